What follows belongs to an exercise in optimizing a design on an open flow for small area, a short achievable clock period and few clock cycles; a production flow would make more cautious choices. Where RTL was checked, it was by simulation tests only, not by an equivalence proof against the original. Runs are listed by start time; runs that overlapped did not see each other's results, and the first one shown may already differ from the original design. Some runs may be left out. An edit can pass the tests and still lose a function that they never use. Function not checked in runs 6 to 11 and 14 to 19: the RTL went through the layout flow alone.

`flow/design.v`:
```
module bsb_dtvalid (
    input  wire [15:0] year,
    input  wire [7:0]  mon,
    input  wire [7:0]  day,
    input  wire [7:0]  hour,
    input  wire [7:0]  min,
    input  wire [7:0]  sec,
    output wire        valid
);
    wire leap = ((year % 16'd4) == 16'd0) &&
                (((year % 16'd100) != 16'd0) || ((year % 16'd400) == 16'd0));
    reg [7:0] dim;
    always @(*) begin
        case (mon)
            8'd4, 8'd6, 8'd9, 8'd11: dim = 8'd30;
            8'd2:                    dim = leap ? 8'd29 : 8'd28;
            default:                 dim = 8'd31;
        endcase
    end
    assign valid = (mon >= 8'd1) && (mon <= 8'd12) &&
                   (day >= 8'd1) && (day <= 8'd31) &&
                   (hour <= 8'd23) && (min <= 8'd59) && (sec <= 8'd59) &&
                   (day <= dim);
endmodule
module bsb_dec (
    input  wire [2:0]  tag,
    input  wire [15:0] div,
    input  wire [7:0]  plen,
    input  wire [95:0] pay,
    output reg  [7:0]  err,
    output reg  [7:0]  flag,
    output reg  [31:0] int_v,
    output reg  [31:0] mnum,
    output reg  [31:0] mden,
    output reg  [15:0] year,
    output reg  [7:0]  mon,
    output reg  [7:0]  day,
    output reg  [7:0]  wday,
    output reg  [7:0]  hour,
    output reg  [7:0]  min,
    output reg  [7:0]  sec,
    output reg  [7:0]  trail,
    output reg  [1:0]  sn,
    output reg         smark,
    output reg  [20:0] sh,
    output reg  [23:0] sm,
    output reg  [23:0] eh,
    output reg  [23:0] em
);
    wire [7:0] b0  = pay[7:0];
    wire [7:0] b1  = pay[15:8];
    wire [7:0] b2  = pay[23:16];
    wire [7:0] b3  = pay[31:24];
    wire [7:0] b4  = pay[39:32];
    wire [7:0] b5  = pay[47:40];
    wire [7:0] b6  = pay[55:48];
    wire [7:0] b7  = pay[63:56];
    wire [7:0] b8  = pay[71:64];
    wire [31:0] raw16 = {{16{b1[7]}}, b1, b2};
    wire [15:0] dt_year = 16'd1900 + {8'd0, b1};
    wire dt_ok;
    bsb_dtvalid u_dtvalid (
        .year(dt_year), .mon(b2), .day(b3), .hour(b5), .min(b6), .sec(b7),
        .valid(dt_ok)
    );
    reg [1:0] sch_n;
    reg       sch_mark;
    reg       sch_short;
    always @(*) begin
        sch_n     = 2'd0;
        sch_mark  = 1'b0;
        sch_short = 1'b0;
        if (plen < 8'd4) begin
            sch_short = 1'b1;
        end else if (b0[7]) begin
            sch_n = 2'd1; sch_mark = 1'b1;
        end else if (plen < 8'd8) begin
            sch_n = 2'd1; sch_short = (plen > 8'd4);
        end else if (b4[7]) begin
            sch_n = 2'd2; sch_mark = 1'b1;
        end else if (plen < 8'd12) begin
            sch_n = 2'd2; sch_short = (plen > 8'd8);
        end else begin
            sch_n = 2'd3; sch_mark = b8[7];
        end
    end
    integer i;
    always @(*) begin
        err   = 8'h00;
        flag  = b0;
        int_v = raw16;
        mnum  = raw16;
        mden  = {16'd0, div};
        year  = dt_year;
        mon   = b2;
        day   = b3;
        wday  = b4;
        hour  = b5;
        min   = b6;
        sec   = b7;
        trail = b8;
        sn    = sch_n;
        smark = sch_mark;
        sh    = 21'd0;
        sm    = 24'd0;
        eh    = 24'd0;
        em    = 24'd0;
        for (i = 0; i < 3; i = i + 1) begin
            if (i < sch_n) begin
                sh[7*i +: 7] = pay[32*i +: 7];
                sm[8*i +: 8] = pay[32*i + 8 +: 8];
                eh[8*i +: 8] = pay[32*i + 16 +: 8];
                em[8*i +: 8] = pay[32*i + 24 +: 8];
            end
        end
        case (tag)
            3'd0, 3'd1: begin
                if (plen < 8'd3) err = 8'h06;
            end
            3'd2: begin
                if (div == 16'd0)     err = 8'hFF;
                else if (plen < 8'd3) err = 8'h06;
            end
            3'd3: begin
                if (plen < 8'd9)  err = 8'h06;
                else if (!dt_ok)  err = 8'h07;
            end
            3'd4: begin
                if (sch_short) err = 8'h06;
            end
            3'd5: begin
                int_v = {24'd0, b1};
                if (plen < 8'd2) err = 8'h06;
            end
            default: err = 8'h05;
        endcase
    end
endmodule
module bsb_enc (
    input  wire [2:0]  tag,
    input  wire [7:0]  v_flag,
    input  wire [31:0] v_int,
    input  wire [15:0] v_year,
    input  wire [7:0]  v_mon,
    input  wire [7:0]  v_day,
    input  wire [7:0]  v_wday,
    input  wire [7:0]  v_hour,
    input  wire [7:0]  v_min,
    input  wire [7:0]  v_sec,
    input  wire [7:0]  v_trail,
    input  wire [1:0]  v_sn,
    input  wire        v_smark,
    input  wire [20:0] v_sh,
    input  wire [23:0] v_sm,
    input  wire [23:0] v_eh,
    input  wire [23:0] v_em,
    output reg  [7:0]  err,
    output reg  [95:0] pay,
    output reg  [7:0]  plen
);
    wire dt_ok;
    bsb_dtvalid u_dtvalid (
        .year(v_year), .mon(v_mon), .day(v_day), .hour(v_hour), .min(v_min), .sec(v_sec),
        .valid(dt_ok)
    );
    wire int16_ok = ($signed(v_int) >= -32'sd32768) && ($signed(v_int) <= 32'sd32767);
    wire enum_ok  = (v_int[31:8] == 24'd0);
    wire year_ok  = (v_year >= 16'd1900) && (v_year <= 16'd2155);
    wire [15:0] year_off = v_year - 16'd1900;
    integer i;
    always @(*) begin
        err  = 8'h00;
        pay  = 96'd0;
        plen = 8'd0;
        case (tag)
            3'd0, 3'd1: begin
                if (!int16_ok) err = 8'h08;
                pay[23:0] = {v_int[7:0], v_int[15:8], v_flag};
                plen = 8'd3;
            end
            3'd3: begin
                if (!dt_ok)        err = 8'h07;
                else if (!year_ok) err = 8'h08;
                pay[71:0] = {v_trail, v_sec, v_min, v_hour, v_wday, v_day, v_mon,
                             year_off[7:0], v_flag};
                plen = 8'd9;
            end
            3'd4: begin
                if (v_sn == 2'd0) err = 8'h08;
                for (i = 0; i < 3; i = i + 1) begin
                    if (i < v_sn) begin
                        pay[32*i +: 8]      = {(v_smark && (i == v_sn - 1)), v_sh[7*i +: 7]};
                        pay[32*i + 8 +: 8]  = v_sm[8*i +: 8];
                        pay[32*i + 16 +: 8] = v_eh[8*i +: 8];
                        pay[32*i + 24 +: 8] = v_em[8*i +: 8];
                    end
                end
                plen = v_smark ? 8'd12 : {4'd0, v_sn, 2'b00};
            end
            3'd5: begin
                if (!enum_ok) err = 8'h08;
                pay[15:0] = {v_int[7:0], v_flag};
                plen = 8'd2;
            end
            default: err = 8'h05;    
        endcase
    end
endmodule
module bsb_fenc (
    input  wire        clk,
    input  wire        rst,
    input  wire        go,
    input  wire [31:0] mnum,
    input  wire [15:0] div,
    input  wire [31:0] mden,
    output reg         fin,
    output reg  [15:0] q16,
    output reg         ovf
);
    localparam F_IDLE = 2'd0, F_DIV = 2'd1, F_RND = 2'd2;
    reg [1:0]  st;
    reg [5:0]  cnt;
    reg        neg;
    reg [47:0] nq;     
    reg [32:0] rem;
    wire [31:0] mag   = mnum[31] ? (32'd0 - mnum) : mnum;
    wire [47:0] prod  = mag * div;
    wire [32:0] rem_sh  = {rem[31:0], nq[47]};
    wire        ge      = (rem_sh >= {1'b0, mden});
    wire [32:0] rem_nxt = ge ? (rem_sh - {1'b0, mden}) : rem_sh;
    wire [33:0] two_r   = {rem, 1'b0};
    wire        up      = (two_r > {2'b0, mden}) || ((two_r == {2'b0, mden}) && nq[0]);
    wire [48:0] mq      = {1'b0, nq} + {48'd0, up};
    wire        too_big = neg ? (mq > 49'd32768) : (mq > 49'd32767);
    wire [15:0] mq16    = mq[15:0];
    always @(posedge clk) begin
        if (rst) begin
            st  <= F_IDLE;
            fin <= 1'b0;
        end else begin
            fin <= 1'b0;
            case (st)
                F_IDLE: begin
                    if (go) begin
                        neg <= mnum[31];
                        nq  <= prod;
                        rem <= 33'd0;
                        cnt <= 6'd0;
                        st  <= F_DIV;
                    end
                end
                F_DIV: begin
                    rem <= rem_nxt;
                    nq  <= {nq[46:0], ge};
                    cnt <= cnt + 6'd1;
                    if (cnt == 6'd47) st <= F_RND;
                end
                F_RND: begin
                    q16 <= neg ? (16'd0 - mq16) : mq16;
                    ovf <= too_big;
                    fin <= 1'b1;
                    st  <= F_IDLE;
                end
                default: st <= F_IDLE;
            endcase
        end
    end
endmodule
module bsb_pcodec (
    input  wire        clk,
    input  wire        rst,
    input  wire        start,
    input  wire        op,         
    input  wire [2:0]  tag,
    input  wire [15:0] div,
    input  wire [7:0]  plen,
    input  wire [95:0] pay_in,
    input  wire [7:0]  v_flag,
    input  wire [31:0] v_int,
    input  wire [31:0] v_mnum,
    input  wire [31:0] v_mden,
    input  wire [15:0] v_year,
    input  wire [7:0]  v_mon,
    input  wire [7:0]  v_day,
    input  wire [7:0]  v_wday,
    input  wire [7:0]  v_hour,
    input  wire [7:0]  v_min,
    input  wire [7:0]  v_sec,
    input  wire [7:0]  v_trail,
    input  wire [1:0]  v_sn,
    input  wire        v_smark,
    input  wire [20:0] v_sh,
    input  wire [23:0] v_sm,
    input  wire [23:0] v_eh,
    input  wire [23:0] v_em,
    output wire        ready,
    output reg         done,
    output reg  [7:0]  err,
    output reg  [2:0]  o_tag,
    output reg  [7:0]  o_flag,
    output reg  [31:0] o_int,
    output reg  [31:0] o_mnum,
    output reg  [31:0] o_mden,
    output reg  [15:0] o_year,
    output reg  [7:0]  o_mon,
    output reg  [7:0]  o_day,
    output reg  [7:0]  o_wday,
    output reg  [7:0]  o_hour,
    output reg  [7:0]  o_min,
    output reg  [7:0]  o_sec,
    output reg  [7:0]  o_trail,
    output reg  [1:0]  o_sn,
    output reg         o_smark,
    output reg  [20:0] o_sh,
    output reg  [23:0] o_sm,
    output reg  [23:0] o_eh,
    output reg  [23:0] o_em,
    output reg  [95:0] o_pay,
    output reg  [7:0]  o_plen
);
    localparam S_IDLE = 2'd0, S_EXEC = 2'd1, S_FLT = 2'd2;
    reg [1:0] state;
    assign ready = (state == S_IDLE);
    reg        r_op;
    reg [2:0]  r_tag;
    reg [15:0] r_div;
    reg [7:0]  r_plen;
    reg [95:0] r_pay;
    reg [7:0]  r_flag;
    reg [31:0] r_int, r_mnum, r_mden;
    reg [15:0] r_year;
    reg [7:0]  r_mon, r_day, r_wday, r_hour, r_min, r_sec, r_trail;
    reg [1:0]  r_sn;
    reg        r_smark;
    reg [20:0] r_sh;
    reg [23:0] r_sm, r_eh, r_em;
    wire [7:0]  d_err, d_flag, d_mon, d_day, d_wday, d_hour, d_min, d_sec, d_trail;
    wire [31:0] d_int, d_mnum, d_mden;
    wire [15:0] d_year;
    wire [1:0]  d_sn;
    wire        d_smark;
    wire [20:0] d_sh;
    wire [23:0] d_sm, d_eh, d_em;
    bsb_dec u_dec (
        .tag(r_tag), .div(r_div), .plen(r_plen), .pay(r_pay),
        .err(d_err), .flag(d_flag), .int_v(d_int), .mnum(d_mnum), .mden(d_mden),
        .year(d_year), .mon(d_mon), .day(d_day), .wday(d_wday), .hour(d_hour),
        .min(d_min), .sec(d_sec), .trail(d_trail), .sn(d_sn), .smark(d_smark),
        .sh(d_sh), .sm(d_sm), .eh(d_eh), .em(d_em)
    );
    wire [7:0]  e_err, e_plen;
    wire [95:0] e_pay;
    bsb_enc u_enc (
        .tag(r_tag), .v_flag(r_flag), .v_int(r_int), .v_year(r_year),
        .v_mon(r_mon), .v_day(r_day), .v_wday(r_wday), .v_hour(r_hour),
        .v_min(r_min), .v_sec(r_sec), .v_trail(r_trail), .v_sn(r_sn),
        .v_smark(r_smark), .v_sh(r_sh), .v_sm(r_sm), .v_eh(r_eh), .v_em(r_em),
        .err(e_err), .pay(e_pay), .plen(e_plen)
    );
    wire        f_go = (state == S_EXEC) && r_op && (r_tag == 3'd2) &&
                       (r_div != 16'd0) && (r_mden != 32'd0);
    wire        f_fin, f_ovf;
    wire [15:0] f_q;
    bsb_fenc u_fenc (
        .clk(clk), .rst(rst), .go(f_go),
        .mnum(r_mnum), .div(r_div), .mden(r_mden),
        .fin(f_fin), .q16(f_q), .ovf(f_ovf)
    );
    always @(posedge clk) begin
        if (rst) begin
            state <= S_IDLE;
            done  <= 1'b0;
        end else begin
            done <= 1'b0;
            case (state)
                S_IDLE: begin
                    if (start) begin
                        r_op    <= op;
                        r_tag   <= tag;
                        r_div   <= div;
                        r_plen  <= plen;
                        r_pay   <= pay_in;
                        r_flag  <= v_flag;
                        r_int   <= v_int;
                        r_mnum  <= v_mnum;
                        r_mden  <= v_mden;
                        r_year  <= v_year;
                        r_mon   <= v_mon;
                        r_day   <= v_day;
                        r_wday  <= v_wday;
                        r_hour  <= v_hour;
                        r_min   <= v_min;
                        r_sec   <= v_sec;
                        r_trail <= v_trail;
                        r_sn    <= v_sn;
                        r_smark <= v_smark;
                        r_sh    <= v_sh;
                        r_sm    <= v_sm;
                        r_eh    <= v_eh;
                        r_em    <= v_em;
                        state   <= S_EXEC;
                    end
                end
                S_EXEC: begin
                    if (!r_op) begin
                        err     <= d_err;
                        o_tag   <= r_tag;
                        o_flag  <= d_flag;
                        o_int   <= d_int;
                        o_mnum  <= d_mnum;
                        o_mden  <= d_mden;
                        o_year  <= d_year;
                        o_mon   <= d_mon;
                        o_day   <= d_day;
                        o_wday  <= d_wday;
                        o_hour  <= d_hour;
                        o_min   <= d_min;
                        o_sec   <= d_sec;
                        o_trail <= d_trail;
                        o_sn    <= d_sn;
                        o_smark <= d_smark;
                        o_sh    <= d_sh;
                        o_sm    <= d_sm;
                        o_eh    <= d_eh;
                        o_em    <= d_em;
                        done    <= 1'b1;
                        state   <= S_IDLE;
                    end else if (r_tag == 3'd2) begin
                        o_pay  <= 96'd0;
                        o_plen <= 8'd3;
                        if (r_div == 16'd0) begin
                            err   <= 8'hFF;
                            done  <= 1'b1;
                            state <= S_IDLE;
                        end else if (r_mden == 32'd0) begin
                            err   <= 8'h08;
                            done  <= 1'b1;
                            state <= S_IDLE;
                        end else begin
                            state <= S_FLT;
                        end
                    end else begin
                        err    <= e_err;
                        o_pay  <= e_pay;
                        o_plen <= e_plen;
                        done   <= 1'b1;
                        state  <= S_IDLE;
                    end
                end
                S_FLT: begin
                    if (f_fin) begin
                        err        <= f_ovf ? 8'h08 : 8'h00;
                        o_pay[23:0] <= {f_q[7:0], f_q[15:8], r_flag};
                        done       <= 1'b1;
                        state      <= S_IDLE;
                    end
                end
                default: state <= S_IDLE;
            endcase
        end
    end
endmodule
```
`flow/run.sh`:
```
#!/bin/bash
# synth_recipe.tcl (not shown) runs the flow's synth.tcl, then flattens the netlist and writes it again
# the make line also repeats each setting of config.mk as NAME=value (left out here)
make -C /OpenROAD-flow-scripts/flow DESIGN_CONFIG=/design/flow/config.mk WORK_HOME=/design/flow/orfs CLKGATE_MAP_FILE= SYNTH_SCRIPT=/design/flow/synth_recipe.tcl finish
```
`flow/config.mk`:
```
export PLATFORM = sky130hd
export DESIGN_NAME = bsb_pcodec
export DESIGN_NICKNAME = bsb_pcodec
export VERILOG_FILES = /design/flow/design.v
export SDC_FILE = /design/flow/constraint.sdc
export NUM_CORES = 4
export LEC_CHECK = 0
export CAP_MARGIN = 20
export CORE_MARGIN = 2
export CORE_UTILIZATION = 40
export SLEW_MARGIN = 20
```
`flow/constraint.sdc`:
```
create_clock -name core_clock -period 10.0 [get_ports {clk}]
set_input_delay 2.0000 -clock core_clock [delete_from_list [all_inputs] [get_ports {clk}]]
set_output_delay 2.0000 -clock core_clock [all_outputs]
set_load 0.01 [all_outputs]
```
==> results.yml, run 1 <==
timing:
  period_share: 0.946
  final.setup.tns_ns: 0
  worst_pin_slew_ns: 1.06
  max_freq_mhz: 106
  layout_min_cycle_time_ns: 9.46
  slew_violations: 0
  hold_violations: 0
  fin_skew_ns: 0.0373
  fin_ws_ns: 0.541
  rsz0062_at_grt: "false"
  slew_headroom: 0.292
  setup_viol: 0
min_path:
  hold_path_class: "reg2reg"
placed_design:
  port_buffers: 763
  dp_slack_ns: 0.331
  place_hpwl_mm: 122
  gp_congestion: 0.903
clock_network:
  clock_sink_count: 825
  postCtsHoldBufs: 0
  h-tree-depth: 3
  cts_tree: "done"
  cts_buffer_depth: 3
  numCtsBuffers: 94
  clk_pin_slew_worst_paths_ns: 0.06
  cts_root_buf: "clkbuf_16"
  clk_latency_ns: 0.71
critical_path:
  cp_slowest_cell: "or4_4"
  crit_buf_inv: 5
  crit_top_cell: "fa_1"
  crit_family: "adder cells"
  crit_type: "reg2reg"
  start_kind: "register"
  cpPeakStageDelay_ns: 0.55
  crit_fanout: 4
  critical_path_arrival_ns: 9.87
  crit_required_ns: 10.41
  cp-end-kind: "register"
routing:
  wl_mm: 155
  wl_per_cell_um: 22.6
  vias_per_cell: 5.21
  num_vias: 35800
  drc: 0
  ant_nets: 0
  first_iter_violations: 2679
  firstDrtPassIters: 6
logic_synthesis:
  ys_async_sr_fraction: 0
  netlist_area_um2: 51000
  synthXorXnorAreaFrac: 0.0265
  synth-compound-area-share: 0.0843
  post_synth_fa_ha_maj_area_fraction: 0.207
  yosysWarnings: 5
  ys_ff_latch: 825
  synth_comb_area_leader: "adder cells"
  syn-mean-instance-area_um2: 11.7
  synth_edf_count: 819
  ys_types: 105
  ys_seq_area_frac: 0.485
  synth-simple-area-share: 0.131
  synth_mux_area_frac: 0.00550
  synth_cells: 4361
  synthFlopType: "edfxtp_1"
grt:
  grt_pass1_vias: 35700
  overflow: 0
  antenna_found_initial: 38
  grt_pass1_wl_mm: 229
  grt_usage: 0.235
  grt_max_degree: 155
floorplanning:
  dieArea_um2: 130000
  core_um2: 127000
  io_pins: 788
  die_w_um: 361
  die_h_um: 361
  rows: 131
  start_util: 0.401
final_layout:
  regArea_um2: 24700
  num-fill-cells: 11300
  drive_gt1_frac: 0.0620
  layout.nets: 6089
  multi_input_area_um2: 23500
  syn_to_final_growth_pct: 24.9
run_status:
  status: "finished clean"
flow_run:
  cap_violations: 0
## cell usage in the layout, fill, tap and decap left out, drive strengths merged, types with 15 or more instances in the layout
cell | Yosys | layout
edfxtp | 819 | 819
clkdlybuf4s50 | 0 | 763
nand2 | 563 | 563
inv | 503 | 505
fa | 419 | 419
and2 | 236 | 236
nor2 | 216 | 216
ha | 172 | 172
o21ai | 155 | 155
a21oi | 129 | 129
clkbuf | 162 | 121
xnor2 | 107 | 107
buf | 81 | 99
nand3 | 82 | 82
a22oi | 59 | 59
nor2b | 58 | 58
xor2 | 45 | 45
nor4 | 44 | 44
clkinv | 0 | 39
nand4 | 36 | 36
nor3 | 32 | 32
nand2b | 31 | 31
a21o | 27 | 27
o21bai | 27 | 27
a31oi | 25 | 25
diode | 0 | 24
conb | 1 | 24
o21a | 23 | 23
a22o | 22 | 22
o31ai | 20 | 20
and3 | 18 | 18
mux2 | 18 | 18
a211oi | 18 | 18
or3 | 15 | 15
o211ai | 15 | 15
## flip-flops by register name, summed over array words and instances, names as in the netlist, 10 cells and up
| name | count |
|---|---|
| o_em | 24 |
| o_year | 10 |
| r_mnum | 32 |
| r_sm | 24 |
| o_pay | 96 |
| r_div | 16 |
| o_mnum | 16 |
| o_eh | 24 |
| r_sh | 21 |
| o_sh | 21 |
| r_int | 32 |
| r_mden | 32 |
| u_fenc.nq | 48 |
| r_em | 24 |
| u_fenc.rem | 33 |
| o_int | 16 |
| o_mden | 16 |
| r_eh | 24 |
| u_fenc.q16 | 16 |
| o_sm | 24 |
| r_year | 16 |
| r_pay | 96 |
## cell type report
type,count,share of cell area
Sequential cell,825,0.388
Multi-Input combinational cell,2813,0.368
Timing Repair Buffer,862,0.133
Clock buffer,121,0.0388
Tap cell,1662,0.0326
Inverter,503,0.0296
Clock inverter,52,0.00903
Antenna cell,24,0.000943
## Yosys cell counts, types with 13 or more instances
master	instances	area [um^2]
xor2_1	44	385
inv_1	503	1890
a22oi_1	58	435
nand4_1	36	225
nor3_1	31	155
or3_1	15	93.8
nor3b_1	14	105
nand2b_1	31	194
buf_4	70	526
a21o_1	27	203
and3_1	17	106
nor4_1	43	269
o21a_1	22	165
clkbuf_1	162	608
xnor2_1	105	920
nand2_1	562	2110
o21bai_1	27	203
edfxtp_1	819	24600
a31oi_1	25	156
nor2b_1	58	363
nor2_1	215	807
and2_1	235	1470
o211ai_1	15	113
a211oi_1	15	113
a22o_1	22	193
a21oi_1	125	626
mux2_2	17	191
nand3_1	82	410
o31ai_1	20	150
o21ai_0	150	751
fa_1	419	8390
or4_1	13	97.6
ha_1	172	2150
## what timing repair did
action                                  in CTS  in global routing
setup buffers                                0                  4
gates resized for setup                      0                  9
endpoints found under the setup margin       0                  4
## logic make-up (layout without fill, tap and decap cells)
group,after synthesis,after routing
DFF,825,825
and+or+nand+nor,1387,1387
AOI/OAI and AO/OA,631,631
muxes,25,25
buffers and inverters,746,1538
other,1,48
adders and majority gates,594,594
xor gates and xnor gates,152,152
## worst paths after layout
path	end	slack, ns	cells past startpoint	from
worst max-delay path	u_fenc.nq[47]	0.54	35	r_mnum[2]
worst min-delay path	o_hour[2]	0.44	0	r_pay[42]
worst max register to register	u_fenc.nq[47]	0.54	35	r_mnum[2]
worst min register to register	o_hour[2]	0.44	0	r_pay[42]
## per-stage QoR
stage	util	hold WS [ns]	cells	area, um^2
3_5_place_dp	0.476	0.423	6661	60500
4_1_cts	0.500	0.437	6834	63600
2_1_floorplan	-	0.417	4384	51100
5_1_grt	0.501	0.449	6861	63700
3_3_place_gp	0.476	0.420	6661	60500
6_report	0.502	0.438	6862	63700
## metal layers
| metal | part of all wire | global-route usage | vias up |
|---|---|---|---|
| met5 | 0.00030 | 0 | - |
| met4 | 0.041 | 0.0971 | 6 |
| met3 | 0.060 | 0.0428 | 271 |
| met2 | 0.52 | 0.422 | 1151 |
| met1 | 0.38 | 0.275 | 18000 |
| li1 | - | - | 16300 |
Testbench counts, summed over its fixed seeds: cycles 152,850.
Power of run 1 is not shown: the default activity estimate is doubtful for this run.
==> run 2, diff against run 1 <==
==> flow/design.v (replaced) <==
module bsb_dtvalid (
    input  wire       leap,
    input  wire [7:0] mon,
    input  wire [7:0] day,
    input  wire [7:0] hour,
    input  wire [7:0] min,
    input  wire [7:0] sec,
    output wire       valid
);
    wire m30 = (mon == 8'd4) || (mon == 8'd6) || (mon == 8'd9) || (mon == 8'd11);
    wire feb = (mon == 8'd2);
    wire day_ok = (day <= 8'd28) || (day == 8'd29 && (!feb || leap)) ||
                  (day == 8'd30 && !feb) || (day == 8'd31 && !feb && !m30);
    assign valid = (mon >= 8'd1) && (mon <= 8'd12) &&
                   (day >= 8'd1) && day_ok &&
                   (hour <= 8'd23) && (min <= 8'd59) && (sec <= 8'd59);
endmodule
module bsb_leap16 (
    input  wire [15:0] y,
    output wire        leap
);
    wire signed [10:0] s = $signed({3'd0, y[9:5], 3'd0}) - $signed({6'd0, y[9:5]}) +
                           $signed({6'd0, y[4:0]}) - $signed({5'd0, y[15:10]});
    wire d25 = (s == -11'sd50) || (s == -11'sd25) || (s == 11'sd0) || (s == 11'sd25) ||
               (s == 11'sd50) || (s == 11'sd75) || (s == 11'sd100) || (s == 11'sd125) ||
               (s == 11'sd150) || (s == 11'sd175) || (s == 11'sd200) || (s == 11'sd225);
    assign leap = (y[1:0] == 2'd0) && (!d25 || (y[3:2] == 2'd0));
endmodule
module bsb_fenc (
    input  wire        clk,
    input  wire        rst,
    input  wire        go,
    input  wire [3:0]  p,       
    input  wire        neg,
    input  wire [31:0] mag,
    input  wire [15:0] d,
    input  wire [31:0] den,
    output wire        idle,
    output wire        fin,     
    output wire        ovf,
    output wire [15:0] q16
);
    localparam F_IDLE = 2'd0, F_MUL = 2'd1, F_DIV = 2'd2, F_RND = 2'd3;
    reg [1:0]  st;
    reg [3:0]  cnt;
    reg        first;
    reg        sgn;
    reg [47:0] x;       
    wire [18:0] dext = {2'b00, d, 1'b0};
    wire [2:0]  grp  = dext[{cnt, 1'b0} +: 3];
    wire        b_neg = grp[2] & ~(grp[1] & grp[0]);
    wire        b_two = (grp == 3'b011) || (grp == 3'b100);
    wire        b_one = grp[1] ^ grp[0];
    wire [32:0] mm    = b_two ? {mag, 1'b0} : (b_one ? {1'b0, mag} : 33'd0);
    wire [47:0] addend = {15'd0, mm} ^ {48{b_neg}};
    wire [47:0] x_mul = {x[45:0], 2'b00} + addend + {47'd0, b_neg};
    wire [32:0] sa   = {x[47:16], x[15]};
    wire [33:0] ta   = {1'b0, sa} - {2'b00, den};
    wire        qa   = ~ta[33];
    wire [31:0] ra   = qa ? ta[31:0] : sa[31:0];
    wire [32:0] sb   = {ra, x[14]};
    wire [33:0] tb   = {1'b0, sb} - {2'b00, den};
    wire        qb   = ~tb[33];
    wire [31:0] rb   = qb ? tb[31:0] : sb[31:0];
    wire        big  = (x[47:16] >= den);      
    wire [15:0] qt   = x[15:0];
    wire [33:0] th   = {1'b0, x[47:16], 1'b0} - {2'b00, den};
    wire        half = ~th[33];
    wire        tie  = (th == 34'd0);
    wire        up   = half & (~tie | qt[0]);
    wire        ovf_p = qt[15] | ((&qt[14:0]) & up);
    wire        ovf_n = qt[15] & ((|qt[14:0]) | up);
    wire        early = (st == F_DIV) && first && big;
    assign idle = (st == F_IDLE);
    assign fin = early || (st == F_RND);
    assign ovf = early || (sgn ? ovf_n : ovf_p);
    assign q16 = (qt ^ {16{sgn}}) + {15'd0, up ^ sgn};
    always @(posedge clk) begin
        if (rst) begin
            st  <= F_IDLE;
        end else begin
            case (st)
                F_IDLE: begin
                    if (go) begin
                        x   <= 48'd0;
                        cnt <= p;
                        sgn <= neg;
                        st  <= F_MUL;
                    end
                end
                F_MUL: begin
                    x   <= x_mul;
                    cnt <= cnt - 4'd1;
                    first <= 1'b1;
                    if (cnt == 4'd0) begin
                        cnt <= 4'd7;
                        st  <= F_DIV;
                    end
                end
                F_DIV: begin
                    first <= 1'b0;
                    x   <= {rb, x[13:0], qa, qb};
                    cnt <= cnt - 4'd1;
                    if (first && big) begin
                        st  <= F_IDLE;
                    end else if (cnt == 4'd0) begin
                        st  <= F_RND;
                    end
                end
                F_RND: begin
                    st  <= F_IDLE;
                end
            endcase
        end
    end
endmodule
module bsb_pcodec (
    input  wire        clk,
    input  wire        rst,
    input  wire        start,
    input  wire        op,         
    input  wire [2:0]  tag,
    input  wire [15:0] div,
    input  wire [7:0]  plen,
    input  wire [95:0] pay_in,
    input  wire [7:0]  v_flag,
    input  wire [31:0] v_int,
    input  wire [31:0] v_mnum,
    input  wire [31:0] v_mden,
    input  wire [15:0] v_year,
    input  wire [7:0]  v_mon,
    input  wire [7:0]  v_day,
    input  wire [7:0]  v_wday,
    input  wire [7:0]  v_hour,
    input  wire [7:0]  v_min,
    input  wire [7:0]  v_sec,
    input  wire [7:0]  v_trail,
    input  wire [1:0]  v_sn,
    input  wire        v_smark,
    input  wire [20:0] v_sh,
    input  wire [23:0] v_sm,
    input  wire [23:0] v_eh,
    input  wire [23:0] v_em,
    output wire        ready,
    output reg         done,
    output wire [7:0]  err,
    output wire [2:0]  o_tag,
    output wire [7:0]  o_flag,
    output wire [31:0] o_int,
    output wire [31:0] o_mnum,
    output wire [31:0] o_mden,
    output wire [15:0] o_year,
    output wire [7:0]  o_mon,
    output wire [7:0]  o_day,
    output wire [7:0]  o_wday,
    output wire [7:0]  o_hour,
    output wire [7:0]  o_min,
    output wire [7:0]  o_sec,
    output wire [7:0]  o_trail,
    output wire [1:0]  o_sn,
    output wire        o_smark,
    output wire [20:0] o_sh,
    output wire [23:0] o_sm,
    output wire [23:0] o_eh,
    output wire [23:0] o_em,
    output wire [95:0] o_pay,
    output wire [7:0]  o_plen
);
    localparam [2:0] E_OK = 3'd0, E_UNK = 3'd1, E_SHORT = 3'd2, E_DT = 3'd3,
                     E_RANGE = 3'd4, E_ILL = 3'd7;
    reg [95:0] r;         
    reg [2:0]  r_err;
    reg [2:0]  r_tag;
    reg [1:0]  r_sn;
    reg        r_smark;
    wire [7:0] pb0 = pay_in[7:0];
    wire [7:0] pb1 = pay_in[15:8];
    wire [7:0] pb2 = pay_in[23:16];
    wire [7:0] pb3 = pay_in[31:24];
    wire [7:0] pb4 = pay_in[39:32];
    wire [7:0] pb5 = pay_in[47:40];
    wire [7:0] pb6 = pay_in[55:48];
    wire [7:0] pb7 = pay_in[63:56];
    wire [7:0] pb8 = pay_in[71:64];
    wire        f_idle, f_fin, f_ovf;
    wire [15:0] f_q;
    assign ready = f_idle;
    wire acc  = start & f_idle;
    wire f_go = acc & op & (tag == 3'd2) & (div != 16'd0) & (v_mden != 32'd0);
    reg [3:0] f_p;
    always @(*) begin
        if (div[15])         f_p = 4'd8;
        else if (|div[14:13]) f_p = 4'd7;
        else if (|div[12:11]) f_p = 4'd6;
        else if (|div[10:9])  f_p = 4'd5;
        else if (|div[8:7])   f_p = 4'd4;
        else if (|div[6:5])   f_p = 4'd3;
        else if (|div[4:3])   f_p = 4'd2;
        else if (|div[2:1])   f_p = 4'd1;
        else                  f_p = 4'd0;
    end
    wire [31:0] mag = v_mnum[31] ? (32'd0 - v_mnum) : v_mnum;
    bsb_fenc u_fenc (
        .clk(clk), .rst(rst), .go(f_go), .p(f_p), .neg(v_mnum[31]),
        .mag(r[63:32]), .d(r[23:8]), .den(r[95:64]),
        .idle(f_idle), .fin(f_fin), .ovf(f_ovf), .q16(f_q)
    );
    wire leap_e;
    bsb_leap16 u_leap (.y(v_year), .leap(leap_e));
    wire leap_d = (pb1[1:0] == 2'd0) && (pb1 != 8'd0) && (pb1 != 8'd200);
    wire dt_ok;
    bsb_dtvalid u_dt (
        .leap(op ? leap_e : leap_d),
        .mon(op ? v_mon : pb2), .day(op ? v_day : pb3), .hour(op ? v_hour : pb5),
        .min(op ? v_min : pb6), .sec(op ? v_sec : pb7), .valid(dt_ok)
    );
    wire year_ok = (v_year[15:8] == 8'h07 && v_year[7:0] >= 8'h6C) ||
                   (v_year[15:8] == 8'h08 && v_year[7:0] <= 8'h6B);
    wire [7:0] year_off = v_year[7:0] - 8'h6C;
    wire d_en0 = (plen >= 8'd4);
    wire d_en1 = (plen >= 8'd8) && !pb0[7];
    wire d_en2 = (plen >= 8'd12) && !pb0[7] && !pb4[7];
    wire d_mark = (d_en0 && pb0[7]) || (d_en1 && pb4[7]) || (d_en2 && pb8[7]);
    wire [1:0] d_n = d_en2 ? 2'd3 : d_en1 ? 2'd2 : d_en0 ? 2'd1 : 2'd0;
    wire d_short = (plen < 8'd4) ||
                   (!pb0[7] && plen > 8'd4 && plen < 8'd8) ||
                   (!pb0[7] && !pb4[7] && plen > 8'd8 && plen < 8'd12);
    wire e_en0 = (v_sn != 2'd0);
    wire e_en1 = v_sn[1];
    wire e_en2 = (v_sn == 2'd3);
    wire [95:0] e_sch = {
        v_em[23:16], v_eh[23:16], v_sm[23:16], v_smark && (v_sn == 2'd3), v_sh[20:14],
        v_em[15:8],  v_eh[15:8],  v_sm[15:8],  v_smark && (v_sn == 2'd2), v_sh[13:7],
        v_em[7:0],   v_eh[7:0],   v_sm[7:0],   v_smark && (v_sn == 2'd1), v_sh[6:0]};
    wire [95:0] sch_src = op ? e_sch : pay_in;
    wire en0 = op ? e_en0 : d_en0;
    wire en1 = op ? e_en1 : d_en1;
    wire en2 = op ? e_en2 : d_en2;
    wire [95:0] sch = sch_src & {{32{en2}}, {32{en1}}, {32{en0}}};
    reg [95:0] cap;
    always @(*) begin
        cap = pay_in;
        if (tag == 3'd4) begin
            cap = sch;
        end else if (!op) begin
            if (tag == 3'd2) cap[39:24] = div;
        end else begin
            case (tag)
                3'd2:    cap = {v_mden, mag, 8'd0, div, v_flag};
                3'd3:    cap = {24'd0, v_trail, v_sec, v_min, v_hour, v_wday, v_day,
                                v_mon, year_off, v_flag};
                3'd5:    cap = {72'd0, v_int[7:0], v_int[7:0], v_flag};
                default: cap = {72'd0, v_int[7:0], v_int[15:8], v_flag};
            endcase
        end
    end
    reg [2:0] c;
    always @(*) begin
        c = E_OK;
        if (tag[2:1] == 2'b11) c = E_UNK;
        else if (!op) begin
            case (tag)
                3'd0, 3'd1: if (plen < 8'd3) c = E_SHORT;
                3'd2: if (div == 16'd0) c = E_ILL;
                      else if (plen < 8'd3) c = E_SHORT;
                3'd3: if (plen < 8'd9) c = E_SHORT;
                      else if (!dt_ok) c = E_DT;
                3'd4: if (d_short) c = E_SHORT;
                default: if (plen < 8'd2) c = E_SHORT;
            endcase
        end else begin
            case (tag)
                3'd0, 3'd1: if (v_int[31:15] != {17{v_int[15]}}) c = E_RANGE;
                3'd2: if (div == 16'd0) c = E_ILL;
                      else if (v_mden == 32'd0) c = E_RANGE;
                3'd3: if (!dt_ok) c = E_DT;
                      else if (!year_ok) c = E_RANGE;
                3'd4: if (v_sn == 2'd0) c = E_RANGE;
                default: if (v_int[31:8] != 24'd0) c = E_RANGE;
            endcase
        end
    end
    always @(posedge clk) begin
        if (rst) begin
            done <= 1'b0;
        end else begin
            done <= (acc && !f_go) || f_fin;
            if (acc) begin
                r       <= cap;
                r_err   <= c;
                r_tag   <= tag;
                r_sn    <= op ? v_sn : d_n;
                r_smark <= op ? v_smark : d_mark;
            end else if (f_fin) begin
                r[23:8] <= {f_q[7:0], f_q[15:8]};
                r_err   <= f_ovf ? E_RANGE : E_OK;
            end
        end
    end
    assign err     = {{4{r_err[2] & r_err[1]}}, r_err[2], r_err[1] | r_err[0], r_err[1], r_err[0]};
    assign o_tag   = r_tag;
    assign o_flag  = r[7:0];
    assign o_int   = (r_tag == 3'd5) ? {24'd0, r[15:8]} : {{16{r[15]}}, r[15:8], r[23:16]};
    assign o_mnum  = o_int;
    assign o_mden  = {16'd0, r[39:24]};
    assign o_year  = 16'd1900 + {8'd0, r[15:8]};
    assign o_mon   = r[23:16];
    assign o_day   = r[31:24];
    assign o_wday  = r[39:32];
    assign o_hour  = r[47:40];
    assign o_min   = r[55:48];
    assign o_sec   = r[63:56];
    assign o_trail = r[71:64];
    assign o_sn    = r_sn;
    assign o_smark = r_smark;
    assign o_sh    = {r[70:64], r[38:32], r[6:0]};
    assign o_sm    = {r[79:72], r[47:40], r[15:8]};
    assign o_eh    = {r[87:80], r[55:48], r[23:16]};
    assign o_em    = {r[95:88], r[63:56], r[31:24]};
    assign o_pay   = r;
    assign o_plen  = (r_tag == 3'd3) ? 8'd9 :
                     (r_tag == 3'd4) ? (r_smark ? 8'd12 : {4'd0, r_sn, 2'b00}) :
                     (r_tag == 3'd5) ? 8'd2 : 8'd3;
endmodule
==> results.yml, run 2 <==
clock_network:
  numCtsBuffers: 17
  h-tree-depth: 4
  postCtsSetupBuffers: 0
  cts_tree: "done"
  cts_root_buf: "clkbuf_16"
  clk_latency_ns: 0.52
  post_cts_resized: 0
  clock_sink_count: 162
  cts_buffer_depth: 2
  clk_pin_slew_worst_paths_ns: 0.09
  postCtsHoldBufs: 0
logic_synthesis:
  yosysMostFrequentCell: "a21oi_1"
  ys_top_cells_by_count: "a21oi_1 (284), buf_4 (255), nand2_1 (239)"
  ys_async_sr_fraction: 0
  netlist_area_um2: 23200
  syn-mean-instance-area_um2: 7.78
  ys_types: 87
  synthFlopType: "edfxtp_1"
  ys_ff_latch: 162
  synth_edf_count: 159
  synth_area_leaders: "edfxtp_1 (21%), ha_1 (9.3%), buf_4 (8.2%)"
  ys_seq_area_frac: 0.208
  yosysWarnings: 2
  yosys.area.top_type: "edfxtp_1"
  synth_cells: 2988
  yosysTopAreaCellShare: 0.205
timing:
  rsz0062_at_grt: "false"
  slew_headroom: 0.0906
  period_share: 0.722
  setup_viol: 0
  layout_min_cycle_time_ns: 7.22
  max_freq_mhz: 139
  worst_pin_slew_ns: 1.35
  final.setup.tns_ns: 0
  fin_skew_ns: 0.0238
  hold_violations: 0
  slew_violations: 0
routing:
  wl_per_cell_um: 28.7
  num_vias: 25900
  firstDrtPassIters: 5
  vias_per_cell: 6.17
  first_iter_violations: 2818
  ant_nets: 0
  wl_mm: 121
  drc: 0
final_layout:
  top_register: "r"
  largest_register_ffs: 96
  final_cell_mix: "clkdlybuf4s50_1 (761), a21oi_1 (282), nand2_1 (237), o21ai_0 (216), nor2_1 (212)"
  regArea_um2: 4830
  drive_gt1_frac: 0.0371
  num-fill-cells: 5493
  layout.nets: 3984
  syn_to_final_growth_pct: 30.8
  mostFrequentLayoutCell: "clkdlybuf4s50_1"
  top_regs: "r x96, u_fenc.x x48, u_fenc.cnt x4"
  multi_input_area_um2: 15600
grt:
  overflow: 0
  grt_pass1_wl_mm: 168
  antenna_found_initial: 21
  grt_max_degree: 67
  grt_pass1_vias: 24000
  grt_usage: 0.384
placed_design:
  gp_congestion: 1.01
  place_hpwl_mm: 100
  port_buffers: 763
critical_path:
  critical_path_arrival_ns: 7.45
  cp_slowest_cell: "nor4_1"
  crit_type: "reg2reg"
  ff2ff_path_depth: 21
  start_kind: "register"
  crit_fanout: 9
  cpPeakStageDelay_ns: 0.95
  worstPathCellList: "inv_1, ha_1, a21oi_1, o22ai_1, o21ai_0, o2111ai_1, or3_1, nor4_1, nand4_1, nor4_1, nor2_1, xor2_1, ha_1, ha_1, o21ai_0, nor2_1, nand2_1, o31a_1, o22ai_1, xnor2_1, o22ai_1"
  cp-end-kind: "register"
  crit_required_ns: 10.23
flow_run:
  cap_violations: 0
floorplanning:
  io_pins: 788
  die_w_um: 245
  start_util: 0.403
  dieArea_um2: 60000
  core_um2: 57600
  rows: 88
  die_h_um: 245
min_path:
  whs_path_depth: 2
  hold_path_class: "reg2reg"
run_status:
  status: "finished clean"
-- run 2: cell types whose count changed in the layout (fill, tap and decap cells not counted), sizes merged, moves of 101 or more --
cell	before	now
clkbuf	121	20
and2	236	21
nand2	563	240
a21oi	129	284
fa	419	7
inv	505	117
edfxtp	819	159
-- run 2: final cells by class --
| type | instances | share of cell area |
|---|---|---|
| clock buffer | 20 | 0.0150 |
| antenna | 16 | 0.00132 |
| timing repair buffer | 791 | 0.258 |
| inverter | 112 | 0.0138 |
| sequential | 162 | 0.159 |
| multi-input combinational | 2322 | 0.515 |
| clock inverter | 12 | 0.00638 |
| tap | 765 | 0.0315 |
-- run 2: cells by family (layout without fill, tap and decap cells) --
group | after synthesis | in the layout | synth area share
compound gates | 932 | 932 | 0.252
mux | 111 | 111 | 0.0508
xor+xnor | 228 | 228 | 0.0859
other cells | 1 | 40 | 0.000161
flops | 162 | 162 | 0.208
buf+inv | 527 | 935 | 0.126
simple gates | 848 | 848 | 0.178
fa+ha+maj | 179 | 179 | 0.0987
-- run 2: final timing paths --
| path | slack, ns | end | from |
|---|---|---|---|
| min | 0.61 | u_fenc.st[1] | u_fenc.st[1] |
| min reg2reg | 0.61 | u_fenc.st[1] | u_fenc.st[1] |
| max reg2reg | 2.78 | r[14] | r[77] |
| max | 2.78 | r[14] | r[77] |
-- run 2: routing by layer --
metal  GRT usage  wire length (um)  vias to the layer above
li1            -                 -                    11600
met1       0.512             49200                    12600
met2       0.615             54900                     1534
met3      0.0857             12600                      189
met4       0.125              3880                       12
met5           0                85                        -
-- run 2: stage by stage --
stage               cell area (um^2)  setup slack, ns  std cells  hold slack [ns]  utilization
floorplan                      23300             2.54       3011            0.498            -
global placement               29700             3.02       4151            0.511        0.515
detailed placement             29700             2.92       4151            0.545        0.515
CTS                            30300             2.99       4183            0.559        0.526
global route                   30400             2.35       4186            0.613        0.527
finish                         30400             2.78       4200            0.608        0.528
-- run 2: worst max-delay path, delay by kind of cell, from the launching register on --
kind	cells	cell delay, ns
compound gates	8	2.15
xor+xnor	2	0.53
flops	1	0.46
buf+inv	1	0.21
fa+ha+maj	3	0.95
simple gates	7	2.64
Testbench counts for the RTL of run 2, summed over its fixed seeds: cycles 43,882.
Power of run 2 is not shown: the default activity estimate is doubtful for this run.
==> run 3, diff against run 2 <==
--- a/flow/design.v
+++ b/flow/design.v
@@ -30,8 +30,10 @@
     input  wire        clk,
     input  wire        rst,
     input  wire        go,
-    input  wire [3:0]  p,       
+    input  wire [3:0]  p1,      
+    input  wire        pz,      
     input  wire        neg,
+    input  wire [32:0] m0,
     input  wire [31:0] mag,
     input  wire [15:0] d,
     input  wire [31:0] den,
@@ -40,10 +42,9 @@
     output wire        ovf,
     output wire [15:0] q16
 );
-    localparam F_IDLE = 2'd0, F_MUL = 2'd1, F_DIV = 2'd2, F_RND = 2'd3;
-    reg [1:0]  st;
+    localparam F_IDLE = 3'd0, F_MUL = 3'd1, F_NORM = 3'd2, F_DIV = 3'd3, F_RND = 3'd4;
+    reg [2:0]  st;
     reg [3:0]  cnt;
-    reg        first;
     reg        sgn;
     reg [47:0] x;       
     wire [18:0] dext = {2'b00, d, 1'b0};
@@ -54,6 +55,10 @@
     wire [32:0] mm    = b_two ? {mag, 1'b0} : (b_one ? {1'b0, mag} : 33'd0);
     wire [47:0] addend = {15'd0, mm} ^ {48{b_neg}};
     wire [47:0] x_mul = {x[45:0], 2'b00} + addend + {47'd0, b_neg};
+    wire        big  = (x[47:16] >= den);                        
+    wire        lt0  = (x[47:32] == 16'd0) && (x[31:0] < den);   
+    wire        lt8  = (x[47:40] == 8'd0) && (x[39:8] < den);    
+    wire        up0  = x[31] || ({x[30:0], 1'b0} > den);
     wire [32:0] sa   = {x[47:16], x[15]};
     wire [33:0] ta   = {1'b0, sa} - {2'b00, den};
     wire        qa   = ~ta[33];
@@ -62,54 +67,51 @@
     wire [33:0] tb   = {1'b0, sb} - {2'b00, den};
     wire        qb   = ~tb[33];
     wire [31:0] rb   = qb ? tb[31:0] : sb[31:0];
-    wire        big  = (x[47:16] >= den);      
     wire [15:0] qt   = x[15:0];
-    wire [33:0] th   = {1'b0, x[47:16], 1'b0} - {2'b00, den};
-    wire        half = ~th[33];
-    wire        tie  = (th == 34'd0);
+    wire        half = ({x[47:16], 1'b0} >= {1'b0, den});
+    wire        tie  = ({x[47:16], 1'b0} == {1'b0, den});
     wire        up   = half & (~tie | qt[0]);
     wire        ovf_p = qt[15] | ((&qt[14:0]) & up);
     wire        ovf_n = qt[15] & ((|qt[14:0]) | up);
-    wire        early = (st == F_DIV) && first && big;
+    wire [15:0] qs   = qt ^ {16{sgn}};
+    wire [15:0] qs1  = qs + 16'd1;
+    wire [15:0] q_r  = (up ^ sgn) ? qs1 : qs;
+    wire        nfin = (st == F_NORM) && (big || lt0);
     assign idle = (st == F_IDLE);
-    assign fin = early || (st == F_RND);
-    assign ovf = early || (sgn ? ovf_n : ovf_p);
-    assign q16 = (qt ^ {16{sgn}}) + {15'd0, up ^ sgn};
+    assign fin  = nfin || (st == F_RND);
+    assign ovf  = (st == F_NORM) ? big : (sgn ? ovf_n : ovf_p);
+    assign q16  = (st == F_NORM) ? {{15{sgn & up0}}, up0} : q_r;
     always @(posedge clk) begin
+        case (st)
+            F_MUL:   x <= x_mul;
+            F_NORM:  x <= lt8 ? {x[39:0], 8'd0} : x;
+            F_DIV:   x <= {rb, x[13:0], qa, qb};
+            default: x <= {15'd0, m0};
+        endcase
         if (rst) begin
             st  <= F_IDLE;
         end else begin
             case (st)
                 F_IDLE: begin
                     if (go) begin
-                        x   <= 48'd0;
-                        cnt <= p;
+                        cnt <= p1;
                         sgn <= neg;
-                        st  <= F_MUL;
+                        st  <= pz ? F_NORM : F_MUL;
                     end
                 end
                 F_MUL: begin
-                    x   <= x_mul;
                     cnt <= cnt - 4'd1;
-                    first <= 1'b1;
-                    if (cnt == 4'd0) begin
-                        cnt <= 4'd7;
-                        st  <= F_DIV;
-                    end
+                    if (cnt == 4'd0) st <= F_NORM;
+                end
+                F_NORM: begin
+                    cnt <= lt8 ? 4'd3 : 4'd7;
+                    st  <= nfin ? F_IDLE : F_DIV;
                 end
                 F_DIV: begin
-                    first <= 1'b0;
-                    x   <= {rb, x[13:0], qa, qb};
                     cnt <= cnt - 4'd1;
-                    if (first && big) begin
-                        st  <= F_IDLE;
-                    end else if (cnt == 4'd0) begin
-                        st  <= F_RND;
-                    end
-                end
-                F_RND: begin
-                    st  <= F_IDLE;
+                    if (cnt == 4'd0) st <= F_RND;
                 end
+                default: st <= F_IDLE;
             endcase
         end
     end
@@ -171,8 +173,7 @@
     reg [95:0] r;         
     reg [2:0]  r_err;
     reg [2:0]  r_tag;
-    reg [1:0]  r_sn;
-    reg        r_smark;
+    reg [3:0]  r_s;       
     wire [7:0] pb0 = pay_in[7:0];
     wire [7:0] pb1 = pay_in[15:8];
     wire [7:0] pb2 = pay_in[23:16];
@@ -187,21 +188,32 @@
     assign ready = f_idle;
     wire acc  = start & f_idle;
     wire f_go = acc & op & (tag == 3'd2) & (div != 16'd0) & (v_mden != 32'd0);
-    reg [3:0] f_p;
+    reg [3:0] f_p1;
+    reg       f_two;
     always @(*) begin
-        if (div[15])         f_p = 4'd8;
-        else if (|div[14:13]) f_p = 4'd7;
-        else if (|div[12:11]) f_p = 4'd6;
-        else if (|div[10:9])  f_p = 4'd5;
-        else if (|div[8:7])   f_p = 4'd4;
-        else if (|div[6:5])   f_p = 4'd3;
-        else if (|div[4:3])   f_p = 4'd2;
-        else if (|div[2:1])   f_p = 4'd1;
-        else                  f_p = 4'd0;
+        f_two = 1'b0;
+        if (div[15])          begin f_p1 = 4'd7; end
+        else if (div[14])     begin f_p1 = 4'd6; f_two = div[13]; end
+        else if (div[13])     begin f_p1 = 4'd6; end
+        else if (div[12])     begin f_p1 = 4'd5; f_two = div[11]; end
+        else if (div[11])     begin f_p1 = 4'd5; end
+        else if (div[10])     begin f_p1 = 4'd4; f_two = div[9]; end
+        else if (div[9])      begin f_p1 = 4'd4; end
+        else if (div[8])      begin f_p1 = 4'd3; f_two = div[7]; end
+        else if (div[7])      begin f_p1 = 4'd3; end
+        else if (div[6])      begin f_p1 = 4'd2; f_two = div[5]; end
+        else if (div[5])      begin f_p1 = 4'd2; end
+        else if (div[4])      begin f_p1 = 4'd1; f_two = div[3]; end
+        else if (div[3])      begin f_p1 = 4'd1; end
+        else if (div[2])      begin f_p1 = 4'd0; f_two = div[1]; end
+        else if (div[1])      begin f_p1 = 4'd0; end
+        else                  begin f_p1 = 4'd15; end
     end
+    wire f_pz = (div[15:1] == 15'd0);
     wire [31:0] mag = v_mnum[31] ? (32'd0 - v_mnum) : v_mnum;
+    wire [32:0] f_m0 = f_two ? {mag, 1'b0} : {1'b0, mag};
     bsb_fenc u_fenc (
-        .clk(clk), .rst(rst), .go(f_go), .p(f_p), .neg(v_mnum[31]),
+        .clk(clk), .rst(rst), .go(f_go), .p1(f_p1), .pz(f_pz), .neg(v_mnum[31]), .m0(f_m0),
         .mag(r[63:32]), .d(r[23:8]), .den(r[95:64]),
         .idle(f_idle), .fin(f_fin), .ovf(f_ovf), .q16(f_q)
     );
@@ -237,13 +249,28 @@
     wire en1 = op ? e_en1 : d_en1;
     wire en2 = op ? e_en2 : d_en2;
     wire [95:0] sch = sch_src & {{32{en2}}, {32{en1}}, {32{en0}}};
+    wire [8:0] dy = {1'b0, pb1} + 9'h06C;    
+    reg [3:0] e_plen;
+    always @(*) begin
+        case (tag)
+            3'd3:    e_plen = 4'd9;
+            3'd4:    e_plen = v_smark ? 4'd12 : {v_sn, 2'b00};
+            3'd5:    e_plen = 4'd2;
+            default: e_plen = 4'd3;
+        endcase
+    end
     reg [95:0] cap;
     always @(*) begin
         cap = pay_in;
         if (tag == 3'd4) begin
             cap = sch;
         end else if (!op) begin
-            if (tag == 3'd2) cap[39:24] = div;
+            case (tag)
+                3'd2: cap[39:24] = div;
+                3'd3: cap[15:8]  = dy[7:0];            
+                3'd5: cap[23:8]  = {pb1, 8'd0};        
+                default: ;
+            endcase
         end else begin
             case (tag)
                 3'd2:    cap = {v_mden, mag, 8'd0, div, v_flag};
@@ -289,8 +316,7 @@
                 r       <= cap;
                 r_err   <= c;
                 r_tag   <= tag;
-                r_sn    <= op ? v_sn : d_n;
-                r_smark <= op ? v_smark : d_mark;
+                r_s     <= op ? e_plen : {dy[8], d_mark, d_n};
             end else if (f_fin) begin
                 r[23:8] <= {f_q[7:0], f_q[15:8]};
                 r_err   <= f_ovf ? E_RANGE : E_OK;
@@ -300,10 +326,10 @@
     assign err     = {{4{r_err[2] & r_err[1]}}, r_err[2], r_err[1] | r_err[0], r_err[1], r_err[0]};
     assign o_tag   = r_tag;
     assign o_flag  = r[7:0];
-    assign o_int   = (r_tag == 3'd5) ? {24'd0, r[15:8]} : {{16{r[15]}}, r[15:8], r[23:16]};
+    assign o_int   = {{16{r[15]}}, r[15:8], r[23:16]};
     assign o_mnum  = o_int;
     assign o_mden  = {16'd0, r[39:24]};
-    assign o_year  = 16'd1900 + {8'd0, r[15:8]};
+    assign o_year  = {4'd0, r_s[3], {3{~r_s[3]}}, r[15:8]};
     assign o_mon   = r[23:16];
     assign o_day   = r[31:24];
     assign o_wday  = r[39:32];
@@ -311,14 +337,12 @@
     assign o_min   = r[55:48];
     assign o_sec   = r[63:56];
     assign o_trail = r[71:64];
-    assign o_sn    = r_sn;
-    assign o_smark = r_smark;
+    assign o_sn    = r_s[1:0];
+    assign o_smark = r_s[2];
     assign o_sh    = {r[70:64], r[38:32], r[6:0]};
     assign o_sm    = {r[79:72], r[47:40], r[15:8]};
     assign o_eh    = {r[87:80], r[55:48], r[23:16]};
     assign o_em    = {r[95:88], r[63:56], r[31:24]};
     assign o_pay   = r;
-    assign o_plen  = (r_tag == 3'd3) ? 8'd9 :
-                     (r_tag == 3'd4) ? (r_smark ? 8'd12 : {4'd0, r_sn, 2'b00}) :
-                     (r_tag == 3'd5) ? 8'd2 : 8'd3;
+    assign o_plen  = {4'd0, r_s};
 endmodule
==> results.yml, run 3 <==
routing:
  wl_mm: 142
  num_vias: 29100
  wl_per_cell_um: 31.2
  first_iter_violations: 3827
  ant_nets: 0
  firstDrtPassIters: 7
  vias_per_cell: 6.42
  drc: 0
min_path:
  hold_path_class: "reg2reg"
grt:
  antenna_found_initial: 33
  grt_max_degree: 70
  grt_pass1_wl_mm: 198
  grt_pass1_vias: 27200
  overflow: 0
  grt_usage: 0.411
clock_network:
  cts_root_buf: "clkbuf_16"
  postCtsHoldBufs: 0
  post_cts_resized: 0
  cts_buffer_depth: 2
  numCtsBuffers: 17
  clk_latency_ns: 0.51
  clk_pin_slew_worst_paths_ns: 0.08
  clock_sink_count: 163
  h-tree-depth: 4
  postCtsSetupBuffers: 0
  cts_tree: "done"
timing:
  max_freq_mhz: 133
  worst_pin_slew_ns: 1.21
  period_share: 0.754
  fin_skew_ns: 0.0163
  layout_min_cycle_time_ns: 7.54
  setup_viol: 0
  slew_violations: 0
  slew_headroom: 0.185
  rsz0062_at_grt: "false"
  final.setup.tns_ns: 0
  hold_violations: 0
floorplanning:
  rows: 92
  die_h_um: 257
  dieArea_um2: 65800
  die_w_um: 257
  io_pins: 788
  core_um2: 63100
  start_util: 0.405
logic_synthesis:
  synth_edf_count: 159
  yosysTopAreaCellShare: 0.187
  ys_seq_area_frac: 0.190
  syn-mean-instance-area_um2: 7.91
  synth_mux_area_frac: 0.0487
  yosys.area.top_type: "edfxtp_1"
  post_synth_fa_ha_maj_area_fraction: 0.134
  ys_top_cells_by_count: "a21oi_1 (309), buf_4 (278), ha_1 (263)"
  synth-compound-area-share: 0.278
  netlist_area_um2: 25500
  yosysMostFrequentCell: "a21oi_1"
  yosysWarnings: 2
  ys_ff_latch: 163
  synthXorXnorAreaFrac: 0.0642
  synth-simple-area-share: 0.164
  ys_async_sr_fraction: 0
  synth_cells: 3227
  synthFlopType: "edfxtp_1"
  synth_comb_area_leader: "compound AO/OA/AOI/OAI gates"
  ys_types: 86
  synth_area_leaders: "edfxtp_1 (19%), ha_1 (13%), buf_4 (8.2%)"
critical_path:
  worstPathCellList: "ha_1, nand4_1, nor3_1, o21ai_0, nand3_1, a21o_1, mux2i_1, ha_1, nor2b_1, o2111ai_1, a31oi_1, a21oi_1, o21ai_0, nand3_1, a311oi_1, or2_1, buf_4, mux2_1, a221oi_1, a21oi_1"
  cp_slowest_cell: "a21o_1"
  start_kind: "register"
  crit_fanout: 38
  crit_buf_inv: 1
  critical_path_arrival_ns: 7.77
  crit_required_ns: 10.23
  crit_type: "reg2reg"
  crit_family: "compound AO/OA/AOI/OAI gates"
  cp-end-kind: "register"
  cpPeakStageDelay_ns: 0.79
final_layout:
  top_regs: "r x96, u_fenc.x x48"
  largest_register_ffs: 96
  top_register: "r"
  regArea_um2: 4850
  drive_gt1_frac: 0.0426
  final_cell_mix: "clkdlybuf4s50_1 (761), a21oi_1 (306), ha_1 (263), nand2_1 (252), o21ai_0 (208)"
  mostFrequentLayoutCell: "clkdlybuf4s50_1"
  layout.nets: 4321
  multi_input_area_um2: 17800
  num-fill-cells: 6003
  syn_to_final_growth_pct: 28.6
run_status:
  status: "finished clean"
placed_design:
  port_buffers: 763
  gp_congestion: 1.07
  place_hpwl_mm: 114
flow_run:
  cap_violations: 0
-- run 3: cells by family (layout without fill, tap and decap cells) --
logic type,after synthesis,in the layout
xor+xnor,187,187
compound gates,1092,1092
buf+inv,536,951
mux,115,115
simple gates,863,863
flops,163,163
other cells,1,43
fa+ha+maj,270,270
-- run 3: layout make-up --
| type | instances | share of cell area |
|---|---|---|
| timing repair buffer | 813 | 0.245 |
| clock buffer | 17 | 0.0130 |
| multi-input combinational | 2551 | 0.543 |
| inverter | 106 | 0.0121 |
| sequential | 163 | 0.148 |
| clock inverter | 15 | 0.00606 |
| antenna | 19 | 0.00145 |
| tap | 846 | 0.0322 |
-- run 3: per-layer routing --
| metal | GRT usage | vias up | routed length [um] |
|---|---|---|---|
| met1 | 0.559 | 14000 | 58200 |
| met3 | 0.120 | 278 | 17100 |
| met2 | 0.597 | 2005 | 59300 |
| met4 | 0.189 | 8 | 6920 |
| met5 | 0 | - | 57 |
| li1 | - | 12700 | - |
-- run 3: through the flow --
step	utilization	std cells	setup slack (ns)	cell area [um^2]	hold slack (ns)
after floorplan	-	3250	2.94	25600	0.590
after global placement	0.509	4477	2.82	32100	0.697
after detailed placement	0.509	4477	2.70	32100	0.703
after CTS	0.519	4509	2.69	32700	0.718
after global routing	0.520	4521	2.05	32800	0.791
final	0.520	4530	2.46	32800	0.723
-- run 3: worst paths after layout --
check	startpoint	to	slack (ns)	cells after the start
hold reg to reg	u_fenc.st[0]	u_fenc.st[0]	0.72	4
setup reg to reg	u_fenc.x[28]	u_fenc.x[29]	2.46	20
setup / recovery	u_fenc.x[28]	u_fenc.x[29]	2.46	20
hold / removal	u_fenc.st[0]	u_fenc.st[0]	0.72	4
-- run 3: worst register-to-register path, cell delays in order (launching register included) --
cell and delay [ns]:
edfxtp_1 0.61, ha_1 0.53, nand4_1 0.21, nor3_1 0.43, o21ai_0 0.21, nand3_1 0.39, a21o_1 0.79, mux2i_1 0.32
ha_1 0.34, nor2b_1 0.17, o2111ai_1 0.19, a31oi_1 0.40, a21oi_1 0.28, o21ai_0 0.49, nand3_1 0.20, a311oi_1 0.29
or2_1 0.15, buf_4 0.45, mux2_1 0.41, a221oi_1 0.32, a21oi_1 0.08
Testbench counts for the RTL of run 3, summed over its fixed seeds: cycles 36,206.
Power of run 3 is not shown: the default activity estimate is doubtful for this run.
==> run 4, diff against run 3 <==
==> flow/flow/run.sh (new file) <==
#!/bin/bash
# The standard layout, with the port buffers made of the smallest buffer cell
# (sky130_fd_sc_hd__buf_1) instead of the one buffer_ports picks by default.
set -euo pipefail
bash standard.sh "BUFFER_PORTS_ARGS=-buffer_cell sky130_fd_sc_hd__buf_1" finish > standard_flow.log 2>&1
==> flow/standard.sh (new file) <==
#!/bin/bash
# synth_recipe.tcl (not shown) runs the flow's synth.tcl, then flattens the netlist and writes it again
# the make line also repeats each setting of config.mk as NAME=value (left out here)
make -C /OpenROAD-flow-scripts/flow DESIGN_CONFIG=/design/flow/config.mk WORK_HOME=/design/flow/orfs CLKGATE_MAP_FILE= SYNTH_SCRIPT=/design/flow/synth_recipe.tcl "${@:-finish}"
removed: flow/run.sh
==> results.yml, run 4 <==
run_status:
  status: "finished clean"
timing:
  setup_viol: 0
  max_freq_mhz: 129
  worst_pin_slew_ns: 1.19
  layout_min_cycle_time_ns: 7.75
  slew_violations: 0
  hold_violations: 0
  period_share: 0.775
  final.setup.tns_ns: 0
  fin_skew_ns: 0.0209
  rsz0062_at_grt: "false"
  slew_headroom: 0.204
logic_synthesis:
  ys_types: 86
  yosys.area.top_type: "edfxtp_1"
  syn-mean-instance-area_um2: 7.91
  ys_ff_latch: 163
  synth_edf_count: 159
  ys_seq_area_frac: 0.190
  synth_cells: 3227
  synthFlopType: "edfxtp_1"
  yosysTopAreaCellShare: 0.187
  netlist_area_um2: 25500
  yosysMostFrequentCell: "a21oi_1"
  yosysWarnings: 2
  synth_area_leaders: "edfxtp_1 (19%), ha_1 (13%), buf_4 (8.2%)"
  ys_top_cells_by_count: "a21oi_1 (309), buf_4 (278), ha_1 (263)"
  ys_async_sr_fraction: 0
floorplanning:
  core_um2: 63100
  start_util: 0.405
  dieArea_um2: 65800
  die_w_um: 257
  io_pins: 788
  die_h_um: 257
  rows: 92
clock_network:
  cts_tree: "done"
  clk_pin_slew_worst_paths_ns: 0.09
  cts_root_buf: "clkbuf_16"
  postCtsHoldBufs: 0
  h-tree-depth: 4
  post_cts_resized: 0
  cts_buffer_depth: 2
  clock_sink_count: 163
  postCtsSetupBuffers: 0
  clk_latency_ns: 0.52
  numCtsBuffers: 17
critical_path:
  cp-end-kind: "register"
  rrSetupSlack_ns: 2.25
  critical_path_arrival_ns: 8.01
  cp_slowest_cell: "a21o_1"
  crit_buf_inv: 1
  crit_family: "compound AO/OA/AOI/OAI gates"
  ff2ff_path_depth: 20
  crit_fanout: 18
  crit_required_ns: 10.26
  r2r-start: "u_fenc.x[28]"
  r2r-end: "u_fenc.x[29]"
  start_kind: "register"
  cpPeakStageDelay_ns: 0.74
  crit_type: "reg2reg"
  worstPathCellList: "ha_1, nand4_1, nor3_1, o21ai_0, nand3_1, a21o_1, mux2i_1, ha_1, nor2b_1, o2111ai_1, a31oi_1, a21oi_1, o21ai_0, nand3_1, a311oi_1, or2_1, buf_4, mux2_1, a221oi_1, a21oi_1"
final_layout:
  fin_area_um2: 28000
  layout.nets: 4322
  num-fill-cells: 6723
  top_register: "r"
  top_regs: "r x96, u_fenc.x x48"
  final_cell_mix: "buf_1 (761), a21oi_1 (306), ha_1 (263), nand2_1 (252), o21ai_0 (207)"
  mostFrequentLayoutCell: "buf_1"
  largest_register_ffs: 96
  drive_gt1_frac: 0.0423
  syn_to_final_growth_pct: 9.80
placed_design:
  dpl_cell_area_um2: 27400
  place_hpwl_mm: 109
  gp_congestion: 1.04
  port_buffers: 763
min_path:
  whs_path_depth: 3
  hold_end: "u_fenc.st[2]"
  hold_path_class: "reg2reg"
  min-delay-start: "u_fenc.st[1]"
flow_run:
  cap_violations: 0
grt:
  grt_usage: 0.391
  grt_max_degree: 67
  grt.met2_usage: 0.561
  grt_pass1_wl_mm: 186
  antenna_found_initial: 46
  overflow: 0
  top_usage_layer: "met2"
  grt_util_met1: 0.530
  grt_pass1_vias: 25800
  met3_usage: 0.125
routing:
  ant_nets: 0
  vias_per_cell: 6.25
  first_iter_violations: 3566
  firstDrtPassIters: 6
  wl_mm: 134
  drc: 0
  wl_per_cell_um: 29.6
  num_vias: 28400
## run 4: per-stage QoR
step | utilization | hold slack [ns] | worst slack, ns | instances
2_1_floorplan | - | 0.590 | 2.94 | 3250
3_3_place_gp | 0.433 | 0.734 | 2.66 | 4480
3_5_place_dp | 0.434 | 0.751 | 2.48 | 4480
4_1_cts | 0.443 | 0.762 | 2.47 | 4512
5_1_grt | 0.444 | 0.795 | 1.84 | 4529
6_report | 0.444 | 0.772 | 2.25 | 4542
## run 4: worst register-to-register path, delay by kind of cell, from the launching register on
kind	cells	cell delay, ns
flops	1	0.63
simple gates	6	2.04
mux	2	0.65
fa+ha+maj	2	0.88
buf+inv	1	0.37
compound gates	9	2.90
## run 4: metal layers
layer / part of all wire / routed length, um
met5: 0.00092 / 123
met4: 0.044 / 5890
met2: 0.42 / 55900
met3: 0.13 / 16900
met1: 0.41 / 55400
## run 4: logic make-up after synthesis
logic type,after synthesis,share of synthesized area
multiplexers,115,0.0487
AND/OR/NAND/NOR,863,0.164
adder cells (fa/ha/maj),270,0.134
other,1,0.000147
buffers and inverters,536,0.120
flip-flops,163,0.190
AO/OA/AOI/OAI,1092,0.278
XOR/XNOR,187,0.0642
## run 4: area by class of cell
type	count	area (um^2)	area share
Inverter	106	398	0.0142
Timing Repair Buffer	814	3250	0.116
Clock inverter	15	153	0.00545
Clock buffer	17	425	0.0152
Sequential cell	163	4850	0.173
Antenna cell	30	75.1	0.00268
Tap cell	846	1060	0.0378
Multi-Input combinational cell	2551	17800	0.635
## run 4: worst max-delay path by stage
stage                            start      endpoint  slack, ns  cells after the start
after floorplan                    rst         r[10]       2.94                      3
after global placement    u_fenc.x[28]  u_fenc.x[29]       2.66                     20
after detailed placement  u_fenc.x[28]  u_fenc.x[29]       2.48                     20
after CTS                 u_fenc.x[28]  u_fenc.x[29]       2.47                     20
after global routing      u_fenc.x[28]  u_fenc.x[29]       1.84                     20
final                     u_fenc.x[28]  u_fenc.x[29]       2.25                     20
Power of run 4 is not shown: the default activity estimate is doubtful for this run.
==> run 5, diff against run 4 <==
--- a/flow/config.mk
+++ b/flow/config.mk
@@ -8,4 +8,5 @@
 export CAP_MARGIN = 20
 export CORE_MARGIN = 2
 export CORE_UTILIZATION = 40
+export SETUP_SLACK_MARGIN = 5
 export SLEW_MARGIN = 20
==> results.yml, run 5 <==
clock_network:
  cts_tree: "done"
  postCtsHoldBufs: 0
  clock_sink_count: 163
  numCtsBuffers: 17
  cts_buffer_depth: 2
  clk_latency_ns: 0.52
  h-tree-depth: 4
  clk_pin_slew_worst_paths_ns: 0.09
  cts_root_buf: "clkbuf_16"
timing:
  worst_pin_slew_ns: 1.21
  final.setup.tns_ns: 0
  hold_violations: 0
  period_share: 0.554
  max_freq_mhz: 181
  fin_ws_ns: 4.46
  slew_headroom: 0.193
  setup_viol: 0
  layout_min_cycle_time_ns: 5.54
  fin_skew_ns: 0.0231
  holdWs_ns: 0.753
  slew_violations: 0
  rsz0062_at_grt: "true"
critical_path:
  worstPathCellList: "buf_6, inv_2, fa_2, nor2b_2, o31a_1, o2111a_2, o2111a_2, a21oi_1, nand2_1, xor2_1, mux2_2, ha_2, nand4_1, nor2_2, nand2_2, o21ai_4, nand3_2, a311oi_2, or2_4, buf_12, mux2_4, a222oi_1, o21ai_1"
  r2r-end: "u_fenc.x[24]"
  r2r-start: "u_fenc.x[16]"
  critical_path_arrival_ns: 5.79
  cp-end-kind: "register"
  cpPeakStageDelay_ns: 0.54
  ff2ff_path_depth: 23
  crit_buf_inv: 3
  crit_family: "compound AO/OA/AOI/OAI gates"
  crit_type: "reg2reg"
  start_kind: "register"
  cp_slowest_cell: "edfxtp_1"
  crit_top_cell: "o2111a_2"
  crit_fanout: 7
  rrSetupSlack_ns: 4.46
  crit_required_ns: 10.25
placed_design:
  gp_congestion: 1.04
  dp_slack_ns: 3.28
  port_buffers: 763
  place_hpwl_mm: 109
routing:
  drc: 0
  first_iter_violations: 4017
  firstDrtPassIters: 7
  wl_mm: 144
  ant_nets: 0
  vias_per_cell: 6.37
  num_vias: 30600
  wl_per_cell_um: 30.0
final_layout:
  final_cell_mix: "buf_1 (756), buf_4 (266), a21oi_1 (264), nand2_1 (246), ha_1 (210)"
  syn_to_final_growth_pct: 26.5
  largest_register_ffs: 96
  mostFrequentLayoutCell: "buf_1"
  top_regs: "r x96, u_fenc.x x48"
  drive_gt1_frac: 0.180
  top_register: "r"
  layout.nets: 4575
grt:
  grt_max_degree: 156
  grt_usage: 0.413
  antenna_found_initial: 52
  overflow: 0
  grt_pass1_wl_mm: 198
  grt_pass1_vias: 27500
logic_synthesis:
  ys_seq_area_frac: 0.190
  yosysTopAreaCellShare: 0.187
  synth_cells: 3227
  netlist_area_um2: 25500
  ys_top_cells_by_count: "a21oi_1 (309), buf_4 (278), ha_1 (263)"
  synth_area_leaders: "edfxtp_1 (19%), ha_1 (13%), buf_4 (8.2%)"
  ys_ff_latch: 163
  yosysMostFrequentCell: "a21oi_1"
  ys_async_sr_fraction: 0
  synth_edf_count: 159
  syn-mean-instance-area_um2: 7.91
  yosysWarnings: 2
  synthFlopType: "edfxtp_1"
  yosys.area.top_type: "edfxtp_1"
  ys_types: 86
floorplanning:
  rows: 92
  die_h_um: 257
  io_pins: 788
  core_um2: 63100
  die_w_um: 257
  start_util: 0.405
  dieArea_um2: 65800
flow_run:
  cap_violations: 0
min_path:
  min-delay-start: "u_fenc.st[0]"
  hold_path_class: "reg2reg"
  hold_end: "u_fenc.x[18]"
  whs_path_depth: 2
run_status:
  status: "finished clean"
-- run 5: cell count changes in the layout (fill, tap and decap cells not counted), moves of 21 or more --
| cell | change |
|---|---|
| inv_1 | -38 |
| a21oi_2 | +35 |
| a21oi_1 | -42 |
| ha_1 | -53 |
| buf_4 | +215 |
| o21ai_0 | -38 |
| ha_4 | +35 |
| o21ai_1 | +21 |
-- run 5: metrics by stage --
stage | utilization | instances | area, um^2
6_report | 0.512 | 4800 | 32300
5_1_grt | 0.511 | 4782 | 32200
4_1_cts | 0.493 | 4701 | 31100
3_5_place_dp | 0.440 | 4474 | 27700
3_3_place_gp | 0.440 | 4474 | 27700
2_1_floorplan | - | 3250 | 26200
-- run 5: kinds of logic (layout without fill, tap and decap cells) --
family | Yosys count | in the layout | synth area share
AOI/OAI and AO/OA | 1092 | 1095 | 0.278
xor gates and xnor gates | 187 | 188 | 0.0642
adders and majority gates | 270 | 270 | 0.134
buffers and inverters | 536 | 1199 | 0.120
DFF | 163 | 163 | 0.190
muxes | 115 | 117 | 0.0487
other | 1 | 59 | 0.000147
and+or+nand+nor | 863 | 863 | 0.164
-- run 5: what timing repair did --
item / in CTS / in global routing
resized for setup: 232 / 138
pin swaps: 106 / 88
endpoints found under the setup margin: 64 / 58
cloned: 8 / 2
endpoints found under the hold margin: 0 / 0
setup buffers: 187 / 62
-- run 5: area by class of cell --
class | instances | area, um^2
diodes | 35 | 87.6
clock inverters | 15 | 199
well taps | 846 | 1060
flip-flops and latches | 163 | 4850
multi-input cells | 2557 | 19800
repair buffers | 1061 | 5440
inverters | 106 | 460
clock buffers | 17 | 425
fillers | 6312 | 30800
-- run 5: layer usage --
metal  vias to the layer above  GRT usage  part of all wire
met5                         -          0            0.0026
met4                        34      0.229             0.060
met3                       443      0.143              0.13
met2                      2167      0.596              0.42
met1                     14700      0.536              0.39
li1                      13300          -                 -
-- run 5: how the worst max path moves through the flow --
stage | from | to | depth (start not counted)
3_3_place_gp | v_year[5] | r_err[1] | 16
5_1_grt | u_fenc.x[15] | u_fenc.x[24] | 24
4_1_cts | u_fenc.x[15] | u_fenc.x[24] | 24
6_report | u_fenc.x[16] | u_fenc.x[24] | 23
3_5_place_dp | v_year[5] | r_err[1] | 16
2_1_floorplan | v_year[5] | r_err[2] | 15
-- run 5: worst min-delay path, stage by stage (launching register included) --
cell	delay, ns
dfxtp_1	0.34
o211ai_1	0.14
a21oi_1	0.09
Power of run 5 is not shown: the default activity estimate is doubtful for this run.
==> run 6, diff against run 5 <==
--- a/flow/design.v
+++ b/flow/design.v
@@ -19,11 +19,343 @@
     input  wire [15:0] y,
     output wire        leap
 );
-    wire signed [10:0] s = $signed({3'd0, y[9:5], 3'd0}) - $signed({6'd0, y[9:5]}) +
-                           $signed({6'd0, y[4:0]}) - $signed({5'd0, y[15:10]});
-    wire d25 = (s == -11'sd50) || (s == -11'sd25) || (s == 11'sd0) || (s == 11'sd25) ||
-               (s == 11'sd50) || (s == 11'sd75) || (s == 11'sd100) || (s == 11'sd125) ||
-               (s == 11'sd150) || (s == 11'sd175) || (s == 11'sd200) || (s == 11'sd225);
+    function [4:0] res_lo;
+        input [7:0] a;
+        begin
+            case (a)
+                8'd0: res_lo = 5'd0;
+                8'd1: res_lo = 5'd4;
+                8'd2: res_lo = 5'd8;
+                8'd3: res_lo = 5'd12;
+                8'd4: res_lo = 5'd16;
+                8'd5: res_lo = 5'd20;
+                8'd6: res_lo = 5'd24;
+                8'd7: res_lo = 5'd3;
+                8'd8: res_lo = 5'd7;
+                8'd9: res_lo = 5'd11;
+                8'd10: res_lo = 5'd15;
+                8'd11: res_lo = 5'd19;
+                8'd12: res_lo = 5'd23;
+                8'd13: res_lo = 5'd2;
+                8'd14: res_lo = 5'd6;
+                8'd15: res_lo = 5'd10;
+                8'd16: res_lo = 5'd14;
+                8'd17: res_lo = 5'd18;
+                8'd18: res_lo = 5'd22;
+                8'd19: res_lo = 5'd1;
+                8'd20: res_lo = 5'd5;
+                8'd21: res_lo = 5'd9;
+                8'd22: res_lo = 5'd13;
+                8'd23: res_lo = 5'd17;
+                8'd24: res_lo = 5'd21;
+                8'd25: res_lo = 5'd0;
+                8'd26: res_lo = 5'd4;
+                8'd27: res_lo = 5'd8;
+                8'd28: res_lo = 5'd12;
+                8'd29: res_lo = 5'd16;
+                8'd30: res_lo = 5'd20;
+                8'd31: res_lo = 5'd24;
+                8'd32: res_lo = 5'd3;
+                8'd33: res_lo = 5'd7;
+                8'd34: res_lo = 5'd11;
+                8'd35: res_lo = 5'd15;
+                8'd36: res_lo = 5'd19;
+                8'd37: res_lo = 5'd23;
+                8'd38: res_lo = 5'd2;
+                8'd39: res_lo = 5'd6;
+                8'd40: res_lo = 5'd10;
+                8'd41: res_lo = 5'd14;
+                8'd42: res_lo = 5'd18;
+                8'd43: res_lo = 5'd22;
+                8'd44: res_lo = 5'd1;
+                8'd45: res_lo = 5'd5;
+                8'd46: res_lo = 5'd9;
+                8'd47: res_lo = 5'd13;
+                8'd48: res_lo = 5'd17;
+                8'd49: res_lo = 5'd21;
+                8'd50: res_lo = 5'd0;
+                8'd51: res_lo = 5'd4;
+                8'd52: res_lo = 5'd8;
+                8'd53: res_lo = 5'd12;
+                8'd54: res_lo = 5'd16;
+                8'd55: res_lo = 5'd20;
+                8'd56: res_lo = 5'd24;
+                8'd57: res_lo = 5'd3;
+                8'd58: res_lo = 5'd7;
+                8'd59: res_lo = 5'd11;
+                8'd60: res_lo = 5'd15;
+                8'd61: res_lo = 5'd19;
+                8'd62: res_lo = 5'd23;
+                8'd63: res_lo = 5'd2;
+                8'd64: res_lo = 5'd6;
+                8'd65: res_lo = 5'd10;
+                8'd66: res_lo = 5'd14;
+                8'd67: res_lo = 5'd18;
+                8'd68: res_lo = 5'd22;
+                8'd69: res_lo = 5'd1;
+                8'd70: res_lo = 5'd5;
+                8'd71: res_lo = 5'd9;
+                8'd72: res_lo = 5'd13;
+                8'd73: res_lo = 5'd17;
+                8'd74: res_lo = 5'd21;
+                8'd75: res_lo = 5'd0;
+                8'd76: res_lo = 5'd4;
+                8'd77: res_lo = 5'd8;
+                8'd78: res_lo = 5'd12;
+                8'd79: res_lo = 5'd16;
+                8'd80: res_lo = 5'd20;
+                8'd81: res_lo = 5'd24;
+                8'd82: res_lo = 5'd3;
+                8'd83: res_lo = 5'd7;
+                8'd84: res_lo = 5'd11;
+                8'd85: res_lo = 5'd15;
+                8'd86: res_lo = 5'd19;
+                8'd87: res_lo = 5'd23;
+                8'd88: res_lo = 5'd2;
+                8'd89: res_lo = 5'd6;
+                8'd90: res_lo = 5'd10;
+                8'd91: res_lo = 5'd14;
+                8'd92: res_lo = 5'd18;
+                8'd93: res_lo = 5'd22;
+                8'd94: res_lo = 5'd1;
+                8'd95: res_lo = 5'd5;
+                8'd96: res_lo = 5'd9;
+                8'd97: res_lo = 5'd13;
+                8'd98: res_lo = 5'd17;
+                8'd99: res_lo = 5'd21;
+                8'd100: res_lo = 5'd0;
+                8'd101: res_lo = 5'd4;
+                8'd102: res_lo = 5'd8;
+                8'd103: res_lo = 5'd12;
+                8'd104: res_lo = 5'd16;
+                8'd105: res_lo = 5'd20;
+                8'd106: res_lo = 5'd24;
+                8'd107: res_lo = 5'd3;
+                8'd108: res_lo = 5'd7;
+                8'd109: res_lo = 5'd11;
+                8'd110: res_lo = 5'd15;
+                8'd111: res_lo = 5'd19;
+                8'd112: res_lo = 5'd23;
+                8'd113: res_lo = 5'd2;
+                8'd114: res_lo = 5'd6;
+                8'd115: res_lo = 5'd10;
+                8'd116: res_lo = 5'd14;
+                8'd117: res_lo = 5'd18;
+                8'd118: res_lo = 5'd22;
+                8'd119: res_lo = 5'd1;
+                8'd120: res_lo = 5'd5;
+                8'd121: res_lo = 5'd9;
+                8'd122: res_lo = 5'd13;
+                8'd123: res_lo = 5'd17;
+                8'd124: res_lo = 5'd21;
+                8'd125: res_lo = 5'd0;
+                8'd126: res_lo = 5'd4;
+                8'd127: res_lo = 5'd8;
+                8'd128: res_lo = 5'd12;
+                8'd129: res_lo = 5'd16;
+                8'd130: res_lo = 5'd20;
+                8'd131: res_lo = 5'd24;
+                8'd132: res_lo = 5'd3;
+                8'd133: res_lo = 5'd7;
+                8'd134: res_lo = 5'd11;
+                8'd135: res_lo = 5'd15;
+                8'd136: res_lo = 5'd19;
+                8'd137: res_lo = 5'd23;
+                8'd138: res_lo = 5'd2;
+                8'd139: res_lo = 5'd6;
+                8'd140: res_lo = 5'd10;
+                8'd141: res_lo = 5'd14;
+                8'd142: res_lo = 5'd18;
+                8'd143: res_lo = 5'd22;
+                8'd144: res_lo = 5'd1;
+                8'd145: res_lo = 5'd5;
+                8'd146: res_lo = 5'd9;
+                8'd147: res_lo = 5'd13;
+                8'd148: res_lo = 5'd17;
+                8'd149: res_lo = 5'd21;
+                8'd150: res_lo = 5'd0;
+                8'd151: res_lo = 5'd4;
+                8'd152: res_lo = 5'd8;
+                8'd153: res_lo = 5'd12;
+                8'd154: res_lo = 5'd16;
+                8'd155: res_lo = 5'd20;
+                8'd156: res_lo = 5'd24;
+                8'd157: res_lo = 5'd3;
+                8'd158: res_lo = 5'd7;
+                8'd159: res_lo = 5'd11;
+                8'd160: res_lo = 5'd15;
+                8'd161: res_lo = 5'd19;
+                8'd162: res_lo = 5'd23;
+                8'd163: res_lo = 5'd2;
+                8'd164: res_lo = 5'd6;
+                8'd165: res_lo = 5'd10;
+                8'd166: res_lo = 5'd14;
+                8'd167: res_lo = 5'd18;
+                8'd168: res_lo = 5'd22;
+                8'd169: res_lo = 5'd1;
+                8'd170: res_lo = 5'd5;
+                8'd171: res_lo = 5'd9;
+                8'd172: res_lo = 5'd13;
+                8'd173: res_lo = 5'd17;
+                8'd174: res_lo = 5'd21;
+                8'd175: res_lo = 5'd0;
+                8'd176: res_lo = 5'd4;
+                8'd177: res_lo = 5'd8;
+                8'd178: res_lo = 5'd12;
+                8'd179: res_lo = 5'd16;
+                8'd180: res_lo = 5'd20;
+                8'd181: res_lo = 5'd24;
+                8'd182: res_lo = 5'd3;
+                8'd183: res_lo = 5'd7;
+                8'd184: res_lo = 5'd11;
+                8'd185: res_lo = 5'd15;
+                8'd186: res_lo = 5'd19;
+                8'd187: res_lo = 5'd23;
+                8'd188: res_lo = 5'd2;
+                8'd189: res_lo = 5'd6;
+                8'd190: res_lo = 5'd10;
+                8'd191: res_lo = 5'd14;
+                8'd192: res_lo = 5'd18;
+                8'd193: res_lo = 5'd22;
+                8'd194: res_lo = 5'd1;
+                8'd195: res_lo = 5'd5;
+                8'd196: res_lo = 5'd9;
+                8'd197: res_lo = 5'd13;
+                8'd198: res_lo = 5'd17;
+                8'd199: res_lo = 5'd21;
+                8'd200: res_lo = 5'd0;
+                8'd201: res_lo = 5'd4;
+                8'd202: res_lo = 5'd8;
+                8'd203: res_lo = 5'd12;
+                8'd204: res_lo = 5'd16;
+                8'd205: res_lo = 5'd20;
+                8'd206: res_lo = 5'd24;
+                8'd207: res_lo = 5'd3;
+                8'd208: res_lo = 5'd7;
+                8'd209: res_lo = 5'd11;
+                8'd210: res_lo = 5'd15;
+                8'd211: res_lo = 5'd19;
+                8'd212: res_lo = 5'd23;
+                8'd213: res_lo = 5'd2;
+                8'd214: res_lo = 5'd6;
+                8'd215: res_lo = 5'd10;
+                8'd216: res_lo = 5'd14;
+                8'd217: res_lo = 5'd18;
+                8'd218: res_lo = 5'd22;
+                8'd219: res_lo = 5'd1;
+                8'd220: res_lo = 5'd5;
+                8'd221: res_lo = 5'd9;
+                8'd222: res_lo = 5'd13;
+                8'd223: res_lo = 5'd17;
+                8'd224: res_lo = 5'd21;
+                8'd225: res_lo = 5'd0;
+                8'd226: res_lo = 5'd4;
+                8'd227: res_lo = 5'd8;
+                8'd228: res_lo = 5'd12;
+                8'd229: res_lo = 5'd16;
+                8'd230: res_lo = 5'd20;
+                8'd231: res_lo = 5'd24;
+                8'd232: res_lo = 5'd3;
+                8'd233: res_lo = 5'd7;
+                8'd234: res_lo = 5'd11;
+                8'd235: res_lo = 5'd15;
+                8'd236: res_lo = 5'd19;
+                8'd237: res_lo = 5'd23;
+                8'd238: res_lo = 5'd2;
+                8'd239: res_lo = 5'd6;
+                8'd240: res_lo = 5'd10;
+                8'd241: res_lo = 5'd14;
+                8'd242: res_lo = 5'd18;
+                8'd243: res_lo = 5'd22;
+                8'd244: res_lo = 5'd1;
+                8'd245: res_lo = 5'd5;
+                8'd246: res_lo = 5'd9;
+                8'd247: res_lo = 5'd13;
+                8'd248: res_lo = 5'd17;
+                8'd249: res_lo = 5'd21;
+                8'd250: res_lo = 5'd0;
+                8'd251: res_lo = 5'd4;
+                8'd252: res_lo = 5'd8;
+                8'd253: res_lo = 5'd12;
+                8'd254: res_lo = 5'd16;
+                8'd255: res_lo = 5'd20;
+                default: res_lo = 5'd0;
+            endcase
+        end
+    endfunction
+    function [4:0] res_hi;
+        input [5:0] a;
+        begin
+            case (a)
+                6'd0: res_hi = 5'd0;
+                6'd1: res_hi = 5'd1;
+                6'd2: res_hi = 5'd2;
+                6'd3: res_hi = 5'd3;
+                6'd4: res_hi = 5'd4;
+                6'd5: res_hi = 5'd5;
+                6'd6: res_hi = 5'd6;
+                6'd7: res_hi = 5'd7;
+                6'd8: res_hi = 5'd8;
+                6'd9: res_hi = 5'd9;
+                6'd10: res_hi = 5'd10;
+                6'd11: res_hi = 5'd11;
+                6'd12: res_hi = 5'd12;
+                6'd13: res_hi = 5'd13;
+                6'd14: res_hi = 5'd14;
+                6'd15: res_hi = 5'd15;
+                6'd16: res_hi = 5'd16;
+                6'd17: res_hi = 5'd17;
+                6'd18: res_hi = 5'd18;
+                6'd19: res_hi = 5'd19;
+                6'd20: res_hi = 5'd20;
+                6'd21: res_hi = 5'd21;
+                6'd22: res_hi = 5'd22;
+                6'd23: res_hi = 5'd23;
+                6'd24: res_hi = 5'd24;
+                6'd25: res_hi = 5'd0;
+                6'd26: res_hi = 5'd1;
+                6'd27: res_hi = 5'd2;
+                6'd28: res_hi = 5'd3;
+                6'd29: res_hi = 5'd4;
+                6'd30: res_hi = 5'd5;
+                6'd31: res_hi = 5'd6;
+                6'd32: res_hi = 5'd7;
+                6'd33: res_hi = 5'd8;
+                6'd34: res_hi = 5'd9;
+                6'd35: res_hi = 5'd10;
+                6'd36: res_hi = 5'd11;
+                6'd37: res_hi = 5'd12;
+                6'd38: res_hi = 5'd13;
+                6'd39: res_hi = 5'd14;
+                6'd40: res_hi = 5'd15;
+                6'd41: res_hi = 5'd16;
+                6'd42: res_hi = 5'd17;
+                6'd43: res_hi = 5'd18;
+                6'd44: res_hi = 5'd19;
+                6'd45: res_hi = 5'd20;
+                6'd46: res_hi = 5'd21;
+                6'd47: res_hi = 5'd22;
+                6'd48: res_hi = 5'd23;
+                6'd49: res_hi = 5'd24;
+                6'd50: res_hi = 5'd0;
+                6'd51: res_hi = 5'd1;
+                6'd52: res_hi = 5'd2;
+                6'd53: res_hi = 5'd3;
+                6'd54: res_hi = 5'd4;
+                6'd55: res_hi = 5'd5;
+                6'd56: res_hi = 5'd6;
+                6'd57: res_hi = 5'd7;
+                6'd58: res_hi = 5'd8;
+                6'd59: res_hi = 5'd9;
+                6'd60: res_hi = 5'd10;
+                6'd61: res_hi = 5'd11;
+                6'd62: res_hi = 5'd12;
+                6'd63: res_hi = 5'd13;
+                default: res_hi = 5'd0;
+            endcase
+        end
+    endfunction
+    wire d25 = (res_lo(y[9:2]) == res_hi(y[15:10]));
     assign leap = (y[1:0] == 2'd0) && (!d25 || (y[3:2] == 2'd0));
 endmodule
 module bsb_fenc (
@@ -63,10 +395,6 @@
     wire [33:0] ta   = {1'b0, sa} - {2'b00, den};
     wire        qa   = ~ta[33];
     wire [31:0] ra   = qa ? ta[31:0] : sa[31:0];
-    wire [32:0] sb   = {ra, x[14]};
-    wire [33:0] tb   = {1'b0, sb} - {2'b00, den};
-    wire        qb   = ~tb[33];
-    wire [31:0] rb   = qb ? tb[31:0] : sb[31:0];
     wire [15:0] qt   = x[15:0];
     wire        half = ({x[47:16], 1'b0} >= {1'b0, den});
     wire        tie  = ({x[47:16], 1'b0} == {1'b0, den});
@@ -85,7 +413,7 @@
         case (st)
             F_MUL:   x <= x_mul;
             F_NORM:  x <= lt8 ? {x[39:0], 8'd0} : x;
-            F_DIV:   x <= {rb, x[13:0], qa, qb};
+            F_DIV:   x <= {ra, x[14:0], qa};
             default: x <= {15'd0, m0};
         endcase
         if (rst) begin
@@ -104,7 +432,7 @@
                     if (cnt == 4'd0) st <= F_NORM;
                 end
                 F_NORM: begin
-                    cnt <= lt8 ? 4'd3 : 4'd7;
+                    cnt <= lt8 ? 4'd7 : 4'd15;
                     st  <= nfin ? F_IDLE : F_DIV;
                 end
                 F_DIV: begin
==> results.yml, run 6 <==
logic_synthesis:
  ys_async_sr_fraction: 0
  netlist_area_um2: 25900
  synth_edf_count: 159
  syn-mean-instance-area_um2: 7.73
  synthXorXnorAreaFrac: 0.0484
  synth_mux_area_frac: 0.0524
  synth_comb_area_leader: "compound AO/OA/AOI/OAI gates"
  synth_area_leaders: "edfxtp_1 (18%), ha_1 (11%), buf_4 (8.2%)"
  synth_cells: 3346
  yosys.area.top_type: "edfxtp_1"
  yosysTopAreaCellShare: 0.184
  ys_ff_latch: 163
  ys_seq_area_frac: 0.188
  yosysMostFrequentCell: "a21oi_1"
  synth-compound-area-share: 0.283
  yosysWarnings: 3
  ys_types: 100
  post_synth_fa_ha_maj_area_fraction: 0.115
  synth-simple-area-share: 0.185
  ys_top_cells_by_count: "a21oi_1 (336), buf_4 (281), o21ai_0 (257)"
  synthFlopType: "edfxtp_1"
grt:
  grt_usage: 0.341
  grt_max_degree: 75
  grt_pass1_wl_mm: 170
  antenna_found_initial: 20
  overflow: 0
  grt_pass1_vias: 25400
timing:
  max_freq_mhz: 202
  rsz0062_at_grt: "true"
  final.setup.tns_ns: 0
  layout_min_cycle_time_ns: 4.94
  hold_violations: 0
  holdWs_ns: 0.748
  slew_violations: 0
  worst_pin_slew_ns: 1.16
  fin_skew_ns: 0.0161
  slew_headroom: 0.225
  period_share: 0.494
  setup_viol: 0
final_layout:
  layout.nets: 4384
  largest_register_ffs: 96
  top_register: "r"
  drive_gt1_frac: 0.0853
  mostFrequentLayoutCell: "buf_1"
  syn_to_final_growth_pct: 12.4
  final_util: 0.453
  num-fill-cells: 6721
  top_regs: "r x96, u_fenc.x x48"
  final_cell_mix: "buf_1 (757), a21oi_1 (310), nand2_1 (251), o21ai_0 (242), ha_1 (207)"
  stdcell_count: 4628
critical_path:
  crit_required_ns: 10.26
  start_kind: "register"
  ff2ff_path_depth: 19
  critical_path_arrival_ns: 5.20
  crit_fanout: 7
  cp-end-kind: "register"
  crit_type: "reg2reg"
routing:
  firstDrtPassIters: 6
  ant_nets: 0
  drc: 0
  num_vias: 28900
  wl_mm: 121
  first_iter_violations: 3316
  wl_per_cell_um: 26.1
  vias_per_cell: 6.24
min_path:
  whs_path_depth: 2
  hold_path_class: "reg2reg"
clock_network:
  cts_buffer_depth: 2
  cts_tree: "done"
  h-tree-depth: 4
  clk_latency_ns: 0.52
  postCtsHoldBufs: 0
  clock_sink_count: 163
  clk_pin_slew_worst_paths_ns: 0.09
  numCtsBuffers: 17
  cts_root_buf: "clkbuf_16"
floorplanning:
  dieArea_um2: 66700
  die_h_um: 258
  start_util: 0.403
  io_pins: 788
  rows: 93
  core_um2: 64200
  die_w_um: 258
placed_design:
  place_hpwl_mm: 94.4
  placedCellCount: 4527
  port_buffers: 763
  gp_congestion: 0.991
flow_run:
  cap_violations: 0
run_status:
  status: "finished clean"
run 6: layout make-up:
class                      instances  area, um^2  share of cell area
sequential                       163        4850               0.167
inverter                          98         377              0.0129
tap                              855        1070              0.0368
clock inverter                    15         179             0.00615
antenna                           10        25.0            0.000860
timing repair buffer             859        3690               0.127
multi-input combinational       2611       18500               0.635
clock buffer                      17         425              0.0146
run 6: per-layer routing:
layer / routed length [um] / global-route usage
met3: 11500 / 0.0835
met4: 4270 / 0.116
met1: 50800 / 0.457
met5: 82 / 0
met2: 54100 / 0.536
run 6: worst max-delay path, stage by stage (launching register included):
cell and delay (ns):
edfxtp_1 0.51, mux2_4 0.37, a221oi_4 0.33, or2_4 0.31, mux2i_4 0.28, buf_12 0.15
clkbuf_16 0.15, and3_4 0.20, a21oi_4 0.04, xnor2_2 0.14, ha_2 0.35, o21ai_0 0.08
o21bai_1 0.23, o21ba_4 0.20, a211oi_4 0.37, o21ai_2 0.13, a211o_1 0.30, a21oi_2 0.20
mux2i_2 0.10, a211o_1 0.23
run 6: final timing paths:
check	from	slack (ns)	to
max	u_fenc.cnt[1]	5.06	u_fenc.x[46]
min	u_fenc.cnt[0]	0.75	u_fenc.cnt[0]
max reg2reg	u_fenc.cnt[1]	5.06	u_fenc.x[46]
min reg2reg	u_fenc.cnt[0]	0.75	u_fenc.cnt[0]
run 6: repair_timing:
action                                  CTS  global route
resized for setup                        20           127
setup buffers                            13            43
pin swaps                                 2            62
endpoints found under the setup margin   42            35
gates cloned                              2             1
run 6: logic make-up after synthesis:
kind of cell             after synthesis
flip-flops                           163
AND/OR/NAND/NOR                      942
XOR/XNOR                             143
buffers and inverters                597
other                                  1
adder cells (fa/ha/maj)              238
AO/OA/AOI/OAI                       1140
multiplexers                         122
run 6: stage by stage:
stage | cell area [um^2] | worst slack (ns)
finish | 29100 | 5.06
global route | 29100 | 4.90
CTS | 28200 | 4.90
detailed placement | 27300 | 4.10
global placement | 27300 | 4.15
floorplan | 26000 | 5.01
Power of run 6 is not shown: the default activity estimate is doubtful for this run.
==> run 7, diff against run 6 <==
==> flow/flow/run.sh (replaced) <==
#!/bin/bash
# The standard layout with two changes to how it is made:
#  - the port buffers use the smallest buffer cell (sky130_fd_sc_hd__buf_1);
#  - timing repair aims 6 ns below the clock period (SETUP_SLACK_MARGIN=6), so
#    that the achieved period is pushed well below the 10 ns target.
set -euo pipefail
bash standard.sh "BUFFER_PORTS_ARGS=-buffer_cell sky130_fd_sc_hd__buf_1" \
    "SETUP_SLACK_MARGIN=6" finish > standard_flow.log 2>&1
--- a/flow/config.mk
+++ b/flow/config.mk
@@ -8,5 +8,4 @@
 export CAP_MARGIN = 20
 export CORE_MARGIN = 2
 export CORE_UTILIZATION = 40
-export SETUP_SLACK_MARGIN = 5
 export SLEW_MARGIN = 20
==> results.yml, run 7 <==
floorplanning:
  die_h_um: 258
  rows: 93
  core_um2: 64200
  io_pins: 788
  dieArea_um2: 66700
  die_w_um: 258
  start_util: 0.403
logic_synthesis:
  yosys.area.top_type: "edfxtp_1"
  synth_cells: 3346
  syn-mean-instance-area_um2: 7.73
  ys_top_cells_by_count: "a21oi_1 (336), buf_4 (281), o21ai_0 (257)"
  ys_ff_latch: 163
  yosysWarnings: 3
  yosysTopAreaCellShare: 0.184
  ys_async_sr_fraction: 0
  synthFlopType: "edfxtp_1"
  netlist_area_um2: 25900
  synth_area_leaders: "edfxtp_1 (18%), ha_1 (11%), buf_4 (8.2%)"
  ys_seq_area_frac: 0.188
  ys_types: 100
  yosysMostFrequentCell: "a21oi_1"
  synth_edf_count: 159
timing:
  rsz0062_at_grt: "true"
  max_freq_mhz: 205
  worst_pin_slew_ns: 1.12
  layout_min_cycle_time_ns: 4.88
  setup_viol: 0
  hold_violations: 0
  slew_violations: 0
  final.setup.tns_ns: 0
  slew_headroom: 0.253
  period_share: 0.488
  fin_skew_ns: 0.0165
critical_path:
  crit_required_ns: 10.22
  cp-end-kind: "register"
  crit_type: "reg2reg"
  crit_family: "simple AND/OR/NAND/NOR gates"
  cp_slowest_cell: "edfxtp_1"
  crit_top_cell: "buf_12"
  worstPathCellList: "mux2_4, nand2_2, o211ai_1, o21ai_1, o21a_1, inv_2, ha_4, buf_12, mux2i_4, buf_6, buf_16, and3_4, a21oi_2, xnor2_1, ha_1, buf_4, nand4_1, nor4b_2, and4b_2, nor2_4, buf_12, xnor2_4, a22oi_1, o221ai_1"
  start_kind: "register"
  critical_path_arrival_ns: 5.10
  cpPeakStageDelay_ns: 0.51
  crit_buf_inv: 6
  crit_fanout: 5
routing:
  wl_mm: 123
  vias_per_cell: 6.22
  wl_per_cell_um: 26.0
  first_iter_violations: 3515
  firstDrtPassIters: 6
  num_vias: 29500
  ant_nets: 0
  drc: 0
placed_design:
  gp_congestion: 0.994
  port_buffers: 763
  place_hpwl_mm: 92.9
clock_network:
  cts_tree: "done"
  cts_buffer_depth: 2
  h-tree-depth: 4
  numCtsBuffers: 17
  clk_latency_ns: 0.50
  clock_sink_count: 163
  postCtsHoldBufs: 0
  cts_root_buf: "clkbuf_16"
  clk_pin_slew_worst_paths_ns: 0.08
final_layout:
  final_cell_mix: "buf_1 (749), a21oi_1 (296), nand2_1 (246), o21ai_0 (208), ha_1 (203)"
  drive_gt1_frac: 0.148
  regArea_um2: 4850
  syn_to_final_growth_pct: 20.6
  top_regs: "r x96, u_fenc.x x48"
  top_register: "r"
  mostFrequentLayoutCell: "buf_1"
  largest_register_ffs: 96
  multi_input_area_um2: 19300
  layout.nets: 4502
  num-fill-cells: 6502
grt:
  overflow: 0
  met3_usage: 0.0842
  grt_pass1_vias: 26400
  top_usage_layer: "met2"
  grt_pass1_wl_mm: 174
  grt_usage: 0.346
  antenna_found_initial: 17
  grt.met2_usage: 0.544
  grt_util_met1: 0.460
  grt_max_degree: 69
flow_run:
  cap_violations: 0
run_status:
  status: "finished clean"
min_path:
  hold_path_class: "reg2reg"
[run 7: cell counts after synthesis]
No cell type changed its count.
[run 7: final timing paths]
kind / from / endpoint / slack (ns) / cells past startpoint
max: u_fenc.cnt[1] / u_fenc.x[23] / 5.12 / 24
min: u_fenc.cnt[0] / u_fenc.cnt[0] / 0.73 / 1
max reg2reg: u_fenc.cnt[1] / u_fenc.x[23] / 5.12 / 24
min reg2reg: u_fenc.cnt[0] / u_fenc.cnt[0] / 0.73 / 1
[run 7: cell type report]
cell class,count,share of cell area
inverter,98,0.0125
tap,855,0.0343
timing repair inverter,1,0.000241
clock buffer,18,0.0138
sequential,163,0.156
antenna,9,0.000722
clock inverter,14,0.00537
timing repair buffer,975,0.158
multi-input combinational,2612,0.620
[run 7: repair_timing]
| action | CTS | global route |
|---|---|---|
| gates resized for setup | 215 | 145 |
| pin swaps | 116 | 89 |
| cloned | 8 | 2 |
| endpoints found under the setup margin | 176 | 99 |
| setup buffers | 99 | 67 |
[run 7: cells by family (layout without fill, tap and decap cells)]
family | Yosys count | in the layout | share of synthesized area
adders and majority gates | 238 | 238 | 0.115
and+or+nand+nor | 942 | 942 | 0.185
buffers and inverters | 597 | 1106 | 0.129
muxes | 122 | 125 | 0.0524
xor gates and xnor gates | 143 | 143 | 0.0484
DFF | 163 | 163 | 0.188
other | 1 | 33 | 0.000145
AOI/OAI and AO/OA | 1140 | 1140 | 0.283
[run 7: worst reg2reg max path, delay by kind of cell (launching register included)]
family | cells | cell delay [ns]
buf+inv | 6 | 0.76
simple gates | 6 | 1.27
xor+xnor | 2 | 0.26
flops | 1 | 0.51
fa+ha+maj | 2 | 0.52
compound gates | 6 | 0.71
mux | 2 | 0.57
[run 7: through the flow]
step | util | setup slack, ns | std cells | hold slack (ns) | instance area, um^2
5_1_grt | 0.486 | 4.96 | 4738 | 0.788 | 31200
4_1_cts | 0.466 | 5.22 | 4667 | 0.752 | 30000
6_report | 0.486 | 5.12 | 4745 | 0.734 | 31200
3_5_place_dp | 0.430 | 4.13 | 4528 | 0.746 | 27600
3_3_place_gp | 0.430 | 4.18 | 4528 | 0.743 | 27600
2_1_floorplan | - | 5.14 | 3369 | 0.646 | 26400
[run 7: layer usage]
metal  vias to the layer above  share of wire
met1                     14100           0.40
met2                      1804           0.45
met3                       248           0.11
met5                         -        0.00084
met4                        16          0.039
li1                      13400              -
Power of run 7 is not shown: the default activity estimate is doubtful for this run.
==> run 8, diff against run 7 <==
--- a/flow/design.v
+++ b/flow/design.v
@@ -363,6 +363,7 @@
     input  wire        rst,
     input  wire        go,
     input  wire [3:0]  p1,      
+    input  wire [2:0]  g_in,    
     input  wire        pz,      
     input  wire        neg,
     input  wire [32:0] m0,
@@ -377,16 +378,32 @@
     localparam F_IDLE = 3'd0, F_MUL = 3'd1, F_NORM = 3'd2, F_DIV = 3'd3, F_RND = 3'd4;
     reg [2:0]  st;
     reg [3:0]  cnt;
+    reg        first;
     reg        sgn;
     reg [47:0] x;       
-    wire [18:0] dext = {2'b00, d, 1'b0};
-    wire [2:0]  grp  = dext[{cnt, 1'b0} +: 3];
-    wire        b_neg = grp[2] & ~(grp[1] & grp[0]);
-    wire        b_two = (grp == 3'b011) || (grp == 3'b100);
-    wire        b_one = grp[1] ^ grp[0];
+    reg         b_neg, b_two, b_one;
+    wire [33:0] dext   = {17'd0, d, 1'b0};
+    wire [3:0]  cnt_nx = cnt - 4'd1;
+    wire [2:0]  grp_nx = dext[{cnt_nx, 1'b0} +: 3];
     wire [32:0] mm    = b_two ? {mag, 1'b0} : (b_one ? {1'b0, mag} : 33'd0);
     wire [47:0] addend = {15'd0, mm} ^ {48{b_neg}};
     wire [47:0] x_mul = {x[45:0], 2'b00} + addend + {47'd0, b_neg};
+    function [5:0] bitlen32;
+        input [31:0] v;
+        integer k;
+        begin
+            bitlen32 = 6'd0;
+            for (k = 0; k < 32; k = k + 1)
+                if (v[k]) bitlen32 = k + 1;
+        end
+    endfunction
+    wire [5:0]  bl_a = bitlen32(mag);
+    wire [5:0]  bl_b = bitlen32({16'd0, d});
+    wire [5:0]  bl_c = bitlen32(den);
+    wire [6:0]  bl_ab = {1'b0, bl_a} + {1'b0, bl_b};
+    wire        e_ovf = (bl_ab >= {1'b0, bl_c} + 7'd18);    
+    wire        e_q0  = (bl_ab + 7'd2 <= {1'b0, bl_c});     
+    wire        efin  = (st == F_MUL) && first && (e_ovf || e_q0);
     wire        big  = (x[47:16] >= den);                        
     wire        lt0  = (x[47:32] == 16'd0) && (x[31:0] < den);   
     wire        lt8  = (x[47:40] == 8'd0) && (x[39:8] < den);    
@@ -395,6 +412,10 @@
     wire [33:0] ta   = {1'b0, sa} - {2'b00, den};
     wire        qa   = ~ta[33];
     wire [31:0] ra   = qa ? ta[31:0] : sa[31:0];
+    wire [32:0] sb   = {ra, x[14]};
+    wire [33:0] tb   = {1'b0, sb} - {2'b00, den};
+    wire        qb   = ~tb[33];
+    wire [31:0] rb   = qb ? tb[31:0] : sb[31:0];
     wire [15:0] qt   = x[15:0];
     wire        half = ({x[47:16], 1'b0} >= {1'b0, den});
     wire        tie  = ({x[47:16], 1'b0} == {1'b0, den});
@@ -406,14 +427,14 @@
     wire [15:0] q_r  = (up ^ sgn) ? qs1 : qs;
     wire        nfin = (st == F_NORM) && (big || lt0);
     assign idle = (st == F_IDLE);
-    assign fin  = nfin || (st == F_RND);
-    assign ovf  = (st == F_NORM) ? big : (sgn ? ovf_n : ovf_p);
-    assign q16  = (st == F_NORM) ? {{15{sgn & up0}}, up0} : q_r;
+    assign fin  = efin || nfin || (st == F_RND);
+    assign ovf  = (st == F_MUL) ? e_ovf : (st == F_NORM) ? big : (sgn ? ovf_n : ovf_p);
+    assign q16  = (st == F_MUL) ? 16'd0 : (st == F_NORM) ? {{15{sgn & up0}}, up0} : q_r;
     always @(posedge clk) begin
         case (st)
             F_MUL:   x <= x_mul;
             F_NORM:  x <= lt8 ? {x[39:0], 8'd0} : x;
-            F_DIV:   x <= {ra, x[14:0], qa};
+            F_DIV:   x <= {rb, x[13:0], qa, qb};
             default: x <= {15'd0, m0};
         endcase
         if (rst) begin
@@ -421,6 +442,10 @@
         end else begin
             case (st)
                 F_IDLE: begin
+                    first <= 1'b1;
+                    b_neg <= g_in[2] & ~(g_in[1] & g_in[0]);
+                    b_two <= (g_in == 3'b011) || (g_in == 3'b100);
+                    b_one <= g_in[1] ^ g_in[0];
                     if (go) begin
                         cnt <= p1;
                         sgn <= neg;
@@ -428,11 +453,16 @@
                     end
                 end
                 F_MUL: begin
-                    cnt <= cnt - 4'd1;
-                    if (cnt == 4'd0) st <= F_NORM;
+                    first <= 1'b0;
+                    b_neg <= grp_nx[2] & ~(grp_nx[1] & grp_nx[0]);
+                    b_two <= (grp_nx == 3'b011) || (grp_nx == 3'b100);
+                    b_one <= grp_nx[1] ^ grp_nx[0];
+                    cnt <= cnt_nx;
+                    if (efin)            st <= F_IDLE;
+                    else if (cnt == 4'd0) st <= F_NORM;
                 end
                 F_NORM: begin
-                    cnt <= lt8 ? 4'd7 : 4'd15;
+                    cnt <= lt8 ? 4'd3 : 4'd7;
                     st  <= nfin ? F_IDLE : F_DIV;
                 end
                 F_DIV: begin
@@ -535,13 +565,15 @@
         else if (div[3])      begin f_p1 = 4'd1; end
         else if (div[2])      begin f_p1 = 4'd0; f_two = div[1]; end
         else if (div[1])      begin f_p1 = 4'd0; end
-        else                  begin f_p1 = 4'd15; end
+        else                  begin f_p1 = 4'd0; end
     end
     wire f_pz = (div[15:1] == 15'd0);
+    wire [33:0] f_dext = {17'd0, div, 1'b0};
+    wire [2:0]  f_g = f_dext[{f_p1, 1'b0} +: 3];    
     wire [31:0] mag = v_mnum[31] ? (32'd0 - v_mnum) : v_mnum;
     wire [32:0] f_m0 = f_two ? {mag, 1'b0} : {1'b0, mag};
     bsb_fenc u_fenc (
-        .clk(clk), .rst(rst), .go(f_go), .p1(f_p1), .pz(f_pz), .neg(v_mnum[31]), .m0(f_m0),
+        .clk(clk), .rst(rst), .go(f_go), .p1(f_p1), .g_in(f_g), .pz(f_pz), .neg(v_mnum[31]), .m0(f_m0),
         .mag(r[63:32]), .d(r[23:8]), .den(r[95:64]),
         .idle(f_idle), .fin(f_fin), .ovf(f_ovf), .q16(f_q)
     );
==> results.yml, run 8 <==
run_status:
  status: "finished clean"
timing:
  hold_violations: 0
  rsz0062_at_grt: "true"
  final.setup.tns_ns: 0
  slew_headroom: 0.318
  max_freq_mhz: 160
  fin_skew_ns: 0.0164
  period_share: 0.624
  setup_viol: 0
  slew_violations: 0
  layout_min_cycle_time_ns: 6.24
  worst_pin_slew_ns: 1.02
logic_synthesis:
  netlist_area_um2: 28600
  synth_edf_count: 163
  yosysWarnings: 3
  yosysMostFrequentCell: "a21oi_1"
  ys_seq_area_frac: 0.174
  synth_area_leaders: "edfxtp_1 (17%), ha_1 (13%), buf_4 (7.3%)"
  yosys.area.top_type: "edfxtp_1"
  ys_ff_latch: 167
  synthFlopType: "edfxtp_1"
  yosysTopAreaCellShare: 0.171
  ys_types: 92
  synth_cells: 3755
  ys_async_sr_fraction: 0
  ys_top_cells_by_count: "a21oi_1 (377), nand2_1 (308), ha_1 (288), nor2_1 (288), buf_4 (278)"
  syn-mean-instance-area_um2: 7.62
clock_network:
  postCtsHoldBufs: 0
  clk_latency_ns: 0.52
  h-tree-depth: 4
  clk_pin_slew_worst_paths_ns: 0.09
  cts_root_buf: "clkbuf_16"
  numCtsBuffers: 17
  cts_buffer_depth: 2
  cts_tree: "done"
  clock_sink_count: 167
routing:
  ant_nets: 0
  num_vias: 34300
  wl_per_cell_um: 29.2
  firstDrtPassIters: 9
  wl_mm: 156
  first_iter_violations: 4828
  vias_per_cell: 6.40
  drc: 0
grt:
  met3_usage: 0.130
  antenna_found_initial: 23
  top_usage_layer: "met2"
  grt.met2_usage: 0.582
  grt_util_met1: 0.529
  grt_pass1_wl_mm: 215
  grt_pass1_vias: 30200
  grt_max_degree: 78
  overflow: 0
  grt_usage: 0.398
min_path:
  hold_path_class: "reg2reg"
critical_path:
  r2r-start: "u_fenc.x[25]"
  rrSetupSlack_ns: 3.76
  r2r-end: "u_fenc.x[26]"
  critical_path_arrival_ns: 6.61
  cp-end-kind: "register"
  crit_required_ns: 10.37
  ff2ff_path_depth: 23
  cp-startpoint: "u_fenc.x[25]"
  start_kind: "register"
  critPathCapture: "u_fenc.x[26]"
  crit_fanout: 7
  crit_type: "reg2reg"
placed_design:
  port_buffers: 763
  gp_congestion: 1.05
  place_hpwl_mm: 117
final_layout:
  largest_register_ffs: 96
  top_regs: "r x96, u_fenc.x x48"
  syn_to_final_growth_pct: 23.7
  drive_gt1_frac: 0.154
  final_cell_mix: "buf_1 (739), a21oi_1 (348), nand2_1 (291), nor2_1 (266), ha_1 (259)"
  layout.nets: 5060
  num-fill-cells: 7078
  top_register: "r"
  multi_input_area_um2: 22200
  mostFrequentLayoutCell: "buf_1"
  regArea_um2: 4970
floorplanning:
  start_util: 0.402
  dieArea_um2: 73700
  core_um2: 71100
  die_w_um: 271
  io_pins: 788
  rows: 98
  die_h_um: 271
flow_run:
  cap_violations: 0
[run 8: area by class of cell]
cell class              instances  area share
diodes                         16     0.00113
clock inverters                14     0.00456
well taps                     950      0.0336
inverters                     132      0.0169
repair buffers               1057       0.164
multi-input cells            2995       0.627
flip-flops and latches        167       0.141
clock buffers                  18      0.0121
[run 8: metal layers]
metal | share of wire | up-vias
met1 | 0.39 | 16400
met2 | 0.42 | 2352
li1 | - | 15100
met4 | 0.051 | 16
met3 | 0.14 | 395
met5 | 0.00071 | -
[run 8: cell families after synthesis]
logic type,after synthesis,synth area share
buffers and inverters,620,0.118
flip-flops,167,0.174
XOR/XNOR,184,0.0563
other,2,0.000262
multiplexers,115,0.0466
AND/OR/NAND/NOR,1035,0.173
AO/OA/AOI/OAI,1341,0.303
adder cells (fa/ha/maj),291,0.128
[run 8: repair_timing]
action	in CTS	in global routing
pin swaps	76	82
setup buffers	148	74
gates cloned	14	2
gates resized for setup	226	213
endpoints found under the setup margin	230	130
[run 8: per-stage QoR]
step           std cells   util  hold slack [ns]  cell area, um^2  worst slack (ns)
2_1_floorplan       3778      -            0.644            29200              3.93
3_3_place_gp        5062  0.432            0.705            30700              2.71
3_5_place_dp        5063  0.432            0.711            30700              2.67
4_1_cts             5257  0.476            0.746            33900              3.83
5_1_grt             5337  0.497            0.818            35400              3.67
6_report            5349  0.498            0.769            35400              3.76
[run 8: worst min-delay path by stage]
| stage | depth (start not counted) | slack, ns | to | from |
|---|---|---|---|---|
| after global routing | 3 | 0.82 | u_fenc.st[1] | u_fenc.st[1] |
| after detailed placement | 3 | 0.71 | u_fenc.st[0] | u_fenc.first |
| final | 2 | 0.77 | u_fenc.x[4] | u_fenc.x[2] |
| after global placement | 3 | 0.70 | u_fenc.st[0] | u_fenc.first |
| after CTS | 2 | 0.75 | u_fenc.x[4] | u_fenc.x[2] |
| after floorplan | 3 | 0.64 | u_fenc.st[0] | u_fenc.first |
[run 8: critical path: stages (launching register included)]
cell and delay [ns]:
edfxtp_1 0.49, ha_4 0.34, nand2_2 0.11, or4_4 0.55, o31a_1 0.32, o211ai_2 0.11, or3b_4 0.46, and2_4 0.22
buf_12 0.16, a21oi_4 0.15, ha_4 0.22, o21a_1 0.10, o31a_1 0.13, o41a_1 0.35, a211o_1 0.33, a31oi_4 0.37
o31ai_4 0.12, a41o_1 0.22, a2111o_2 0.49, buf_4 0.19, buf_6 0.11, mux2i_4 0.17, o221a_2 0.29, o21ai_1 0.07
Power of run 8 is not shown: the default activity estimate is doubtful for this run.
==> run 9, diff against run 8 <==
==> flow/design.v (replaced) <==
module bsb_dtvalid (
    input  wire       leap,
    input  wire [7:0] mon,
    input  wire [7:0] day,
    input  wire [7:0] hour,
    input  wire [7:0] min,
    input  wire [7:0] sec,
    output wire       valid
);
    wire m30 = (mon == 8'd4) || (mon == 8'd6) || (mon == 8'd9) || (mon == 8'd11);
    wire feb = (mon == 8'd2);
    wire day_ok = (day <= 8'd28) || (day == 8'd29 && (!feb || leap)) ||
                  (day == 8'd30 && !feb) || (day == 8'd31 && !feb && !m30);
    assign valid = (mon >= 8'd1) && (mon <= 8'd12) &&
                   (day >= 8'd1) && day_ok &&
                   (hour <= 8'd23) && (min <= 8'd59) && (sec <= 8'd59);
endmodule
module bsb_leap16 (
    input  wire [15:0] y,
    output wire        leap
);
    wire signed [10:0] s = $signed({3'd0, y[9:5], 3'd0}) - $signed({6'd0, y[9:5]}) +
                           $signed({6'd0, y[4:0]}) - $signed({5'd0, y[15:10]});
    wire d25 = (s == -11'sd50) || (s == -11'sd25) || (s == 11'sd0) || (s == 11'sd25) ||
               (s == 11'sd50) || (s == 11'sd75) || (s == 11'sd100) || (s == 11'sd125) ||
               (s == 11'sd150) || (s == 11'sd175) || (s == 11'sd200) || (s == 11'sd225);
    assign leap = (y[1:0] == 2'd0) && (!d25 || (y[3:2] == 2'd0));
endmodule
module bsb_fenc (
    input  wire        clk,
    input  wire        rst,
    input  wire        go,
    input  wire [3:0]  p1,      
    input  wire [2:0]  g_in,    
    input  wire        pz,      
    input  wire        neg,
    input  wire [32:0] m0,
    input  wire [31:0] mag,
    input  wire [15:0] d,
    input  wire [31:0] den,
    output wire        idle,
    output wire        fin,     
    output wire        ovf,
    output wire [15:0] q16
);
    localparam F_IDLE = 3'd0, F_MUL = 3'd1, F_NORM = 3'd2, F_DIV = 3'd3, F_RND = 3'd4;
    reg [2:0]  st;
    reg [3:0]  cnt;
    reg        first;
    reg        sgn;
    reg [47:0] x;       
    reg         b_neg, b_two, b_one;
    wire [33:0] dext   = {17'd0, d, 1'b0};
    wire [3:0]  cnt_nx = cnt - 4'd1;
    wire [2:0]  grp_nx = dext[{cnt_nx, 1'b0} +: 3];
    wire [32:0] mm    = b_two ? {mag, 1'b0} : (b_one ? {1'b0, mag} : 33'd0);
    wire [47:0] addend = {15'd0, mm} ^ {48{b_neg}};
    wire [47:0] x_mul = {x[45:0], 2'b00} + addend + {47'd0, b_neg};
    function [5:0] bitlen32;
        input [31:0] v;
        integer k;
        begin
            bitlen32 = 6'd0;
            for (k = 0; k < 32; k = k + 1)
                if (v[k]) bitlen32 = k + 1;
        end
    endfunction
    wire [5:0]  bl_a = bitlen32(mag);
    wire [5:0]  bl_b = bitlen32({16'd0, d});
    wire [5:0]  bl_c = bitlen32(den);
    wire [6:0]  bl_ab = {1'b0, bl_a} + {1'b0, bl_b};
    wire        e_ovf = (bl_ab >= {1'b0, bl_c} + 7'd18);    
    wire        e_q0  = (bl_ab + 7'd2 <= {1'b0, bl_c});     
    wire        efin  = (st == F_MUL) && first && (e_ovf || e_q0);
    wire        big  = (x[47:16] >= den);                        
    wire        lt0  = (x[47:32] == 16'd0) && (x[31:0] < den);   
    wire        lt8  = (x[47:40] == 8'd0) && (x[39:8] < den);    
    wire [32:0] sa   = {x[47:16], x[15] & (st != F_RND)};
    wire [33:0] ta   = {1'b0, sa} - {2'b00, den};
    wire        qa   = ~ta[33];
    wire [31:0] ra   = qa ? ta[31:0] : sa[31:0];
    wire [15:0] qt   = x[15:0];
    wire        half = qa;
    wire        tie  = ({x[47:16], 1'b0} == {1'b0, den});
    wire        up   = half & (~tie | qt[0]);
    wire        ovf_p = qt[15] | ((&qt[14:0]) & up);
    wire        ovf_n = qt[15] & ((|qt[14:0]) | up);
    wire [15:0] qs   = qt ^ {16{sgn}};
    wire [15:0] qs1  = qs + 16'd1;
    wire [15:0] q_r  = (up ^ sgn) ? qs1 : qs;
    wire        nfin = (st == F_NORM) && big;
    assign idle = (st == F_IDLE);
    assign fin  = efin || nfin || (st == F_RND);
    assign ovf  = (st == F_MUL) ? e_ovf : (st == F_NORM) ? big : (sgn ? ovf_n : ovf_p);
    assign q16  = (st == F_MUL) ? 16'd0 : q_r;
    always @(posedge clk) begin
        case (st)
            F_MUL:   x <= x_mul;
            F_NORM:  x <= lt0 ? {x[31:0], 16'd0} : lt8 ? {x[39:0], 8'd0} : x;
            F_DIV:   x <= {ra, x[14:0], qa};
            default: x <= {15'd0, m0};
        endcase
        if (rst) begin
            st  <= F_IDLE;
        end else begin
            case (st)
                F_IDLE: begin
                    first <= 1'b1;
                    b_neg <= g_in[2] & ~(g_in[1] & g_in[0]);
                    b_two <= (g_in == 3'b011) || (g_in == 3'b100);
                    b_one <= g_in[1] ^ g_in[0];
                    if (go) begin
                        cnt <= p1;
                        sgn <= neg;
                        st  <= pz ? F_NORM : F_MUL;
                    end
                end
                F_MUL: begin
                    first <= 1'b0;
                    b_neg <= grp_nx[2] & ~(grp_nx[1] & grp_nx[0]);
                    b_two <= (grp_nx == 3'b011) || (grp_nx == 3'b100);
                    b_one <= grp_nx[1] ^ grp_nx[0];
                    cnt <= cnt_nx;
                    if (efin)            st <= F_IDLE;
                    else if (cnt == 4'd0) st <= F_NORM;
                end
                F_NORM: begin
                    cnt <= lt8 ? 4'd7 : 4'd15;
                    st  <= nfin ? F_IDLE : lt0 ? F_RND : F_DIV;
                end
                F_DIV: begin
                    cnt <= cnt - 4'd1;
                    if (cnt == 4'd0) st <= F_RND;
                end
                default: st <= F_IDLE;
            endcase
        end
    end
endmodule
module bsb_pcodec (
    input  wire        clk,
    input  wire        rst,
    input  wire        start,
    input  wire        op,         
    input  wire [2:0]  tag,
    input  wire [15:0] div,
    input  wire [7:0]  plen,
    input  wire [95:0] pay_in,
    input  wire [7:0]  v_flag,
    input  wire [31:0] v_int,
    input  wire [31:0] v_mnum,
    input  wire [31:0] v_mden,
    input  wire [15:0] v_year,
    input  wire [7:0]  v_mon,
    input  wire [7:0]  v_day,
    input  wire [7:0]  v_wday,
    input  wire [7:0]  v_hour,
    input  wire [7:0]  v_min,
    input  wire [7:0]  v_sec,
    input  wire [7:0]  v_trail,
    input  wire [1:0]  v_sn,
    input  wire        v_smark,
    input  wire [20:0] v_sh,
    input  wire [23:0] v_sm,
    input  wire [23:0] v_eh,
    input  wire [23:0] v_em,
    output wire        ready,
    output reg         done,
    output wire [7:0]  err,
    output wire [2:0]  o_tag,
    output wire [7:0]  o_flag,
    output wire [31:0] o_int,
    output wire [31:0] o_mnum,
    output wire [31:0] o_mden,
    output wire [15:0] o_year,
    output wire [7:0]  o_mon,
    output wire [7:0]  o_day,
    output wire [7:0]  o_wday,
    output wire [7:0]  o_hour,
    output wire [7:0]  o_min,
    output wire [7:0]  o_sec,
    output wire [7:0]  o_trail,
    output wire [1:0]  o_sn,
    output wire        o_smark,
    output wire [20:0] o_sh,
    output wire [23:0] o_sm,
    output wire [23:0] o_eh,
    output wire [23:0] o_em,
    output wire [95:0] o_pay,
    output wire [7:0]  o_plen
);
    localparam [2:0] E_OK = 3'd0, E_UNK = 3'd1, E_SHORT = 3'd2, E_DT = 3'd3,
                     E_RANGE = 3'd4, E_ILL = 3'd7;
    reg [95:0] r;         
    reg [2:0]  r_err;
    reg [2:0]  r_tag;
    reg [3:0]  r_s;       
    wire [7:0] pb0 = pay_in[7:0];
    wire [7:0] pb1 = pay_in[15:8];
    wire [7:0] pb2 = pay_in[23:16];
    wire [7:0] pb3 = pay_in[31:24];
    wire [7:0] pb4 = pay_in[39:32];
    wire [7:0] pb5 = pay_in[47:40];
    wire [7:0] pb6 = pay_in[55:48];
    wire [7:0] pb7 = pay_in[63:56];
    wire [7:0] pb8 = pay_in[71:64];
    wire        f_idle, f_fin, f_ovf;
    wire [15:0] f_q;
    assign ready = f_idle & ~dt_pend;
    wire acc  = start & ready;
    wire e_dt = acc & op & (tag == 3'd3);
    wire f_go = acc & op & (tag == 3'd2) & (div != 16'd0) & (v_mden != 32'd0);
    reg [3:0] f_p1;
    reg       f_two;
    always @(*) begin
        f_two = 1'b0;
        if (div[15])          begin f_p1 = 4'd7; end
        else if (div[14])     begin f_p1 = 4'd6; f_two = div[13]; end
        else if (div[13])     begin f_p1 = 4'd6; end
        else if (div[12])     begin f_p1 = 4'd5; f_two = div[11]; end
        else if (div[11])     begin f_p1 = 4'd5; end
        else if (div[10])     begin f_p1 = 4'd4; f_two = div[9]; end
        else if (div[9])      begin f_p1 = 4'd4; end
        else if (div[8])      begin f_p1 = 4'd3; f_two = div[7]; end
        else if (div[7])      begin f_p1 = 4'd3; end
        else if (div[6])      begin f_p1 = 4'd2; f_two = div[5]; end
        else if (div[5])      begin f_p1 = 4'd2; end
        else if (div[4])      begin f_p1 = 4'd1; f_two = div[3]; end
        else if (div[3])      begin f_p1 = 4'd1; end
        else if (div[2])      begin f_p1 = 4'd0; f_two = div[1]; end
        else if (div[1])      begin f_p1 = 4'd0; end
        else                  begin f_p1 = 4'd0; end
    end
    wire f_pz = (div[15:1] == 15'd0);
    wire [33:0] f_dext = {17'd0, div, 1'b0};
    wire [2:0]  f_g = f_dext[{f_p1, 1'b0} +: 3];    
    wire [31:0] mag = v_mnum[31] ? (32'd0 - v_mnum) : v_mnum;
    wire [32:0] f_m0 = f_two ? {mag, 1'b0} : {1'b0, mag};
    bsb_fenc u_fenc (
        .clk(clk), .rst(rst), .go(f_go), .p1(f_p1), .g_in(f_g), .pz(f_pz), .neg(v_mnum[31]), .m0(f_m0),
        .mag(r[63:32]), .d(r[23:8]), .den(r[95:64]),
        .idle(f_idle), .fin(f_fin), .ovf(f_ovf), .q16(f_q)
    );
    wire leap_d = (pb1[1:0] == 2'd0) && (pb1 != 8'd0) && (pb1 != 8'd200);
    wire dt_ok;
    bsb_dtvalid u_dt (
        .leap(leap_d), .mon(pb2), .day(pb3), .hour(pb5), .min(pb6), .sec(pb7),
        .valid(dt_ok)
    );
    wire [7:0] year_off = v_year[7:0] - 8'h6C;
    reg  dt_pend;
    wire [15:0] ry = r[95:80];
    wire leap_r, dt_ok_r;
    bsb_leap16 u_leap (.y(ry), .leap(leap_r));
    bsb_dtvalid u_dt_r (
        .leap(leap_r), .mon(r[23:16]), .day(r[31:24]), .hour(r[47:40]),
        .min(r[55:48]), .sec(r[63:56]), .valid(dt_ok_r)
    );
    wire year_ok_r = (ry[15:8] == 8'h07 && ry[7:0] >= 8'h6C) ||
                     (ry[15:8] == 8'h08 && ry[7:0] <= 8'h6B);
    wire [2:0] c_dt = !dt_ok_r ? E_DT : !year_ok_r ? E_RANGE : E_OK;
    wire d_en0 = (plen >= 8'd4);
    wire d_en1 = (plen >= 8'd8) && !pb0[7];
    wire d_en2 = (plen >= 8'd12) && !pb0[7] && !pb4[7];
    wire d_mark = (d_en0 && pb0[7]) || (d_en1 && pb4[7]) || (d_en2 && pb8[7]);
    wire [1:0] d_n = d_en2 ? 2'd3 : d_en1 ? 2'd2 : d_en0 ? 2'd1 : 2'd0;
    wire d_short = (plen < 8'd4) ||
                   (!pb0[7] && plen > 8'd4 && plen < 8'd8) ||
                   (!pb0[7] && !pb4[7] && plen > 8'd8 && plen < 8'd12);
    wire e_en0 = (v_sn != 2'd0);
    wire e_en1 = v_sn[1];
    wire e_en2 = (v_sn == 2'd3);
    wire [95:0] e_sch = {
        v_em[23:16], v_eh[23:16], v_sm[23:16], v_smark && (v_sn == 2'd3), v_sh[20:14],
        v_em[15:8],  v_eh[15:8],  v_sm[15:8],  v_smark && (v_sn == 2'd2), v_sh[13:7],
        v_em[7:0],   v_eh[7:0],   v_sm[7:0],   v_smark && (v_sn == 2'd1), v_sh[6:0]};
    wire [95:0] sch_src = op ? e_sch : pay_in;
    wire en0 = op ? e_en0 : d_en0;
    wire en1 = op ? e_en1 : d_en1;
    wire en2 = op ? e_en2 : d_en2;
    wire [95:0] sch = sch_src & {{32{en2}}, {32{en1}}, {32{en0}}};
    wire [8:0] dy = {1'b0, pb1} + 9'h06C;    
    reg [3:0] e_plen;
    always @(*) begin
        case (tag)
            3'd3:    e_plen = 4'd9;
            3'd4:    e_plen = v_smark ? 4'd12 : {v_sn, 2'b00};
            3'd5:    e_plen = 4'd2;
            default: e_plen = 4'd3;
        endcase
    end
    reg [95:0] cap;
    always @(*) begin
        cap = pay_in;
        if (tag == 3'd4) begin
            cap = sch;
        end else if (!op) begin
            case (tag)
                3'd2: cap[39:24] = div;
                3'd3: cap[15:8]  = dy[7:0];            
                3'd5: cap[23:8]  = {pb1, 8'd0};        
                default: ;
            endcase
        end else begin
            case (tag)
                3'd2:    cap = {v_mden, mag, 8'd0, div, v_flag};
                3'd3:    cap = {v_year, 8'd0, v_trail, v_sec, v_min, v_hour, v_wday, v_day,
                                v_mon, year_off, v_flag};
                3'd5:    cap = {72'd0, v_int[7:0], v_int[7:0], v_flag};
                default: cap = {72'd0, v_int[7:0], v_int[15:8], v_flag};
            endcase
        end
    end
    reg [2:0] c;
    always @(*) begin
        c = E_OK;
        if (tag[2:1] == 2'b11) c = E_UNK;
        else if (!op) begin
            case (tag)
                3'd0, 3'd1: if (plen < 8'd3) c = E_SHORT;
                3'd2: if (div == 16'd0) c = E_ILL;
                      else if (plen < 8'd3) c = E_SHORT;
                3'd3: if (plen < 8'd9) c = E_SHORT;
                      else if (!dt_ok) c = E_DT;
                3'd4: if (d_short) c = E_SHORT;
                default: if (plen < 8'd2) c = E_SHORT;
            endcase
        end else begin
            case (tag)
                3'd0, 3'd1: if (v_int[31:15] != {17{v_int[15]}}) c = E_RANGE;
                3'd2: if (div == 16'd0) c = E_ILL;
                      else if (v_mden == 32'd0) c = E_RANGE;
                3'd3: ;    
                3'd4: if (v_sn == 2'd0) c = E_RANGE;
                default: if (v_int[31:8] != 24'd0) c = E_RANGE;
            endcase
        end
    end
    always @(posedge clk) begin
        if (rst) begin
            done    <= 1'b0;
            dt_pend <= 1'b0;
        end else begin
            done    <= (acc && !f_go && !e_dt) || f_fin || dt_pend;
            dt_pend <= e_dt;
            if (acc) begin
                r       <= cap;
                r_err   <= c;
                r_tag   <= tag;
                r_s     <= op ? e_plen : {dy[8], d_mark, d_n};
            end else if (f_fin) begin
                r[23:8] <= {f_q[7:0], f_q[15:8]};
                r_err   <= f_ovf ? E_RANGE : E_OK;
            end else if (dt_pend) begin
                r_err   <= c_dt;
            end
        end
    end
    assign err     = {{4{r_err[2] & r_err[1]}}, r_err[2], r_err[1] | r_err[0], r_err[1], r_err[0]};
    assign o_tag   = r_tag;
    assign o_flag  = r[7:0];
    assign o_int   = {{16{r[15]}}, r[15:8], r[23:16]};
    assign o_mnum  = o_int;
    assign o_mden  = {16'd0, r[39:24]};
    assign o_year  = {4'd0, r_s[3], {3{~r_s[3]}}, r[15:8]};
    assign o_mon   = r[23:16];
    assign o_day   = r[31:24];
    assign o_wday  = r[39:32];
    assign o_hour  = r[47:40];
    assign o_min   = r[55:48];
    assign o_sec   = r[63:56];
    assign o_trail = r[71:64];
    assign o_sn    = r_s[1:0];
    assign o_smark = r_s[2];
    assign o_sh    = {r[70:64], r[38:32], r[6:0]};
    assign o_sm    = {r[79:72], r[47:40], r[15:8]};
    assign o_eh    = {r[87:80], r[55:48], r[23:16]};
    assign o_em    = {r[95:88], r[63:56], r[31:24]};
    assign o_pay   = r;
    assign o_plen  = {4'd0, r_s};
endmodule
==> flow/flow/run.sh (replaced) <==
#!/bin/bash
# The standard layout, with the port buffers made of the smallest buffer cell
# (sky130_fd_sc_hd__buf_1) instead of the one buffer_ports picks by default.
set -euo pipefail
bash standard.sh "BUFFER_PORTS_ARGS=-buffer_cell sky130_fd_sc_hd__buf_1" finish > standard_flow.log 2>&1
--- a/flow/config.mk
+++ b/flow/config.mk
@@ -8,4 +8,5 @@
 export CAP_MARGIN = 20
 export CORE_MARGIN = 2
 export CORE_UTILIZATION = 40
+export SETUP_SLACK_MARGIN = 5
 export SLEW_MARGIN = 20
==> results.yml, run 9 <==
run_status:
  status: "finished clean"
timing:
  hold_violations: 0
  setup_viol: 0
  slew_headroom: 0.231
  slew_violations: 0
  period_share: 0.522
  fin_skew_ns: 0.0253
  rsz0062_at_grt: "true"
  max_freq_mhz: 192
  layout_min_cycle_time_ns: 5.22
  holdWs_ns: 0.680
  final.setup.tns_ns: 0
  worst_pin_slew_ns: 1.15
grt:
  antenna_found_initial: 47
  grt_max_degree: 67
  grt_pass1_vias: 24800
  grt_pass1_wl_mm: 176
  grt_usage: 0.377
  overflow: 0
clock_network:
  clk_pin_slew_worst_paths_ns: 0.08
  h-tree-depth: 4
  clk_latency_ns: 0.52
  postCtsHoldBufs: 0
  numCtsBuffers: 17
  cts_tree: "done"
  clock_sink_count: 168
  cts_root_buf: "clkbuf_16"
  cts_buffer_depth: 2
logic_synthesis:
  synth_cells: 3214
  synthFlopType: "edfxtp_1"
  ys_async_sr_fraction: 0
  syn-mean-instance-area_um2: 7.82
  ys_seq_area_frac: 0.199
  ys_types: 94
  synth_area_leaders: "edfxtp_1 (19%), ha_1 (11%), buf_4 (8.3%)"
  yosysTopAreaCellShare: 0.195
  synth_edf_count: 163
  netlist_area_um2: 25100
  yosys.area.top_type: "edfxtp_1"
  yosysMostFrequentCell: "a21oi_1"
  yosysWarnings: 2
  ys_ff_latch: 168
  ys_top_cells_by_count: "a21oi_1 (318), buf_4 (278), o21ai_0 (250)"
routing:
  num_vias: 28200
  wl_per_cell_um: 28.3
  wl_met2_mm: 52.1
  firstDrtPassIters: 8
  wl_mm: 128
  first_iter_violations: 3567
  wl_met1_mm: 51.4
  topRoutingLayerUsed: "met5"
  ant_nets: 0
  drc: 0
  vias_per_cell: 6.24
  route.met3.wl_mm: 17.9
floorplanning:
  dieArea_um2: 64800
  die_w_um: 255
  io_pins: 788
  start_util: 0.406
  die_h_um: 255
  rows: 91
  core_um2: 61900
critical_path:
  cp-end-kind: "register"
  start_kind: "register"
  crit_required_ns: 10.25
  crit_type: "reg2reg"
  critical_path_arrival_ns: 5.47
  crit_fanout: 3
final_layout:
  multi_input_area_um2: 17300
  layout.nets: 4261
  drive_gt1_frac: 0.0543
  top_regs: "r x96, u_fenc.x x48"
  top_register: "r"
  num-fill-cells: 6572
  final_cell_mix: "buf_1 (761), a21oi_1 (312), o21ai_0 (246), nand2_1 (237), ha_1 (218)"
  largest_register_ffs: 96
  mostFrequentLayoutCell: "buf_1"
  regArea_um2: 4990
  syn_to_final_growth_pct: 10.7
placed_design:
  place_hpwl_mm: 102
  port_buffers: 763
  gp_congestion: 1.07
flow_run:
  cap_violations: 0
min_path:
  hold_path_class: "reg2reg"
## run 9: metrics by stage
stage	setup WS [ns]	cell area (um^2)	cells	utilization
after floorplan	5.01	25200	3237	-
final	4.78	27800	4516	0.449
after CTS	4.88	27600	4479	0.446
after global routing	4.51	27800	4502	0.448
after detailed placement	4.19	26800	4431	0.432
after global placement	4.25	26800	4431	0.432
## run 9: routing by layer
| layer | vias to the layer above | GRT usage |
|---|---|---|
| met5 | - | 0.0113 |
| met4 | 22 | 0.187 |
| met3 | 273 | 0.140 |
| met2 | 1968 | 0.520 |
| met1 | 13300 | 0.511 |
| li1 | 12700 | - |
## run 9: repair_timing
action,4_1_cts,5_1_grt
resized for setup,18,11
pin swaps,3,8
endpoints found under the setup margin,26,29
setup buffers,16,6
## run 9: area by class of cell
cell class,count,area share
multi-input cells,2518,0.621
flip-flops and latches,168,0.180
repair buffers,831,0.122
well taps,837,0.0377
clock buffers,17,0.0153
inverters,100,0.0135
clock inverters,15,0.00743
diodes,30,0.00270
## run 9: critical path, stage by stage, from the launching register on
cell and delay (ns):
edfxtp_1 0.43, buf_4 0.17, inv_1 0.04, a21oi_1 0.05, o21bai_1 0.17, a21oi_1 0.10
o21bai_1 0.20, a21oi_1 0.10, o21ai_0 0.15, a21oi_1 0.09, o21ai_1 0.19, a221oi_2 0.09
ha_2 0.25, fa_2 0.39, a21o_1 0.18, a21oi_2 0.18, xnor2_2 0.15, buf_4 0.16
xnor2_2 0.11, ha_1 0.28, a21o_1 0.18, a211oi_2 0.21, o21ai_1 0.11, a2bb2oi_2 0.18
o21a_1 0.21, nor3b_4 0.17, buf_6 0.16, a311o_1 0.25
## run 9: worst paths after layout
check	startpoint	end	slack (ns)	cells after the start
worst max-delay path	r[34]	r_err[2]	4.78	27
worst min-delay path	dt_pend	r_err[1]	0.68	2
worst max register to register	r[34]	r_err[2]	4.78	27
worst min register to register	dt_pend	r_err[1]	0.68	2
## run 9: cells by family after synthesis
kind of cell	share of synthesized area
flip-flops	0.199
AND/OR/NAND/NOR	0.170
XOR/XNOR	0.0589
AO/OA/AOI/OAI	0.278
multiplexers	0.0549
buffers and inverters	0.124
other	0.000299
adder cells (fa/ha/maj)	0.115
Power of run 9 is not shown: the default activity estimate is doubtful for this run.
==> run 10, diff against run 9 <==
--- a/flow/design.v
+++ b/flow/design.v
@@ -75,12 +75,21 @@
     wire        big  = (x[47:16] >= den);                        
     wire        lt0  = (x[47:32] == 16'd0) && (x[31:0] < den);   
     wire        lt8  = (x[47:40] == 8'd0) && (x[39:8] < den);    
-    wire [32:0] sa   = {x[47:16], x[15] & (st != F_RND)};
-    wire [33:0] ta   = {1'b0, sa} - {2'b00, den};
-    wire        qa   = ~ta[33];
-    wire [31:0] ra   = qa ? ta[31:0] : sa[31:0];
+    wire [33:0] sv   = {x[47:14]};
+    wire [35:0] t1   = {2'b00, sv} - {4'd0, den};
+    wire [35:0] t2   = {2'b00, sv} - {3'd0, den, 1'b0};
+    wire [35:0] n1   = ~{4'd0, den};
+    wire [35:0] n2   = ~{3'd0, den, 1'b0};
+    wire [35:0] cs_s = {2'b00, sv} ^ n1 ^ n2;
+    wire [35:0] cs_c = ({2'b00, sv} & n1) | ({2'b00, sv} & n2) | (n1 & n2);
+    wire [35:0] t3   = cs_s + {cs_c[34:0], 1'b1} + 36'd1;
+    wire        q3   = ~t3[35];
+    wire        q2   = ~t2[35];
+    wire        q1   = ~t1[35];
+    wire [1:0]  qq   = q3 ? 2'd3 : q2 ? 2'd2 : q1 ? 2'd1 : 2'd0;
+    wire [31:0] rq   = q3 ? t3[31:0] : q2 ? t2[31:0] : q1 ? t1[31:0] : sv[31:0];
     wire [15:0] qt   = x[15:0];
-    wire        half = qa;
+    wire        half = ({x[47:16], 1'b0} >= {1'b0, den});
     wire        tie  = ({x[47:16], 1'b0} == {1'b0, den});
     wire        up   = half & (~tie | qt[0]);
     wire        ovf_p = qt[15] | ((&qt[14:0]) & up);
@@ -97,7 +106,7 @@
         case (st)
             F_MUL:   x <= x_mul;
             F_NORM:  x <= lt0 ? {x[31:0], 16'd0} : lt8 ? {x[39:0], 8'd0} : x;
-            F_DIV:   x <= {ra, x[14:0], qa};
+            F_DIV:   x <= {rq, x[13:0], qq};
             default: x <= {15'd0, m0};
         endcase
         if (rst) begin
@@ -125,7 +134,7 @@
                     else if (cnt == 4'd0) st <= F_NORM;
                 end
                 F_NORM: begin
-                    cnt <= lt8 ? 4'd7 : 4'd15;
+                    cnt <= lt8 ? 4'd3 : 4'd7;
                     st  <= nfin ? F_IDLE : lt0 ? F_RND : F_DIV;
                 end
                 F_DIV: begin
==> flow/flow/run.sh (replaced) <==
#!/bin/bash
# The standard layout with two changes to how it is made:
#  - the port buffers use the smallest buffer cell (sky130_fd_sc_hd__buf_1);
#  - timing repair aims 6 ns below the clock period (SETUP_SLACK_MARGIN=6), so
#    that the achieved period is pushed well below the 10 ns target.
set -euo pipefail
bash standard.sh "BUFFER_PORTS_ARGS=-buffer_cell sky130_fd_sc_hd__buf_1" \
    "SETUP_SLACK_MARGIN=6" finish > standard_flow.log 2>&1
--- a/flow/config.mk
+++ b/flow/config.mk
@@ -8,5 +8,4 @@
 export CAP_MARGIN = 20
 export CORE_MARGIN = 2
 export CORE_UTILIZATION = 40
-export SETUP_SLACK_MARGIN = 5
 export SLEW_MARGIN = 20
==> results.yml, run 10 <==
run_status:
  status: "finished clean"
routing:
  first_iter_violations: 5093
  wl_mm: 176
  drc: 0
  ant_nets: 0
  wl_per_cell_um: 32.1
  vias_per_cell: 6.58
  num_vias: 36100
  firstDrtPassIters: 6
timing:
  fin_ws_ns: 5.07
  setup_viol: 0
  fin_skew_ns: 0.0192
  period_share: 0.493
  worst_pin_slew_ns: 1.28
  final.setup.tns_ns: 0
  max_freq_mhz: 203
  hold_violations: 0
  layout_min_cycle_time_ns: 4.93
  rsz0062_at_grt: "true"
  slew_headroom: 0.144
  slew_violations: 0
final_layout:
  drive_gt1_frac: 0.155
  top_regs: "r x96, u_fenc.x x48"
  fin_area_um2: 36500
  num-fill-cells: 7217
  layout.nets: 5218
  largest_register_ffs: 96
  final_cell_mix: "buf_1 (742), a21oi_1 (341), nand2_1 (291), buf_4 (272), ha_1 (271)"
  syn_to_final_growth_pct: 23.8
  mostFrequentLayoutCell: "buf_1"
  top_register: "r"
  regArea_um2: 4990
  multi_input_area_um2: 23000
floorplanning:
  rows: 99
  start_util: 0.404
  core_um2: 73000
  die_w_um: 276
  die_h_um: 276
  dieArea_um2: 76000
  io_pins: 788
logic_synthesis:
  synth_cells: 3805
  yosys.area.top_type: "edfxtp_1"
  yosysWarnings: 2
  yosysMostFrequentCell: "a21oi_1"
  ys_seq_area_frac: 0.169
  ys_top_cells_by_count: "a21oi_1 (372), nand2_1 (298), ha_1 (286)"
  ys_ff_latch: 168
  ys_types: 84
  synth_edf_count: 163
  yosysTopAreaCellShare: 0.166
  netlist_area_um2: 29500
  ys_async_sr_fraction: 0
  synth_area_leaders: "edfxtp_1 (17%), ha_1 (12%), buf_4 (7.1%)"
  syn-mean-instance-area_um2: 7.75
  synthFlopType: "edfxtp_1"
clock_network:
  cts_buffer_depth: 2
  h-tree-depth: 4
  clk_latency_ns: 0.51
  numCtsBuffers: 17
  clock_sink_count: 168
  clk_pin_slew_worst_paths_ns: 0.08
  cts_root_buf: "clkbuf_16"
  postCtsHoldBufs: 0
  cts_tree: "done"
grt:
  grt_pass1_wl_mm: 236
  grt_pass1_vias: 31700
  grt_max_degree: 69
  antenna_found_initial: 36
  overflow: 0
  grt_usage: 0.439
critical_path:
  crit_type: "in2reg"
  worstPathCellList: "buf_6, or3_4, or4_4, or4_4, or4_4, buf_6, buf_6, o31ai_4, xnor2_2, mux2i_1, o22ai_1, a21oi_1, o211ai_1"
  cp-end-kind: "register"
  cpPeakStageDelay_ns: 0.57
  cp_slowest_cell: "or4_4"
  crit_fanout: 4
  r2r-start: "r[40]"
  critical_path_arrival_ns: 5.17
  cp-startpoint: "v_mnum[13]"
  crit_required_ns: 10.24
  start_kind: "input port"
placed_design:
  dp_slack_ns: 4.55
  port_buffers: 763
  place_hpwl_mm: 132
  gp_congestion: 1.14
  dpl_cell_area_um2: 31600
min_path:
  min-delay-start: "u_fenc.st[0]"
  hold_path_class: "reg2reg"
flow_run:
  cap_violations: 0
run 10: cell types whose count changed after synthesis, moves of 24 or more:
cell	change
fa_1	+33
ha_1	+67
xor2_1	+24
xnor2_1	+34
a21o_1	+33
a21oi_1	+54
nand2_1	+60
inv_1	+24
clkbuf_1	+34
o211ai_1	+25
nor2_1	+50
o21ai_0	+34
run 10: final cells by class:
| type | instances | share of cell area |
|---|---|---|
| Clock buffer | 22 | 0.0122 |
| Antenna cell | 25 | 0.00171 |
| Timing Repair Buffer | 1117 | 0.169 |
| Multi-Input combinational cell | 3067 | 0.628 |
| Inverter | 122 | 0.0150 |
| Tap cell | 959 | 0.0329 |
| Clock inverter | 10 | 0.00404 |
| Sequential cell | 168 | 0.137 |
run 10: worst max-delay path: cells and delay by family:
family / cells / cell delay [ns]
multiplexers: 1 / 0.17
AND/OR/NAND/NOR: 4 / 1.86
buffers and inverters: 3 / 0.36
XOR/XNOR: 1 / 0.12
AO/OA/AOI/OAI: 4 / 0.65
run 10: logic make-up (layout without fill, tap and decap cells):
logic type      Yosys count  count (layout)  share of synthesized area
buf+inv                 597            1271                      0.111
simple gates           1024            1027                      0.168
mux                     123             123                     0.0453
fa+ha+maj               326             326                      0.148
flops                   168             168                      0.169
compound gates         1338            1339                      0.290
xor+xnor                227             227                     0.0674
other cells               2              50                   0.000255
run 10: path summary, 6_finish.rpt:
path | to | depth (start not counted) | slack [ns]
max | u_fenc.x[28] | 13 | 5.07
min | u_fenc.st[2] | 2 | 0.62
max reg2reg | r[19] | 22 | 5.08
min reg2reg | u_fenc.st[2] | 2 | 0.62
run 10: per-layer routing:
metal	global-route usage	share of wire	up-vias
li1	-	-	15400
met1	0.551	0.38	17300
met2	0.602	0.40	2791
met3	0.230	0.16	580
met4	0.226	0.063	22
met5	0.0138	0.0016	-
run 10: stage by stage:
step / util / hold WS, ns / std cells
2_1_floorplan: - / 0.513 / 3828
3_3_place_gp: 0.433 / 0.608 / 5138
3_5_place_dp: 0.433 / 0.609 / 5139
4_1_cts: 0.480 / 0.617 / 5376
5_1_grt: 0.500 / 0.647 / 5471
6_report: 0.501 / 0.620 / 5490
run 10: timing repair:
action,in CTS,in global routing
pin swaps,89,70
gates resized for setup,255,165
setup endpoints to repair,212,174
gates cloned,8,5
setup buffers,197,84
Power of run 10 is not shown: the default activity estimate is doubtful for this run.
==> run 11, diff against run 10 <==
--- a/flow/design.v
+++ b/flow/design.v
@@ -71,7 +71,8 @@
     wire [6:0]  bl_ab = {1'b0, bl_a} + {1'b0, bl_b};
     wire        e_ovf = (bl_ab >= {1'b0, bl_c} + 7'd18);    
     wire        e_q0  = (bl_ab + 7'd2 <= {1'b0, bl_c});     
-    wire        efin  = (st == F_MUL) && first && (e_ovf || e_q0);
+    reg         e_ovf_r, e_q0_r, second;
+    wire        efin  = (st == F_MUL) && second && (e_ovf_r || e_q0_r);
     wire        big  = (x[47:16] >= den);                        
     wire        lt0  = (x[47:32] == 16'd0) && (x[31:0] < den);   
     wire        lt8  = (x[47:40] == 8'd0) && (x[39:8] < den);    
@@ -100,7 +101,7 @@
     wire        nfin = (st == F_NORM) && big;
     assign idle = (st == F_IDLE);
     assign fin  = efin || nfin || (st == F_RND);
-    assign ovf  = (st == F_MUL) ? e_ovf : (st == F_NORM) ? big : (sgn ? ovf_n : ovf_p);
+    assign ovf  = (st == F_MUL) ? e_ovf_r : (st == F_NORM) ? big : (sgn ? ovf_n : ovf_p);
     assign q16  = (st == F_MUL) ? 16'd0 : q_r;
     always @(posedge clk) begin
         case (st)
@@ -115,6 +116,7 @@
             case (st)
                 F_IDLE: begin
                     first <= 1'b1;
+                    second <= 1'b0;
                     b_neg <= g_in[2] & ~(g_in[1] & g_in[0]);
                     b_two <= (g_in == 3'b011) || (g_in == 3'b100);
                     b_one <= g_in[1] ^ g_in[0];
@@ -125,7 +127,10 @@
                     end
                 end
                 F_MUL: begin
-                    first <= 1'b0;
+                    first   <= 1'b0;
+                    second  <= first;
+                    e_ovf_r <= e_ovf;
+                    e_q0_r  <= e_q0;
                     b_neg <= grp_nx[2] & ~(grp_nx[1] & grp_nx[0]);
                     b_two <= (grp_nx == 3'b011) || (grp_nx == 3'b100);
                     b_one <= grp_nx[1] ^ grp_nx[0];
@@ -243,7 +248,27 @@
     wire f_pz = (div[15:1] == 15'd0);
     wire [33:0] f_dext = {17'd0, div, 1'b0};
     wire [2:0]  f_g = f_dext[{f_p1, 1'b0} +: 3];    
-    wire [31:0] mag = v_mnum[31] ? (32'd0 - v_mnum) : v_mnum;
+    wire [31:0] mv = v_mnum;
+    reg  [31:0] mor;      
+    reg  [7:0]  gor, gpre;
+    integer gi, gk;
+    always @(*) begin
+        for (gi = 0; gi < 8; gi = gi + 1) gor[gi] = |mv[4*gi +: 4];
+        gpre = gor;
+        for (gk = 1; gk < 8; gk = gk * 2)
+            for (gi = 7; gi >= gk; gi = gi - 1) gpre[gi] = gpre[gi] | gpre[gi-gk];
+        mor[0] = mv[0];
+        mor[1] = |mv[1:0];
+        mor[2] = |mv[2:0];
+        mor[3] = gpre[0];
+        for (gi = 1; gi < 8; gi = gi + 1) begin
+            mor[4*gi]     = mv[4*gi]         | gpre[gi-1];
+            mor[4*gi + 1] = (|mv[4*gi +: 2]) | gpre[gi-1];
+            mor[4*gi + 2] = (|mv[4*gi +: 3]) | gpre[gi-1];
+            mor[4*gi + 3] = gpre[gi];
+        end
+    end
+    wire [31:0] mag = mv ^ ({32{mv[31]}} & {mor[30:0], 1'b0});
     wire [32:0] f_m0 = f_two ? {mag, 1'b0} : {1'b0, mag};
     bsb_fenc u_fenc (
         .clk(clk), .rst(rst), .go(f_go), .p1(f_p1), .g_in(f_g), .pz(f_pz), .neg(v_mnum[31]), .m0(f_m0),
==> flow/flow/run.sh (replaced) <==
#!/bin/bash
# The standard layout, with the port buffers made of the smallest buffer cell
# (sky130_fd_sc_hd__buf_1) instead of the one buffer_ports picks by default.
set -euo pipefail
bash standard.sh "BUFFER_PORTS_ARGS=-buffer_cell sky130_fd_sc_hd__buf_1" finish > standard_flow.log 2>&1
--- a/flow/config.mk
+++ b/flow/config.mk
@@ -8,4 +8,5 @@
 export CAP_MARGIN = 20
 export CORE_MARGIN = 2
 export CORE_UTILIZATION = 40
+export SETUP_SLACK_MARGIN = 5
 export SLEW_MARGIN = 20
==> results.yml, run 11 <==
critical_path:
  crit_required_ns: 10.26
  critical_path_arrival_ns: 5.28
  cp-end-kind: "register"
  r2r-end: "u_fenc.x[33]"
  crit_type: "in2reg"
  ff2ff_path_depth: 11
  worstPathCellList: "clkbuf_4, buf_12, inv_1, nor2_1, nand2_1, o21ai_0, a21oi_1, a21oi_1"
  cp_slowest_cell: "nor2_1"
  critPathCapture: "r[31]"
  cp-startpoint: "op"
  start_kind: "input port"
  r2r-start: "r[72]"
  rrSetupSlack_ns: 5.02
  crit_fanout: 176
  crit_top_cell: "a21oi_1"
  cpPeakStageDelay_ns: 1.10
min_path:
  hold_path_class: "reg2reg"
timing:
  fin_skew_ns: 0.0239
  hold_violations: 0
  final.setup.tns_ns: 0
  worst_pin_slew_ns: 1.27
  max_freq_mhz: 199
  slew_violations: 0
  slew_headroom: 0.152
  setup_viol: 0
  layout_min_cycle_time_ns: 5.02
  rsz0062_at_grt: "true"
  period_share: 0.502
  holdWs_ns: 0.577
final_layout:
  layout.nets: 5174
  multi_input_area_um2: 22500
  top_regs: "r x96, u_fenc.x x48"
  drive_gt1_frac: 0.0670
  largest_register_ffs: 96
  final_cell_mix: "buf_1 (760), a21oi_1 (384), nand2_1 (334), o21ai_0 (315), nor2_1 (307)"
  mostFrequentLayoutCell: "buf_1"
  num-fill-cells: 7904
  top_register: "r"
  final_util: 0.448
  stdcell_count: 5482
  regArea_um2: 5080
  syn_to_final_growth_pct: 11.0
logic_synthesis:
  yosysTopAreaCellShare: 0.163
  yosysMostFrequentCell: "a21oi_1"
  synthFlopType: "edfxtp_1"
  ys_async_sr_fraction: 0
  ys_top_cells_by_count: "a21oi_1 (386), nand2_1 (337), o21ai_0 (318)"
  yosys.area.top_type: "edfxtp_1"
  yosysWarnings: 2
  syn-mean-instance-area_um2: 7.64
  ys_types: 99
  synth_area_leaders: "edfxtp_1 (16%), ha_1 (12%), buf_4 (6.8%)"
  ys_seq_area_frac: 0.166
  netlist_area_um2: 30600
  synth_cells: 4005
  ys_ff_latch: 171
  synth_edf_count: 166
floorplanning:
  core_um2: 75800
  die_w_um: 281
  die_h_um: 281
  io_pins: 788
  rows: 101
  start_util: 0.404
  dieArea_um2: 78800
placed_design:
  place_hpwl_mm: 159
  port_buffers: 763
  placedCellCount: 5338
  gp_congestion: 1.11
grt:
  grt_usage: 0.481
  grt_max_degree: 177
  grt_pass1_vias: 32000
  antenna_found_initial: 63
  overflow: 0
  grt_pass1_wl_mm: 261
routing:
  firstDrtPassIters: 6
  drc: 0
  first_iter_violations: 5398
  num_vias: 36600
  vias_per_cell: 6.68
  wl_met2_mm: 80.9
  wl_mm: 197
  ant_nets: 0
  route.met3.wl_mm: 26.1
  wl_met1_mm: 72.1
  wl_per_cell_um: 36.0
  topRoutingLayerUsed: "met5"
clock_network:
  clk_latency_ns: 0.53
  numCtsBuffers: 17
  cts_tree: "done"
  clk_pin_slew_worst_paths_ns: 0.08
  postCtsHoldBufs: 0
  clock_sink_count: 171
  cts_buffer_depth: 2
  h-tree-depth: 4
  cts_root_buf: "clkbuf_16"
run_status:
  status: "finished clean"
flow_run:
  cap_violations: 0
run 11: logic make-up (layout without fill, tap and decap cells):
logic type | count (synthesis) | after routing | share of synthesized area
AO/OA/AOI/OAI | 1363 | 1363 | 0.284
XOR/XNOR | 225 | 225 | 0.0644
adder cells (fa/ha/maj) | 325 | 325 | 0.143
buffers and inverters | 632 | 1066 | 0.113
flip-flops | 171 | 171 | 0.166
multiplexers | 123 | 123 | 0.0434
other | 2 | 66 | 0.000245
AND/OR/NAND/NOR | 1164 | 1165 | 0.186
run 11: through the flow:
step,cell area (um^2),worst slack [ns]
6_report,34000,4.98
3_5_place_dp,32500,4.14
5_1_grt,33900,4.83
4_1_cts,33300,4.89
3_3_place_gp,32500,4.12
2_1_floorplan,30700,5.43
run 11: metal layers:
layer | global-route usage | vias up
li1 | - | 15600
met1 | 0.580 | 17500
met2 | 0.681 | 2884
met3 | 0.180 | 630
met4 | 0.386 | 23
met5 | 0 | -
run 11: worst max-delay path: cells and delay by family:
family                 cells  cell delay [ns]
and+or+nand+nor            2             1.21
AOI/OAI and AO/OA          3             0.68
buffers and inverters      3             1.18
run 11: worst min path at each step:
stage,from,endpoint,slack (ns),cells after the start
3_5_place_dp,u_fenc.first,u_fenc.second,0.55,1
3_3_place_gp,u_fenc.first,u_fenc.second,0.55,1
2_1_floorplan,dt_pend,done,0.51,2
6_report,u_fenc.first,u_fenc.second,0.58,1
5_1_grt,u_fenc.first,u_fenc.second,0.62,1
4_1_cts,u_fenc.first,u_fenc.second,0.57,1
run 11: layout make-up:
| class | count | area share |
|---|---|---|
| multi-input combinational | 3226 | 0.661 |
| tap | 978 | 0.0360 |
| clock buffer | 17 | 0.0125 |
| clock inverter | 15 | 0.00519 |
| inverter | 130 | 0.0156 |
| timing repair buffer | 904 | 0.117 |
| sequential | 171 | 0.150 |
| antenna | 41 | 0.00302 |
run 11: repair_timing:
action,CTS,global route
pin swaps,1,12
setup buffers,15,54
setup endpoints to repair,36,42
resized for setup,16,38
cloned,1,0
Power of run 11 is not shown: the default activity estimate is doubtful for this run.
==> run 12, diff against run 11 <==
--- a/flow/design.v
+++ b/flow/design.v
@@ -76,21 +76,12 @@
     wire        big  = (x[47:16] >= den);                        
     wire        lt0  = (x[47:32] == 16'd0) && (x[31:0] < den);   
     wire        lt8  = (x[47:40] == 8'd0) && (x[39:8] < den);    
-    wire [33:0] sv   = {x[47:14]};
-    wire [35:0] t1   = {2'b00, sv} - {4'd0, den};
-    wire [35:0] t2   = {2'b00, sv} - {3'd0, den, 1'b0};
-    wire [35:0] n1   = ~{4'd0, den};
-    wire [35:0] n2   = ~{3'd0, den, 1'b0};
-    wire [35:0] cs_s = {2'b00, sv} ^ n1 ^ n2;
-    wire [35:0] cs_c = ({2'b00, sv} & n1) | ({2'b00, sv} & n2) | (n1 & n2);
-    wire [35:0] t3   = cs_s + {cs_c[34:0], 1'b1} + 36'd1;
-    wire        q3   = ~t3[35];
-    wire        q2   = ~t2[35];
-    wire        q1   = ~t1[35];
-    wire [1:0]  qq   = q3 ? 2'd3 : q2 ? 2'd2 : q1 ? 2'd1 : 2'd0;
-    wire [31:0] rq   = q3 ? t3[31:0] : q2 ? t2[31:0] : q1 ? t1[31:0] : sv[31:0];
+    wire [32:0] sa   = {x[47:16], x[15] & (st != F_RND)};
+    wire [33:0] ta   = {1'b0, sa} - {2'b00, den};
+    wire        qa   = ~ta[33];
+    wire [31:0] ra   = qa ? ta[31:0] : sa[31:0];
     wire [15:0] qt   = x[15:0];
-    wire        half = ({x[47:16], 1'b0} >= {1'b0, den});
+    wire        half = qa;
     wire        tie  = ({x[47:16], 1'b0} == {1'b0, den});
     wire        up   = half & (~tie | qt[0]);
     wire        ovf_p = qt[15] | ((&qt[14:0]) & up);
@@ -107,7 +98,7 @@
         case (st)
             F_MUL:   x <= x_mul;
             F_NORM:  x <= lt0 ? {x[31:0], 16'd0} : lt8 ? {x[39:0], 8'd0} : x;
-            F_DIV:   x <= {rq, x[13:0], qq};
+            F_DIV:   x <= {ra, x[14:0], qa};
             default: x <= {15'd0, m0};
         endcase
         if (rst) begin
@@ -139,7 +130,7 @@
                     else if (cnt == 4'd0) st <= F_NORM;
                 end
                 F_NORM: begin
-                    cnt <= lt8 ? 4'd3 : 4'd7;
+                    cnt <= lt8 ? 4'd7 : 4'd15;
                     st  <= nfin ? F_IDLE : lt0 ? F_RND : F_DIV;
                 end
                 F_DIV: begin
==> flow/flow/run.sh (replaced) <==
#!/bin/bash
# The standard layout with two changes to how it is made:
#  - the port buffers use the smallest buffer cell (sky130_fd_sc_hd__buf_1);
#  - timing repair aims 6 ns below the clock period (SETUP_SLACK_MARGIN=6), so
#    that the achieved period is pushed well below the 10 ns target.
set -euo pipefail
bash standard.sh "BUFFER_PORTS_ARGS=-buffer_cell sky130_fd_sc_hd__buf_1" \
    "SETUP_SLACK_MARGIN=6" finish > standard_flow.log 2>&1
--- a/flow/config.mk
+++ b/flow/config.mk
@@ -8,5 +8,4 @@
 export CAP_MARGIN = 20
 export CORE_MARGIN = 2
 export CORE_UTILIZATION = 40
-export SETUP_SLACK_MARGIN = 5
 export SLEW_MARGIN = 20
==> results.yml, run 12 <==
floorplanning:
  die_w_um: 259
  io_pins: 788
  die_h_um: 259
  dieArea_um2: 67300
  rows: 93
  core_um2: 64500
  start_util: 0.405
routing:
  first_iter_violations: 4983
  num_vias: 31400
  wl_per_cell_um: 30.6
  drc: 0
  wl_mm: 149
  firstDrtPassIters: 8
  vias_per_cell: 6.43
  ant_nets: 0
clock_network:
  clk_pin_slew_worst_paths_ns: 0.09
  numCtsBuffers: 17
  clock_sink_count: 171
  clk_latency_ns: 0.52
  cts_buffer_depth: 2
  cts_tree: "done"
  h-tree-depth: 4
  cts_root_buf: "clkbuf_16"
grt:
  overflow: 0
  grt_max_degree: 66
  grt_usage: 0.417
  grt_pass1_vias: 27500
  antenna_found_initial: 22
  grt_pass1_wl_mm: 202
critical_path:
  r2r-end: "u_fenc.e_q0_r"
  rrSetupSlack_ns: 5.60
  crit_required_ns: 10.37
  cp-end-kind: "register"
  start_kind: "input port"
  critical_path_arrival_ns: 4.98
  crit_fanout: 3
  crit_type: "in2reg"
  critPathCapture: "u_fenc.x[31]"
  r2r-start: "r[36]"
  ff2ff_path_depth: 20
  cp-startpoint: "v_mnum[1]"
logic_synthesis:
  ys_ff_latch: 171
  ys_types: 92
  yosysMostFrequentCell: "a21oi_1"
  synth_cells: 3397
  ys_top_cells_by_count: "a21oi_1 (347), nand2_1 (288), buf_4 (286)"
  yosysWarnings: 2
  yosysTopAreaCellShare: 0.191
  yosys.area.top_type: "edfxtp_1"
  synth_area_leaders: "edfxtp_1 (19%), ha_1 (10%), buf_4 (8.2%)"
  netlist_area_um2: 26100
  syn-mean-instance-area_um2: 7.68
  ys_seq_area_frac: 0.195
  synth_edf_count: 166
  synthFlopType: "edfxtp_1"
  ys_async_sr_fraction: 0
min_path:
  min-delay-start: "u_fenc.first"
  hold_path_class: "reg2reg"
final_layout:
  top_register: "r"
  syn_to_final_growth_pct: 23.0
  final_util: 0.498
  mostFrequentLayoutCell: "buf_1"
  drive_gt1_frac: 0.160
  largest_register_ffs: 96
  layout.nets: 4631
  top_regs: "r x96, u_fenc.x x48"
  stdcell_count: 4885
  final_cell_mix: "buf_1 (747), a21oi_1 (312), nand2_1 (267), buf_4 (231), o21ai_0 (219)"
placed_design:
  dp_slack_ns: 4.45
  place_hpwl_mm: 111
  port_buffers: 763
  placedCellCount: 4606
  gp_congestion: 1.05
timing:
  layout_min_cycle_time_ns: 4.61
  worst_pin_slew_ns: 1.14
  rsz0062_at_grt: "true"
  slew_headroom: 0.236
  slew_violations: 0
  final.setup.tns_ns: 0
  max_freq_mhz: 217
  fin_skew_ns: 0.0202
  hold_violations: 0
  setup_viol: 0
  fin_ws_ns: 5.39
  period_share: 0.461
run_status:
  status: "finished clean"
flow_run:
  cap_violations: 0
==> run 12: cell types whose count changed in the layout (fill, tap and decap cells not counted), moves of 30 or more <==
cell,before,now
ha_1,285,194
buf_4,134,231
buf_6,1,35
nand2_1,334,267
a21oi_1,384,312
nor2_1,307,196
xnor2_1,136,84
fa_1,39,4
o21ai_0,315,219
diode_2,41,10
a211oi_1,60,30
==> run 12: worst min-delay path by stage <==
stage | cells past startpoint | to
floorplan | 2 | done
global placement | 1 | u_fenc.second
detailed placement | 1 | u_fenc.second
CTS | 1 | u_fenc.second
global route | 1 | u_fenc.second
finish | 1 | u_fenc.second
==> run 12: routing by layer <==
metal | track usage | share of wire
met1 | 0.549 | 0.39
met2 | 0.586 | 0.41
met3 | 0.186 | 0.15
met4 | 0.176 | 0.052
met5 | 0 | 0.0014
==> run 12: final cells by class <==
type / instances / area, um^2
fill: 6438 / 32300
multi-input combinational: 2660 / 19500
timing repair buffer: 1045 / 5460
sequential: 171 / 5090
tap: 855 / 1070
inverter: 112 / 448
clock buffer: 19 / 433
clock inverter: 13 / 120
antenna: 10 / 25.0
==> run 12: what timing repair did <==
item / in CTS / in global routing
pin swaps: 101 / 115
gates resized for setup: 236 / 177
endpoints found under the setup margin: 183 / 112
gates cloned: 8 / 4
hold buffers: 0 / 0
setup buffers: 129 / 96
==> run 12: through the flow <==
| step | area (um^2) | hold WS [ns] |
|---|---|---|
| 2_1_floorplan | 26600 | 0.471 |
| 3_3_place_gp | 27900 | 0.501 |
| 3_5_place_dp | 27900 | 0.506 |
| 4_1_cts | 30600 | 0.526 |
| 5_1_grt | 32100 | 0.552 |
| 6_report | 32100 | 0.527 |
==> run 12: cells by family (layout without fill, tap and decap cells) <==
| kind of cell | count (synthesis) | in the layout | synth area share |
|---|---|---|---|
| AOI/OAI and AO/OA | 1172 | 1174 | 0.284 |
| and+or+nand+nor | 956 | 959 | 0.181 |
| DFF | 171 | 171 | 0.195 |
| buffers and inverters | 594 | 1189 | 0.129 |
| other | 2 | 35 | 0.000288 |
| muxes | 112 | 112 | 0.0458 |
| adders and majority gates | 225 | 225 | 0.110 |
| xor gates and xnor gates | 165 | 165 | 0.0554 |
==> run 12: critical path, stage by stage <==
cell      delay (ns)
buf_8           0.09
or4_4           0.55
nor3_4          0.28
buf_4           0.16
buf_6           0.09
nand4_4         0.06
or3_4           0.34
or3_4           0.44
or2_4           0.28
or3_4           0.40
nand3_4         0.07
a222oi_1        0.07
o211ai_1        0.14
Testbench counts for the RTL of run 12, summed over its fixed seeds: cycles 40,045.
Power of run 12 is not shown: the default activity estimate is doubtful for this run.
==> run 13, diff against run 12 <==
==> flow/flow/run.sh (replaced) <==
#!/bin/bash
# The standard layout, with the port buffers made of the smallest buffer cell
# (sky130_fd_sc_hd__buf_1) instead of the one buffer_ports picks by default.
set -euo pipefail
bash standard.sh "BUFFER_PORTS_ARGS=-buffer_cell sky130_fd_sc_hd__buf_1" finish > standard_flow.log 2>&1
--- a/flow/config.mk
+++ b/flow/config.mk
@@ -8,4 +8,5 @@
 export CAP_MARGIN = 20
 export CORE_MARGIN = 2
 export CORE_UTILIZATION = 40
+export SETUP_SLACK_MARGIN = 5
 export SLEW_MARGIN = 20
==> results.yml, run 13 <==
logic_synthesis:
  yosysWarnings: 2
  ys_async_sr_fraction: 0
  yosys.area.top_type: "edfxtp_1"
  ys_seq_area_frac: 0.195
  synthFlopType: "edfxtp_1"
  synth_edf_count: 166
  synth_area_leaders: "edfxtp_1 (19%), ha_1 (10%), buf_4 (8.2%)"
  yosysMostFrequentCell: "a21oi_1"
  ys_top_cells_by_count: "a21oi_1 (347), nand2_1 (288), buf_4 (286)"
  yosysTopAreaCellShare: 0.191
  ys_ff_latch: 171
  synth_cells: 3397
  ys_types: 92
  netlist_area_um2: 26100
  syn-mean-instance-area_um2: 7.68
floorplanning:
  io_pins: 788
  start_util: 0.405
  core_um2: 64500
  dieArea_um2: 67300
  die_w_um: 259
  die_h_um: 259
  rows: 93
final_layout:
  multi_input_area_um2: 17900
  top_register: "r"
  largest_register_ffs: 96
  layout.nets: 4420
  mostFrequentLayoutCell: "buf_1"
  regArea_um2: 5080
  drive_gt1_frac: 0.0515
  final_cell_mix: "buf_1 (759), a21oi_1 (344), nand2_1 (285), o21ai_0 (271), ha_1 (218)"
  syn_to_final_growth_pct: 9.32
  top_regs: "r x96, u_fenc.x x48"
  num-fill-cells: 6880
clock_network:
  cts_root_buf: "clkbuf_16"
  h-tree-depth: 4
  clk_pin_slew_worst_paths_ns: 0.08
  cts_tree: "done"
  clock_sink_count: 171
  numCtsBuffers: 17
  clk_latency_ns: 0.51
  cts_buffer_depth: 2
timing:
  final.setup.tns_ns: 0
  slew_violations: 0
  rsz0062_at_grt: "true"
  max_freq_mhz: 206
  hold_violations: 0
  worst_pin_slew_ns: 1.11
  fin_skew_ns: 0.0166
  slew_headroom: 0.255
  layout_min_cycle_time_ns: 4.87
  setup_viol: 0
  period_share: 0.487
placed_design:
  port_buffers: 763
  place_hpwl_mm: 109
  gp_congestion: 1.03
critical_path:
  worstPathCellList: "buf_1, or4_4, nor3_4, buf_12, nand4_4, or3_4, or3_1, o21ai_2, or3_1, nand3_1, a222oi_1, o211ai_1"
  r2r-end: "u_fenc.x[45]"
  critical_path_arrival_ns: 5.11
  crit_top_cell: "or3_1"
  crit_required_ns: 10.25
  r2r-start: "u_fenc.b_two"
  cp-end-kind: "register"
  crit_type: "in2reg"
  rrSetupSlack_ns: 5.18
  cp-startpoint: "v_mnum[0]"
  critPathCapture: "u_fenc.x[31]"
  ff2ff_path_depth: 16
  cpPeakStageDelay_ns: 0.63
  start_kind: "input port"
  cp_slowest_cell: "or4_4"
  crit_fanout: 10
grt:
  grt_pass1_vias: 26300
  grt_pass1_wl_mm: 189
  grt_max_degree: 79
  overflow: 0
  antenna_found_initial: 25
  grt_usage: 0.391
min_path:
  hold_path_class: "reg2reg"
  min-delay-start: "u_fenc.first"
routing:
  ant_nets: 0
  wl_per_cell_um: 29.6
  first_iter_violations: 4373
  vias_per_cell: 6.35
  wl_mm: 138
  firstDrtPassIters: 8
  num_vias: 29700
  drc: 0
run_status:
  status: "finished clean"
flow_run:
  cap_violations: 0
## run 13: kinds of logic after synthesis
logic type,count (synthesis),synth area share
flops,171,0.195
other cells,2,0.000288
mux,112,0.0458
compound gates,1172,0.284
buf+inv,594,0.129
xor+xnor,165,0.0554
fa+ha+maj,225,0.110
simple gates,956,0.181
## run 13: per-stage QoR
step	cells	area [um^2]	setup WS (ns)	hold WS, ns	util
2_1_floorplan	3420	26200	5.04	0.471	-
3_3_place_gp	4603	27600	4.28	0.500	0.428
3_5_place_dp	4603	27600	4.31	0.505	0.428
4_1_cts	4637	28200	4.97	0.522	0.438
5_1_grt	4666	28500	4.91	0.545	0.442
6_report	4672	28500	5.13	0.526	0.443
## run 13: area by class of cell
class | instances | share of cell area
clock buffers | 19 | 0.0152
clock inverters | 12 | 0.00430
flip-flops and latches | 171 | 0.178
well taps | 855 | 0.0375
inverters | 112 | 0.0150
repair buffers | 839 | 0.122
diodes | 9 | 0.000789
multi-input cells | 2655 | 0.627
## run 13: repair_timing
item                       CTS  global route
hold buffers                 0             0
gates resized for setup      7            23
pin swaps                    1             3
setup endpoints to repair   20            45
setup buffers                3            24
## run 13: how the worst min path moves through the flow
stage	cells after the start	to
floorplan	2	done
CTS	1	u_fenc.second
detailed placement	1	u_fenc.second
global placement	1	u_fenc.second
global route	1	u_fenc.second
finish	1	u_fenc.second
## run 13: per-layer routing
metal	routed length, um	vias to the layer above	global-route usage	part of all wire
met4	5510	20	0.147	0.040
met3	21500	291	0.194	0.16
met2	57600	2023	0.559	0.42
li1	-	13200	-	-
met1	53400	14100	0.501	0.39
met5	134	-	0	0.00097
## run 13: critical path: cells and delay by family
kind	cells	cell delay, ns
AO/OA/AOI/OAI	3	0.64
buffers and inverters	2	0.39
AND/OR/NAND/NOR	7	2.09
Power of run 13 is not shown: the default activity estimate is doubtful for this run.
==> run 14, diff against run 13 <==
--- a/flow/design.v
+++ b/flow/design.v
@@ -34,6 +34,9 @@
     input  wire [2:0]  g_in,    
     input  wire        pz,      
     input  wire        neg,
+    input  wire [5:0]  bla_in,   
+    input  wire [4:0]  blb_in,   
+    input  wire [5:0]  blc_in,   
     input  wire [32:0] m0,
     input  wire [31:0] mag,
     input  wire [15:0] d,
@@ -56,23 +59,12 @@
     wire [32:0] mm    = b_two ? {mag, 1'b0} : (b_one ? {1'b0, mag} : 33'd0);
     wire [47:0] addend = {15'd0, mm} ^ {48{b_neg}};
     wire [47:0] x_mul = {x[45:0], 2'b00} + addend + {47'd0, b_neg};
-    function [5:0] bitlen32;
-        input [31:0] v;
-        integer k;
-        begin
-            bitlen32 = 6'd0;
-            for (k = 0; k < 32; k = k + 1)
-                if (v[k]) bitlen32 = k + 1;
-        end
-    endfunction
-    wire [5:0]  bl_a = bitlen32(mag);
-    wire [5:0]  bl_b = bitlen32({16'd0, d});
-    wire [5:0]  bl_c = bitlen32(den);
-    wire [6:0]  bl_ab = {1'b0, bl_a} + {1'b0, bl_b};
-    wire        e_ovf = (bl_ab >= {1'b0, bl_c} + 7'd18);    
-    wire        e_q0  = (bl_ab + 7'd2 <= {1'b0, bl_c});     
-    reg         e_ovf_r, e_q0_r, second;
-    wire        efin  = (st == F_MUL) && second && (e_ovf_r || e_q0_r);
+    reg  [5:0]  bla, blc;
+    reg  [4:0]  blb;
+    wire [6:0]  bl_ab = {1'b0, bla} + {2'b00, blb};
+    wire        e_ovf = (bl_ab >= {1'b0, blc} + 7'd18);           
+    wire        e_q0  = (bl_ab + {6'd0, sgn} + 7'd2 <= {1'b0, blc});  
+    wire        efin  = (st == F_MUL) && first && (e_ovf || e_q0);
     wire        big  = (x[47:16] >= den);                        
     wire        lt0  = (x[47:32] == 16'd0) && (x[31:0] < den);   
     wire        lt8  = (x[47:40] == 8'd0) && (x[39:8] < den);    
@@ -92,9 +84,12 @@
     wire        nfin = (st == F_NORM) && big;
     assign idle = (st == F_IDLE);
     assign fin  = efin || nfin || (st == F_RND);
-    assign ovf  = (st == F_MUL) ? e_ovf_r : (st == F_NORM) ? big : (sgn ? ovf_n : ovf_p);
+    assign ovf  = (st == F_MUL) ? e_ovf : (st == F_NORM) ? big : (sgn ? ovf_n : ovf_p);
     assign q16  = (st == F_MUL) ? 16'd0 : q_r;
     always @(posedge clk) begin
+        bla <= bla_in;
+        blb <= blb_in;
+        blc <= blc_in;
         case (st)
             F_MUL:   x <= x_mul;
             F_NORM:  x <= lt0 ? {x[31:0], 16'd0} : lt8 ? {x[39:0], 8'd0} : x;
@@ -107,7 +102,6 @@
             case (st)
                 F_IDLE: begin
                     first <= 1'b1;
-                    second <= 1'b0;
                     b_neg <= g_in[2] & ~(g_in[1] & g_in[0]);
                     b_two <= (g_in == 3'b011) || (g_in == 3'b100);
                     b_one <= g_in[1] ^ g_in[0];
@@ -118,10 +112,7 @@
                     end
                 end
                 F_MUL: begin
-                    first   <= 1'b0;
-                    second  <= first;
-                    e_ovf_r <= e_ovf;
-                    e_q0_r  <= e_q0;
+                    first <= 1'b0;
                     b_neg <= grp_nx[2] & ~(grp_nx[1] & grp_nx[0]);
                     b_two <= (grp_nx == 3'b011) || (grp_nx == 3'b100);
                     b_one <= grp_nx[1] ^ grp_nx[0];
@@ -261,8 +252,28 @@
     end
     wire [31:0] mag = mv ^ ({32{mv[31]}} & {mor[30:0], 1'b0});
     wire [32:0] f_m0 = f_two ? {mag, 1'b0} : {1'b0, mag};
+    function [5:0] blen32;
+        input [31:0] v;
+        reg h16, h8, h4, h2, h1;
+        reg [15:0] v16;
+        reg [7:0]  v8;
+        reg [3:0]  v4;
+        reg [1:0]  v2;
+        begin
+            h16 = |v[31:16]; v16 = h16 ? v[31:16] : v[15:0];
+            h8  = |v16[15:8]; v8 = h8 ? v16[15:8] : v16[7:0];
+            h4  = |v8[7:4];   v4 = h4 ? v8[7:4]   : v8[3:0];
+            h2  = |v4[3:2];   v2 = h2 ? v4[3:2]   : v4[1:0];
+            h1  = v2[1];
+            blen32 = (|v) ? {1'b0, h16, h8, h4, h2, h1} + 6'd1 : 6'd0;
+        end
+    endfunction
+    wire [5:0] f_bla = blen32(v_mnum ^ {32{v_mnum[31]}});
+    wire [5:0] f_blb = blen32({16'd0, div});
+    wire [5:0] f_blc = blen32(v_mden);
     bsb_fenc u_fenc (
-        .clk(clk), .rst(rst), .go(f_go), .p1(f_p1), .g_in(f_g), .pz(f_pz), .neg(v_mnum[31]), .m0(f_m0),
+        .clk(clk), .rst(rst), .go(f_go), .p1(f_p1), .g_in(f_g), .pz(f_pz), .neg(v_mnum[31]),
+        .bla_in(f_bla), .blb_in(f_blb[4:0]), .blc_in(f_blc), .m0(f_m0),
         .mag(r[63:32]), .d(r[23:8]), .den(r[95:64]),
         .idle(f_idle), .fin(f_fin), .ovf(f_ovf), .q16(f_q)
     );
==> results.yml, run 14 <==
grt:
  antenna_found_initial: 45
  overflow: 0
  grt_pass1_vias: 27100
  grt_max_degree: 82
  grt_pass1_wl_mm: 201
  grt_usage: 0.399
final_layout:
  top_regs: "r x96, u_fenc.x x48"
  layout.nets: 4580
  final_cell_mix: "buf_1 (759), nand2_1 (351), a21oi_1 (333), o21ai_0 (263), nor2_1 (231)"
  final_util: 0.441
  top_register: "r"
  mostFrequentLayoutCell: "buf_1"
  largest_register_ffs: 96
  drive_gt1_frac: 0.0477
  syn_to_final_growth_pct: 9.06
logic_synthesis:
  synth_edf_count: 163
  yosys.area.top_type: "edfxtp_1"
  yosysTopAreaCellShare: 0.180
  netlist_area_um2: 27200
  ys_seq_area_frac: 0.196
  ys_top_cells_by_count: "nand2_1 (354), a21oi_1 (337), buf_4 (283)"
  synth_cells: 3589
  synthFlopType: "edfxtp_1"
  yosysWarnings: 2
  yosysMostFrequentCell: "nand2_1"
  ys_types: 96
  syn-mean-instance-area_um2: 7.57
  ys_async_sr_fraction: 0
  synth_area_leaders: "edfxtp_1 (18%), ha_1 (10%), buf_4 (7.8%)"
  ys_ff_latch: 185
routing:
  vias_per_cell: 6.44
  firstDrtPassIters: 6
  first_iter_violations: 4561
  wl_mm: 147
  ant_nets: 0
  num_vias: 31300
  wl_per_cell_um: 30.3
  drc: 0
flow_run:
  cap_violations: 0
timing:
  max_freq_mhz: 204
  hold_violations: 0
  rsz0062_at_grt: "true"
  fin_skew_ns: 0.0331
  slew_violations: 0
  worst_pin_slew_ns: 1.16
  slew_headroom: 0.222
  final.setup.tns_ns: 0
  layout_min_cycle_time_ns: 4.91
  period_share: 0.491
  setup_viol: 0
floorplanning:
  die_h_um: 265
  start_util: 0.404
  die_w_um: 265
  rows: 95
  dieArea_um2: 70000
  core_um2: 67300
  io_pins: 788
min_path:
  hold_path_class: "reg2reg"
critical_path:
  critPathCapture: "r[10]"
  crit_required_ns: 10.25
  ff2ff_path_depth: 15
  crit_fanout: 55
  rrSetupSlack_ns: 5.10
  start_kind: "input port"
  r2r-start: "u_fenc.st[0]"
  crit_type: "in2reg"
  cp-startpoint: "tag[2]"
  r2r-end: "r_err[2]"
  cp-end-kind: "register"
  critical_path_arrival_ns: 5.16
clock_network:
  clock_sink_count: 185
  cts_tree: "done"
  cts_buffer_depth: 2
  clk_latency_ns: 0.53
  numCtsBuffers: 17
  h-tree-depth: 4
  cts_root_buf: "clkbuf_16"
  clk_pin_slew_worst_paths_ns: 0.10
run_status:
  status: "finished clean"
placed_design:
  gp_congestion: 1.04
  port_buffers: 763
  place_hpwl_mm: 118
## run 14: kinds of logic after synthesis
family	Yosys count	synth area share
AOI/OAI and AO/OA	1215	0.286
and+or+nand+nor	1066	0.189
buffers and inverters	624	0.127
adders and majority gates	229	0.107
DFF	185	0.196
xor gates and xnor gates	167	0.0538
muxes	102	0.0407
other	1	0.000138
## run 14: layout make-up
type	instances	area [um^2]
timing repair buffer	829	3400
antenna	27	67.6
clock inverter	15	196
inverter	115	432
multi-input combinational	2805	18700
tap	873	1090
fill	7070	37600
sequential	185	5340
clock buffer	17	425
## run 14: how the worst min path moves through the flow
stage | startpoint | end | slack, ns | cells after the start
after detailed placement | dt_pend | done | 0.57 | 2
after floorplan | dt_pend | done | 0.50 | 2
final | dt_pend | done | 0.61 | 2
after global routing | dt_pend | done | 0.64 | 2
after CTS | dt_pend | done | 0.60 | 2
after global placement | dt_pend | done | 0.55 | 2
## run 14: per-stage QoR
stage / instances / instance area, um^2 / worst slack, ns / hold slack (ns)
global placement: 4800 / 28700 / 4.03 / 0.547
floorplan: 3613 / 27300 / 5.16 / 0.499
detailed placement: 4801 / 28700 / 3.89 / 0.566
finish: 4866 / 29600 / 5.09 / 0.608
global route: 4851 / 29600 / 4.98 / 0.641
CTS: 4833 / 29400 / 5.01 / 0.601
## run 14: worst max-delay path: stages
cell and delay [ns]:
buf_1 0.64, inv_1 0.37, nand2_2 0.15, buf_4 0.55, nand2_1 0.54, o22ai_1 0.36, a21oi_1 0.07, o21ai_0 0.10
a31oi_1 0.10, o21ai_0 0.13, o31ai_1 0.12
## run 14: metal layers
layer,global-route usage,vias up,part of all wire
met3,0.123,349,0.13
met5,0.0208,-,0.0012
li1,-,13800,-
met2,0.577,2306,0.42
met4,0.210,26,0.055
met1,0.529,14900,0.40
## run 14: repair_timing
action                                  4_1_cts  5_1_grt
hold buffers                                  0        0
gates resized for setup                      11       26
pin swaps                                     0        3
setup buffers                                 0        5
gates cloned                                  0        1
endpoints found under the setup margin       46       53
Power of run 14 is not shown: the default activity estimate is doubtful for this run.
==> run 15, diff against run 14 <==
--- a/flow/design.v
+++ b/flow/design.v
@@ -92,7 +92,7 @@
         blc <= blc_in;
         case (st)
             F_MUL:   x <= x_mul;
-            F_NORM:  x <= lt0 ? {x[31:0], 16'd0} : lt8 ? {x[39:0], 8'd0} : x;
+            F_NORM:  x <= lt0 ? {x[31:0], 16'd0} : lt8 ? {x[39:0], 8'd0} : {ra, x[14:0], qa};
             F_DIV:   x <= {ra, x[14:0], qa};
             default: x <= {15'd0, m0};
         endcase
@@ -121,7 +121,7 @@
                     else if (cnt == 4'd0) st <= F_NORM;
                 end
                 F_NORM: begin
-                    cnt <= lt8 ? 4'd7 : 4'd15;
+                    cnt <= lt8 ? 4'd7 : 4'd14;
                     st  <= nfin ? F_IDLE : lt0 ? F_RND : F_DIV;
                 end
                 F_DIV: begin
==> results.yml, run 15 <==
routing:
  ant_nets: 0
  wl_per_cell_um: 29.2
  wl_mm: 143
  first_iter_violations: 4847
  num_vias: 31400
  vias_per_cell: 6.40
  firstDrtPassIters: 8
  drc: 0
grt:
  grt_pass1_vias: 27400
  antenna_found_initial: 61
  grt_max_degree: 86
  met3_usage: 0.128
  grt_pass1_wl_mm: 198
  overflow: 0
  grt_usage: 0.391
  grt.met2_usage: 0.563
  grt_util_met1: 0.528
  top_usage_layer: "met2"
timing:
  slew_violations: 0
  max_freq_mhz: 204
  final.setup.tns_ns: 0
  worst_pin_slew_ns: 1.17
  slew_headroom: 0.216
  fin_skew_ns: 0.0202
  rsz0062_at_grt: "true"
  hold_violations: 0
  period_share: 0.490
  setup_viol: 0
  layout_min_cycle_time_ns: 4.90
critical_path:
  start_kind: "input port"
  r2r-end: "u_fenc.x[44]"
  crit_fanout: 9
  r2r-start: "u_fenc.b_one"
  ff2ff_path_depth: 14
  critical_path_arrival_ns: 5.32
  crit_required_ns: 10.42
  cp-end-kind: "register"
  crit_type: "in2reg"
  rrSetupSlack_ns: 5.20
  critPathCapture: "u_fenc.x[19]"
  cp-startpoint: "v_mnum[1]"
logic_synthesis:
  ys_top_cells_by_count: "nand2_1 (346), a21oi_1 (329), o21ai_0 (288)"
  synth_area_leaders: "edfxtp_1 (13%), ha_1 (10%), buf_4 (7.8%)"
  yosysMostFrequentCell: "nand2_1"
  synth_edf_count: 115
  ys_types: 95
  synth_cells: 3610
  syn-mean-instance-area_um2: 7.47
  yosys.area.top_type: "edfxtp_1"
  ys_ff_latch: 185
  ys_seq_area_frac: 0.180
  yosysWarnings: 2
  netlist_area_um2: 27000
  ys_async_sr_fraction: 0
  synthFlopType: "edfxtp_1"
  yosysTopAreaCellShare: 0.128
clock_network:
  cts_buffer_depth: 2
  clock_sink_count: 185
  cts_tree: "done"
  clk_pin_slew_worst_paths_ns: 0.09
  postCtsHoldBufs: 0
  cts_root_buf: "clkbuf_16"
  h-tree-depth: 4
  clk_latency_ns: 0.53
  numCtsBuffers: 17
final_layout:
  largest_register_ffs: 96
  drive_gt1_frac: 0.0466
  final_cell_mix: "buf_1 (752), nand2_1 (345), a21oi_1 (328), o21ai_0 (288), nor2_1 (243)"
  fin_area_um2: 29400
  top_regs: "r x96, u_fenc.x x48"
  layout.nets: 4603
  final_util: 0.440
  stdcell_count: 4904
  syn_to_final_growth_pct: 9.09
  mostFrequentLayoutCell: "buf_1"
  top_register: "r"
placed_design:
  dpl_cell_area_um2: 28600
  place_hpwl_mm: 114
  port_buffers: 763
  gp_congestion: 1.05
  placedCellCount: 4825
floorplanning:
  start_util: 0.403
  dieArea_um2: 69500
  die_h_um: 264
  die_w_um: 264
  io_pins: 788
  rows: 95
  core_um2: 66900
min_path:
  hold_path_class: "reg2reg"
run_status:
  status: "finished clean"
flow_run:
  cap_violations: 0
run 15: changes by cell type in the layout (fill, tap and decap cells not counted), sizes merged, moves of 12 or more:
cell / change
a2111oi: +12
a21o: -34
and2: -12
buf: -13
dfxtp: +48
diode: +16
edfxtp: -48
nor2: +12
nor2b: +12
nor4: -16
o2111ai: +17
o21ai: +32
o221ai: +13
run 15: how the worst min path moves through the flow:
stage	startpoint	end	slack, ns	depth (start not counted)
6_report	dt_pend	done	0.62	2
3_5_place_dp	u_fenc.x[46]	u_fenc.x[47]	0.61	2
4_1_cts	dt_pend	done	0.62	2
5_1_grt	dt_pend	done	0.64	2
3_3_place_gp	dt_pend	done	0.59	2
2_1_floorplan	u_fenc.x[46]	u_fenc.x[47]	0.51	2
run 15: cell type report:
type,instances,area [um^2]
multi-input cells,2835,19000
flip-flops and latches,185,4850
clock inverters,15,178
well taps,873,1090
inverters,113,424
fillers,7130,37500
diodes,43,108
repair buffers,823,3350
clock buffers,17,425
run 15: timing repair:
| action | in CTS | in global routing |
|---|---|---|
| gates resized for setup | 3 | 25 |
| endpoints found under the setup margin | 4 | 37 |
| gates cloned | 0 | 0 |
| setup buffers | 1 | 2 |
| pin swaps | 1 | 0 |
run 15: cells by family (layout without fill, tap and decap cells):
family / Yosys count / count (layout) / share of synthesized area
compound gates: 1248 / 1248 / 0.298
other cells: 1 / 68 / 0.000139
fa+ha+maj: 231 / 231 / 0.109
xor+xnor: 169 / 169 / 0.0549
flops: 185 / 185 / 0.180
simple gates: 1056 / 1056 / 0.189
mux: 106 / 106 / 0.0425
buf+inv: 614 / 968 / 0.126
run 15: routing by layer:
| metal | wire length (um) | vias up |
|---|---|---|
| met5 | 182 | - |
| met4 | 6750 | 28 |
| met3 | 20700 | 300 |
| met2 | 59200 | 2162 |
| met1 | 56600 | 14900 |
| li1 | - | 14000 |
run 15: per-stage QoR:
step | hold slack, ns | setup slack (ns)
after floorplan | 0.513 | 5.02
after global placement | 0.593 | 3.95
after detailed placement | 0.606 | 3.86
after CTS | 0.620 | 5.01
after global routing | 0.640 | 4.96
final | 0.620 | 5.10
run 15: worst max-delay path, stage by stage:
cell	delay [ns]
buf_1	0.27
or4_4	0.67
nor4_4	0.42
nand2_2	0.20
or3_1	0.47
o21ai_1	0.19
xor2_1	0.34
o21ai_1	0.23
a22o_1	0.26
a211o_1	0.27
Power of run 15 is not shown: the default activity estimate is doubtful for this run.
==> run 16, diff against run 15 <==
--- a/flow/design.v
+++ b/flow/design.v
@@ -31,7 +31,7 @@
     input  wire        rst,
     input  wire        go,
     input  wire [3:0]  p1,      
-    input  wire [2:0]  g_in,    
+    input  wire [4:0]  w_in,    
     input  wire        pz,      
     input  wire        neg,
     input  wire [5:0]  bla_in,   
@@ -52,13 +52,18 @@
     reg        first;
     reg        sgn;
     reg [47:0] x;       
-    reg         b_neg, b_two, b_one;
-    wire [33:0] dext   = {17'd0, d, 1'b0};
+    reg         h_neg, h_two, h_one, l_neg, l_two, l_one;
+    wire [35:0] dext   = {19'd0, d, 1'b0};
     wire [3:0]  cnt_nx = cnt - 4'd1;
-    wire [2:0]  grp_nx = dext[{cnt_nx, 1'b0} +: 3];
-    wire [32:0] mm    = b_two ? {mag, 1'b0} : (b_one ? {1'b0, mag} : 33'd0);
-    wire [47:0] addend = {15'd0, mm} ^ {48{b_neg}};
-    wire [47:0] x_mul = {x[45:0], 2'b00} + addend + {47'd0, b_neg};
+    wire [4:0]  w_nx   = dext[{cnt_nx[2:0], 2'b00} +: 5];
+    wire [32:0] mh     = h_two ? {mag, 1'b0} : (h_one ? {1'b0, mag} : 33'd0);
+    wire [32:0] ml     = l_two ? {mag, 1'b0} : (l_one ? {1'b0, mag} : 33'd0);
+    wire [47:0] op1    = {x[43:0], 1'b0, h_neg, 1'b0, l_neg};
+    wire [47:0] op2    = {{13{h_neg}}, mh ^ {33{h_neg}}, 2'b00};
+    wire [47:0] op3    = {{15{l_neg}}, ml ^ {33{l_neg}}};
+    wire [47:0] cs_ms  = op1 ^ op2 ^ op3;
+    wire [47:0] cs_mc  = (op1 & op2) | (op1 & op3) | (op2 & op3);
+    wire [47:0] x_mul  = cs_ms + {cs_mc[46:0], 1'b0};
     reg  [5:0]  bla, blc;
     reg  [4:0]  blb;
     wire [6:0]  bl_ab = {1'b0, bla} + {2'b00, blb};
@@ -102,9 +107,12 @@
             case (st)
                 F_IDLE: begin
                     first <= 1'b1;
-                    b_neg <= g_in[2] & ~(g_in[1] & g_in[0]);
-                    b_two <= (g_in == 3'b011) || (g_in == 3'b100);
-                    b_one <= g_in[1] ^ g_in[0];
+                    h_neg <= w_in[4] & ~(w_in[3] & w_in[2]);
+                    h_two <= (w_in[4:2] == 3'b011) || (w_in[4:2] == 3'b100);
+                    h_one <= w_in[3] ^ w_in[2];
+                    l_neg <= w_in[2] & ~(w_in[1] & w_in[0]);
+                    l_two <= (w_in[2:0] == 3'b011) || (w_in[2:0] == 3'b100);
+                    l_one <= w_in[1] ^ w_in[0];
                     if (go) begin
                         cnt <= p1;
                         sgn <= neg;
@@ -113,9 +121,12 @@
                 end
                 F_MUL: begin
                     first <= 1'b0;
-                    b_neg <= grp_nx[2] & ~(grp_nx[1] & grp_nx[0]);
-                    b_two <= (grp_nx == 3'b011) || (grp_nx == 3'b100);
-                    b_one <= grp_nx[1] ^ grp_nx[0];
+                    h_neg <= w_nx[4] & ~(w_nx[3] & w_nx[2]);
+                    h_two <= (w_nx[4:2] == 3'b011) || (w_nx[4:2] == 3'b100);
+                    h_one <= w_nx[3] ^ w_nx[2];
+                    l_neg <= w_nx[2] & ~(w_nx[1] & w_nx[0]);
+                    l_two <= (w_nx[2:0] == 3'b011) || (w_nx[2:0] == 3'b100);
+                    l_one <= w_nx[1] ^ w_nx[0];
                     cnt <= cnt_nx;
                     if (efin)            st <= F_IDLE;
                     else if (cnt == 4'd0) st <= F_NORM;
@@ -206,30 +217,33 @@
     wire acc  = start & ready;
     wire e_dt = acc & op & (tag == 3'd3);
     wire f_go = acc & op & (tag == 3'd2) & (div != 16'd0) & (v_mden != 32'd0);
-    reg [3:0] f_p1;
-    reg       f_two;
+    reg [3:0] f_k0;
+    reg       f_two, f_odd;
     always @(*) begin
         f_two = 1'b0;
-        if (div[15])          begin f_p1 = 4'd7; end
-        else if (div[14])     begin f_p1 = 4'd6; f_two = div[13]; end
-        else if (div[13])     begin f_p1 = 4'd6; end
-        else if (div[12])     begin f_p1 = 4'd5; f_two = div[11]; end
-        else if (div[11])     begin f_p1 = 4'd5; end
-        else if (div[10])     begin f_p1 = 4'd4; f_two = div[9]; end
-        else if (div[9])      begin f_p1 = 4'd4; end
-        else if (div[8])      begin f_p1 = 4'd3; f_two = div[7]; end
-        else if (div[7])      begin f_p1 = 4'd3; end
-        else if (div[6])      begin f_p1 = 4'd2; f_two = div[5]; end
-        else if (div[5])      begin f_p1 = 4'd2; end
-        else if (div[4])      begin f_p1 = 4'd1; f_two = div[3]; end
-        else if (div[3])      begin f_p1 = 4'd1; end
-        else if (div[2])      begin f_p1 = 4'd0; f_two = div[1]; end
-        else if (div[1])      begin f_p1 = 4'd0; end
-        else                  begin f_p1 = 4'd0; end
+        f_odd = 1'b0;
+        if (div[15])          begin f_k0 = 4'd3; end
+        else if (div[14])     begin f_k0 = 4'd3; f_odd = 1'b1; end
+        else if (div[13])     begin f_k0 = 4'd3; f_odd = 1'b1; end
+        else if (div[12])     begin f_k0 = 4'd2; f_two = div[11]; end
+        else if (div[11])     begin f_k0 = 4'd2; end
+        else if (div[10])     begin f_k0 = 4'd2; f_odd = 1'b1; end
+        else if (div[9])      begin f_k0 = 4'd2; f_odd = 1'b1; end
+        else if (div[8])      begin f_k0 = 4'd1; f_two = div[7]; end
+        else if (div[7])      begin f_k0 = 4'd1; end
+        else if (div[6])      begin f_k0 = 4'd1; f_odd = 1'b1; end
+        else if (div[5])      begin f_k0 = 4'd1; f_odd = 1'b1; end
+        else if (div[4])      begin f_k0 = 4'd0; f_two = div[3]; end
+        else if (div[3])      begin f_k0 = 4'd0; end
+        else if (div[2])      begin f_k0 = 4'd0; f_odd = 1'b1; end
+        else if (div[1])      begin f_k0 = 4'd0; f_odd = 1'b1; end
+        else                  begin f_k0 = 4'd0; end
     end
     wire f_pz = (div[15:1] == 15'd0);
-    wire [33:0] f_dext = {17'd0, div, 1'b0};
-    wire [2:0]  f_g = f_dext[{f_p1, 1'b0} +: 3];    
+    wire [4:0] f_w = |div[15:13] ? div[15:11] :
+                     |div[12:9]  ? div[11:7]  :
+                     |div[8:5]   ? div[7:3]   :
+                                   {div[3:0], 1'b0};
     wire [31:0] mv = v_mnum;
     reg  [31:0] mor;      
     reg  [7:0]  gor, gpre;
@@ -251,7 +265,7 @@
         end
     end
     wire [31:0] mag = mv ^ ({32{mv[31]}} & {mor[30:0], 1'b0});
-    wire [32:0] f_m0 = f_two ? {mag, 1'b0} : {1'b0, mag};
+    wire [32:0] f_m0 = f_odd ? 33'd0 : f_two ? {mag, 1'b0} : {1'b0, mag};
     function [5:0] blen32;
         input [31:0] v;
         reg h16, h8, h4, h2, h1;
@@ -272,7 +286,7 @@
     wire [5:0] f_blb = blen32({16'd0, div});
     wire [5:0] f_blc = blen32(v_mden);
     bsb_fenc u_fenc (
-        .clk(clk), .rst(rst), .go(f_go), .p1(f_p1), .g_in(f_g), .pz(f_pz), .neg(v_mnum[31]),
+        .clk(clk), .rst(rst), .go(f_go), .p1(f_k0), .w_in(f_w), .pz(f_pz), .neg(v_mnum[31]),
         .bla_in(f_bla), .blb_in(f_blb[4:0]), .blc_in(f_blc), .m0(f_m0),
         .mag(r[63:32]), .d(r[23:8]), .den(r[95:64]),
         .idle(f_idle), .fin(f_fin), .ovf(f_ovf), .q16(f_q)
==> results.yml, run 16 <==
timing:
  hold_violations: 0
  worst_pin_slew_ns: 1.24
  rsz0062_at_grt: "true"
  setup_viol: 0
  period_share: 0.494
  fin_skew_ns: 0.0254
  slew_headroom: 0.171
  holdWs_ns: 0.533
  max_freq_mhz: 203
  slew_violations: 0
  layout_min_cycle_time_ns: 4.94
  final.setup.tns_ns: 0
placed_design:
  dpl_cell_area_um2: 29900
  gp_congestion: 1.08
  place_hpwl_mm: 121
  port_buffers: 763
grt:
  antenna_found_initial: 56
  grt_pass1_wl_mm: 207
  grt_max_degree: 94
  grt_pass1_vias: 28400
  grt_usage: 0.392
  overflow: 0
clock_network:
  numCtsBuffers: 17
  clk_pin_slew_worst_paths_ns: 0.09
  clk_latency_ns: 0.51
  postCtsHoldBufs: 0
  h-tree-depth: 4
  cts_tree: "done"
  cts_buffer_depth: 2
  cts_root_buf: "clkbuf_16"
  clock_sink_count: 188
floorplanning:
  io_pins: 788
  start_util: 0.404
  die_w_um: 270
  dieArea_um2: 72700
  die_h_um: 270
  rows: 97
  core_um2: 69900
routing:
  firstDrtPassIters: 6
  first_iter_violations: 5107
  vias_per_cell: 6.38
  wl_mm: 150
  ant_nets: 0
  num_vias: 32400
  wl_per_cell_um: 29.7
  drc: 0
logic_synthesis:
  yosys.area.top_type: "edfxtp_1"
  syn-mean-instance-area_um2: 7.60
  ys_seq_area_frac: 0.175
  yosysMostFrequentCell: "nand2_1"
  ys_async_sr_fraction: 0
  yosysWarnings: 2
  synthFlopType: "edfxtp_1"
  synth_edf_count: 118
  yosysTopAreaCellShare: 0.126
  ys_ff_latch: 188
  synth_cells: 3715
  synth_area_leaders: "edfxtp_1 (13%), ha_1 (10%), buf_4 (7.4%)"
  ys_types: 95
  ys_top_cells_by_count: "nand2_1 (367), o21ai_0 (296), a21oi_1 (282)"
  netlist_area_um2: 28200
final_layout:
  top_register: "r"
  drive_gt1_frac: 0.0478
  fin_area_um2: 30900
  top_regs: "r x96, u_fenc.x x48"
  layout.nets: 4764
  syn_to_final_growth_pct: 9.45
  final_cell_mix: "buf_1 (756), nand2_1 (367), o21ai_0 (294), a21oi_1 (280), nor2_1 (228)"
  mostFrequentLayoutCell: "buf_1"
  largest_register_ffs: 96
  num-fill-cells: 7527
critical_path:
  critical_path_arrival_ns: 5.38
  start_kind: "register"
  cp-end-kind: "register"
  crit_required_ns: 10.44
  crit_type: "reg2reg"
  rrSetupSlack_ns: 5.06
  crit_fanout: 24
run_status:
  status: "finished clean"
min_path:
  hold_path_class: "reg2reg"
flow_run:
  cap_violations: 0
==> run 16: repair_timing <==
item	CTS	global route
pin swaps	1	4
gates resized for setup	8	26
endpoints found under the setup margin	82	77
gates cloned	3	2
setup buffers	0	14
==> run 16: cell type report <==
| class | instances | area (um^2) | share of cell area |
|---|---|---|---|
| clock inverter | 11 | 95.1 | 0.00308 |
| tap | 940 | 1180 | 0.0381 |
| sequential | 188 | 4940 | 0.160 |
| inverter | 131 | 492 | 0.0159 |
| antenna | 29 | 72.6 | 0.00235 |
| multi-input combinational | 2913 | 20100 | 0.652 |
| timing repair buffer | 838 | 3480 | 0.113 |
| clock buffer | 21 | 484 | 0.0157 |
==> run 16: critical path, stage by stage, from the launching register on <==
cell and delay, ns:
edfxtp_1 0.57, inv_1 0.26, ha_1 0.37, nand4_1 0.12
or3_1 0.41, nor4_1 0.47, o311ai_0 0.33, o211a_1 0.64
nor2_1 0.60, nand2_1 0.24, a21oi_1 0.53, a21oi_1 0.18
nand3_1 0.12
==> run 16: final timing paths <==
path | from | to | cells after the start
setup reg to reg | r[90] | u_fenc.x[44] | 12
hold reg to reg | u_fenc.x[11] | u_fenc.x[12] | 2
setup / recovery | r[90] | u_fenc.x[44] | 12
hold / removal | u_fenc.x[11] | u_fenc.x[12] | 2
==> run 16: cell families after synthesis <==
| family | count (synthesis) | synth area share |
|---|---|---|
| AOI/OAI and AO/OA | 1253 | 0.289 |
| xor gates and xnor gates | 219 | 0.0685 |
| adders and majority gates | 276 | 0.136 |
| buffers and inverters | 643 | 0.123 |
| DFF | 188 | 0.175 |
| muxes | 76 | 0.0290 |
| other | 1 | 0.000133 |
| and+or+nand+nor | 1059 | 0.179 |
==> run 16: through the flow <==
stage               cells   util  setup slack, ns
finish               5071  0.442             5.06
global route         5057  0.441             4.92
CTS                  5023  0.437             4.90
detailed placement   4988  0.428             4.01
global placement     4988  0.428             4.11
floorplan            3739      -             5.07
==> run 16: metal layers <==
metal  up-vias  part of all wire  GRT usage  wire (um)
met3       348              0.15      0.163      22700
met5         -            0.0022     0.0151        336
met2      2407              0.40      0.542      60000
met1     15400              0.40      0.530      60100
li1      14200                 -          -          -
met4        32             0.048      0.158       7220
Power of run 16 is not shown: the default activity estimate is doubtful for this run.
==> run 17, diff against run 16 <==
--- a/flow/design.v
+++ b/flow/design.v
@@ -31,12 +31,9 @@
     input  wire        rst,
     input  wire        go,
     input  wire [3:0]  p1,      
-    input  wire [4:0]  w_in,    
+    input  wire [2:0]  g_in,    
     input  wire        pz,      
     input  wire        neg,
-    input  wire [5:0]  bla_in,   
-    input  wire [4:0]  blb_in,   
-    input  wire [5:0]  blc_in,   
     input  wire [32:0] m0,
     input  wire [31:0] mag,
     input  wire [15:0] d,
@@ -52,24 +49,30 @@
     reg        first;
     reg        sgn;
     reg [47:0] x;       
-    reg         h_neg, h_two, h_one, l_neg, l_two, l_one;
-    wire [35:0] dext   = {19'd0, d, 1'b0};
+    reg         b_neg, b_two, b_one;
+    wire [33:0] dext   = {17'd0, d, 1'b0};
     wire [3:0]  cnt_nx = cnt - 4'd1;
-    wire [4:0]  w_nx   = dext[{cnt_nx[2:0], 2'b00} +: 5];
-    wire [32:0] mh     = h_two ? {mag, 1'b0} : (h_one ? {1'b0, mag} : 33'd0);
-    wire [32:0] ml     = l_two ? {mag, 1'b0} : (l_one ? {1'b0, mag} : 33'd0);
-    wire [47:0] op1    = {x[43:0], 1'b0, h_neg, 1'b0, l_neg};
-    wire [47:0] op2    = {{13{h_neg}}, mh ^ {33{h_neg}}, 2'b00};
-    wire [47:0] op3    = {{15{l_neg}}, ml ^ {33{l_neg}}};
-    wire [47:0] cs_ms  = op1 ^ op2 ^ op3;
-    wire [47:0] cs_mc  = (op1 & op2) | (op1 & op3) | (op2 & op3);
-    wire [47:0] x_mul  = cs_ms + {cs_mc[46:0], 1'b0};
-    reg  [5:0]  bla, blc;
-    reg  [4:0]  blb;
-    wire [6:0]  bl_ab = {1'b0, bla} + {2'b00, blb};
-    wire        e_ovf = (bl_ab >= {1'b0, blc} + 7'd18);           
-    wire        e_q0  = (bl_ab + {6'd0, sgn} + 7'd2 <= {1'b0, blc});  
-    wire        efin  = (st == F_MUL) && first && (e_ovf || e_q0);
+    wire [2:0]  grp_nx = dext[{cnt_nx, 1'b0} +: 3];
+    wire [32:0] mm    = b_two ? {mag, 1'b0} : (b_one ? {1'b0, mag} : 33'd0);
+    wire [47:0] addend = {15'd0, mm} ^ {48{b_neg}};
+    wire [47:0] x_mul = {x[45:0], 2'b00} + addend + {47'd0, b_neg};
+    function [5:0] bitlen32;
+        input [31:0] v;
+        integer k;
+        begin
+            bitlen32 = 6'd0;
+            for (k = 0; k < 32; k = k + 1)
+                if (v[k]) bitlen32 = k + 1;
+        end
+    endfunction
+    wire [5:0]  bl_a = bitlen32(mag);
+    wire [5:0]  bl_b = bitlen32({16'd0, d});
+    wire [5:0]  bl_c = bitlen32(den);
+    wire [6:0]  bl_ab = {1'b0, bl_a} + {1'b0, bl_b};
+    wire        e_ovf = (bl_ab >= {1'b0, bl_c} + 7'd18);    
+    wire        e_q0  = (bl_ab + 7'd2 <= {1'b0, bl_c});     
+    reg         e_ovf_r, e_q0_r, second;
+    wire        efin  = (st == F_MUL) && second && (e_ovf_r || e_q0_r);
     wire        big  = (x[47:16] >= den);                        
     wire        lt0  = (x[47:32] == 16'd0) && (x[31:0] < den);   
     wire        lt8  = (x[47:40] == 8'd0) && (x[39:8] < den);    
@@ -89,12 +92,9 @@
     wire        nfin = (st == F_NORM) && big;
     assign idle = (st == F_IDLE);
     assign fin  = efin || nfin || (st == F_RND);
-    assign ovf  = (st == F_MUL) ? e_ovf : (st == F_NORM) ? big : (sgn ? ovf_n : ovf_p);
+    assign ovf  = (st == F_MUL) ? e_ovf_r : (st == F_NORM) ? big : (sgn ? ovf_n : ovf_p);
     assign q16  = (st == F_MUL) ? 16'd0 : q_r;
     always @(posedge clk) begin
-        bla <= bla_in;
-        blb <= blb_in;
-        blc <= blc_in;
         case (st)
             F_MUL:   x <= x_mul;
             F_NORM:  x <= lt0 ? {x[31:0], 16'd0} : lt8 ? {x[39:0], 8'd0} : {ra, x[14:0], qa};
@@ -107,12 +107,10 @@
             case (st)
                 F_IDLE: begin
                     first <= 1'b1;
-                    h_neg <= w_in[4] & ~(w_in[3] & w_in[2]);
-                    h_two <= (w_in[4:2] == 3'b011) || (w_in[4:2] == 3'b100);
-                    h_one <= w_in[3] ^ w_in[2];
-                    l_neg <= w_in[2] & ~(w_in[1] & w_in[0]);
-                    l_two <= (w_in[2:0] == 3'b011) || (w_in[2:0] == 3'b100);
-                    l_one <= w_in[1] ^ w_in[0];
+                    second <= 1'b0;
+                    b_neg <= g_in[2] & ~(g_in[1] & g_in[0]);
+                    b_two <= (g_in == 3'b011) || (g_in == 3'b100);
+                    b_one <= g_in[1] ^ g_in[0];
                     if (go) begin
                         cnt <= p1;
                         sgn <= neg;
@@ -120,13 +118,13 @@
                     end
                 end
                 F_MUL: begin
-                    first <= 1'b0;
-                    h_neg <= w_nx[4] & ~(w_nx[3] & w_nx[2]);
-                    h_two <= (w_nx[4:2] == 3'b011) || (w_nx[4:2] == 3'b100);
-                    h_one <= w_nx[3] ^ w_nx[2];
-                    l_neg <= w_nx[2] & ~(w_nx[1] & w_nx[0]);
-                    l_two <= (w_nx[2:0] == 3'b011) || (w_nx[2:0] == 3'b100);
-                    l_one <= w_nx[1] ^ w_nx[0];
+                    first   <= 1'b0;
+                    second  <= first;
+                    e_ovf_r <= e_ovf;
+                    e_q0_r  <= e_q0;
+                    b_neg <= grp_nx[2] & ~(grp_nx[1] & grp_nx[0]);
+                    b_two <= (grp_nx == 3'b011) || (grp_nx == 3'b100);
+                    b_one <= grp_nx[1] ^ grp_nx[0];
                     cnt <= cnt_nx;
                     if (efin)            st <= F_IDLE;
                     else if (cnt == 4'd0) st <= F_NORM;
@@ -217,33 +215,30 @@
     wire acc  = start & ready;
     wire e_dt = acc & op & (tag == 3'd3);
     wire f_go = acc & op & (tag == 3'd2) & (div != 16'd0) & (v_mden != 32'd0);
-    reg [3:0] f_k0;
-    reg       f_two, f_odd;
+    reg [3:0] f_p1;
+    reg       f_two;
     always @(*) begin
         f_two = 1'b0;
-        f_odd = 1'b0;
-        if (div[15])          begin f_k0 = 4'd3; end
-        else if (div[14])     begin f_k0 = 4'd3; f_odd = 1'b1; end
-        else if (div[13])     begin f_k0 = 4'd3; f_odd = 1'b1; end
-        else if (div[12])     begin f_k0 = 4'd2; f_two = div[11]; end
-        else if (div[11])     begin f_k0 = 4'd2; end
-        else if (div[10])     begin f_k0 = 4'd2; f_odd = 1'b1; end
-        else if (div[9])      begin f_k0 = 4'd2; f_odd = 1'b1; end
-        else if (div[8])      begin f_k0 = 4'd1; f_two = div[7]; end
-        else if (div[7])      begin f_k0 = 4'd1; end
-        else if (div[6])      begin f_k0 = 4'd1; f_odd = 1'b1; end
-        else if (div[5])      begin f_k0 = 4'd1; f_odd = 1'b1; end
-        else if (div[4])      begin f_k0 = 4'd0; f_two = div[3]; end
-        else if (div[3])      begin f_k0 = 4'd0; end
-        else if (div[2])      begin f_k0 = 4'd0; f_odd = 1'b1; end
-        else if (div[1])      begin f_k0 = 4'd0; f_odd = 1'b1; end
-        else                  begin f_k0 = 4'd0; end
+        if (div[15])          begin f_p1 = 4'd7; end
+        else if (div[14])     begin f_p1 = 4'd6; f_two = div[13]; end
+        else if (div[13])     begin f_p1 = 4'd6; end
+        else if (div[12])     begin f_p1 = 4'd5; f_two = div[11]; end
+        else if (div[11])     begin f_p1 = 4'd5; end
+        else if (div[10])     begin f_p1 = 4'd4; f_two = div[9]; end
+        else if (div[9])      begin f_p1 = 4'd4; end
+        else if (div[8])      begin f_p1 = 4'd3; f_two = div[7]; end
+        else if (div[7])      begin f_p1 = 4'd3; end
+        else if (div[6])      begin f_p1 = 4'd2; f_two = div[5]; end
+        else if (div[5])      begin f_p1 = 4'd2; end
+        else if (div[4])      begin f_p1 = 4'd1; f_two = div[3]; end
+        else if (div[3])      begin f_p1 = 4'd1; end
+        else if (div[2])      begin f_p1 = 4'd0; f_two = div[1]; end
+        else if (div[1])      begin f_p1 = 4'd0; end
+        else                  begin f_p1 = 4'd0; end
     end
     wire f_pz = (div[15:1] == 15'd0);
-    wire [4:0] f_w = |div[15:13] ? div[15:11] :
-                     |div[12:9]  ? div[11:7]  :
-                     |div[8:5]   ? div[7:3]   :
-                                   {div[3:0], 1'b0};
+    wire [33:0] f_dext = {17'd0, div, 1'b0};
+    wire [2:0]  f_g = f_dext[{f_p1, 1'b0} +: 3];    
     wire [31:0] mv = v_mnum;
     reg  [31:0] mor;      
     reg  [7:0]  gor, gpre;
@@ -265,29 +260,9 @@
         end
     end
     wire [31:0] mag = mv ^ ({32{mv[31]}} & {mor[30:0], 1'b0});
-    wire [32:0] f_m0 = f_odd ? 33'd0 : f_two ? {mag, 1'b0} : {1'b0, mag};
-    function [5:0] blen32;
-        input [31:0] v;
-        reg h16, h8, h4, h2, h1;
-        reg [15:0] v16;
-        reg [7:0]  v8;
-        reg [3:0]  v4;
-        reg [1:0]  v2;
-        begin
-            h16 = |v[31:16]; v16 = h16 ? v[31:16] : v[15:0];
-            h8  = |v16[15:8]; v8 = h8 ? v16[15:8] : v16[7:0];
-            h4  = |v8[7:4];   v4 = h4 ? v8[7:4]   : v8[3:0];
-            h2  = |v4[3:2];   v2 = h2 ? v4[3:2]   : v4[1:0];
-            h1  = v2[1];
-            blen32 = (|v) ? {1'b0, h16, h8, h4, h2, h1} + 6'd1 : 6'd0;
-        end
-    endfunction
-    wire [5:0] f_bla = blen32(v_mnum ^ {32{v_mnum[31]}});
-    wire [5:0] f_blb = blen32({16'd0, div});
-    wire [5:0] f_blc = blen32(v_mden);
+    wire [32:0] f_m0 = f_two ? {mag, 1'b0} : {1'b0, mag};
     bsb_fenc u_fenc (
-        .clk(clk), .rst(rst), .go(f_go), .p1(f_k0), .w_in(f_w), .pz(f_pz), .neg(v_mnum[31]),
-        .bla_in(f_bla), .blb_in(f_blb[4:0]), .blc_in(f_blc), .m0(f_m0),
+        .clk(clk), .rst(rst), .go(f_go), .p1(f_p1), .g_in(f_g), .pz(f_pz), .neg(v_mnum[31]), .m0(f_m0),
         .mag(r[63:32]), .d(r[23:8]), .den(r[95:64]),
         .idle(f_idle), .fin(f_fin), .ovf(f_ovf), .q16(f_q)
     );
==> results.yml, run 17 <==
routing:
  ant_nets: 0
  num_vias: 29800
  wl_per_cell_um: 29.0
  firstDrtPassIters: 9
  first_iter_violations: 4200
  vias_per_cell: 6.37
  wl_mm: 135
  drc: 0
critical_path:
  crit_buf_inv: 1
  worstPathCellList: "clkbuf_2, or4_4, or3_4, or4b_4, or3_4, or3_4, or2_4, o21ai_2, xnor2_1, a211oi_1, o22ai_1"
  rrSetupSlack_ns: 5.13
  crit_type: "in2reg"
  critical_path_arrival_ns: 5.26
  crit_top_cell: "or3_4"
  cpPeakStageDelay_ns: 0.58
  start_kind: "input port"
  crit_required_ns: 10.35
  cp-end-kind: "register"
  cp_slowest_cell: "or4b_4"
  crit_family: "simple AND/OR/NAND/NOR gates"
  crit_fanout: 7
logic_synthesis:
  yosysTopAreaCellShare: 0.138
  ys_types: 88
  ys_seq_area_frac: 0.179
  yosysWarnings: 2
  ys_ff_latch: 171
  synth_edf_count: 118
  yosysMostFrequentCell: "a21oi_1"
  netlist_area_um2: 25700
  synthFlopType: "edfxtp_1"
  ys_top_cells_by_count: "a21oi_1 (299), buf_4 (278), nand2_1 (266)"
  synth_area_leaders: "edfxtp_1 (14%), ha_1 (11%), buf_4 (8.1%)"
  yosys.area.top_type: "edfxtp_1"
  synth_cells: 3419
  ys_async_sr_fraction: 0
  syn-mean-instance-area_um2: 7.53
grt:
  grt_max_degree: 67
  antenna_found_initial: 45
  overflow: 0
  grt_pass1_wl_mm: 188
  grt_usage: 0.387
  grt_pass1_vias: 26000
final_layout:
  fin_area_um2: 28100
  largest_register_ffs: 96
  top_regs: "r x96, u_fenc.x x48"
  drive_gt1_frac: 0.0487
  top_register: "r"
  num-fill-cells: 6811
  layout.nets: 4410
  syn_to_final_growth_pct: 9.31
  mostFrequentLayoutCell: "buf_1"
  regArea_um2: 4600
  final_cell_mix: "buf_1 (756), a21oi_1 (296), nand2_1 (264), nor2_1 (236), o21ai_0 (232)"
  multi_input_area_um2: 18100
clock_network:
  cts_buffer_depth: 2
  clk_pin_slew_worst_paths_ns: 0.09
  clock_sink_count: 171
  cts_tree: "done"
  cts_root_buf: "clkbuf_16"
  postCtsHoldBufs: 0
  clk_latency_ns: 0.52
  numCtsBuffers: 17
  h-tree-depth: 4
floorplanning:
  die_h_um: 258
  core_um2: 64000
  io_pins: 788
  dieArea_um2: 66400
  rows: 93
  start_util: 0.402
  die_w_um: 258
timing:
  layout_min_cycle_time_ns: 4.91
  period_share: 0.491
  holdWs_ns: 0.542
  slew_violations: 0
  fin_skew_ns: 0.0177
  max_freq_mhz: 204
  slew_headroom: 0.227
  setup_viol: 0
  final.setup.tns_ns: 0
  worst_pin_slew_ns: 1.15
  rsz0062_at_grt: "true"
  hold_violations: 0
min_path:
  hold_path_class: "reg2reg"
flow_run:
  cap_violations: 0
placed_design:
  port_buffers: 763
  dpl_cell_area_um2: 27300
  place_hpwl_mm: 108
  gp_congestion: 1.05
run_status:
  status: "finished clean"
## run 17: cell types whose count changed in the layout (fill, tap and decap cells not counted), sizes merged, moves of 13 or more
| cell | change |
|---|---|
| a21oi | +17 |
| a22oi | -31 |
| buf | -16 |
| dfxtp | -17 |
| fa | -43 |
| inv | -23 |
| nand2 | -101 |
| nor2b | -19 |
| nor3 | +16 |
| o21a | -14 |
| o21ai | -60 |
| o22ai | -13 |
| xnor2 | -30 |
| xor2 | -18 |
## run 17: cells by family after synthesis
family | Yosys count | share of synthesized area
fa+ha+maj | 225 | 0.111
mux | 78 | 0.0335
buf+inv | 605 | 0.129
compound gates | 1169 | 0.298
other cells | 2 | 0.000292
simple gates | 999 | 0.191
flops | 171 | 0.179
xor+xnor | 170 | 0.0578
## run 17: worst paths after layout
kind,from,cells past startpoint,end
max,v_mnum[9],11,u_fenc.x[31]
min,u_fenc.first,1,u_fenc.second
max reg2reg,r[36],22,u_fenc.e_q0_r
min reg2reg,u_fenc.first,1,u_fenc.second
## run 17: timing repair
item | CTS | global route
resized for setup | 4 | 16
endpoints found under the setup margin | 11 | 41
pin swaps | 1 | 5
setup buffers | 0 | 9
gates cloned | 0 | 2
## run 17: cell type report
cell class | count | share of cell area
repair buffers | 822 | 0.119
inverters | 106 | 0.0141
well taps | 855 | 0.0380
multi-input cells | 2668 | 0.642
clock buffers | 17 | 0.0151
clock inverters | 15 | 0.00609
flip-flops and latches | 171 | 0.164
diodes | 22 | 0.00196
## run 17: per-stage QoR
| stage | utilization | cells | setup WS (ns) |
|---|---|---|---|
| floorplan | - | 3442 | 4.58 |
| global placement | 0.427 | 4610 | 4.23 |
| detailed placement | 0.427 | 4610 | 4.20 |
| CTS | 0.436 | 4642 | 5.01 |
| global route | 0.439 | 4657 | 4.83 |
| finish | 0.440 | 4676 | 5.09 |
## run 17: metal layers
| layer | vias up | track usage | share of wire |
|---|---|---|---|
| li1 | 13300 | - | - |
| met4 | 44 | 0.140 | 0.038 |
| met2 | 1995 | 0.534 | 0.40 |
| met3 | 285 | 0.164 | 0.15 |
| met5 | - | 0.0235 | 0.0035 |
| met1 | 14100 | 0.528 | 0.41 |
Power of run 17 is not shown: the default activity estimate is doubtful for this run.
==> run 18, diff against run 17 <==
--- a/flow/config.mk
+++ b/flow/config.mk
@@ -7,6 +7,7 @@
 export LEC_CHECK = 0
 export CAP_MARGIN = 20
 export CORE_MARGIN = 2
-export CORE_UTILIZATION = 40
+export CORE_UTILIZATION = 60
+export CTS_BUF_LIST = sky130_fd_sc_hd__clkbuf_4 sky130_fd_sc_hd__clkbuf_8
 export SETUP_SLACK_MARGIN = 5
 export SLEW_MARGIN = 20
==> results.yml, run 18 <==
run_status:
  status: "aborted with a tool error"
  haltStage: "I/O pin placement (3_2_place_iop)"
  tool.error: "[ERROR PPL-0024] Number of IO pins (788) exceeds maximum number of available positions (758). Increase the die perimeter from 844.64um to 1071.68um."
logic_synthesis:
  ys_ff_latch: 171
  synthFlopType: "edfxtp_1"
  yosysTopAreaCellShare: 0.138
  synth_cells: 3419
  synth_area_leaders: "edfxtp_1 (14%), ha_1 (11%), buf_4 (8.1%)"
  ys_top_cells_by_count: "a21oi_1 (299), buf_4 (278), nand2_1 (266)"
  yosysMostFrequentCell: "a21oi_1"
  ys_seq_area_frac: 0.179
  netlist_area_um2: 25700
  syn-mean-instance-area_um2: 7.53
  yosysWarnings: 2
  synth_edf_count: 118
  yosys.area.top_type: "edfxtp_1"
  ys_types: 88
  ys_async_sr_fraction: 0
floorplanning:
  rows: 75
  start_util: 0.611
  die_w_um: 211
  die_h_um: 211
-- run 18: cell counts after synthesis --
No cell type changed its count.
-- run 18: kinds of logic after synthesis --
group | count (synthesis) | synth area share
AOI/OAI and AO/OA | 1169 | 0.298
and+or+nand+nor | 999 | 0.191
other | 2 | 0.000292
adders and majority gates | 225 | 0.111
buffers and inverters | 605 | 0.129
xor gates and xnor gates | 170 | 0.0578
DFF | 171 | 0.179
muxes | 78 | 0.0335
==> run 19, diff against run 18 <==
--- a/flow/design.v
+++ b/flow/design.v
@@ -58,11 +58,18 @@
     wire [47:0] x_mul = {x[45:0], 2'b00} + addend + {47'd0, b_neg};
     function [5:0] bitlen32;
         input [31:0] v;
-        integer k;
+        reg h16, h8, h4, h2, h1;
+        reg [15:0] v16;
+        reg [7:0]  v8;
+        reg [3:0]  v4;
+        reg [1:0]  v2;
         begin
-            bitlen32 = 6'd0;
-            for (k = 0; k < 32; k = k + 1)
-                if (v[k]) bitlen32 = k + 1;
+            h16 = |v[31:16]; v16 = h16 ? v[31:16] : v[15:0];
+            h8  = |v16[15:8]; v8 = h8 ? v16[15:8] : v16[7:0];
+            h4  = |v8[7:4];   v4 = h4 ? v8[7:4]   : v8[3:0];
+            h2  = |v4[3:2];   v2 = h2 ? v4[3:2]   : v4[1:0];
+            h1  = v2[1];
+            bitlen32 = (|v) ? {1'b0, h16, h8, h4, h2, h1} + 6'd1 : 6'd0;
         end
     endfunction
     wire [5:0]  bl_a = bitlen32(mag);
@@ -76,6 +83,7 @@
     wire        big  = (x[47:16] >= den);                        
     wire        lt0  = (x[47:32] == 16'd0) && (x[31:0] < den);   
     wire        lt8  = (x[47:40] == 8'd0) && (x[39:8] < den);    
+    wire        den1 = (den == 32'd1);                           
     wire [32:0] sa   = {x[47:16], x[15] & (st != F_RND)};
     wire [33:0] ta   = {1'b0, sa} - {2'b00, den};
     wire        qa   = ~ta[33];
@@ -97,7 +105,9 @@
     always @(posedge clk) begin
         case (st)
             F_MUL:   x <= x_mul;
-            F_NORM:  x <= lt0 ? {x[31:0], 16'd0} : lt8 ? {x[39:0], 8'd0} : {ra, x[14:0], qa};
+            F_NORM:  x <= lt0    ? {x[31:0], 16'd0} :
+                        den1   ? {32'd0, x[15:0]} :
+                        lt8    ? {x[39:0], 8'd0}  : {ra, x[14:0], qa};
             F_DIV:   x <= {ra, x[14:0], qa};
             default: x <= {15'd0, m0};
         endcase
@@ -131,7 +141,7 @@
                 end
                 F_NORM: begin
                     cnt <= lt8 ? 4'd7 : 4'd14;
-                    st  <= nfin ? F_IDLE : lt0 ? F_RND : F_DIV;
+                    st  <= nfin ? F_IDLE : (lt0 || den1) ? F_RND : F_DIV;
                 end
                 F_DIV: begin
                     cnt <= cnt - 4'd1;
--- a/flow/config.mk
+++ b/flow/config.mk
@@ -7,7 +7,6 @@
 export LEC_CHECK = 0
 export CAP_MARGIN = 20
 export CORE_MARGIN = 2
-export CORE_UTILIZATION = 60
-export CTS_BUF_LIST = sky130_fd_sc_hd__clkbuf_4 sky130_fd_sc_hd__clkbuf_8
+export CORE_UTILIZATION = 40
 export SETUP_SLACK_MARGIN = 5
 export SLEW_MARGIN = 20
==> results.yml, run 19 <==
routing:
  wl_per_cell_um: 29.5
  num_vias: 30700
  first_iter_violations: 4358
  vias_per_cell: 6.43
  firstDrtPassIters: 7
  wl_mm: 141
  ant_nets: 0
  drc: 0
critical_path:
  cp-end-kind: "register"
  cp_slowest_cell: "a2111oi_0"
  cpPeakStageDelay_ns: 0.92
  critical_path_arrival_ns: 5.25
  crit_fanout: 2
  r2r-start: "r[50]"
  crit_required_ns: 10.22
  ff2ff_path_depth: 25
  rrSetupSlack_ns: 5.00
  crit_buf_inv: 1
  start_kind: "input port"
  crit_top_cell: "o21ai_0"
  crit_family: "compound AO/OA/AOI/OAI gates"
  r2r-end: "u_fenc.e_q0_r"
  crit_type: "in2reg"
  worstPathCellList: "buf_1, or4_1, a2111oi_0, o21ai_0, nor4_1, o31ai_1, o21ai_0, a21oi_1, o221ai_1, o21ai_0"
clock_network:
  postCtsHoldBufs: 0
  clk_latency_ns: 0.51
  clk_pin_slew_worst_paths_ns: 0.08
  cts_root_buf: "clkbuf_16"
  h-tree-depth: 4
  numCtsBuffers: 17
  clock_sink_count: 171
  cts_buffer_depth: 2
  cts_tree: "done"
timing:
  fin_skew_ns: 0.0219
  rsz0062_at_grt: "true"
  hold_violations: 0
  slew_violations: 0
  layout_min_cycle_time_ns: 5.03
  period_share: 0.503
  setup_viol: 0
  worst_pin_slew_ns: 1.07
  final.setup.tns_ns: 0
  max_freq_mhz: 199
  slew_headroom: 0.269
min_path:
  hold_end: "u_fenc.second"
  hold_path_class: "reg2reg"
  min-delay-start: "u_fenc.first"
  whs_path_depth: 1
logic_synthesis:
  synth_mux_area_frac: 0.0380
  syn-mean-instance-area_um2: 7.54
  synth_edf_count: 134
  yosysWarnings: 2
  netlist_area_um2: 26100
  synthFlopType: "edfxtp_1"
  post_synth_fa_ha_maj_area_fraction: 0.111
  yosysTopAreaCellShare: 0.154
  synth_comb_area_leader: "compound AO/OA/AOI/OAI gates"
  synth-compound-area-share: 0.296
  yosys.area.top_type: "edfxtp_1"
  ys_ff_latch: 171
  ys_types: 95
  synth_cells: 3462
  yosysMostFrequentCell: "nand2_1"
  synth-simple-area-share: 0.192
  synth_area_leaders: "edfxtp_1 (15%), ha_1 (11%), buf_4 (8.0%)"
  ys_seq_area_frac: 0.182
  ys_async_sr_fraction: 0
  synthXorXnorAreaFrac: 0.0557
  ys_top_cells_by_count: "nand2_1 (334), a21oi_1 (323), o21ai_0 (281)"
floorplanning:
  rows: 93
  dieArea_um2: 67300
  start_util: 0.405
  die_h_um: 260
  die_w_um: 260
  core_um2: 64500
  io_pins: 788
final_layout:
  layout.nets: 4499
  mostFrequentLayoutCell: "buf_1"
  multi_input_area_um2: 18500
  regArea_um2: 4760
  top_register: "r"
  largest_register_ffs: 96
  top_regs: "r x96, u_fenc.x x48"
  num-fill-cells: 6915
  syn_to_final_growth_pct: 10.7
  final_cell_mix: "buf_1 (760), nand2_1 (332), a21oi_1 (315), o21ai_0 (274), ha_1 (218)"
  drive_gt1_frac: 0.0566
grt:
  grt_pass1_wl_mm: 194
  grt_max_degree: 84
  overflow: 0
  antenna_found_initial: 39
  grt_pass1_vias: 26800
  grt_usage: 0.398
placed_design:
  port_buffers: 763
  gp_congestion: 1.04
  place_hpwl_mm: 113
flow_run:
  cap_violations: 0
run_status:
  status: "finished clean"
-- run 19: repair_timing --
item / CTS / global route
hold endpoints to repair: 0 / 0
pin swaps: 4 / 14
gates cloned: 1 / 0
endpoints found under the setup margin: 4 / 17
setup buffers: 15 / 28
gates resized for setup: 21 / 34
-- run 19: kinds of logic after synthesis --
logic type | count (synthesis)
other | 2
DFF | 171
buffers and inverters | 583
adders and majority gates | 227
xor gates and xnor gates | 166
AOI/OAI and AO/OA | 1197
and+or+nand+nor | 1026
muxes | 90
-- run 19: metal layers --
layer / vias up / wire length, um / share of wire / global-route usage
met1: 14600 / 56400 / 0.40 / 0.531
li1: 13600 / - / - / -
met2: 2158 / 57200 / 0.41 / 0.556
met3: 288 / 21200 / 0.15 / 0.180
met4: 26 / 5580 / 0.040 / 0.141
met5: - / 454 / 0.0032 / 0.0335
-- run 19: cell type report --
| class | instances | share of cell area |
|---|---|---|
| Multi-Input combinational cell | 2731 | 0.640 |
| Sequential cell | 171 | 0.165 |
| Timing Repair Buffer | 854 | 0.123 |
| Tap cell | 855 | 0.0370 |
| Clock buffer | 18 | 0.0149 |
| Inverter | 98 | 0.0129 |
| Clock inverter | 13 | 0.00455 |
| Antenna cell | 26 | 0.00225 |
-- run 19: worst max-delay path by stage --
stage	slack [ns]	startpoint	depth (start not counted)	endpoint
floorplan	5.02	r[63]	24	u_fenc.e_q0_r
global placement	4.22	r[63]	24	u_fenc.e_q0_r
detailed placement	4.25	r[63]	24	u_fenc.e_q0_r
CTS	5.00	r[54]	24	u_fenc.e_q0_r
global route	4.83	r[48]	24	u_fenc.e_q0_r
finish	4.97	pay_in[47]	10	r_err[1]
-- run 19: through the flow --
stage	area (um^2)	hold WS, ns	cells	utilization	setup slack, ns
detailed placement	27700	0.571	4665	0.429	4.25
finish	28900	0.601	4766	0.448	4.97
global route	28900	0.630	4749	0.448	4.83
floorplan	26200	0.513	3485	-	5.02
global placement	27700	0.560	4665	0.429	4.22
CTS	28500	0.596	4712	0.441	5.00
Power of run 19 is not shown: the default activity estimate is doubtful for this run.
==> run 20, diff against run 19 <==
--- a/flow/design.v
+++ b/flow/design.v
@@ -58,18 +58,11 @@
     wire [47:0] x_mul = {x[45:0], 2'b00} + addend + {47'd0, b_neg};
     function [5:0] bitlen32;
         input [31:0] v;
-        reg h16, h8, h4, h2, h1;
-        reg [15:0] v16;
-        reg [7:0]  v8;
-        reg [3:0]  v4;
-        reg [1:0]  v2;
+        integer k;
         begin
-            h16 = |v[31:16]; v16 = h16 ? v[31:16] : v[15:0];
-            h8  = |v16[15:8]; v8 = h8 ? v16[15:8] : v16[7:0];
-            h4  = |v8[7:4];   v4 = h4 ? v8[7:4]   : v8[3:0];
-            h2  = |v4[3:2];   v2 = h2 ? v4[3:2]   : v4[1:0];
-            h1  = v2[1];
-            bitlen32 = (|v) ? {1'b0, h16, h8, h4, h2, h1} + 6'd1 : 6'd0;
+            bitlen32 = 6'd0;
+            for (k = 0; k < 32; k = k + 1)
+                if (v[k]) bitlen32 = k + 1;
         end
     endfunction
     wire [5:0]  bl_a = bitlen32(mag);
==> results.yml, run 20 <==
min_path:
  hold_end: "u_fenc.second"
  min-delay-start: "u_fenc.first"
  hold_path_class: "reg2reg"
  whs_path_depth: 1
routing:
  first_iter_violations: 4554
  wl_mm: 141
  ant_nets: 0
  firstDrtPassIters: 9
  vias_per_cell: 6.43
  num_vias: 30500
  wl_per_cell_um: 29.7
  drc: 0
critical_path:
  crit_type: "reg2reg"
  cp-startpoint: "r[91]"
  critical_path_arrival_ns: 5.41
  crit_required_ns: 10.46
  start_kind: "register"
  ff2ff_path_depth: 13
  r2r-end: "u_fenc.x[43]"
  crit_fanout: 32
  rrSetupSlack_ns: 5.05
  r2r-start: "r[91]"
  cp-end-kind: "register"
logic_synthesis:
  yosysMostFrequentCell: "a21oi_1"
  synthFlopType: "edfxtp_1"
  ys_top_cells_by_count: "a21oi_1 (355), nand2_1 (308), buf_4 (278)"
  syn-mean-instance-area_um2: 7.53
  synth_edf_count: 134
  yosysWarnings: 2
  ys_types: 88
  ys_seq_area_frac: 0.182
  ys_ff_latch: 171
  synth_cells: 3475
  yosys.area.top_type: "edfxtp_1"
  synth_area_leaders: "edfxtp_1 (15%), ha_1 (10%), buf_4 (8.0%)"
  ys_async_sr_fraction: 0
  yosysTopAreaCellShare: 0.154
  netlist_area_um2: 26200
clock_network:
  numCtsBuffers: 17
  cts_buffer_depth: 2
  cts_root_buf: "clkbuf_16"
  clock_sink_count: 171
  clk_pin_slew_worst_paths_ns: 0.07
  postCtsHoldBufs: 0
  cts_tree: "done"
  h-tree-depth: 4
  clk_latency_ns: 0.53
timing:
  setup_viol: 0
  worst_pin_slew_ns: 1.05
  hold_violations: 0
  final.setup.tns_ns: 0
  fin_skew_ns: 0.0284
  rsz0062_at_grt: "true"
  layout_min_cycle_time_ns: 4.95
  slew_headroom: 0.298
  period_share: 0.495
  slew_violations: 0
  max_freq_mhz: 202
flow_run:
  cap_violations: 0
grt:
  overflow: 0
  grt_pass1_vias: 26500
  grt_usage: 0.398
  antenna_found_initial: 37
  grt_max_degree: 84
  grt_pass1_wl_mm: 193
floorplanning:
  rows: 93
  start_util: 0.405
  dieArea_um2: 67500
  die_w_um: 260
  io_pins: 788
  core_um2: 64600
  die_h_um: 260
run_status:
  status: "finished clean"
final_layout:
  layout.nets: 4482
  drive_gt1_frac: 0.0488
  top_regs: "r x96, u_fenc.x x48"
  mostFrequentLayoutCell: "buf_1"
  syn_to_final_growth_pct: 9.22
  largest_register_ffs: 96
  top_register: "r"
  final_cell_mix: "buf_1 (759), a21oi_1 (351), nand2_1 (303), o21ai_0 (267), nor2_1 (224)"
  multi_input_area_um2: 18300
  num-fill-cells: 6840
  regArea_um2: 4760
placed_design:
  port_buffers: 763
  place_hpwl_mm: 113
  gp_congestion: 1.06
run 20: cell type report:
type / count / share of cell area
multi-input cells: 2732 / 0.641
flip-flops and latches: 171 / 0.167
repair buffers: 828 / 0.118
well taps: 855 / 0.0374
clock buffers: 21 / 0.0169
inverters: 108 / 0.0145
clock inverters: 11 / 0.00372
diodes: 23 / 0.00201
run 20: logic make-up after synthesis:
logic type	synth area share
AO/OA/AOI/OAI	0.296
XOR/XNOR	0.0549
adder cells (fa/ha/maj)	0.110
buffers and inverters	0.127
flip-flops	0.182
multiplexers	0.0444
other	0.000287
AND/OR/NAND/NOR	0.185
run 20: per-stage QoR:
step                      setup slack, ns  hold WS (ns)   util  cell area, um^2  instances
after floorplan                      4.70         0.512      -            26300       3498
after global placement               4.31         0.544  0.429            27700       4676
after detailed placement             4.15         0.546  0.429            27700       4676
after CTS                            4.95         0.566  0.439            28300       4709
after global routing                 4.87         0.591  0.442            28500       4734
final                                5.05         0.564  0.442            28600       4749
run 20: worst max-delay path by stage:
stage | endpoint | cells past startpoint
final | u_fenc.x[43] | 13
after global routing | u_fenc.x[46] | 15
after CTS | u_fenc.x[46] | 15
after detailed placement | r[58] | 7
after global placement | r[61] | 7
after floorplan | r[62] | 13
run 20: metal layers:
layer	track usage	up-vias	part of all wire	routed length, um
met5	0.0264	-	0.0033	460
met4	0.132	32	0.033	4640
met3	0.182	313	0.15	21700
met2	0.537	2146	0.40	55900
met1	0.549	14600	0.41	58500
li1	-	13500	-	-
run 20: timing repair:
action / 4_1_cts / 5_1_grt
cloned: 0 / 1
resized for setup: 4 / 18
endpoints found under the setup margin: 33 / 67
pin swaps: 2 / 2
setup buffers: 1 / 16
run 20: critical path: stages (launching register included):
cell and delay [ns]:
edfxtp_1 0.66, inv_1 0.36, ha_1 0.40, nand4_1 0.11, nor4bb_1 0.52, nand2_1 0.15, o41a_1 0.44, buf_4 0.24
or3_1 0.52, o21ai_2 0.15, buf_4 0.39, nand2_1 0.38, o221ai_1 0.36, or3_1 0.15
Testbench counts for the RTL of run 20, summed over its fixed seeds: cycles 37,804.
Power of run 20 is not shown: the default activity estimate is doubtful for this run.
==> run 21, diff against run 20 <==
==> flow/flow/run.sh (replaced) <==
#!/bin/bash
# The standard layout with two changes to how it is made:
#  - the port buffers use the smallest buffer cell (sky130_fd_sc_hd__buf_1);
#  - timing repair aims 5.5 ns below the clock period (SETUP_SLACK_MARGIN).
set -euo pipefail
bash standard.sh "BUFFER_PORTS_ARGS=-buffer_cell sky130_fd_sc_hd__buf_1" \
    "SETUP_SLACK_MARGIN=5.5" finish > standard_flow.log 2>&1
--- a/flow/config.mk
+++ b/flow/config.mk
@@ -8,5 +8,4 @@
 export CAP_MARGIN = 20
 export CORE_MARGIN = 2
 export CORE_UTILIZATION = 40
-export SETUP_SLACK_MARGIN = 5
 export SLEW_MARGIN = 20
==> results.yml, run 21 <==
critical_path:
  ff2ff_path_depth: 22
  crit_fanout: 6
  cp-end-kind: "register"
  start_kind: "input port"
  critical_path_arrival_ns: 5.12
  crit_required_ns: 10.39
  cp-startpoint: "v_mnum[3]"
  r2r-start: "r[32]"
  crit_type: "in2reg"
routing:
  drc: 0
  wl_per_cell_um: 29.4
  vias_per_cell: 6.37
  num_vias: 30700
  wl_mm: 142
  firstDrtPassIters: 9
  ant_nets: 0
  first_iter_violations: 4358
clock_network:
  clock_sink_count: 171
  clk_pin_slew_worst_paths_ns: 0.07
  cts_buffer_depth: 2
  clk_latency_ns: 0.51
  cts_tree: "done"
  postCtsHoldBufs: 0
  cts_root_buf: "clkbuf_16"
  numCtsBuffers: 17
  h-tree-depth: 4
logic_synthesis:
  ys_ff_latch: 171
  synth_cells: 3475
  netlist_area_um2: 26200
  ys_top_cells_by_count: "a21oi_1 (355), nand2_1 (308), buf_4 (278)"
  ys_seq_area_frac: 0.182
  yosysTopAreaCellShare: 0.154
  ys_types: 88
  synth_edf_count: 134
  ys_async_sr_fraction: 0
  yosysMostFrequentCell: "a21oi_1"
  yosysWarnings: 2
  syn-mean-instance-area_um2: 7.53
  synthFlopType: "edfxtp_1"
  yosys.area.top_type: "edfxtp_1"
  synth_area_leaders: "edfxtp_1 (15%), ha_1 (10%), buf_4 (8.0%)"
timing:
  final.setup.tns_ns: 0
  worst_pin_slew_ns: 1.36
  layout_min_cycle_time_ns: 4.73
  hold_violations: 0
  slew_headroom: 0.0836
  rsz0062_at_grt: "true"
  holdWs_ns: 0.577
  max_freq_mhz: 211
  period_share: 0.473
  setup_viol: 0
  fin_skew_ns: 0.0175
  fin_ws_ns: 5.27
  slew_violations: 0
final_layout:
  top_regs: "r x96, u_fenc.x x48"
  largest_register_ffs: 96
  final_cell_mix: "buf_1 (752), a21oi_1 (334), nand2_1 (290), o21ai_0 (250), nor2_1 (220)"
  final_util: 0.460
  drive_gt1_frac: 0.0900
  layout.nets: 4554
  syn_to_final_growth_pct: 13.7
  top_register: "r"
  mostFrequentLayoutCell: "buf_1"
min_path:
  whs_path_depth: 1
  hold_path_class: "reg2reg"
  min-delay-start: "u_fenc.first"
floorplanning:
  core_um2: 64600
  die_w_um: 260
  io_pins: 788
  start_util: 0.405
  rows: 93
  dieArea_um2: 67500
  die_h_um: 260
grt:
  overflow: 0
  grt_usage: 0.397
  grt_pass1_wl_mm: 194
  grt_max_degree: 70
  grt_pass1_vias: 26700
  antenna_found_initial: 35
run_status:
  status: "finished clean"
placed_design:
  place_hpwl_mm: 112
  gp_congestion: 1.09
  dp_slack_ns: 4.32
  port_buffers: 763
flow_run:
  cap_violations: 0
run 21: cell count changes in the layout (fill, tap and decap cells not counted), moves of 12 or more:
cell and delta:
o21ai_0 -17, a21oi_1 -17, buf_4 +67, a21oi_2 +14
nand2_1 -13, o21ai_1 +12
run 21: layer usage:
layer  global-route usage  vias to the layer above  wire [um]
met4                0.120                       14       4280
met1                0.549                    14700      58100
met5               0.0264                        -        381
met3                0.189                      251      22300
met2                0.536                     2163      56600
li1                     -                    13600          -
run 21: what timing repair did:
item,CTS,global route
cloned,1,2
gates resized for setup,57,84
pin swaps,12,43
setup buffers,39,37
endpoints found under the setup margin,86,62
run 21: area by class of cell:
class                           count  area, um^2
Multi-Input combinational cell   2734       18800
Fill cell                        6753       34900
Antenna cell                       26        65.1
Timing Repair Buffer              898        3930
Clock buffer                       17         425
Inverter                          108         409
Sequential cell                   171        4770
Clock inverter                     15         206
Tap cell                          855        1070
run 21: through the flow:
stage               instance area, um^2  instances
floorplan                         26400       3498
global placement                  27900       4687
detailed placement                27900       4687
CTS                               29000       4759
global route                      29700       4802
finish                            29700       4824
run 21: cells by family (layout without fill, tap and decap cells):
logic type	Yosys count	after routing	share of synthesized area
AOI/OAI and AO/OA	1220	1220	0.296
and+or+nand+nor	988	991	0.185
buffers and inverters	596	1038	0.127
adders and majority gates	226	226	0.110
DFF	171	171	0.182
xor gates and xnor gates	164	164	0.0549
muxes	108	108	0.0444
other	2	51	0.000287
run 21: worst paths after layout:
check	slack, ns	end
worst max-delay path	5.27	u_fenc.x[23]
worst min register to register	0.58	u_fenc.second
worst max register to register	5.60	u_fenc.e_q0_r
worst min-delay path	0.58	u_fenc.second
run 21: worst max-delay path: stages:
cell and delay [ns]:
buf_6 0.09, or4_4 0.54, or4b_4 0.57, or3_4 0.36
or3_4 0.37, or3_4 0.40, buf_4 0.16, a21oi_2 0.11
a21oi_1 0.07, o21ai_1 0.12, a21oi_1 0.06, a211o_1 0.26
Power of run 21 is not shown: the default activity estimate is doubtful for this run.
==> run 22, diff against run 21 <==
==> flow/flow/run.sh (replaced) <==
#!/bin/bash
# The standard layout with two changes to how it is made:
#  - the port buffers use the smallest buffer cell (sky130_fd_sc_hd__buf_1);
#  - timing repair aims 5.75 ns below the clock period (SETUP_SLACK_MARGIN).
set -euo pipefail
bash standard.sh "BUFFER_PORTS_ARGS=-buffer_cell sky130_fd_sc_hd__buf_1" \
    "SETUP_SLACK_MARGIN=5.75" finish > standard_flow.log 2>&1
==> results.yml, run 22 <==
logic_synthesis:
  yosys.area.top_type: "edfxtp_1"
  yosysWarnings: 2
  netlist_area_um2: 26200
  yosysTopAreaCellShare: 0.154
  ys_ff_latch: 171
  syn-mean-instance-area_um2: 7.53
  ys_types: 88
  synthFlopType: "edfxtp_1"
  ys_top_cells_by_count: "a21oi_1 (355), nand2_1 (308), buf_4 (278)"
  ys_async_sr_fraction: 0
  synth_edf_count: 134
  ys_seq_area_frac: 0.182
  synth_cells: 3475
  yosysMostFrequentCell: "a21oi_1"
  synth_area_leaders: "edfxtp_1 (15%), ha_1 (10%), buf_4 (8.0%)"
clock_network:
  h-tree-depth: 4
  clock_sink_count: 171
  cts_buffer_depth: 2
  clk_latency_ns: 0.51
  postCtsHoldBufs: 0
  clk_pin_slew_worst_paths_ns: 0.08
  cts_tree: "done"
  cts_root_buf: "clkbuf_16"
  numCtsBuffers: 17
critical_path:
  crit_fanout: 6
  start_kind: "input port"
  r2r-start: "r[32]"
  critical_path_arrival_ns: 4.98
  rrSetupSlack_ns: 5.68
  worstPathCellList: "buf_6, or4_4, or4b_4, or4_4, or3_4, or3_4, nand2b_4, nand2_2, xnor2_2, mux2i_1, o21ai_1"
  crit_type: "in2reg"
  cp_slowest_cell: "or4b_4"
  ff2ff_path_depth: 22
  r2r-end: "u_fenc.e_q0_r"
  crit_required_ns: 10.25
  cpPeakStageDelay_ns: 0.58
  cp-end-kind: "register"
min_path:
  min-delay-start: "u_fenc.first"
  whs_path_depth: 1
  hold_path_class: "reg2reg"
  hold_end: "u_fenc.second"
placed_design:
  dp_slack_ns: 4.29
  port_buffers: 763
  place_hpwl_mm: 114
  gp_congestion: 1.04
timing:
  rsz0062_at_grt: "true"
  layout_min_cycle_time_ns: 4.72
  final.setup.tns_ns: 0
  worst_pin_slew_ns: 1.06
  holdWs_ns: 0.585
  hold_violations: 0
  fin_ws_ns: 5.28
  fin_skew_ns: 0.0136
  period_share: 0.472
  slew_headroom: 0.287
  slew_violations: 0
  setup_viol: 0
  max_freq_mhz: 212
final_layout:
  syn_to_final_growth_pct: 15.6
  num-fill-cells: 6747
  largest_register_ffs: 96
  final_cell_mix: "buf_1 (743), a21oi_1 (329), nand2_1 (292), o21ai_0 (231), nor2_1 (222)"
  drive_gt1_frac: 0.106
  layout.nets: 4561
  mostFrequentLayoutCell: "buf_1"
  top_regs: "r x96, u_fenc.x x48"
  top_register: "r"
floorplanning:
  io_pins: 788
  core_um2: 64600
  dieArea_um2: 67500
  rows: 93
  start_util: 0.405
  die_h_um: 260
  die_w_um: 260
routing:
  ant_nets: 0
  wl_per_cell_um: 30.2
  drc: 0
  wl_mm: 146
  vias_per_cell: 6.41
  num_vias: 30900
  first_iter_violations: 4707
  firstDrtPassIters: 8
grt:
  grt_pass1_wl_mm: 199
  grt_max_degree: 72
  grt_usage: 0.409
  grt_pass1_vias: 26800
  overflow: 0
  antenna_found_initial: 23
flow_run:
  cap_violations: 0
run_status:
  status: "finished clean"
-- run 22: cell types whose count changed in the layout (fill, tap and decap cells not counted), sizes merged --
cell and delta:
diode -11, nor2b -1, or2 +2, clkinvlp +3
buf +1, inv -6, clkbuf +5, bufinv -1
clkinv +4
-- run 22: metrics by stage --
step	instances	area, um^2	util
6_report	4820	30200	0.468
5_1_grt	4806	30200	0.468
4_1_cts	4767	29400	0.455
3_5_place_dp	4674	27800	0.431
3_3_place_gp	4674	27800	0.431
2_1_floorplan	3498	26400	-
-- run 22: what timing repair did --
item                       4_1_cts  5_1_grt
setup buffers                   59       34
resized for setup              124      124
pin swaps                       41       49
setup endpoints to repair      150      169
gates cloned                     2        3
-- run 22: worst max path at each step --
stage / startpoint / endpoint / slack, ns
after floorplan: v_mnum[0] / r[62] / 4.70
after global placement: v_mnum[1] / r[61] / 4.33
after detailed placement: v_mnum[1] / r[62] / 4.29
after CTS: v_mnum[3] / r[62] / 5.27
after global routing: v_mnum[3] / r[62] / 5.18
final: v_mnum[3] / r[62] / 5.28
-- run 22: cell families after synthesis --
| logic type | Yosys count | share of synthesized area |
|---|---|---|
| buf+inv | 596 | 0.127 |
| fa+ha+maj | 226 | 0.110 |
| xor+xnor | 164 | 0.0549 |
| mux | 108 | 0.0444 |
| flops | 171 | 0.182 |
| simple gates | 988 | 0.185 |
| other cells | 2 | 0.000287 |
| compound gates | 1220 | 0.296 |
-- run 22: final cells by class --
type / count / area, um^2 / area share
tap: 855 / 1070 / 0.0354
inverter: 108 / 427 / 0.0141
sequential: 171 / 4770 / 0.158
multi-input combinational: 2735 / 19200 / 0.635
timing repair buffer: 904 / 4140 / 0.137
clock inverter: 15 / 185 / 0.00612
antenna: 15 / 37.5 / 0.00124
clock buffer: 17 / 425 / 0.0141
-- run 22: per-layer routing --
| metal | GRT usage | part of all wire | up-vias |
|---|---|---|---|
| met4 | 0.117 | 0.030 | 24 |
| met2 | 0.553 | 0.40 | 2119 |
| met5 | 0.0157 | 0.0022 | - |
| met3 | 0.187 | 0.16 | 264 |
| li1 | - | - | 13600 |
| met1 | 0.573 | 0.41 | 14800 |
-- run 22: critical path: cells and delay by family --
kind,cells,cell delay (ns)
muxes,1,0.15
and+or+nand+nor,7,2.58
buffers and inverters,1,0.09
AOI/OAI and AO/OA,1,0.08
xor gates and xnor gates,1,0.07
Power of run 22 is not shown: the default activity estimate is doubtful for this run.
==> run 23, diff against run 22 <==
==> flow/flow/run.sh (replaced) <==
#!/bin/bash
# The standard layout with two changes to how it is made:
#  - the port buffers use the smallest buffer cell (sky130_fd_sc_hd__buf_1);
#  - timing repair aims 5.5 ns below the clock period (SETUP_SLACK_MARGIN).
set -euo pipefail
bash standard.sh "BUFFER_PORTS_ARGS=-buffer_cell sky130_fd_sc_hd__buf_1" \
    "SETUP_SLACK_MARGIN=5.5" finish > standard_flow.log 2>&1
--- a/flow/config.mk
+++ b/flow/config.mk
@@ -7,5 +7,5 @@
 export LEC_CHECK = 0
 export CAP_MARGIN = 20
 export CORE_MARGIN = 2
-export CORE_UTILIZATION = 40
+export CORE_UTILIZATION = 50
 export SLEW_MARGIN = 20
==> results.yml, run 23 <==
final_layout:
  regArea_um2: 4770
  num-fill-cells: 4877
  top_register: "r"
  final_cell_mix: "buf_1 (751), a21oi_1 (335), nand2_1 (295), o21ai_0 (244), nor2_1 (222)"
  syn_to_final_growth_pct: 13.7
  multi_input_area_um2: 19000
  layout.nets: 4551
  drive_gt1_frac: 0.0929
  stdcell_count: 4658
  top_regs: "r x96, u_fenc.x x48"
  mostFrequentLayoutCell: "buf_1"
  largest_register_ffs: 96
critical_path:
  rrSetupSlack_ns: 5.40
  ff2ff_path_depth: 23
  cp-end-kind: "register"
  critical_path_arrival_ns: 4.97
  crit_type: "in2reg"
  crit_required_ns: 10.27
  r2r-end: "u_fenc.e_q0_r"
  r2r-start: "r[32]"
  crit_fanout: 7
  start_kind: "input port"
placed_design:
  placedCellCount: 4513
  port_buffers: 763
  gp_congestion: 1.15
  place_hpwl_mm: 133
grt:
  met3_usage: 0.359
  grt_max_degree: 91
  antenna_found_initial: 44
  grt_util_met1: 0.670
  grt.met2_usage: 0.800
  overflow: 0
  top_usage_layer: "met2"
  grt_usage: 0.606
  grt_pass1_wl_mm: 228
  grt_pass1_vias: 29900
floorplanning:
  dieArea_um2: 54200
  rows: 83
  io_pins: 788
  core_um2: 51500
  die_w_um: 233
  start_util: 0.508
  die_h_um: 233
logic_synthesis:
  ys_top_cells_by_count: "a21oi_1 (355), nand2_1 (308), buf_4 (278)"
  yosysMostFrequentCell: "a21oi_1"
  ys_types: 88
  synth-simple-area-share: 0.185
  ys_seq_area_frac: 0.182
  synth_cells: 3475
  netlist_area_um2: 26200
  synth_area_leaders: "edfxtp_1 (15%), ha_1 (10%), buf_4 (8.0%)"
  synth_comb_area_leader: "compound AO/OA/AOI/OAI gates"
  ys_async_sr_fraction: 0
  synth-compound-area-share: 0.296
  post_synth_fa_ha_maj_area_fraction: 0.110
  synth_edf_count: 134
  synthXorXnorAreaFrac: 0.0549
  yosysTopAreaCellShare: 0.154
  syn-mean-instance-area_um2: 7.53
  synthFlopType: "edfxtp_1"
  ys_ff_latch: 171
  yosysWarnings: 2
  yosys.area.top_type: "edfxtp_1"
  synth_mux_area_frac: 0.0444
run_status:
  status: "finished clean"
min_path:
  hold_path_class: "reg2reg"
  min-delay-start: "u_fenc.first"
  whs_path_depth: 1
  hold_end: "u_fenc.second"
clock_network:
  cts_buffer_depth: 2
  clk_pin_slew_worst_paths_ns: 0.08
  numCtsBuffers: 17
  cts_tree: "done"
  clk_latency_ns: 0.53
  clock_sink_count: 171
  h-tree-depth: 4
  postCtsHoldBufs: 0
  cts_root_buf: "clkbuf_16"
routing:
  num_vias: 34300
  firstDrtPassIters: 12
  vias_per_cell: 7.37
  first_iter_violations: 6153
  ant_nets: 0
  wl_mm: 172
  drc: 0
  wl_per_cell_um: 37.0
timing:
  final.setup.tns_ns: 0
  fin_skew_ns: 0.0177
  max_freq_mhz: 213
  setup_viol: 0
  period_share: 0.469
  hold_violations: 0
  slew_violations: 0
  layout_min_cycle_time_ns: 4.69
  worst_pin_slew_ns: 1.35
  rsz0062_at_grt: "true"
  slew_headroom: 0.101
flow_run:
  cap_violations: 0
[run 23: worst max-delay path by stage]
stage | slack, ns | endpoint | start | depth (start not counted)
floorplan | 4.70 | r[62] | v_mnum[0] | 13
global placement | 4.37 | r[61] | v_mnum[1] | 11
detailed placement | 4.30 | r[62] | v_mnum[1] | 11
CTS | 5.33 | r[62] | v_mnum[3] | 11
global route | 5.24 | r[61] | v_mnum[3] | 12
finish | 5.31 | r[62] | v_mnum[12] | 11
[run 23: per-layer routing]
metal,routed length (um),vias to the layer above
met3,32300,1081
met4,20500,22
met1,54800,16000
met2,64400,3600
li1,-,13600
met5,481,-
[run 23: cell type report]
| cell class | instances | share of cell area |
|---|---|---|
| diodes | 39 | 0.00328 |
| well taps | 680 | 0.0286 |
| inverters | 108 | 0.0143 |
| repair buffers | 898 | 0.136 |
| clock buffers | 18 | 0.0144 |
| multi-input cells | 2731 | 0.637 |
| clock inverters | 13 | 0.00526 |
| flip-flops and latches | 171 | 0.160 |
[run 23: kinds of logic (layout without fill, tap and decap cells)]
group,after synthesis,in the layout
AO/OA/AOI/OAI,1220,1220
flip-flops,171,171
multiplexers,108,108
AND/OR/NAND/NOR,988,988
buffers and inverters,596,1037
adder cells (fa/ha/maj),226,226
XOR/XNOR,164,164
other,2,64
[run 23: repair_timing]
item	CTS	global route
setup endpoints to repair	99	79
gates cloned	0	2
pin swaps	10	40
setup buffers	32	40
endpoints found under the hold margin	0	0
resized for setup	88	104
[run 23: worst max-delay path, stage by stage]
cell      delay (ns)
clkbuf_2        0.14
or4_4           0.57
or3_4           0.40
or4_4           0.52
or3_4           0.37
or3_4           0.38
nand2b_4        0.17
nand2_4         0.07
xnor2_2         0.08
mux2i_1         0.18
o21ai_1         0.08
[run 23: metrics by stage]
step	cell area, um^2	utilization	hold slack [ns]	worst slack, ns
after floorplan	26400	-	0.512	4.70
after global placement	27700	0.537	0.538	4.37
after detailed placement	27700	0.537	0.570	4.30
after CTS	28800	0.560	0.590	5.33
after global routing	29700	0.577	0.608	5.24
final	29700	0.578	0.593	5.31
Power of run 23 is not shown: the default activity estimate is doubtful for this run.
==> run 24, diff against run 23 <==
--- a/flow/config.mk
+++ b/flow/config.mk
@@ -7,5 +7,5 @@
 export LEC_CHECK = 0
 export CAP_MARGIN = 20
 export CORE_MARGIN = 2
-export CORE_UTILIZATION = 50
+export CORE_UTILIZATION = 45
 export SLEW_MARGIN = 20
==> results.yml, run 24 <==
run_status:
  status: "finished clean"
logic_synthesis:
  yosys.area.top_type: "edfxtp_1"
  synth_edf_count: 134
  ys_seq_area_frac: 0.182
  ys_types: 88
  netlist_area_um2: 26200
  synthFlopType: "edfxtp_1"
  yosysTopAreaCellShare: 0.154
  syn-mean-instance-area_um2: 7.53
  yosysWarnings: 2
  synth_area_leaders: "edfxtp_1 (15%), ha_1 (10%), buf_4 (8.0%)"
  ys_top_cells_by_count: "a21oi_1 (355), nand2_1 (308), buf_4 (278)"
  ys_async_sr_fraction: 0
  yosysMostFrequentCell: "a21oi_1"
  synth_cells: 3475
  ys_ff_latch: 171
clock_network:
  clock_sink_count: 171
  postCtsHoldBufs: 0
  h-tree-depth: 4
  clk_pin_slew_worst_paths_ns: 0.08
  cts_buffer_depth: 2
  numCtsBuffers: 17
  clk_latency_ns: 0.53
  cts_root_buf: "clkbuf_16"
  cts_tree: "done"
routing:
  num_vias: 31900
  vias_per_cell: 6.73
  wl_per_cell_um: 34.3
  first_iter_violations: 5175
  wl_mm: 163
  firstDrtPassIters: 6
  ant_nets: 0
  drc: 0
final_layout:
  top_regs: "r x96, u_fenc.x x48"
  top_register: "r"
  largest_register_ffs: 96
  final_util: 0.513
  drive_gt1_frac: 0.0881
  mostFrequentLayoutCell: "buf_1"
  layout.nets: 4559
  syn_to_final_growth_pct: 13.0
  final_cell_mix: "buf_1 (751), a21oi_1 (337), nand2_1 (297), o21ai_0 (248), nor2_1 (224)"
timing:
  hold_violations: 0
  rsz0062_at_grt: "true"
  worst_pin_slew_ns: 1.24
  fin_skew_ns: 0.0190
  slew_violations: 0
  final.setup.tns_ns: 0
  period_share: 0.466
  max_freq_mhz: 214
  fin_ws_ns: 5.34
  layout_min_cycle_time_ns: 4.66
  setup_viol: 0
  slew_headroom: 0.170
grt:
  grt_usage: 0.518
  grt_max_degree: 68
  grt_pass1_vias: 26900
  overflow: 0
  grt_pass1_wl_mm: 216
  antenna_found_initial: 46
placed_design:
  gp_congestion: 1.09
  dp_slack_ns: 4.29
  port_buffers: 763
  place_hpwl_mm: 130
min_path:
  hold_end: "u_fenc.second"
  hold_path_class: "reg2reg"
  whs_path_depth: 1
  min-delay-start: "u_fenc.first"
critical_path:
  crit_fanout: 6
  r2r-start: "r[83]"
  ff2ff_path_depth: 13
  cp-end-kind: "register"
  start_kind: "input port"
  rrSetupSlack_ns: 5.56
  r2r-end: "u_fenc.x[27]"
  crit_required_ns: 10.26
  critical_path_arrival_ns: 4.92
  crit_type: "in2reg"
floorplanning:
  core_um2: 57600
  dieArea_um2: 60100
  die_w_um: 245
  start_util: 0.454
  die_h_um: 245
  rows: 88
  io_pins: 788
flow_run:
  cap_violations: 0
[run 24: cell counts after synthesis]
Identical to the previous run, type by type.
[run 24: metrics by stage]
| step | instances | instance area, um^2 | hold slack (ns) |
|---|---|---|---|
| 6_report | 4746 | 29600 | 0.571 |
| 4_1_cts | 4665 | 28800 | 0.561 |
| 3_3_place_gp | 4604 | 27800 | 0.536 |
| 3_5_place_dp | 4604 | 27800 | 0.545 |
| 5_1_grt | 4728 | 29500 | 0.571 |
| 2_1_floorplan | 3498 | 26400 | 0.512 |
[run 24: what timing repair did]
item                                    in CTS  in global routing
pin swaps                                    9                  8
gates cloned                                 2                  0
resized for setup                           47                 89
setup buffers                               27                 47
endpoints found under the setup margin      81                 88
[run 24: cell type report]
type                    instances  area, um^2
diodes                         33        82.6
clock buffers                  18         429
clock inverters                14         121
fillers                      5962       28000
inverters                     108         430
multi-input cells            2733       18700
flip-flops and latches        171        4770
well taps                     765         957
repair buffers                904        4030
[run 24: kinds of logic after synthesis]
family                   Yosys count  share of synthesized area
AND/OR/NAND/NOR                  988                      0.185
other                              2                   0.000287
multiplexers                     108                     0.0444
XOR/XNOR                         164                     0.0549
buffers and inverters            596                      0.127
flip-flops                       171                      0.182
adder cells (fa/ha/maj)          226                      0.110
AO/OA/AOI/OAI                   1220                      0.296
[run 24: how the worst max path moves through the flow]
| stage | from | end | slack, ns |
|---|---|---|---|
| after CTS | u_fenc.b_two | u_fenc.x[43] | 5.38 |
| final | v_mnum[3] | r[62] | 5.34 |
| after floorplan | v_mnum[0] | r[62] | 4.70 |
| after global routing | v_mnum[3] | r[62] | 5.27 |
| after detailed placement | v_mnum[1] | r[62] | 4.29 |
| after global placement | v_mnum[1] | r[61] | 4.32 |
[run 24: worst max-delay path, cell delays in order]
cell and delay [ns]:
buf_6 0.10, or4_4 0.53, or4b_4 0.53, or4_4 0.46, or3_4 0.36, or3_4 0.40
nand2b_4 0.18, nand2_4 0.07, xnor2_2 0.07, mux2i_1 0.16, o21ai_1 0.07
[run 24: per-layer routing]
metal	GRT usage	vias to the layer above	wire [um]
li1	-	13600	-
met1	0.654	15200	60400
met2	0.691	2620	62700
met3	0.278	505	28200
met4	0.294	22	11100
met5	0	-	126
Power of run 24 is not shown: the default activity estimate is doubtful for this run.

==> static timing again, ports no longer ideal <==
How much do the figures lean on ideal ports? The routed layouts below were timed once more, with nothing changed but the port constraints. Step 1 sets driving cells, clkbuf_16 on the clock port and buf_2 on the other inputs (assumed; they add their load-dependent delay and slew). Step 2 adds t to the input delays and takes it off the output delays; t is the mean of the earliest and latest rising clock arrival at the registers after step 1. Input paths then give back, and output paths get back, about the clock's delay inside the block. a / b / c = no drivers / after step 1 / after step 2; a / b = the first two.
run	t, ns	setup slack, ns	worst hold slack (ns)	worst setup path at the end	clock arrival spread, ns
run 1	0.764	0.541 / 0.541 / 0.541	0.438 / 0.438 / 0.438	register to register	0.040 / 0.040
run 2	0.571	2.782 / 2.782 / 2.782	0.608 / 0.608 / 0.608	register to register	0.024 / 0.024
run 3	0.573	2.461 / 2.461 / 2.461	0.723 / 0.723 / 0.723	register to register	0.019 / 0.019
run 4	0.574	2.255 / 2.255 / 2.255	0.772 / 0.772 / 0.772	register to register	0.024 / 0.023
run 5	0.579	4.464 / 4.464 / 4.234	0.753 / 0.753 / 0.753	input to register	0.023 / 0.023
run 6	0.574	5.060 / 5.060 / 4.548	0.747 / 0.748 / 0.748	input to register	0.017 / 0.016
run 7	0.554	5.122 / 5.122 / 5.054	0.734 / 0.734 / 0.734	input to register	0.017 / 0.017
run 8	0.579	3.759 / 3.759 / 3.759	0.769 / 0.769 / 0.769	register to register	0.017 / 0.017
run 9	0.574	4.780 / 4.780 / 4.741	0.680 / 0.680 / 0.680	input to register	0.026 / 0.025
run 10	0.567	5.074 / 4.995 / 4.428	0.620 / 0.620 / 0.620	input to register	0.020 / 0.020
run 11	0.586	4.975 / 5.014 / 4.428	0.577 / 0.577 / 0.577	input to register	0.024 / 0.024
run 12	0.579	5.387 / 5.405 / 4.826	0.527 / 0.527 / 0.527	input to register	0.020 / 0.021
run 13	0.566	5.135 / 5.155 / 4.590	0.526 / 0.526 / 0.526	input to register	0.016 / 0.017
run 14	0.593	5.091 / 5.102 / 4.542	0.608 / 0.608 / 0.608	input to register	0.036 / 0.036
run 15	0.578	5.098 / 5.105 / 4.527	0.620 / 0.620 / 0.620	input to register	0.022 / 0.022
run 16	0.565	5.062 / 5.035 / 4.471	0.533 / 0.533 / 0.533	input to register	0.025 / 0.025
run 17	0.581	5.094 / 5.133 / 4.562	0.542 / 0.542 / 0.542	input to register	0.022 / 0.021
run 19	0.573	4.972 / 5.001 / 4.448	0.601 / 0.601 / 0.601	input to register	0.024 / 0.024
run 20	0.591	5.053 / 5.053 / 4.516	0.564 / 0.564 / 0.564	input to register	0.029 / 0.028
run 21	0.571	5.269 / 5.236 / 4.665	0.577 / 0.577 / 0.577	input to register	0.018 / 0.017
run 22	0.578	5.276 / 5.256 / 4.678	0.585 / 0.585 / 0.585	input to register	0.015 / 0.014
run 23	0.593	5.307 / 5.331 / 4.738	0.593 / 0.593 / 0.593	input to register	0.017 / 0.017
run 24	0.587	5.336 / 5.345 / 4.759	0.571 / 0.571 / 0.571	input to register	0.019 / 0.019
After both steps every run listed still meets setup and hold. For run 10, which loses most, drivers alone change the setup slack by -0.079 ns; drivers and shift together by -0.646 ns.
